From an optimization exercise on the open Yosys and OpenROAD flow, aimed at small area; shortcuts taken in it are not production practice. At most, simulation tests tie the RTL to the original design; equivalence was not proved. The runs stand in the order in which they began. Some may have run side by side, so a run need not build on the results above it, and the first need not be the original design. The series may have gaps, and a smaller design here may also do less where the tests do not look. For runs 10, 11, 13 and 19, only the layout was checked, not whether the RTL still works. The flow treats the clock pin as an ideal source, which a real chip does not have. Power figures rest on the tool's default switching activity, not on a simulated workload.

==> flow/run.sh <==
#!/bin/bash
# synth_recipe.tcl (not shown) runs the flow's synth.tcl, then flattens the netlist and writes it again
# the make line also repeats each setting of config.mk as NAME=value (left out here)
make -C /OpenROAD-flow-scripts/flow DESIGN_CONFIG=/design/flow/config.mk WORK_HOME=/design/flow/orfs CLKGATE_MAP_FILE= SYNTH_SCRIPT=/design/flow/synth_recipe.tcl finish
==> flow/config.mk <==
export PLATFORM = sky130hd
export DESIGN_NAME = segcodec
export DESIGN_NICKNAME = segcodec
export VERILOG_FILES = /design/flow/design.v
export SDC_FILE = /design/flow/constraint.sdc
export NUM_CORES = 4
export LEC_CHECK = 0
export CAP_MARGIN = 20
export CORE_MARGIN = 2
export CORE_UTILIZATION = 40
export SLEW_MARGIN = 20
==> flow/constraint.sdc <==
create_clock -name core_clock -period 6.0 [get_ports {clk}]
set_input_delay 1.2000 -clock core_clock [delete_from_list [all_inputs] [get_ports {clk}]]
set_output_delay 1.2000 -clock core_clock [all_outputs]
set_load 0.01 [all_outputs]
==> flow/design.v <==
module segcodec (
    input             clk,
    input             rst,
    input             h_req,
    input             h_we,
    input      [1:0]  h_size,     
    input      [12:0] h_addr,
    input      [31:0] h_wdata,
    output            h_done,
    output reg        h_err,
    output reg [31:0] h_rdata,
    output reg        mem_en,
    output reg        mem_we,
    output reg [3:0]  mem_be,
    output reg [8:0]  mem_addr,
    output reg [31:0] mem_wdata,
    input      [31:0] mem_rdata
);
    localparam [2:0] S_IDLE = 3'd0, S_PRIME = 3'd1, S_SUM = 3'd2, S_FIN = 3'd3, S_DONE = 3'd4;
    reg [2:0]  state;
    reg [2:0]  tx_flags;    
    reg [10:0] tx_len;
    reg [5:0]  tx_seq;
    reg [5:0]  tx_ackn;
    reg [3:0]  lastop;      
    reg [2:0]  cause;
    reg        rxv;         
    reg [29:0] rxd;         
    reg [15:0] csum_r;      
    reg [15:0] rx_size;
    reg [15:0] cs_len;
    reg [13:0] p;           
    reg        cy;          
    wire st_idle  = (state == S_IDLE);
    wire st_prime = (state == S_PRIME);
    wire st_sum   = (state == S_SUM);
    wire st_fin   = (state == S_FIN);
    assign h_done = (state == S_DONE);
    wire [31:0] tx_hdr = {2'b01, tx_flags, tx_len, 2'b00, tx_seq, 2'b00, tx_ackn};
    wire        err    = |cause;
    wire        valid  = (lastop == 4'd2) && (cause == 3'd0);
    wire [31:0] status = {20'd0, lastop, 1'b0, cause, 2'b00, valid, err};
    wire [31:0] rx_hdr = rxv ? {2'b01, rxd} : 32'd0;
    wire [10:0] plen   = (rx_hdr[26:16] > 11'd1440) ? 11'd1440 : rx_hdr[26:16];
    wire is_reg   = (h_addr[12:5] == 8'd0) && (h_size == 2'd2) && (h_addr[1:0] == 2'b00);
    wire is_frame = h_addr[12] && (h_addr[11:0] < 12'h5A6) && (h_size == 2'd0);
    always @(*) h_err = !(is_reg || is_frame);
    wire       reg_wr = st_idle && h_req && is_reg && h_we;
    wire       cmd_wr = reg_wr && (h_addr[4:2] == 3'd0);
    wire [3:0] opw    = h_wdata[3:0];
    wire enc_bad = tx_len > 11'd1440;
    wire dec_bad = rx_size != 16'd1446;
    wire cs_bad  = cs_len > 16'd1446;
    wire enc_go  = (opw == 4'd1) && !enc_bad;
    wire go      = cmd_wr && (enc_go || ((opw == 4'd2) && !dec_bad) ||
                              ((opw == 4'd3) && !cs_bad));
    reg [2:0] cause0;
    always @(*) begin
        case (opw)
            4'd1:    cause0 = enc_bad ? 3'd4 : 3'd0;
            4'd2:    cause0 = dec_bad ? 3'd1 : 3'd0;
            4'd3:    cause0 = cs_bad  ? 3'd4 : 3'd0;
            default: cause0 = 3'd5;
        endcase
    end
    wire is_enc = (lastop[1:0] == 2'd1);
    wire is_dec = (lastop[1:0] == 2'd2);
    wire is_cs  = (lastop[1:0] == 2'd3);
    wire [14:0] pinc = {1'b0, p} + {14'd0, st_sum};
    wire        pend = pinc[14];
    wire [4:0]  c    = p[4:0];
    wire [1:0]  k    = {c[4], ~c[3]};           
    wire [10:0] idx  = {p[13:5], k};            
    wire        inv  = &p[13:4];                
    wire [1:0]  ksel = st_sum ? k : h_addr[1:0];
    reg  [7:0]  rbyte;
    always @(*) begin
        case (ksel)
            2'd0: rbyte = mem_rdata[31:24];
            2'd1: rbyte = mem_rdata[23:16];
            2'd2: rbyte = mem_rdata[15:8];
            default: rbyte = mem_rdata[7:0];
        endcase
    end
    wire rbit = rbyte[c[2:0]];
    wire [10:0] nsel     = is_enc ? (tx_len + 11'd6) : is_cs ? cs_len[10:0] : 11'd1446;
    wire        lt       = idx < nsel;
    wire        f45      = (idx[10:1] == 10'd2);
    wire        keep     = lt && !(is_enc && f45);
    wire        in_frame = idx < 11'd1446;
    wire        wz       = st_sum && is_enc && !keep && in_frame && (c[2:0] != 3'd7);
    wire        qok      = pinc[13:5] < 9'd362;
    wire opb = rbit & keep;
    wire s   = csum_r[0] ^ opb ^ cy;
    wire co  = (csum_r[0] & opb) | (csum_r[0] & cy) | (opb & cy);
    always @(*) begin
        mem_en    = (st_idle && h_req && (is_frame || (cmd_wr && enc_go))) || st_prime ||
                    (st_sum && qok) || (st_fin && is_enc);
        mem_we    = (st_idle && h_we) || wz || st_fin;
        mem_addr  = pinc[13:5] | (st_idle ? h_addr[10:2] : 9'd0) | {8'd0, st_fin};
        mem_be    = (4'b1000 >> ksel) | {4{st_idle && !h_addr[12]}} | {1'b0, st_fin, 2'b00};
        mem_wdata = st_idle ? (h_addr[12] ? {4{h_wdata[7:0]}} : tx_hdr)
                            : {csum_r & {16{st_fin}}, 16'd0};
    end
    always @(*) begin
        if (h_addr[12]) h_rdata = {24'd0, rbyte};
        else case (h_addr[4:2])
            3'd0: h_rdata = 32'd0;
            3'd1: h_rdata = status;
            3'd2: h_rdata = tx_hdr;
            3'd3: h_rdata = rx_hdr;
            3'd4: h_rdata = {16'd0, csum_r};
            3'd5: h_rdata = {16'd0, rx_size};
            3'd6: h_rdata = {16'd0, cs_len};
            default: h_rdata = {21'd0, plen};
        endcase
    end
    always @(posedge clk) begin
        if (rst) begin
            state    <= S_IDLE;
            tx_flags <= 3'd0;
            tx_len   <= 11'd0;
            tx_seq   <= 6'd0;
            tx_ackn  <= 6'd0;
            lastop   <= 4'd0;
            cause    <= 3'd0;
            rxv      <= 1'b0;
            csum_r   <= 16'd0;
            rx_size  <= 16'd0;
            cs_len   <= 16'd0;
            p        <= 14'd0;
            cy       <= 1'b0;
        end else begin
            p  <= pinc[13:0];
            cy <= st_sum & co;
            case (state)
                S_IDLE: if (h_req) begin
                    state <= go ? S_PRIME : S_DONE;
                    if (reg_wr) begin
                        case (h_addr[4:2])
                            3'd0: if (opw != 4'd0) begin
                                lastop <= opw;
                                cause  <= cause0;
                                if (opw == 4'd2) rxv <= 1'b0;
                            end
                            3'd2: begin
                                tx_flags <= h_wdata[29:27];
                                tx_len   <= h_wdata[26:16];
                                tx_seq   <= h_wdata[13:8];
                                tx_ackn  <= h_wdata[5:0];
                            end
                            3'd5: rx_size <= h_wdata[15:0];
                            3'd6: cs_len  <= h_wdata[15:0];
                            default: ;
                        endcase
                    end
                end
                S_PRIME: begin
                    csum_r <= 16'd0;
                    state  <= S_SUM;
                end
                S_SUM: begin
                    csum_r <= {s ^ inv, csum_r[15:1]};
                    if (is_dec && (p[13:5] == 9'd0)) begin
                        rxd   <= mem_rdata[29:0];
                        cause <= (mem_rdata[31:30] != 2'b01) ? 3'd3 : 3'd0;
                    end
                    if (is_dec && inv && !s) cause <= 3'd2;
                    if (pend) state <= S_FIN;
                end
                S_FIN: begin
                    if (is_dec && (cause == 3'd0)) rxv <= 1'b1;
                    state <= S_DONE;
                end
                default: state <= S_IDLE;
            endcase
        end
    end
endmodule
==> results.cfg, run 1 <==
[clock_tree]
cts.repair.resized = 0
numClockSinks = 130
cts.clk_slew.worst_paths_ns = 0.07
clk_latency_ns = 0.43
cts_tree = done
cts_hold_buf = 0
h-tree-depth = 4
cts_setup_buffers = 0
clockBufferDepth = 2
root_buffer = clkbuf_16
cts_buffers = 17

[synthesis]
synth_compound_gate_area_share = 0.2123
synth_xor_area_frac = 0.02373
synth.avg_cell_area_um2 = 8.212
synth_async_sr_flop_share = 0
synth_comb_area_leader = simple AND/OR/NAND/NOR gates
yosys_most_used_dff = dfxtp_1
postSynthCellCount = 989
synth_seq_cells = 130
ys_types = 76
synth_adder_area_share = 0.02249
muxShareOfSynthArea = 0.09244
synth_area_mm2 = 0.008122
yosysSeqAreaShare = 0.3574
synthSimpleGateAreaFrac = 0.2311
ys_warn_count = 1
synth_edf_count = 30
syn_nets = 1086

[floorplan]
start_util = 0.4040
core_region_area_mm2 = 0.02010
die_area_mm2 = 0.02146
die_width_um = 146.5
die-height_um = 146.5
rows = 52
pin_count = 164

[critical_path]
crit_buf_inv = 3
cp_top_family = buffers and inverters
critPathKind = in -> out
arrival_ns = 4.08
reg2reg_depth = 15
rrSetupSlack_ns = 1.27
startpoint_type = input pin
critPathRequiredTime_ns = 4.80
cpPeakStageDelay_ns = 0.71
crit_chain = clkdlybuf4s50_1 > nor2b_1 > buf_4 > nand2_1 > o21ai_0 > nand2_1 > a31oi_1 > a221o_1 > clkdlybuf4s50_1
cp-end-kind = output port
cp_slowest_cell = clkdlybuf4s50_1
worstPathMaxFanout = 11
reg2reg_from = tx_len[3]
r2r_end = cause[1]

[route]
wl_per_cell_um = 22.31
viasPerCell = 5.912
ant_nets = 0
post-route-drc-count = 0
routed_wl_um = 31150
first_pass_iters = 5
dr.first_iter.drc_count = 944
vias = 8253

[power_and_ir_drop]
p_sw_frac = 0.2763
ir_drop_uv = 172.1
clockPowerShare = 0.459
internal_power_w = 0.001583
p_sw_w = 0.0006047
seqPwrFrac = 0.409
p_leak_nw = 3.559
powerDensity_mw_per_mm2 = 209.4
comb_power_share = 0.131

[grt]
overflow = 0
grt_util_met2 = 0.4307
grtUsageTotal = 0.2858
grt_max_degree = 61
grt_pass1_wl_um = 46470
grt_pass1_vias = 7504
antenna_found_initial = 1
use_met3 = 0.07406
top_usage_layer = met2
met1_usage = 0.4105

[timing]
final-hold-violation-count = 0
final_max_slew_viol_count = 0
finalCritPeriodShare = 0.8795
skew_ns = 0.01334
fin_tns_setup_ns = 0
rsz0062_at_grt = false
clock.fmax_mhz = 189.5
period_needed_ns = 5.277
tightestPinTransition_ns = 1.109
setup-violations-final = 0
max-slew-margin-rel = 0.2579

[placed_design]
placed_cells = 1364
place_congestion = 0.9122
numPortBuffers = 160
hpwl_um = 23000
place_area_mm2 = 0.009884

[run]
max_cap_violations = 0

[final_layout]
final_common_cell = nand2_1
instances_no_fill = 1396
nets = 1210
area_growth_pct = 28.64
mostFrequentLayoutCells = 195 x nand2_1, 158 x clkdlybuf4s50_1, 100 x dfxtp_1
drive_above_1_share = 0.09236
diodes = 0
stdcell_area_mm2 = 0.01045

[worst_hold_path]
holdCritStartpoint = rx_size[8]
hold_end = rx_size[8]
hold_class = reg -> reg
min_path_cells = 2

[run_status]
status = timing/DRC/antenna clean
-- synthesized netlist by cell type (4+ instances only) --
library cell	number	area (um2)
nor3b_1	7	52.55
a22o_1	24	210.2
xnor2_1	13	113.9
o21ai_0	40	200.2
mux2_2	15	168.9
or3_1	4	25.02
buf_4	8	60.06
inv_1	24	90.09
nor4b_1	6	52.55
nor2_1	77	289.0
buf_1	8	30.03
mux4_2	14	315.3
edfxtp_1	30	900.9
nand2b_1	17	106.4
ha_1	13	162.7
buf_2	10	50.05
a221o_1	6	60.06
and2_1	9	56.30
nand2_1	196	735.7
or4_1	4	30.03
a32oi_1	4	35.03
nor4_1	4	25.02
o211ai_1	4	30.03
o22ai_1	5	31.28
and3_1	9	56.30
nor2b_1	13	81.33
a21oi_1	86	430.4
a21o_1	5	37.54
a211oi_1	4	30.03
nor3_1	21	105.1
a221oi_1	9	78.83
nand3_1	16	80.08
a31oi_1	6	37.54
dfxtp_1	100	2002
a22oi_1	27	202.7
nand4_1	7	43.79
clkbuf_1	52	195.2
mux2i_1	24	240.2
xor2_1	9	78.83
-- layout make-up --
class / instances / area [um2]
tap: 270 / 337.8
sequential: 130 / 2903
fill: 1916 / 9657
clock buffer: 17 / 425.4
inverter: 26 / 110.1
clock inverter: 15 / 132.6
timing repair buffer: 186 / 1787
multi-input combinational: 752 / 4752
-- power by group through the flow --
| stage | logic [W] | registers [W] | clock network (W) |
|---|---|---|---|
| 6_report | 0.000287 | 0.000895 | 0.00101 |
| 5_1_grt | 0.000303 | 0.000895 | 0.00105 |
| 4_1_cts | 0.000286 | 0.000895 | 0.00101 |
| 3_5_place_dp | 0.000284 | 0.000915 | 0 |
| 3_3_place_gp | 0.000285 | 0.000915 | 0 |
| 2_1_floorplan | 0.000123 | 0.000914 | 0 |
-- stage by stage --
stage | utilization | hold slack, ns | total power [W] | worst slack (ns)
floorplan | - | 0.4366 | 0.001037 | 1.770
global placement | 0.4916 | 0.4509 | 0.001200 | 0.7889
detailed placement | 0.4917 | 0.4587 | 0.001199 | 0.7998
CTS | 0.5194 | 0.4693 | 0.002193 | 0.7646
global route | 0.5197 | 0.4896 | 0.002252 | 0.5370
finish | 0.5197 | 0.4650 | 0.002188 | 0.7229
-- registers in the layout, indices dropped and copies added, names as in the netlist, 3 cells and up --
register,flops
tx_len,11
cause,3
tx_ackn,6
csum_r,16
state,3
tx_seq,6
cs_len,16
lastop,4
rx_size,16
tx_flags,3
rxd,30
p,14
-- cells by family (layout without fill, tap and decap cells) --
logic type      after synthesis  in the layout
flops                       130            130
xor+xnor                     22             22
compound gates              256            256
mux                          54             54
fa+ha+maj                    14             14
buf+inv                     107            244
other cells                   1              1
simple gates                405            405
-- worst reg2reg max path: stages (launching register included) --
cell       delay (ns)
dfxtp_1          0.60
nand4_1          0.25
a2111oi_0        0.58
xnor2_1          0.12
o211a_1          0.25
ha_1             0.29
nor2b_1          0.14
a311oi_1         0.24
o31ai_1          0.17
or4_1            0.56
fa_1             0.54
nand3_1          0.11
o21ai_0          0.22
a22oi_2          0.12
a311o_1          0.33
a21oi_1          0.15
-- how the worst max path moves through the flow --
stage	start	endpoint	slack [ns]	depth (start not counted)
2_1_floorplan	h_addr[0]	cause[0]	1.77	12
3_3_place_gp	h_addr[9]	mem_en	0.79	8
3_5_place_dp	h_addr[2]	h_rdata[1]	0.80	9
4_1_cts	h_addr[2]	h_rdata[1]	0.76	9
5_1_grt	state[1]	mem_en	0.54	12
6_report	h_addr[2]	h_rdata[1]	0.72	9
-- routing by layer --
layer  part of all wire  vias up
met5            0.00042        -
met4              0.019        2
met3              0.095       48
met2               0.43      440
met1               0.45     3950
li1                   -     3813
==> run 2: changes to the inputs <==
==> flow/flow/run.sh (new file) <==
#!/bin/bash
# Standard ORFS layout, with minimum-size port buffers and a lighter clock tree.
set -euo pipefail
export BUFFER_PORTS_ARGS="-buffer_cell sky130_fd_sc_hd__buf_1"
export CTS_ARGS="-sink_clustering_enable -repair_clock_nets -dont_use_dummy_load -buf_list {sky130_fd_sc_hd__clkbuf_4 sky130_fd_sc_hd__clkbuf_8}"
bash standard.sh > standard.log 2>&1
==> flow/standard.sh (new file) <==
#!/bin/bash
# synth_recipe.tcl (not shown) runs the flow's synth.tcl, then flattens the netlist and writes it again
# the make line also repeats each setting of config.mk as NAME=value (left out here)
make -C /OpenROAD-flow-scripts/flow DESIGN_CONFIG=/design/flow/config.mk WORK_HOME=/design/flow/orfs CLKGATE_MAP_FILE= SYNTH_SCRIPT=/design/flow/synth_recipe.tcl "${@:-finish}"
removed: flow/run.sh
==> run 2 against run 1 <==
Net effect:
- utilization is 6.9 points lower
- sequential share of layout area is 4.3 points higher
- area after synthesis stayed put
- still clean
- total power is 24% lower
- clock-buffer cell count stayed put
- die area stayed put
==> results.cfg, run 2 <==
[final_layout]
largest_register_ffs = 30
final_common_cell = nand2_1
mostFrequentLayoutCells = 196 x nand2_1, 156 x buf_1, 100 x dfxtp_1
fillers = 2073
nets = 1200
diodes = 0
drive_above_1_share = 0.07266
regMostFlops = rxd
area_growth_pct = 11.55

[synthesis]
synth_async_sr_flop_share = 0
yosysSeqAreaShare = 0.3574
postSynthCellCount = 989
synth_seq_cells = 130
synth_most_common_cell = nand2_1
yosys_most_used_dff = dfxtp_1
syn_nets = 1086
synth_area_leaders = dfxtp_1 25%, edfxtp_1 11%, nand2_1 9.1%
synth_edf_count = 30
synth_area_mm2 = 0.008122
ys_types = 76
synth.avg_cell_area_um2 = 8.212
synth_common_cells = 196 x nand2_1, 100 x dfxtp_1, 86 x a21oi_1, 77 x nor2_1, 52 x clkbuf_1
ys_warn_count = 1
synth_top_area_frac = 0.2465
yosys.area.top_type = dfxtp_1

[clock_tree]
cts_hold_buf = 0
cts.repair.resized = 0
numClockSinks = 130
cts_buffers = 17
cts.clk_slew.worst_paths_ns = 0.07
root_buffer = clkbuf_8
cts_tree = done
cts_setup_buffers = 0
h-tree-depth = 4
clockBufferDepth = 2
clk_latency_ns = 0.46

[critical_path]
critPathKind = in -> out
cp_top_family = simple AND/OR/NAND/NOR gates
startpoint_type = input pin
crit_chain = buf_1 > or4b_1 > nor4_2 > and3_1 > nor2b_1 > a21oi_1 > o22ai_1 > buf_1
cp_slowest_cell = or4b_1
cp_common_cell = buf_1
arrival_ns = 3.77
crit_buf_inv = 2
critPathRequiredTime_ns = 4.80
cp-end-kind = output port
cpPeakStageDelay_ns = 0.62
worstPathMaxFanout = 11

[route]
ant_nets = 0
highest_layer = met4
wl_met1_um = 13450
wl_met3_um = 2887
dr.first_iter.drc_count = 891
viasPerCell = 5.990
wl_per_cell_um = 21.74
vias = 8212
dr_wl_met2_um = 12830
post-route-drc-count = 0
routed_wl_um = 29810
first_pass_iters = 7

[floorplan]
pin_count = 164
start_util = 0.4040
rows = 52
die_area_mm2 = 0.02146
die_width_um = 146.5
die-height_um = 146.5
core_region_area_mm2 = 0.02010

[timing]
final-hold-violation-count = 0
setup-violations-final = 0
period_needed_ns = 4.967
fin_tns_setup_ns = 0
clock.fmax_mhz = 201.3
finalCritPeriodShare = 0.8278
max-slew-margin-rel = 0.2590
tightestPinTransition_ns = 1.109
skew_ns = 0.02416
rsz0062_at_grt = false
final_max_slew_viol_count = 0

[power_and_ir_drop]
ir_drop_uv = 130.9
total_power_w = 0.001673
powerDensity_mw_per_mm2 = 184.6
p_leak_nw = 2.957

[worst_hold_path]
hold_class = reg -> reg

[grt]
grt_pass1_wl_um = 45020
overflow = 0
grt_pass1_vias = 7479
grtUsageTotal = 0.2744
grt_max_degree = 61
antenna_found_initial = 0

[run]
max_cap_violations = 0

[placed_design]
hpwl_um = 22010
place_congestion = 0.9476
numPortBuffers = 160

[run_status]
status = timing/DRC/antenna clean
run 2: cell count changes in the layout (fill, tap and decap cells not counted), sizes merged:
cell,before,now
inv,35,25
clkinvlp,2,0
buf,28,173
clkdlybuf4s50,158,0
clkinv,4,1
clkbuf,17,20
run 2: path summary, 6_finish.rpt:
check | start | endpoint | slack (ns) | cells past startpoint
hold reg to reg | cs_len[13] | cs_len[13] | 0.46 | 2
setup / recovery | h_addr[1] | mem_en | 1.03 | 8
hold / removal | cs_len[13] | cs_len[13] | 0.46 | 2
setup reg to reg | tx_len[3] | cause[1] | 1.23 | 15
run 2: tightest hold or removal path, cell delays in order, from the launching register on:
cell and delay (ns):
dfxtp_1 0.32, nand2_1 0.05, a21oi_1 0.05
run 2: area by class of cell:
class                           instances  area, um2  share of cell area
Sequential cell                       130       2903              0.3204
Multi-Input combinational cell        752       4750              0.5242
Inverter                               26      110.1             0.01215
Clock buffer                           17      234.0             0.02583
Tap cell                              270      337.8             0.03729
Timing Repair Buffer                  176      725.7             0.08010
run 2: metal layers:
| metal | track usage | vias up |
|---|---|---|
| li1 | - | 3779 |
| met1 | 0.4054 | 3900 |
| met2 | 0.4099 | 480 |
| met3 | 0.05063 | 53 |
| met4 | 0.07718 | 0 |
| met5 | 0 | - |
run 2: logic make-up after synthesis:
| logic type | count (synthesis) | synth area share |
|---|---|---|
| buffers and inverters | 107 | 0.06008 |
| XOR/XNOR | 22 | 0.02373 |
| other | 1 | 0.0004617 |
| AND/OR/NAND/NOR | 405 | 0.2311 |
| AO/OA/AOI/OAI | 256 | 0.2123 |
| adder cells (fa/ha/maj) | 14 | 0.02249 |
| flip-flops | 130 | 0.3574 |
| multiplexers | 54 | 0.09244 |
run 2: power breakdown:
group	leakage, nW	internal [W]	switching (W)
Clock	0.122	0.000249	0.000314
Combinational	1.76	0.0000733	0.000141
Sequential	1.07	0.000894	0.00000126
run 2: through the flow:
stage / instance area, um2 / setup WS, ns / std cells / hold slack (ns) / utilization
floorplan: 8122 / 1.770 / 989 / 0.4366 / -
global placement: 8815 / 0.9525 / 1353 / 0.4493 / 0.4384
detailed placement: 8815 / 0.8886 / 1353 / 0.4537 / 0.4384
CTS: 9049 / 1.086 / 1370 / 0.4628 / 0.4501
global route: 9060 / 0.9240 / 1371 / 0.4869 / 0.4506
finish: 9060 / 1.033 / 1371 / 0.4647 / 0.4506
==> run 3: changes to the inputs <==
--- a/flow/design.v
+++ b/flow/design.v
@@ -25,7 +25,7 @@
     reg [3:0]  lastop;      
     reg [2:0]  cause;
     reg        rxv;         
-    reg [29:0] rxd;         
+    reg [31:0] rxr;         
     reg [15:0] csum_r;      
     reg [15:0] rx_size;
     reg [15:0] cs_len;
@@ -40,12 +40,14 @@
     wire        err    = |cause;
     wire        valid  = (lastop == 4'd2) && (cause == 3'd0);
     wire [31:0] status = {20'd0, lastop, 1'b0, cause, 2'b00, valid, err};
-    wire [31:0] rx_hdr = rxv ? {2'b01, rxd} : 32'd0;
+    wire [31:0] rx_hdr = rxv ? {1'b0, 1'b1, rxr[13:0], rxr[31:16]} : 32'd0;
     wire [10:0] plen   = (rx_hdr[26:16] > 11'd1440) ? 11'd1440 : rx_hdr[26:16];
     wire is_reg   = (h_addr[12:5] == 8'd0) && (h_size == 2'd2) && (h_addr[1:0] == 2'b00);
     wire is_frame = h_addr[12] && (h_addr[11:0] < 12'h5A6) && (h_size == 2'd0);
     always @(*) h_err = !(is_reg || is_frame);
-    wire       reg_wr = st_idle && h_req && is_reg && h_we;
+    wire       ph31   = &p[4:0];
+    wire       act    = st_idle && h_req && ph31;
+    wire       reg_wr = act && is_reg && h_we;
     wire       cmd_wr = reg_wr && (h_addr[4:2] == 3'd0);
     wire [3:0] opw    = h_wdata[3:0];
     wire enc_bad = tx_len > 11'd1440;
@@ -66,8 +68,10 @@
     wire is_enc = (lastop[1:0] == 2'd1);
     wire is_dec = (lastop[1:0] == 2'd2);
     wire is_cs  = (lastop[1:0] == 2'd3);
-    wire [14:0] pinc = {1'b0, p} + {14'd0, st_sum};
-    wire        pend = pinc[14];
+    wire [4:0]  plo  = p[4:0] + 5'd1;
+    wire [9:0]  phi  = {1'b0, p[13:5]} + {9'd0, st_sum & ph31};
+    wire [13:0] pinc = {phi[8:0], plo};
+    wire        pend = phi[9];
     wire [4:0]  c    = p[4:0];
     wire [1:0]  k    = {c[4], ~c[3]};           
     wire [10:0] idx  = {p[13:5], k};            
@@ -90,11 +94,12 @@
     wire        in_frame = idx < 11'd1446;
     wire        wz       = st_sum && is_enc && !keep && in_frame && (c[2:0] != 3'd7);
     wire        qok      = pinc[13:5] < 9'd362;
-    wire opb = rbit & keep;
+    wire cap = st_sum && is_dec && (p[13:5] == 9'd0);
+    wire opb = rbit & keep & st_sum;
     wire s   = csum_r[0] ^ opb ^ cy;
     wire co  = (csum_r[0] & opb) | (csum_r[0] & cy) | (opb & cy);
     always @(*) begin
-        mem_en    = (st_idle && h_req && (is_frame || (cmd_wr && enc_go))) || st_prime ||
+        mem_en    = (act && (is_frame || (cmd_wr && enc_go))) || st_prime ||
                     (st_sum && qok) || (st_fin && is_enc);
         mem_we    = (st_idle && h_we) || wz || st_fin;
         mem_addr  = pinc[13:5] | (st_idle ? h_addr[10:2] : 9'd0) | {8'd0, st_fin};
@@ -116,6 +121,10 @@
         endcase
     end
     always @(posedge clk) begin
+        csum_r <= (rst || st_prime) ? 16'd0 : {s ^ inv, csum_r[15:1]};
+        rxr    <= {cap ? rbit : rxr[0], rxr[31:1]};
+    end
+    always @(posedge clk) begin
         if (rst) begin
             state    <= S_IDLE;
             tx_flags <= 3'd0;
@@ -125,7 +134,6 @@
             lastop   <= 4'd0;
             cause    <= 3'd0;
             rxv      <= 1'b0;
-            csum_r   <= 16'd0;
             rx_size  <= 16'd0;
             cs_len   <= 16'd0;
             p        <= 14'd0;
@@ -134,7 +142,7 @@
             p  <= pinc[13:0];
             cy <= st_sum & co;
             case (state)
-                S_IDLE: if (h_req) begin
+                S_IDLE: if (act) begin
                     state <= go ? S_PRIME : S_DONE;
                     if (reg_wr) begin
                         case (h_addr[4:2])
@@ -155,21 +163,16 @@
                         endcase
                     end
                 end
-                S_PRIME: begin
-                    csum_r <= 16'd0;
-                    state  <= S_SUM;
-                end
+                S_PRIME: if (ph31) state <= S_SUM;
                 S_SUM: begin
-                    csum_r <= {s ^ inv, csum_r[15:1]};
-                    if (is_dec && (p[13:5] == 9'd0)) begin
-                        rxd   <= mem_rdata[29:0];
-                        cause <= (mem_rdata[31:30] != 2'b01) ? 3'd3 : 3'd0;
-                    end
                     if (is_dec && inv && !s) cause <= 3'd2;
                     if (pend) state <= S_FIN;
                 end
                 S_FIN: begin
-                    if (is_dec && (cause == 3'd0)) rxv <= 1'b1;
+                    if (is_dec && (cause == 3'd0)) begin
+                        if (rxr[15:14] != 2'b01) cause <= 3'd3;
+                        else                     rxv   <= 1'b1;
+                    end
                     state <= S_DONE;
                 end
                 default: state <= S_IDLE;
==> flow/flow/run.sh (replaced) <==
#!/bin/bash
# Standard ORFS layout, with minimum-size port buffers and a lighter clock tree.
set -euo pipefail
export BUFFER_PORTS_ARGS="-buffer_cell sky130_fd_sc_hd__buf_1"
export CTS_ARGS="-sink_clustering_enable -repair_clock_nets -dont_use_dummy_load -sink_clustering_size 40 -sink_clustering_max_diameter 150 -buf_list {sky130_fd_sc_hd__clkbuf_4 sky130_fd_sc_hd__clkbuf_8}"
bash standard.sh > standard.log 2>&1
--- a/flow/config.mk
+++ b/flow/config.mk
@@ -5,6 +5,7 @@
 export SDC_FILE = /design/flow/constraint.sdc
 export NUM_CORES = 4
 export LEC_CHECK = 0
+export ABC_AREA = 1
 export CAP_MARGIN = 20
 export CORE_MARGIN = 2
 export CORE_UTILIZATION = 40
==> run 3 against run 2 <==
Net effect:
- worst setup slack improved by 0.052 ns
- flip-flop and latch count increased by 2
- synthesized cell count increased by 7.0%
- utilization increased by 0.48 points
- via count decreased by 4.5%
- final cell count increased by 4.3%
- critical path type is now reg -> out
- critical endpoint is now mem_we
==> results.cfg, run 3 <==
[floorplan]
core_region_area_mm2 = 0.01858
die-height_um = 141.2
die_width_um = 141.2
start_util = 0.4053
die_area_mm2 = 0.01994
pin_count = 164
rows = 50

[power_and_ir_drop]
p_sw_w = 0.0004793
p_leak_nw = 3.230
comb_power_share = 0.143
p_sw_frac = 0.2862
ir_drop_uv = 141.9
seqPwrFrac = 0.528
clockPowerShare = 0.329
internal_power_w = 0.001195
powerDensity_mw_per_mm2 = 197.9

[critical_path]
arrival_ns = 3.72
cpPeakStageDelay_ns = 0.49
cp_slowest_cell = dfxtp_1
cp-end-kind = output port
crit_chain = inv_1 > ha_1 > or2_2 > nor2_1 > inv_1 > nor3_1 > nand4_1 > a31oi_1 > ha_1 > nand2_1 > o21ai_0 > a21oi_1 > nand3_1 > o311ai_0 > nand3_1 > buf_1
critPathKind = reg -> out
cp_top_family = simple AND/OR/NAND/NOR gates
startpoint_type = register
critPathRequiredTime_ns = 4.80
crit_buf_inv = 3
worstPathMaxFanout = 3

[clock_tree]
cts.repair.resized = 0
cts_hold_buf = 0
clockBufferDepth = 2
cts_tree = done
numClockSinks = 132
clk_latency_ns = 0.46
cts.clk_slew.worst_paths_ns = 0.07
cts_setup_buffers = 0
root_buffer = clkbuf_8
h-tree-depth = 4
cts_buffers = 17

[final_layout]
seq_area_mm2 = 0.002643
nets = 1298
drive_above_1_share = 0.08194
fillers = 1983
area_growth_pct = 12.36
instances_no_fill = 1430
multiInputGateArea_mm2 = 0.004003
diodes = 0
mostFrequentLayoutCells = 158 x inv_1, 158 x buf_1, 144 x nor2_1
largest_register_ffs = 32
regMostFlops = rxr

[timing]
tightestPinTransition_ns = 0.9653
finalCritPeriodShare = 0.8192
max-slew-margin-rel = 0.3546
final-hold-violation-count = 0
fin_tns_setup_ns = 0
skew_ns = 0.02458
setup-violations-final = 0
rsz0062_at_grt = false
period_needed_ns = 4.915
clock.fmax_mhz = 203.4
whs_ns = 0.3534
final_max_slew_viol_count = 0

[grt]
overflow = 0
use_met3 = 0.04857
met1_usage = 0.3457
grt_pass1_vias = 7034
top_usage_layer = met2
grt_max_degree = 47
grtUsageTotal = 0.2630
antenna_found_initial = 0
grt_util_met2 = 0.4300
grt_pass1_wl_um = 39750

[synthesis]
synth_area_mm2 = 0.007531
yosys_most_used_dff = dfxtp_1
syn_nets = 1158
synth_seq_cells = 132
ys_types = 51
synth_top_area_frac = 0.3509
synth_common_cells = 158 x inv_1, 144 x nor2_1, 132 x dfxtp_1, 126 x nand2_1, 101 x o21ai_0
yosysSeqAreaShare = 0.3509
yosys.area.top_type = dfxtp_1
postSynthCellCount = 1058
synth_edf_count = 0
synth_area_leaders = dfxtp_1 35%, inv_1 7.9%, nor2_1 7.2%
ys_warn_count = 1
synth_most_common_cell = inv_1
synth.avg_cell_area_um2 = 7.118
synth_async_sr_flop_share = 0

[placed_design]
hpwl_um = 20600
place_congestion = 0.9490
numPortBuffers = 160
placed_cells = 1413

[route]
post-route-drc-count = 0
routed_wl_um = 26610
vias = 7839
first_pass_iters = 5
viasPerCell = 5.482
wl_per_cell_um = 18.61
ant_nets = 0
dr.first_iter.drc_count = 586

[worst_hold_path]
hold_class = reg -> reg

[run_status]
status = timing/DRC/antenna clean

[run]
max_cap_violations = 0
## run 3: power groups by stage
stage               combinational [W]  sequential, W  clock [W]
finish                       0.000239       0.000885   0.000551
global route                 0.000260       0.000885   0.000591
CTS                          0.000236       0.000885   0.000562
detailed placement           0.000235       0.000905          0
global placement             0.000235       0.000905          0
floorplan                    0.000138       0.000903          0
## run 3: final timing paths
check                           endpoint  startpoint  slack, ns  cells past startpoint
worst max-delay path              mem_we   tx_len[2]       1.08                     16
worst min-delay path              rxr[5]      rxr[6]       0.35                      0
worst max register to register  cause[2]   tx_len[2]       1.64                     23
worst min register to register    rxr[5]      rxr[6]       0.35                      0
## run 3: per-layer routing
layer | part of all wire | vias to the layer above
li1 | - | 3843
met5 | 0 | -
met3 | 0.072 | 46
met4 | 0.033 | 0
met2 | 0.46 | 347
met1 | 0.44 | 3603
## run 3: cell families (layout without fill, tap and decap cells)
family          after synthesis  after routing  synth area share
other cells                   1              1         0.0004979
simple gates                413            413            0.2499
flops                       132            132            0.3509
buf+inv                     217            355            0.1176
fa+ha+maj                    17             17           0.02924
compound gates              273            273            0.2461
xor+xnor                      5              5          0.005815
## run 3: final cells by class
class / instances / share of cell area
multi-input cells: 709 / 0.4730
flip-flops and latches: 132 / 0.3123
inverters: 173 / 0.07674
repair buffers: 165 / 0.07571
well taps: 234 / 0.03460
clock buffers: 17 / 0.02765
## run 3: metrics by stage
stage | util | worst slack [ns] | area, um2 | power (W)
CTS | 0.4554 | 1.139 | 8462 | 0.001683
detailed placement | 0.4428 | 1.284 | 8228 | 0.001139
global route | 0.4554 | 0.8736 | 8462 | 0.001737
finish | 0.4554 | 1.085 | 8462 | 0.001675
floorplan | - | 2.358 | 7531 | 0.001041
global placement | 0.4428 | 1.298 | 8228 | 0.001140
==> run 4: changes to the inputs <==
--- a/flow/config.mk
+++ b/flow/config.mk
@@ -5,7 +5,6 @@
 export SDC_FILE = /design/flow/constraint.sdc
 export NUM_CORES = 4
 export LEC_CHECK = 0
-export ABC_AREA = 1
 export CAP_MARGIN = 20
 export CORE_MARGIN = 2
 export CORE_UTILIZATION = 40
==> run 4 against run 3 <==
Net effect:
- combinational power is 21% lower
- clock skew is 0.0030 ns higher
- critical path type unchanged
- hold slack worse by 0.0054 ns
- clock-buffer cell count stayed put
- clock power hardly changed
- synthesized cell count is 5.1% lower
- total power is 3.0% lower
- global-route usage is 0.28 points higher
- non-clock buffer count is 10 higher
- area after synthesis is 3.7% higher
- final cell count is 3.5% lower
- design area is 3.8% higher
==> results.cfg, run 4 <==
[critical_path]
crit_start = tx_len[3]
critPathRequiredTime_ns = 4.80
cp-end-kind = output port
cp_slowest_cell = dfxtp_1
cpPeakStageDelay_ns = 0.63
startpoint_type = register
cp_common_cell = a21o_1
critPathKind = reg -> out
r2r_end = cause[2]
critPathCapture = mem_we
rrSetupSlack_ns = 1.74
reg2reg_depth = 16
crit_chain = and3_1 > nand4_1 > xnor2_1 > mux2i_1 > and2_1 > ha_1 > a21o_1 > a21o_1 > a211oi_1 > o221ai_1 > a221o_1 > buf_1
arrival_ns = 3.50
worstPathMaxFanout = 8
reg2reg_from = tx_len[3]

[clock_tree]
cts.clk_slew.worst_paths_ns = 0.07
cts_setup_buffers = 0
numClockSinks = 132
cts.repair.resized = 0
clk_latency_ns = 0.45
cts_buffers = 17
clockBufferDepth = 2
h-tree-depth = 4
cts_tree = done
root_buffer = clkbuf_8
cts_hold_buf = 0

[power_and_ir_drop]
p_leak_nw = 3.079
ir_drop_uv = 143.0
powerDensity_mw_per_mm2 = 184.9

[timing]
final-hold-violation-count = 0
fin_tns_setup_ns = 0
skew_ns = 0.02753
clock.fmax_mhz = 212.6
tightestPinTransition_ns = 1.151
worst_slack_ns = 1.297
max-slew-margin-rel = 0.2293
setup-violations-final = 0
period_needed_ns = 4.703
final_max_slew_viol_count = 0
rsz0062_at_grt = false
finalCritPeriodShare = 0.7838

[synthesis]
synth_area_mm2 = 0.007811
synth_adder_area_share = 0.02819
postSynthCellCount = 1004
synth_common_cells = 187 x nand2_1, 132 x dfxtp_1, 103 x a21oi_1, 68 x clkbuf_1, 61 x nor2_1
ys_types = 66
synth_async_sr_flop_share = 0
synth_edf_count = 0
synth_area_leaders = dfxtp_1 34%, nand2_1 9.0%, a21oi_1 6.6%
synth_most_common_cell = nand2_1
synth_top_area_frac = 0.3383
muxShareOfSynthArea = 0.08217
synth_seq_cells = 132
ys_warn_count = 1
synth.avg_cell_area_um2 = 7.780
synth_compound_gate_area_share = 0.2217
synth_comb_area_leader = simple AND/OR/NAND/NOR gates
yosys.area.top_type = dfxtp_1
synthSimpleGateAreaFrac = 0.2552
synth_xor_area_frac = 0.01906
yosys_most_used_dff = dfxtp_1
yosysSeqAreaShare = 0.3383
syn_nets = 1104

[route]
vias = 7878
wl_per_cell_um = 20.14
first_pass_iters = 5
ant_nets = 0
routed_wl_um = 27800
viasPerCell = 5.709
dr.first_iter.drc_count = 564
post-route-drc-count = 0

[final_layout]
drive_above_1_share = 0.07002
multiInputGateArea_mm2 = 0.004761
area_growth_pct = 12.43
mostFrequentLayoutCells = 187 x nand2_1, 157 x buf_1, 132 x dfxtp_1
final_common_cell = nand2_1
regMostFlops = rxr
fillers = 2052
largest_register_ffs = 32
seq_area_mm2 = 0.002643
nets = 1216

[grt]
grtUsageTotal = 0.2658
grt_pass1_vias = 7164
grt_pass1_wl_um = 41430
antenna_found_initial = 0
grt_max_degree = 85
overflow = 0

[placed_design]
numPortBuffers = 160
place_worst_setup_slack_ns = 1.333
hpwl_um = 20580
place_congestion = 0.8962

[floorplan]
start_util = 0.4040
die_width_um = 143.7
rows = 51
die-height_um = 143.7
die_area_mm2 = 0.02066
core_region_area_mm2 = 0.01933
pin_count = 164

[run_status]
status = timing/DRC/antenna clean

[worst_hold_path]
holdCritStartpoint = rxr[17]
hold_class = reg -> reg

[run]
max_cap_violations = 0
[run 4: power breakdown]
part / switching (W) / total [W] / internal (W)
Clock: 0.000306 / 0.000554 / 0.000249
Sequential: 0.00000352 / 0.000881 / 0.000878
Combinational: 0.000121 / 0.000188 / 0.0000672
[run 4: kinds of logic (layout without fill, tap and decap cells)]
family          after synthesis  count (layout)
simple gates                410             410
buf+inv                     107             217
flops                       132             132
compound gates              266             266
xor+xnor                     17              17
mux                          54              54
other cells                   1               2
fa+ha+maj                    17              17
[run 4: metrics by stage]
step	hold slack (ns)	std cells	area, um2	util	power [W]
final	0.3480	1380	8782	0.4542	0.001624
after global routing	0.3589	1379	8780	0.4541	0.001690
after CTS	0.3480	1379	8771	0.4536	0.001630
after detailed placement	0.3390	1362	8537	0.4415	0.001086
after global placement	0.3344	1362	8532	0.4413	0.001085
after floorplan	0.3235	1004	7811	-	0.001014
[run 4: final cells by class]
class	count	share of cell area
Multi-Input combinational cell	765	0.5421
Inverter	25	0.01069
Sequential cell	132	0.3009
Antenna cell	1	0.0002849
Clock buffer	17	0.02664
Timing Repair Buffer	175	0.08164
Tap cell	265	0.03775
[run 4: worst min path at each step]
stage / end / slack, ns / cells past startpoint
6_report: rxr[16] / 0.35 / 0
5_1_grt: rxr[18] / 0.36 / 0
4_1_cts: rxr[16] / 0.35 / 0
3_5_place_dp: rxr[17] / 0.34 / 0
3_3_place_gp: rxr[29] / 0.33 / 0
2_1_floorplan: rxr[13] / 0.32 / 0
[run 4: critical path, delay by kind of cell (launching register included)]
family / cells / cell delay [ns]
flip-flops: 1 / 0.63
adder cells (fa/ha/maj): 1 / 0.29
AO/OA/AOI/OAI: 5 / 1.16
AND/OR/NAND/NOR: 3 / 0.60
XOR/XNOR: 1 / 0.17
multiplexers: 1 / 0.08
buffers and inverters: 1 / 0.13
[run 4: metal layers]
| metal | track usage | wire length [um] | vias up |
|---|---|---|---|
| met5 | 0 | 0 | - |
| met4 | 0.1073 | 969 | 0 |
| met3 | 0.06431 | 2319 | 54 |
| met2 | 0.3910 | 11830 | 327 |
| met1 | 0.3719 | 12680 | 3732 |
| li1 | - | - | 3765 |
==> run 5: changes to the inputs <==
==> flow/flow/run.sh (replaced) <==
#!/bin/bash
# Standard ORFS layout (standard.sh) with three changes:
#  - minimum-size port buffers (buf_1) instead of the resizer's pick,
#  - a clock tree of clkbuf_4/8 without dummy loads,
#  - an area-targeted ABC restructuring of the combinational logic after
#    floorplan (registers are left as synthesised).
set -euo pipefail
here=$(pwd)
export BUFFER_PORTS_ARGS="-buffer_cell sky130_fd_sc_hd__buf_1"
export CTS_ARGS="-sink_clustering_enable -repair_clock_nets -dont_use_dummy_load -buf_list {sky130_fd_sc_hd__clkbuf_4 sky130_fd_sc_hd__clkbuf_8}"
export POST_FLOORPLAN_TCL="$here/flow/restructure.tcl"
export RESTRUCTURE_DIR="$here/restructure"
mkdir -p "$RESTRUCTURE_DIR"
python3 flow/filter_lib.py "$FLOW_HOME/platforms/sky130hd/lib/sky130_fd_sc_hd__tt_025C_1v80.lib" "$RESTRUCTURE_DIR/abc.lib" > filter_lib.log 2>&1
bash standard.sh > standard.log 2>&1
==> flow/flow/filter_lib.py (new file) <==
"""Copy a Liberty file without the cells the platform marks don't-use
(sky130hd: *probe*, *lpflow*), for ABC restructuring to map onto."""
import re
import sys

src, dst = sys.argv[1], sys.argv[2]
text = open(src).read()
out = []
pos = 0
for m in re.finditer(r'\n\s*cell\s*\(\s*"?([A-Za-z0-9_]+)"?\s*\)\s*\{', text):
    if m.start() < pos:
        continue
    name = m.group(1)
    if "lpflow" not in name and "probe" not in name:
        continue
    # find the matching closing brace
    depth = 0
    i = m.end() - 1
    while True:
        c = text[i]
        if c == "{":
            depth += 1
        elif c == "}":
            depth -= 1
            if depth == 0:
                break
        i += 1
    out.append(text[pos:m.start()])
    pos = i + 1
out.append(text[pos:])
open(dst, "w").write("".join(out))
==> flow/flow/restructure.tcl (new file) <==
# Area recovery: re-map the combinational logic with ABC, targeting area.
report_design_area
# a copy of the library without the don't-use cells (run.sh writes it)
set lib $::env(RESTRUCTURE_DIR)/abc.lib
restructure -target area -liberty_file $lib \
  -tielo_port sky130_fd_sc_hd__conb_1/LO -tiehi_port sky130_fd_sc_hd__conb_1/HI \
  -work_dir $::env(RESTRUCTURE_DIR) -abc_logfile $::env(RESTRUCTURE_DIR)/abc.log
report_design_area
==> run 5 against run 4 <==
Net effect:
- via count grew 1.7%
- hold slack lost 0.017 ns
- largest cell class unchanged
- worst setup slack lost 0.83 ns
- register-to-register slack lost 0.78 ns
- still clean
- largest power group unchanged
==> results.cfg, run 5 <==
[run]
max_cap_violations = 0

[critical_path]
arrival_ns = 4.33
crit_buf_inv = 5
cp_slowest_cell = dfxtp_1
critPathKind = reg -> out
crit_chain = clkinv_1 > nor3_2 > clkinv_1 > nor3_1 > clkinv_1 > nor3_1 > nand2_1 > clkinv_1 > o221ai_1 > o211a_1 > nand2_1 > nand2_1 > nor4_1 > nor3b_1 > a311oi_2 > o221ai_1 > buf_1
cp_common_cell = clkinv_1
startpoint_type = register
r2r_end = cause[0]
reg2reg_depth = 23
rrSetupSlack_ns = 0.96
cpPeakStageDelay_ns = 0.51
cp-end-kind = output port
critPathRequiredTime_ns = 4.80
reg2reg_from = tx_len[3]
cp_top_family = simple AND/OR/NAND/NOR gates
worstPathMaxFanout = 6

[route]
routed_wl_um = 29030
dr.first_iter.drc_count = 942
vias = 8013
post-route-drc-count = 0
first_pass_iters = 8
wl_per_cell_um = 21.55
viasPerCell = 5.949
ant_nets = 0
wl_met1_um = 13010
dr_wl_met2_um = 12430
highest_layer = met4
wl_met3_um = 2540

[worst_hold_path]
hold_end = rxr[29]
min_path_cells = 0
holdCritStartpoint = rxr[30]
hold_class = reg -> reg

[synthesis]
synth_seq_cells = 132
yosys.area.top_type = dfxtp_1
syn_nets = 1104
synth_common_cells = 187 x nand2_1, 132 x dfxtp_1, 103 x a21oi_1, 68 x clkbuf_1, 61 x nor2_1
yosys_most_used_dff = dfxtp_1
synth_top_area_frac = 0.3383
synth_adder_area_share = 0.02819
synthSimpleGateAreaFrac = 0.2552
synth_area_leaders = dfxtp_1 34%, nand2_1 9.0%, a21oi_1 6.6%
synth_xor_area_frac = 0.01906
ys_types = 66
postSynthCellCount = 1004
synth_comb_area_leader = simple AND/OR/NAND/NOR gates
synth_area_mm2 = 0.007811
synth.avg_cell_area_um2 = 7.780
synth_async_sr_flop_share = 0
yosysSeqAreaShare = 0.3383
synth_compound_gate_area_share = 0.2217
ys_warn_count = 1
synth_edf_count = 0
synth_most_common_cell = nand2_1
muxShareOfSynthArea = 0.08217

[floorplan]
core_region_area_mm2 = 0.01933
die_area_mm2 = 0.02066
die_width_um = 143.7
die-height_um = 143.7
start_util = 0.4040
pin_count = 164
rows = 51

[placed_design]
hpwl_um = 21000
numPortBuffers = 160
place_congestion = 0.9743
place_area_mm2 = 0.008033

[grt]
grt_pass1_vias = 7215
antenna_found_initial = 0
grtUsageTotal = 0.2789
overflow = 0
grt_max_degree = 47
grt_pass1_wl_um = 43010

[final_layout]
fin_util = 0.4284
diodes = 0
stdcell_area_mm2 = 0.008283
mostFrequentLayoutCells = 159 x buf_1, 140 x clkinv_1, 132 x dfxtp_1
area_growth_pct = 6.039
final_common_cell = buf_1
drive_above_1_share = 0.04713
fillers = 2061
regMostFlops = rxr
largest_register_ffs = 32
nets = 1167

[clock_tree]
cts.repair.resized = 0
root_buffer = clkbuf_8
cts_buffers = 17
numClockSinks = 132
clk_latency_ns = 0.47
cts_tree = done
cts.clk_slew.worst_paths_ns = 0.09
cts_hold_buf = 0
clockBufferDepth = 2
h-tree-depth = 4
cts_setup_buffers = 0

[power_and_ir_drop]
powerDensity_mw_per_mm2 = 199.0
ir_drop_uv = 148.1
p_leak_nw = 2.576

[timing]
final_max_slew_viol_count = 0
setup-violations-final = 0
tightestPinTransition_ns = 0.9904
whs_ns = 0.3313
skew_ns = 0.04184
max-slew-margin-rel = 0.3397
clock.fmax_mhz = 180.9
fin_tns_setup_ns = 0
finalCritPeriodShare = 0.9214
period_needed_ns = 5.528
final-hold-violation-count = 0
rsz0062_at_grt = false

[run_status]
status = timing/DRC/antenna clean
## run 5: cell counts after synthesis
No cell type changed its count.
## run 5: per-stage QoR
stage,power (W),instances,worst slack (ns)
2_1_floorplan,0.001014,1004,1.906
3_3_place_gp,0.001108,1330,0.9096
3_5_place_dp,0.001108,1330,0.8985
4_1_cts,0.001652,1347,0.5610
5_1_grt,0.001702,1347,0.01876
6_report,0.001648,1347,0.4716
## run 5: report_power, final
part / total, W / switching [W] / internal [W]
registers: 0.000879 / 0.00000172 / 0.000878
clock network: 0.000555 / 0.000307 / 0.000249
logic: 0.000214 / 0.000143 / 0.0000704
## run 5: how the worst max path moves through the flow
| stage | from | endpoint | slack (ns) | depth (start not counted) |
|---|---|---|---|---|
| after global placement | h_addr[0] | mem_en | 0.91 | 9 |
| final | tx_len[3] | mem_we | 0.47 | 17 |
| after detailed placement | h_addr[1] | cause[0] | 0.90 | 17 |
| after CTS | p[3] | mem_en | 0.56 | 18 |
| after global routing | tx_len[3] | mem_we | 0.02 | 16 |
| after floorplan | h_addr[3] | h_rdata[13] | 1.91 | 8 |
## run 5: layout make-up
| class | count | area (um2) | share of cell area |
|---|---|---|---|
| Inverter | 140 | 525.5 | 0.06344 |
| Timing Repair Buffer | 185 | 789.5 | 0.09532 |
| Tap cell | 265 | 331.6 | 0.04003 |
| Multi-Input combinational cell | 608 | 3760 | 0.4539 |
| Sequential cell | 132 | 2643 | 0.3190 |
| Clock buffer | 17 | 234.0 | 0.02825 |
## run 5: per-layer routing
metal,up-vias,track usage
met1,3736,0.3899
met4,0,0.1156
met3,82,0.05032
met2,428,0.4223
met5,-,0
li1,3767,-
## run 5: cell families after synthesis
family | count (synthesis)
other | 1
buffers and inverters | 107
multiplexers | 54
adder cells (fa/ha/maj) | 17
flip-flops | 132
AO/OA/AOI/OAI | 266
XOR/XNOR | 17
AND/OR/NAND/NOR | 410
==> run 6: changes to the inputs <==
--- a/flow/config.mk
+++ b/flow/config.mk
@@ -5,6 +5,7 @@
 export SDC_FILE = /design/flow/constraint.sdc
 export NUM_CORES = 4
 export LEC_CHECK = 0
+export ABC_AREA = 1
 export CAP_MARGIN = 20
 export CORE_MARGIN = 2
 export CORE_UTILIZATION = 40
==> run 6 against run 5 <==
Net effect:
- global-route usage down 1.7 points
- first-iteration DRC count down 5.1%
- area after synthesis down 3.6%
- non-clock buffer count down 2
- clock power down 0.7%
- largest power group unchanged
==> results.cfg, run 6 <==
[route]
ant_nets = 0
vias = 7343
post-route-drc-count = 0
wl_per_cell_um = 21.99
dr.first_iter.drc_count = 894
first_pass_iters = 8
viasPerCell = 6.049
routed_wl_um = 26690

[clock_tree]
h-tree-depth = 4
numClockSinks = 132
clockBufferDepth = 2
root_buffer = clkbuf_8
cts_tree = done
cts_setup_buffers = 0
cts.clk_slew.worst_paths_ns = 0.07
cts_hold_buf = 0
clk_latency_ns = 0.45
cts.repair.resized = 0
cts_buffers = 17

[synthesis]
synth_seq_cells = 132
synth_top_area_frac = 0.3509
synth_common_cells = 158 x inv_1, 144 x nor2_1, 132 x dfxtp_1, 126 x nand2_1, 101 x o21ai_0
syn_nets = 1158
yosysSeqAreaShare = 0.3509
synth_async_sr_flop_share = 0
yosys_most_used_dff = dfxtp_1
synth_most_common_cell = inv_1
synth_area_leaders = dfxtp_1 35%, inv_1 7.9%, nor2_1 7.2%
ys_types = 51
synth.avg_cell_area_um2 = 7.118
postSynthCellCount = 1058
synth_edf_count = 0
yosys.area.top_type = dfxtp_1
ys_warn_count = 1
synth_area_mm2 = 0.007531

[power_and_ir_drop]
seqPwrFrac = 0.482
ir_drop_uv = 154.3
p_sw_frac = 0.3218
clockPowerShare = 0.294
p_sw_w = 0.0006043
p_leak_nw = 2.368
internal_power_w = 0.001274
comb_power_share = 0.224
total_power_w = 0.001878
powerDensity_mw_per_mm2 = 245.1

[critical_path]
arrival_ns = 4.24
reg2reg_depth = 25
rrSetupSlack_ns = 0.65
critPathRequiredTime_ns = 4.80
startpoint_type = register
cp-end-kind = output port
worstPathMaxFanout = 6
critPathKind = reg -> out
r2r_end = cause[2]
reg2reg_from = tx_len[1]

[timing]
final-hold-violation-count = 0
tightestPinTransition_ns = 0.9718
final_max_slew_viol_count = 0
fin_tns_setup_ns = 0
setup-violations-final = 0
period_needed_ns = 5.443
skew_ns = 0.02579
max-slew-margin-rel = 0.3472
worst_slack_ns = 0.5571
clock.fmax_mhz = 183.7
finalCritPeriodShare = 0.9072
rsz0062_at_grt = false

[worst_hold_path]
holdCritStartpoint = rxr[28]
hold_end = rxr[27]
min_path_cells = 0
hold_class = reg -> reg

[grt]
grt_pass1_wl_um = 39420
grt_max_degree = 57
antenna_found_initial = 0
grt_pass1_vias = 6584
grtUsageTotal = 0.2618
overflow = 0

[final_layout]
largest_register_ffs = 32
instances_no_fill = 1214
fin_util = 0.4124
nets = 1065
final_common_cell = buf_1
area_growth_pct = 1.744
diodes = 0
regMostFlops = rxr
fillers = 1952
seq_area_mm2 = 0.002643
multiInputGateArea_mm2 = 0.003278
drive_above_1_share = 0.04286
mostFrequentLayoutCells = 159 x buf_1, 132 x dfxtp_1, 112 x clkinv_1

[run_status]
status = timing/DRC/antenna clean

[floorplan]
die_width_um = 141.2
core_region_area_mm2 = 0.01858
pin_count = 164
start_util = 0.4053
die-height_um = 141.2
rows = 50
die_area_mm2 = 0.01994

[placed_design]
place_congestion = 0.9617
hpwl_um = 19950
placed_cells = 1196
place_worst_setup_slack_ns = 0.8280
numPortBuffers = 160

[run]
max_cap_violations = 0
## run 6: cell types whose count changed after synthesis, moves of 21 or more
cell	delta
mux2_2	-21
mux2i_1	-27
a211oi_2	+41
clkbuf_1	-44
and2_1	-25
nor2_1	+83
inv_1	+133
o21ai_0	+66
nand3_1	+56
a21oi_1	-48
nand2_1	-61
## run 6: logic make-up (layout without fill, tap and decap cells)
kind of cell / Yosys count / in the layout / synth area share
xor+xnor: 5 / 0 / 0.005815
other cells: 1 / 2 / 0.0004979
compound gates: 273 / 343 / 0.2461
fa+ha+maj: 17 / 0 / 0.02924
flops: 132 / 132 / 0.3509
simple gates: 413 / 191 / 0.2499
buf+inv: 217 / 312 / 0.1176
## run 6: critical path, cell delays in order (launching register included)
cell,delay [ns]
dfxtp_1,0.58
o21ai_0,0.20
nor2_1,0.26
clkinv_1,0.13
nor3_1,0.15
buf_4,0.15
clkinv_1,0.07
nor3_1,0.30
nand2_1,0.13
o221ai_1,0.15
o21ai_0,0.22
a22oi_1,0.31
o221a_1,0.24
o2111ai_1,0.11
o21ai_0,0.39
a221o_1,0.23
buf_1,0.17
## run 6: metrics by stage
step           area (um2)  hold slack (ns)
2_1_floorplan        7531           0.3308
3_3_place_gp         7401           0.3354
3_5_place_dp         7401           0.3372
4_1_cts              7635           0.3478
5_1_grt              7662           0.3552
6_report             7662           0.3486
## run 6: worst max-delay path by stage
stage               endpoint  startpoint  depth (start not counted)
finish                mem_we   tx_len[1]                         16
floorplan             mem_we   tx_len[1]                         16
CTS                   mem_we   tx_len[1]                         16
detailed placement  cause[2]   h_addr[0]                         20
global route          mem_we   tx_len[2]                         16
global placement    cause[2]   h_addr[0]                         20
## run 6: area by class of cell
class / count / area share
multi-input combinational: 536 / 0.4278
sequential: 132 / 0.3449
timing repair buffer: 183 / 0.1037
inverter: 112 / 0.05487
tap: 234 / 0.03821
clock buffer: 17 / 0.03054
## run 6: per-layer routing
layer | track usage | vias to the layer above | share of wire
met3 | 0.05639 | 32 | 0.10
met1 | 0.3683 | 3494 | 0.44
li1 | - | 3373 | -
met2 | 0.3975 | 444 | 0.43
met4 | 0.08895 | 0 | 0.029
met5 | 0 | - | 0
## run 6: power groups by stage
stage / clock network, W / logic (W) / registers [W]
3_3_place_gp: 0 / 0.000415 / 0.000925
4_1_cts: 0.000565 / 0.000416 / 0.000905
3_5_place_dp: 0 / 0.000414 / 0.000925
5_1_grt: 0.000595 / 0.000458 / 0.000907
6_report: 0.000551 / 0.000421 / 0.000906
2_1_floorplan: 0 / 0.000138 / 0.000903
==> run 7: changes to the inputs <==
--- a/flow/flow/run.sh
+++ b/flow/flow/run.sh
@@ -1,13 +1,18 @@
 #!/bin/bash
 # Standard ORFS layout (standard.sh) with three changes:
 #  - minimum-size port buffers (buf_1) instead of the resizer's pick,
-#  - a clock tree of clkbuf_4/8 without dummy loads,
+#  - a small balanced clock tree built by hand before CTS (flow/clocktree.tcl):
+#    one root buffer and eight leaf buffers (TritonCTS then skips the net),
 #  - an area-targeted ABC restructuring of the combinational logic after
 #    floorplan (registers are left as synthesised).
 set -euo pipefail
 here=$(pwd)
 export BUFFER_PORTS_ARGS="-buffer_cell sky130_fd_sc_hd__buf_1"
 export CTS_ARGS="-sink_clustering_enable -repair_clock_nets -dont_use_dummy_load -buf_list {sky130_fd_sc_hd__clkbuf_4 sky130_fd_sc_hd__clkbuf_8}"
+export PRE_CTS_TCL="$here/flow/clocktree.tcl"
+export CLOCK_LEAVES=8
+export CLOCK_LEAF_CELL=sky130_fd_sc_hd__clkbuf_8
+export CLOCK_ROOT_CELL=sky130_fd_sc_hd__clkbuf_8
 export POST_FLOORPLAN_TCL="$here/flow/restructure.tcl"
 export RESTRUCTURE_DIR="$here/restructure"
 mkdir -p "$RESTRUCTURE_DIR"
==> flow/flow/clocktree.tcl (new file) <==
# Manual two-level clock tree: the register clock pins are split into
# CLOCK_LEAVES groups around median positions; each group gets one leaf
# buffer at its centroid, and a root buffer next to the leaves' centroid
# drives the leaves, so the clock port feeds a single cell.
set leaf_cell  $::env(CLOCK_LEAF_CELL)
set root_cell  $::env(CLOCK_ROOT_CELL)
set block [ord::get_db_block]
set dbu [$block getDbUnitsPerMicron]
set net [[$block findBTerm clk] getNet]
set clk_net_name [$net getName]
set sinks {}
foreach it [$net getITerms] {
  if {[$it isInputSignal] || [$it getIoType] == "INPUT"} {
    set inst [$it getInst]
    set bb [$inst getBBox]
    set x [expr {([$bb xMin] + [$bb xMax]) / 2.0 / $dbu}]
    set y [expr {([$bb yMin] + [$bb yMax]) / 2.0 / $dbu}]
    lappend sinks [list $x $y "[$inst getName]/[[$it getMTerm] getName]"]
  }
}
proc median {vals} {
  set s [lsort -real $vals]
  return [lindex $s [expr {[llength $s] / 2}]]
}
proc split_by {items idx} {
  set m [median [lmap s $items {lindex $s $idx}]]
  set lo {}; set hi {}
  foreach s [lsort -real -index $idx $items] {
    if {[llength $lo] < [llength $items] / 2} { lappend lo $s } else { lappend hi $s }
  }
  return [list $lo $hi]
}
# recursive median splits, alternating x and y, into CLOCK_LEAVES groups
set groups [list $sinks]
set axis 0
while {[llength $groups] < $::env(CLOCK_LEAVES)} {
  set next {}
  foreach g $groups { lappend next {*}[split_by $g $axis] }
  set groups $next
  set axis [expr {1 - $axis}]
}
set i 0
set leaf_pins {}
set cxs {}; set cys {}
foreach g $groups {
  set sx 0.0; set sy 0.0
  foreach s $g { set sx [expr {$sx + [lindex $s 0]}]; set sy [expr {$sy + [lindex $s 1]}] }
  set cx [expr {$sx / [llength $g]}]; set cy [expr {$sy / [llength $g]}]
  lappend cxs $cx; lappend cys $cy
  set pins [lmap s $g {get_pins [lindex $s 2]}]
  puts "clock leaf $i: [llength $g] sinks at ($cx, $cy)"
  insert_buffer -buffer_cell $leaf_cell -net $clk_net_name -load_pins $pins \
    -location [list $cx $cy] -buffer_name clkleaf_$i -net_name clknet_leaf_$i
  incr i
}
# the clock net now feeds only the leaf buffers
foreach it [$net getITerms] {
  lappend leaf_pins [get_pins "[[$it getInst] getName]/[[$it getMTerm] getName]"]
}
set rx [expr {([tcl::mathfunc::min {*}$cxs] + [tcl::mathfunc::max {*}$cxs]) / 2.0}]
set ry [expr {([tcl::mathfunc::min {*}$cys] + [tcl::mathfunc::max {*}$cys]) / 2.0}]
insert_buffer -buffer_cell $root_cell -net $clk_net_name -load_pins $leaf_pins \
  -location [list $rx $ry] -buffer_name clkroot -net_name clknet_root
--- a/flow/config.mk
+++ b/flow/config.mk
@@ -9,4 +9,5 @@
 export CAP_MARGIN = 20
 export CORE_MARGIN = 2
 export CORE_UTILIZATION = 40
+export GPL_TIMING_DRIVEN = 0
 export SLEW_MARGIN = 20
==> run 7 against run 6 <==
Net effect:
- design area down 2.3%
- critical path depth down 5
- sequential power about the same
- utilization down 0.94 points
- critical endpoint is now mem_en
- hold slack better by 0.010 ns
- largest cell class unchanged
==> results.cfg, run 7 <==
[critical_path]
cp-end-kind = output port
critPathRequiredTime_ns = 4.80
startpoint_type = input pin
arrival_ns = 4.53
reg2reg_from = tx_len[2]
worstPathMaxFanout = 31
critPathKind = in -> out
crit_start = h_addr[12]

[synthesis]
postSynthCellCount = 1058
synth_area_mm2 = 0.007531
synth_edf_count = 0
synth_area_leaders = dfxtp_1 35%, inv_1 7.9%, nor2_1 7.2%
synth.avg_cell_area_um2 = 7.118
yosys.area.top_type = dfxtp_1
syn_nets = 1158
synth_async_sr_flop_share = 0
synth_common_cells = 158 x inv_1, 144 x nor2_1, 132 x dfxtp_1, 126 x nand2_1, 101 x o21ai_0
ys_warn_count = 1
synth_most_common_cell = inv_1
ys_types = 51
synth_seq_cells = 132
yosysSeqAreaShare = 0.3509
yosys_most_used_dff = dfxtp_1
synth_top_area_frac = 0.3509

[timing]
finalCritPeriodShare = 0.9557
fin_tns_setup_ns = 0
final-hold-violation-count = 0
setup-violations-final = 0
worst_slack_ns = 0.2656
rsz0062_at_grt = false
period_needed_ns = 5.734
tightestPinTransition_ns = 1.016
final_max_slew_viol_count = 0
max-slew-margin-rel = 0.3167
clock.fmax_mhz = 174.4
skew_ns = 0.01186

[placed_design]
place_congestion = 0.9552
hpwl_um = 19600
numPortBuffers = 160
placed_cells = 1182
place_worst_setup_slack_ns = 0.1488

[worst_hold_path]
hold_class = reg -> reg
holdCritStartpoint = rxr[18]

[route]
ant_nets = 0
vias = 7135
dr.first_iter.drc_count = 644
viasPerCell = 5.991
first_pass_iters = 7
wl_per_cell_um = 21.79
post-route-drc-count = 0
routed_wl_um = 25960

[final_layout]
largest_register_ffs = 32
area_growth_pct = -0.5815
final_common_cell = buf_1
drive_above_1_share = 0.03344
regMostFlops = rxr
diodes = 0
mostFrequentLayoutCells = 160 x buf_1, 132 x dfxtp_1, 109 x clkinv_1
instances_no_fill = 1191
nets = 1042

[grt]
overflow = 0
grt_max_degree = 55
antenna_found_initial = 0
grt_pass1_wl_um = 38760
grtUsageTotal = 0.2481
grt_pass1_vias = 6501

[floorplan]
die-height_um = 141.2
die_width_um = 141.2
pin_count = 164
die_area_mm2 = 0.01994
core_region_area_mm2 = 0.01858
start_util = 0.4053
rows = 50

[power_and_ir_drop]
powerDensity_mw_per_mm2 = 232.3
p_sw_w = 0.0005855
p_leak_nw = 2.243
internal_power_w = 0.001154
seqPwrFrac = 0.521
total_power_w = 0.001739
ir_drop_uv = 135.6
comb_power_share = 0.239
clockPowerShare = 0.240
p_sw_frac = 0.3366

[clock_tree]
clk_latency_ns = 0.41
cts.clk_slew.worst_paths_ns = 0.10

[run_status]
status = timing/DRC/antenna clean

[run]
max_cap_violations = 0
[run 7: cell counts after synthesis]
Identical to the previous run, type by type.
[run 7: path summary, 6_finish.rpt]
kind,to,slack (ns),cells after the start
worst max-delay path,mem_en,0.27,11
worst min-delay path,rxr[17],0.36,0
worst max register to register,cause[2],0.58,24
worst min register to register,rxr[17],0.36,0
[run 7: through the flow]
stage | utilization | hold slack, ns | area, um2
3_3_place_gp | 0.3895 | 0.3342 | 7237
2_1_floorplan | - | 0.3308 | 7531
5_1_grt | 0.4030 | 0.3574 | 7487
4_1_cts | 0.4022 | 0.3391 | 7473
3_5_place_dp | 0.3956 | 0.3401 | 7350
6_report | 0.4030 | 0.3589 | 7487
[run 7: cell type report, without the clock buffers]
cell class / count / area [um2]
fill: 1978 / 11090
multi-input combinational: 536 / 3327
sequential: 132 / 2643
timing repair buffer: 166 / 671.9
inverter: 112 / 421.7
tap: 234 / 292.8
buffer: 2 / 7.507
[run 7: layer usage]
layer	share of wire	GRT usage
met5	0	0
met4	0.033	0.06421
met3	0.10	0.04620
met2	0.43	0.3861
met1	0.44	0.3539
[run 7: worst max-delay path, stage by stage]
cell	delay (ns)
buf_2	0.29
buf_16	0.26
or4_1	0.41
nor3_1	0.28
nand4_1	0.37
nor4_1	0.90
nand2_1	0.24
nand2_1	0.13
a31oi_1	0.11
o21ai_0	0.12
buf_1	0.19
[run 7: what timing repair did]
| item | in CTS | in global routing |
|---|---|---|
| setup endpoints to repair | 0 | 6 |
| setup buffers | 0 | 0 |
| hold buffers | 0 | 0 |
| gates resized for setup | 0 | 3 |
[run 7: power groups by stage]
stage | Combinational [W] | Clock, W | Sequential, W
finish | 0.000416 | 0.000417 | 0.000906
global route | 0.000454 | 0.000453 | 0.000908
global placement | 0.000400 | 0 | 0.000924
floorplan | 0.000138 | 0 | 0.000903
CTS | 0.000412 | 0.000288 | 0.000925
detailed placement | 0.000410 | 0 | 0.000924
[run 7: cells by family (layout without fill, tap and decap cells)]
logic type | count (synthesis) | in the layout | synth area share
other | 1 | 2 | 0.0004979
adder cells (fa/ha/maj) | 17 | 0 | 0.02924
AND/OR/NAND/NOR | 413 | 191 | 0.2499
flip-flops | 132 | 132 | 0.3509
buffers and inverters | 217 | 289 | 0.1176
XOR/XNOR | 5 | 0 | 0.005815
AO/OA/AOI/OAI | 273 | 343 | 0.2461
==> run 8: changes to the inputs <==
--- a/flow/config.mk
+++ b/flow/config.mk
@@ -8,6 +8,6 @@
 export ABC_AREA = 1
 export CAP_MARGIN = 20
 export CORE_MARGIN = 2
-export CORE_UTILIZATION = 40
+export CORE_UTILIZATION = 55
 export GPL_TIMING_DRIVEN = 0
 export SLEW_MARGIN = 20
==> run 8 against run 7 <==
Net effect:
- global-route usage increased by 9.4 points
- combinational power fell by 1%
- still clean on timing, DRC and antenna
- largest power group unchanged
- hold slack worse by 0.0075 ns
- die area shrank 27%
- final cell count is 4.9% lower
- design area fell by 0.84%
- synthesized cell count unchanged
- critical path type unchanged
- first-iteration DRC count rose by 30%
- sequential power about the same
- flip-flop and latch count is the same
- critical path depth is the same
- utilization increased by 16 points
==> results.cfg, run 8 <==
[timing]
final-hold-violation-count = 0
finalCritPeriodShare = 0.9412
max-slew-margin-rel = 0.3191
period_needed_ns = 5.647
clock.fmax_mhz = 177.1
rsz0062_at_grt = false
whs_ns = 0.3514
worst_slack_ns = 0.3528
final_max_slew_viol_count = 0
skew_ns = 0.01772
setup-violations-final = 0
tightestPinTransition_ns = 1.014

[final_layout]
largest_register_ffs = 32
final_common_cell = buf_1
area_growth_pct = -1.412
regMostFlops = rxr
drive_above_1_share = 0.03448
diodes = 0
mostFrequentLayoutCells = 160 x buf_1, 132 x dfxtp_1, 109 x clkinv_1
fillers = 1352
stdcell_area_mm2 = 0.007425
nets = 1042

[route]
dr.first_iter.drc_count = 835
post-route-drc-count = 0
ant_nets = 0
wl_per_cell_um = 22.84
first_pass_iters = 5
routed_wl_um = 25870
vias = 7284
viasPerCell = 6.429

[critical_path]
critPathKind = in -> out
reg2reg_from = tx_len[1]
critPathRequiredTime_ns = 4.80
r2r_end = cause[2]
rrSetupSlack_ns = 0.45
reg2reg_depth = 24
arrival_ns = 4.45
cp-end-kind = output port
worstPathMaxFanout = 41
startpoint_type = input pin

[synthesis]
syn_nets = 1158
synth_area_leaders = dfxtp_1 35%, inv_1 7.9%, nor2_1 7.2%
synth_comb_area_leader = simple AND/OR/NAND/NOR gates
synth_top_area_frac = 0.3509
ys_types = 51
synth_xor_area_frac = 0.005815
synth_area_mm2 = 0.007531
synth_async_sr_flop_share = 0
synth_compound_gate_area_share = 0.2461
yosysSeqAreaShare = 0.3509
synth_seq_cells = 132
synth_edf_count = 0
synthSimpleGateAreaFrac = 0.2499
postSynthCellCount = 1058
muxShareOfSynthArea = 0
ys_warn_count = 1
yosys.area.top_type = dfxtp_1
yosys_most_used_dff = dfxtp_1
synth_common_cells = 158 x inv_1, 144 x nor2_1, 132 x dfxtp_1, 126 x nand2_1, 101 x o21ai_0
synth_adder_area_share = 0.02924
synth_most_common_cell = inv_1
synth.avg_cell_area_um2 = 7.118

[clock_tree]
cts_setup_buffers = 0
clk_latency_ns = 0.41
cts.clk_slew.worst_paths_ns = 0.11
cts_hold_buf = 0

[run_status]
status = timing/DRC/antenna clean

[placed_design]
place_area_mm2 = 0.007274
numPortBuffers = 160
hpwl_um = 19610
place_worst_setup_slack_ns = -0.06183
place_congestion = 0.9879

[worst_hold_path]
holdCritStartpoint = rxr[27]
hold_class = reg -> reg
hold_end = rxr[26]
min_path_cells = 0

[floorplan]
die_width_um = 121.0
die_area_mm2 = 0.01464
die-height_um = 121.0
rows = 42
pin_count = 164
start_util = 0.5664
core_region_area_mm2 = 0.01330

[grt]
grt_pass1_wl_um = 38710
grt_max_degree = 55
grtUsageTotal = 0.3420
antenna_found_initial = 0
overflow = 0
grt_pass1_vias = 6695

[power_and_ir_drop]
p_leak_nw = 2.246
ir_drop_uv = 178.0
powerDensity_mw_per_mm2 = 232.4

[run]
max_cap_violations = 0
## run 8: metal layers
metal / part of all wire / vias up / GRT usage
met5: 0 / - / 0
met4: 0.039 / 0 / 0.1185
met3: 0.11 / 52 / 0.06626
met2: 0.44 / 468 / 0.5442
met1: 0.41 / 3441 / 0.4633
li1: - / 3323 / -
## run 8: area by class of cell, without the clock buffers
class,count,area (um2),share of cell area
timing repair buffer,166,671.9,0.09050
multi-input combinational,536,3337,0.4494
tap,176,220.2,0.02966
buffer,2,7.507,0.001011
inverter,112,421.7,0.05679
sequential,132,2643,0.3559
## run 8: worst max-delay path, stage by stage
cell and delay (ns):
buf_2 0.23, buf_12 0.23, or4_1 0.41, nor3_1 0.28, nand4_1 0.41, nor4_1 0.91
nand2_1 0.23, nand2_1 0.13, a31oi_1 0.10, o21ai_0 0.12, buf_1 0.18
## run 8: kinds of logic (layout without fill, tap and decap cells)
kind of cell	Yosys count	count (layout)
AO/OA/AOI/OAI	273	343
XOR/XNOR	5	0
other	1	2
adder cells (fa/ha/maj)	17	0
AND/OR/NAND/NOR	413	191
buffers and inverters	217	289
flip-flops	132	132
## run 8: power by group
group,internal [W],switching [W]
registers,0.000887,0.0000165
logic,0.000130,0.000281
clock network,0.000136,0.000274
total,0.00115,0.000571
## run 8: worst max path at each step
| stage | startpoint | to | slack, ns | cells after the start |
|---|---|---|---|---|
| 3_3_place_gp | h_addr[3] | tx_len[2] | -2.23 | 8 |
| 4_1_cts | state[1] | cause[2] | 0.14 | 22 |
| 5_1_grt | tx_len[1] | cause[2] | 0.1 | 24 |
| 3_5_place_dp | state[1] | cause[2] | -0.06 | 22 |
| 2_1_floorplan | tx_len[1] | mem_we | 2.36 | 16 |
| 6_report | h_addr[12] | mem_en | 0.35 | 11 |
## run 8: what timing repair did
item | 4_1_cts | 5_1_grt
resized for setup | 1 | 4
endpoints found under the setup margin | 1 | 6
cloned | 0 | 0
## run 8: per-stage QoR
step	total power [W]	util	instances	setup TNS, ns
6_report	0.001725	0.5584	1133	0
2_1_floorplan	0.001041	-	1058	0
3_3_place_gp	0.001310	0.5389	1118	-76.05
4_1_cts	0.001613	0.5569	1133	0
3_5_place_dp	0.001322	0.5471	1124	-0.06183
5_1_grt	0.001800	0.5584	1133	0
==> run 9: changes to the inputs <==
--- a/flow/config.mk
+++ b/flow/config.mk
@@ -8,6 +8,6 @@
 export ABC_AREA = 1
 export CAP_MARGIN = 20
 export CORE_MARGIN = 2
-export CORE_UTILIZATION = 55
+export CORE_UTILIZATION = 70
 export GPL_TIMING_DRIVEN = 0
 export SLEW_MARGIN = 20
==> run 9 against run 8 <==
Net effect:
- critical path depth is 13 higher
- total power is 0.18% lower
- first-iteration DRC count is 25% higher
- highest routed layer is now met5
==> results.cfg, run 9 <==
[grt]
grtUsageTotal = 0.4060
grt_pass1_wl_um = 36670
antenna_found_initial = 1
grt_pass1_vias = 6812
grt_max_degree = 55
overflow = 0

[power_and_ir_drop]
seqPwrFrac = 0.527
powerDensity_mw_per_mm2 = 233.8
comb_power_share = 0.241
ir_drop_uv = 193.2
p_sw_frac = 0.3305
p_sw_w = 0.0005692
internal_power_w = 0.001153
p_leak_nw = 2.242
total_power_w = 0.001722
clockPowerShare = 0.231

[placed_design]
hpwl_um = 18380
place_worst_setup_slack_ns = -0.2066
place_area_mm2 = 0.007212
numPortBuffers = 160
place_congestion = 0.9997

[route]
post-route-drc-count = 0
dr.first_iter.drc_count = 1045
first_pass_iters = 7
vias = 7496
routed_wl_um = 24680
wl_per_cell_um = 22.58
viasPerCell = 6.858
ant_nets = 0

[synthesis]
synth.avg_cell_area_um2 = 7.118
ys_warn_count = 1
synth_most_common_cell = inv_1
syn_nets = 1158
synth_area_leaders = dfxtp_1 35%, inv_1 7.9%, nor2_1 7.2%
synth_seq_cells = 132
synth_common_cells = 158 x inv_1, 144 x nor2_1, 132 x dfxtp_1, 126 x nand2_1, 101 x o21ai_0
yosys_most_used_dff = dfxtp_1
yosysSeqAreaShare = 0.3509
synth_top_area_frac = 0.3509
postSynthCellCount = 1058
synth_area_mm2 = 0.007531
ys_types = 51
synth_async_sr_flop_share = 0
synth_edf_count = 0
yosys.area.top_type = dfxtp_1

[clock_tree]
clk_latency_ns = 0.39
cts_setup_buffers = 0
cts.clk_slew.worst_paths_ns = 0.11
cts_hold_buf = 0

[timing]
skew_ns = 0.01467
max-slew-margin-rel = 0.3316
setup-violations-final = 0
finalCritPeriodShare = 0.9442
rsz0062_at_grt = false
tightestPinTransition_ns = 0.9972
final_max_slew_viol_count = 0
whs_ns = 0.3489
period_needed_ns = 5.665
final-hold-violation-count = 0
fin_tns_setup_ns = 0
worst_slack_ns = 0.3349
clock.fmax_mhz = 176.5

[final_layout]
stdcell_area_mm2 = 0.007367
drive_above_1_share = 0.03448
largest_register_ffs = 32
final_common_cell = buf_1
area_growth_pct = -2.176
diodes = 0
nets = 1042
mostFrequentLayoutCells = 160 x buf_1, 132 x dfxtp_1, 109 x clkinv_1
regMostFlops = rxr

[critical_path]
arrival_ns = 5.93
critPathRequiredTime_ns = 6.27
critPathKind = reg -> reg
worstPathMaxFanout = 6
reg2reg_from = tx_len[1]
rrSetupSlack_ns = 0.33
startpoint_type = register
r2r_end = cause[2]
cp-end-kind = register
reg2reg_depth = 24

[worst_hold_path]
hold_class = reg -> reg
min_path_cells = 0
hold_end = rxr[18]
holdCritStartpoint = rxr[19]

[floorplan]
die_width_um = 107.7
core_region_area_mm2 = 0.01037
pin_count = 164
rows = 37
die_area_mm2 = 0.01160
die-height_um = 107.7
start_util = 0.7262

[run_status]
status = timing/DRC/antenna clean

[run]
max_cap_violations = 0
[run 9: cell count changes in the layout (fill, tap and decap cells not counted)]
cell	change
buf_2	+1
nor2_1	+1
o22ai_2	+1
o22ai_4	-1
nor3_1	-1
nor2_2	-1
buf_4	-1
nor3_2	+1
[run 9: cell type report, without the clock buffers]
cell class / count / area (um2)
well taps: 136 / 170.2
flip-flops and latches: 132 / 2643
inverters: 112 / 421.7
plain buffers: 2 / 7.507
repair buffers: 166 / 669.4
fillers: 862 / 3003
multi-input cells: 536 / 3332
[run 9: logic make-up (layout without fill, tap and decap cells)]
group,Yosys count,count (layout),share of synthesized area
fa+ha+maj,17,0,0.02924
compound gates,273,343,0.2461
flops,132,132,0.3509
buf+inv,217,289,0.1176
xor+xnor,5,0,0.005815
other cells,1,2,0.0004979
simple gates,413,191,0.2499
[run 9: per-layer routing]
layer  GRT usage  wire length [um]  up-vias
li1            -                 -     3328
met5     0.03333                46        -
met3      0.1029              3641       66
met1      0.5427              9391     3472
met4      0.1190               686        2
met2      0.6451             10910      628
[run 9: power by group through the flow]
stage	registers [W]	logic, W	clock network (W)
2_1_floorplan	0.000903	0.000138	0
3_3_place_gp	0.000924	0.000386	0
3_5_place_dp	0.000925	0.000397	0
4_1_cts	0.000926	0.000400	0.000288
5_1_grt	0.000908	0.000442	0.000428
6_report	0.000908	0.000416	0.000399
[run 9: stage by stage]
stage	std cells	util
2_1_floorplan	1058	-
3_3_place_gp	1078	0.6861
3_5_place_dp	1084	0.6955
4_1_cts	1093	0.7085
5_1_grt	1093	0.7104
6_report	1093	0.7104
[run 9: how the worst max path moves through the flow]
stage          slack, ns  depth (start not counted)        end  startpoint
2_1_floorplan       2.36                         16     mem_we   tx_len[1]
3_3_place_gp       -2.04                          8  tx_len[2]   h_addr[3]
3_5_place_dp       -0.21                         22   cause[2]    state[1]
4_1_cts             0.37                         22   cause[2]    state[1]
5_1_grt             0.02                         24   cause[2]   tx_len[1]
6_report            0.33                         24   cause[2]   tx_len[1]
[run 9: critical path: stages, from the launching register on]
cell,delay (ns)
dfxtp_1,0.55
o21ai_0,0.20
nor2_1,0.25
clkinv_1,0.15
nor3_2,0.39
clkinv_1,0.16
nor3_1,0.29
nand2_1,0.12
o221ai_1,0.17
o21ai_0,0.17
a22oi_1,0.29
o221a_1,0.24
o2111ai_1,0.12
o21ai_0,0.52
nor3_1,0.13
and2_0,0.21
or2_0,0.25
nor2_1,0.11
a21oi_1,0.10
nor2_1,0.17
a21oi_1,0.09
nor4_1,0.47
clkinv_1,0.15
a21oi_1,0.18
nor2_1,0.05
[run 9: repair_timing]
action | 4_1_cts | 5_1_grt
hold endpoints to repair | 0 | 0
gates resized for setup | 2 | 2
endpoints found under the setup margin | 3 | 4
==> run 10: changes to the inputs <==
--- a/flow/design.v
+++ b/flow/design.v
@@ -27,8 +27,7 @@
     reg        rxv;         
     reg [31:0] rxr;         
     reg [15:0] csum_r;      
-    reg [15:0] rx_size;
-    reg [15:0] cs_len;
+    reg [15:0] ra, rb;      
     reg [13:0] p;           
     reg        cy;          
     wire st_idle  = (state == S_IDLE);
@@ -46,7 +45,10 @@
     wire is_frame = h_addr[12] && (h_addr[11:0] < 12'h5A6) && (h_size == 2'd0);
     always @(*) h_err = !(is_reg || is_frame);
     wire       ph31   = &p[4:0];
-    wire       act    = st_idle && h_req && ph31;
+    wire       a_rs   = (h_addr[4:2] == 3'd5);           
+    wire       act    = st_idle && h_req && (&p[4:1]) && (p[0] != a_rs);
+    wire [15:0] rx_size = ra;
+    wire [15:0] cs_len  = rb;
     wire       reg_wr = act && is_reg && h_we;
     wire       cmd_wr = reg_wr && (h_addr[4:2] == 3'd0);
     wire [3:0] opw    = h_wdata[3:0];
@@ -87,8 +89,11 @@
         endcase
     end
     wire rbit = rbyte[c[2:0]];
-    wire [10:0] nsel     = is_enc ? (tx_len + 11'd6) : is_cs ? cs_len[10:0] : 11'd1446;
-    wire        lt       = idx < nsel;
+    wire [10:0] nsel     = is_enc ? (tx_len + 11'd6) : is_cs ? ra[10:0] : 11'd1446;
+    wire        lt_now   = idx < nsel;
+    reg         lt_q;
+    always @(posedge clk) lt_q <= lt_now;
+    wire        lt       = p[0] ? lt_q : lt_now;
     wire        f45      = (idx[10:1] == 10'd2);
     wire        keep     = lt && !(is_enc && f45);
     wire        in_frame = idx < 11'd1446;
@@ -115,14 +120,17 @@
             3'd2: h_rdata = tx_hdr;
             3'd3: h_rdata = rx_hdr;
             3'd4: h_rdata = {16'd0, csum_r};
-            3'd5: h_rdata = {16'd0, rx_size};
-            3'd6: h_rdata = {16'd0, cs_len};
+            3'd5: h_rdata = {16'd0, ra};    
+            3'd6: h_rdata = {16'd0, ra};    
             default: h_rdata = {21'd0, plen};
         endcase
     end
     always @(posedge clk) begin
         csum_r <= (rst || st_prime) ? 16'd0 : {s ^ inv, csum_r[15:1]};
         rxr    <= {cap ? rbit : rxr[0], rxr[31:1]};
+        ra     <= rst ? 16'd0 : (reg_wr && ((h_addr[4:2] == 3'd5) || (h_addr[4:2] == 3'd6)))
+                                ? h_wdata[15:0] : rb;
+        rb     <= rst ? 16'd0 : ra;
     end
     always @(posedge clk) begin
         if (rst) begin
@@ -134,8 +142,6 @@
             lastop   <= 4'd0;
             cause    <= 3'd0;
             rxv      <= 1'b0;
-            rx_size  <= 16'd0;
-            cs_len   <= 16'd0;
             p        <= 14'd0;
             cy       <= 1'b0;
         end else begin
@@ -157,8 +163,6 @@
                                 tx_seq   <= h_wdata[13:8];
                                 tx_ackn  <= h_wdata[5:0];
                             end
-                            3'd5: rx_size <= h_wdata[15:0];
-                            3'd6: cs_len  <= h_wdata[15:0];
                             default: ;
                         endcase
                     end
--- a/flow/config.mk
+++ b/flow/config.mk
@@ -8,6 +8,6 @@
 export ABC_AREA = 1
 export CAP_MARGIN = 20
 export CORE_MARGIN = 2
-export CORE_UTILIZATION = 70
+export CORE_UTILIZATION = 40
 export GPL_TIMING_DRIVEN = 0
 export SLEW_MARGIN = 20
==> run 10 against run 9 <==
Net effect:
- die area grew 63%
- critical path depth shrank 16
- clock skew grew 0.0084 ns
- flip-flop and latch count grew 1
- hold slack lost 0.0022 ns
- synthesized cell count grew 0.66%
- worst setup slack lost 0.24 ns
- largest power group unchanged
- first-iteration DRC count shrank 37%
- clock power grew 4%
- sequential power shrank 2%
- still clean
==> results.cfg, run 10 <==
[synthesis]
yosysSeqAreaShare = 0.3725
ys_types = 43
syn_nets = 1165
synth_area_leaders = dfxtp_1 37%, nand2_1 10%, inv_1 7.9%
ys_warn_count = 1
synth_common_cells = 190 x nand2_1, 151 x inv_1, 133 x dfxtp_1, 118 x nor2_1, 90 x o21ai_0
synth_most_common_cell = nand2_1
synth_edf_count = 0
synth_area_mm2 = 0.007147
yosys.area.top_type = dfxtp_1
synth_async_sr_flop_share = 0
synth_top_area_frac = 0.3725
postSynthCellCount = 1065
yosys_most_used_dff = dfxtp_1
synth.avg_cell_area_um2 = 6.711
synth_seq_cells = 133

[route]
routed_wl_um = 24260
wl_per_cell_um = 20.52
post-route-drc-count = 0
vias = 6805
dr.first_iter.drc_count = 661
ant_nets = 0
first_pass_iters = 5
viasPerCell = 5.757

[critical_path]
rrSetupSlack_ns = 0.58
reg2reg_depth = 20
startpoint_type = input pin
reg2reg_from = state[1]
critPathRequiredTime_ns = 4.80
cp-end-kind = output port
critPathKind = in -> out
r2r_end = cause[0]
worstPathMaxFanout = 13
arrival_ns = 4.71

[floorplan]
core_region_area_mm2 = 0.01736
start_util = 0.4118
die_width_um = 137.7
rows = 48
pin_count = 164
die-height_um = 137.7
die_area_mm2 = 0.01895

[timing]
final-hold-violation-count = 0
finalCritPeriodShare = 0.9845
skew_ns = 0.02304
setup-violations-final = 0
clock.fmax_mhz = 169.3
max-slew-margin-rel = 0.2393
rsz0062_at_grt = false
final_max_slew_viol_count = 0
tightestPinTransition_ns = 1.141
period_needed_ns = 5.907
whs_ns = 0.3467

[placed_design]
place_congestion = 0.9237
hpwl_um = 18570
numPortBuffers = 160
place_area_mm2 = 0.007136

[clock_tree]
cts_hold_buf = 0
clk_latency_ns = 0.42
cts.clk_slew.worst_paths_ns = 0.11

[final_layout]
final_common_cell = buf_1
drive_above_1_share = 0.03344
stdcell_area_mm2 = 0.007312
mostFrequentLayoutCells = 161 x buf_1, 133 x dfxtp_1, 123 x clkinv_1
fillers = 1850
diodes = 0
largest_register_ffs = 32
regMostFlops = rxr
area_growth_pct = 2.311
nets = 1042

[power_and_ir_drop]
total_power_w = 0.001487
p_leak_nw = 2.245
powerDensity_mw_per_mm2 = 203.4
ir_drop_uv = 100.1

[run]
max_cap_violations = 0

[grt]
antenna_found_initial = 0
grtUsageTotal = 0.2478
grt_max_degree = 47
overflow = 0
grt_pass1_wl_um = 35850
grt_pass1_vias = 6218

[worst_hold_path]
holdCritStartpoint = rxr[27]
hold_end = rxr[26]
hold_class = reg -> reg
min_path_cells = 0

[run_status]
status = timing/DRC/antenna clean
run 10: metrics by stage:
step                setup slack [ns]  TNS (ns)  cells    util
finish                       0.09289         0   1182  0.4213
global route                 0.02390         0   1182  0.4213
CTS                           0.3138         0   1182  0.4189
detailed placement           -0.4372    -1.243   1173  0.4111
global placement              -1.447    -42.57   1168  0.4056
floorplan                      2.063         0   1065       -
run 10: metal layers:
metal	GRT usage	routed length (um)
met5	0	0
met2	0.3972	10710
met3	0.04084	2203
met4	0.06930	766
met1	0.3435	10570
run 10: worst max-delay path by stage:
| stage | startpoint | depth (start not counted) | to | slack, ns |
|---|---|---|---|---|
| after global routing | tx_len[1] | 19 | mem_we | 0.02 |
| after detailed placement | state[1] | 20 | cause[0] | -0.44 |
| after floorplan | tx_len[1] | 19 | mem_we | 2.06 |
| final | h_addr[3] | 8 | h_rdata[6] | 0.09 |
| after global placement | h_addr[3] | 8 | tx_len[7] | -1.45 |
| after CTS | h_addr[3] | 8 | h_rdata[4] | 0.31 |
run 10: cells by family (layout without fill, tap and decap cells):
logic type | after synthesis | after routing | share of synthesized area
and+or+nand+nor | 470 | 219 | 0.2866
AOI/OAI and AO/OA | 235 | 302 | 0.1893
buffers and inverters | 203 | 301 | 0.1129
DFF | 133 | 133 | 0.3725
adders and majority gates | 17 | 0 | 0.03081
xor gates and xnor gates | 6 | 0 | 0.007353
other | 1 | 2 | 0.0005247
run 10: critical path: stages:
cell	delay, ns
buf_1	0.31
clkinv_1	0.29
o221ai_1	0.76
clkinv_1	0.77
a222oi_1	0.62
a21boi_0	0.41
o221ai_1	0.16
buf_1	0.17
run 10: final cells by class, without the clock buffers:
class	count	area, um2	share of cell area
Tap cell	225	281.5	0.03850
Inverter	125	474.2	0.06485
Sequential cell	133	2663	0.3641
Multi-Input combinational cell	523	3107	0.4249
Timing Repair Buffer	165	655.6	0.08966
Buffer	2	7.507	0.001027
run 10: what timing repair did:
action	CTS	global route
setup buffers	0	0
pin swaps	0	0
setup endpoints to repair	4	4
resized for setup	2	7
run 10: power breakdown:
part           internal, W  total (W)  leakage [nW]  switching (W)
registers         0.000885   0.000890          1.07     0.00000442
clock network     0.000136   0.000414        0.0647       0.000278
logic            0.0000572   0.000184          1.11       0.000127
total              0.00108    0.00149          2.25       0.000409
==> run 11: changes to the inputs <==
--- a/flow/flow/run.sh
+++ b/flow/flow/run.sh
@@ -2,7 +2,7 @@
 # Standard ORFS layout (standard.sh) with three changes:
 #  - minimum-size port buffers (buf_1) instead of the resizer's pick,
 #  - a small balanced clock tree built by hand before CTS (flow/clocktree.tcl):
-#    one root buffer and eight leaf buffers (TritonCTS then skips the net),
+#    one root buffer and ten leaf buffers (TritonCTS then skips the net),
 #  - an area-targeted ABC restructuring of the combinational logic after
 #    floorplan (registers are left as synthesised).
 set -euo pipefail
@@ -10,7 +10,7 @@
 export BUFFER_PORTS_ARGS="-buffer_cell sky130_fd_sc_hd__buf_1"
 export CTS_ARGS="-sink_clustering_enable -repair_clock_nets -dont_use_dummy_load -buf_list {sky130_fd_sc_hd__clkbuf_4 sky130_fd_sc_hd__clkbuf_8}"
 export PRE_CTS_TCL="$here/flow/clocktree.tcl"
-export CLOCK_LEAVES=8
+export CLOCK_LEAVES=10
 export CLOCK_LEAF_CELL=sky130_fd_sc_hd__clkbuf_8
 export CLOCK_ROOT_CELL=sky130_fd_sc_hd__clkbuf_8
 export POST_FLOORPLAN_TCL="$here/flow/restructure.tcl"
--- a/flow/flow/clocktree.tcl
+++ b/flow/flow/clocktree.tcl
@@ -1,5 +1,5 @@
 # Manual two-level clock tree: the register clock pins are split into
-# CLOCK_LEAVES groups around median positions; each group gets one leaf
+# CLOCK_LEAVES groups of nearby pins; each group gets one leaf
 # buffer at its centroid, and a root buffer next to the leaves' centroid
 # drives the leaves, so the clock port feeds a single cell.
 set leaf_cell  $::env(CLOCK_LEAF_CELL)
@@ -18,27 +18,23 @@
     lappend sinks [list $x $y "[$inst getName]/[[$it getMTerm] getName]"]
   }
 }
-proc median {vals} {
-  set s [lsort -real $vals]
-  return [lindex $s [expr {[llength $s] / 2}]]
+# Split items into k groups by recursive bisection along the longer side of
+# each group's bounding box, group sizes in proportion to the leaf counts.
+proc bisect {items k} {
+  if {$k <= 1 || [llength $items] <= 1} { return [list $items] }
+  set xs [lmap s $items {lindex $s 0}]
+  set ys [lmap s $items {lindex $s 1}]
+  set w [expr {[tcl::mathfunc::max {*}$xs] - [tcl::mathfunc::min {*}$xs]}]
+  set h [expr {[tcl::mathfunc::max {*}$ys] - [tcl::mathfunc::min {*}$ys]}]
+  set axis [expr {$w >= $h ? 0 : 1}]
+  set k1 [expr {$k / 2}]
+  set k2 [expr {$k - $k1}]
+  set n1 [expr {int(round(double([llength $items]) * $k1 / $k))}]
+  set sorted [lsort -real -index $axis $items]
+  return [concat [bisect [lrange $sorted 0 [expr {$n1 - 1}]] $k1] \
+                 [bisect [lrange $sorted $n1 end] $k2]]
 }
-proc split_by {items idx} {
-  set m [median [lmap s $items {lindex $s $idx}]]
-  set lo {}; set hi {}
-  foreach s [lsort -real -index $idx $items] {
-    if {[llength $lo] < [llength $items] / 2} { lappend lo $s } else { lappend hi $s }
-  }
-  return [list $lo $hi]
-}
-# recursive median splits, alternating x and y, into CLOCK_LEAVES groups
-set groups [list $sinks]
-set axis 0
-while {[llength $groups] < $::env(CLOCK_LEAVES)} {
-  set next {}
-  foreach g $groups { lappend next {*}[split_by $g $axis] }
-  set groups $next
-  set axis [expr {1 - $axis}]
-}
+set groups [bisect $sinks $::env(CLOCK_LEAVES)]
 set i 0
 set leaf_pins {}
 set cxs {}; set cys {}
--- a/flow/config.mk
+++ b/flow/config.mk
@@ -8,6 +8,6 @@
 export ABC_AREA = 1
 export CAP_MARGIN = 20
 export CORE_MARGIN = 2
-export CORE_UTILIZATION = 40
+export CORE_UTILIZATION = 60
 export GPL_TIMING_DRIVEN = 0
 export SLEW_MARGIN = 20
==> run 11 against run 10 <==
Net effect:
- synthesized cell count stayed put
- design area is 0.43% lower
- sequential share of layout area is 0.16 points higher
- first-iteration DRC count is 69% higher
- largest power group unchanged
- clock skew is 0.012 ns lower
- still clean on timing, DRC and antenna
- critical path depth is 2 higher
- flip-flop and latch count stayed put
==> results.cfg, run 11 <==
[run_status]
status = timing/DRC/antenna clean

[grt]
antenna_found_initial = 0
overflow = 0
grt_pass1_vias = 6456
grt_max_degree = 35
grtUsageTotal = 0.3509
grt_pass1_wl_um = 35490

[power_and_ir_drop]
p_leak_nw = 2.278
powerDensity_mw_per_mm2 = 209.1
ir_drop_uv = 203.6

[synthesis]
yosys_most_used_dff = dfxtp_1
synth_top_area_frac = 0.3725
syn_nets = 1165
yosysSeqAreaShare = 0.3725
ys_warn_count = 1
postSynthCellCount = 1065
synth_common_cells = 190 x nand2_1, 151 x inv_1, 133 x dfxtp_1, 118 x nor2_1, 90 x o21ai_0
synth_area_mm2 = 0.007147
synth_edf_count = 0
synth_area_leaders = dfxtp_1 37%, nand2_1 10%, inv_1 7.9%
synth.avg_cell_area_um2 = 6.711
yosys.area.top_type = dfxtp_1
ys_types = 43
synth_seq_cells = 133
synth_most_common_cell = nand2_1
synth_async_sr_flop_share = 0

[worst_hold_path]
min_path_cells = 0
holdCritStartpoint = rxr[13]
hold_class = reg -> reg
hold_end = rxr[12]

[timing]
period_needed_ns = 5.583
setup-violations-final = 0
skew_ns = 0.01062
final-hold-violation-count = 0
final_max_slew_viol_count = 0
finalCritPeriodShare = 0.9305
max-slew-margin-rel = 0.3142
clock.fmax_mhz = 179.1
tightestPinTransition_ns = 1.021
worst_slack_ns = 0.4169

[route]
wl_per_cell_um = 21.14
dr.first_iter.drc_count = 1120
first_pass_iters = 24
post-route-drc-count = 0
viasPerCell = 6.524
ant_nets = 0
routed_wl_um = 23380
vias = 7216

[final_layout]
seq_area_mm2 = 0.002663
mostFrequentLayoutCells = 161 x buf_1, 133 x dfxtp_1, 124 x clkinv_1
area_growth_pct = 1.873
multiInputGateArea_mm2 = 0.003108
largest_register_ffs = 32
nets = 1047
drive_above_1_share = 0.03742
fillers = 1067
stdcell_area_mm2 = 0.007281
regMostFlops = rxr
final_common_cell = buf_1

[placed_design]
place_worst_setup_slack_ns = -0.3706
numPortBuffers = 160
hpwl_um = 17650
place_congestion = 0.9538
place_area_mm2 = 0.007059

[clock_tree]
cts_hold_buf = 0
clk_latency_ns = 0.42
cts.clk_slew.worst_paths_ns = 0.08

[floorplan]
pin_count = 164
start_util = 0.6206
die_width_um = 113.1
rows = 39
core_region_area_mm2 = 0.01152
die-height_um = 113.1
die_area_mm2 = 0.01280

[critical_path]
critPathRequiredTime_ns = 4.80
rrSetupSlack_ns = 0.45
critPathKind = in -> out
r2r_end = cause[0]
cp-end-kind = output port
worstPathMaxFanout = 25
reg2reg_depth = 20
startpoint_type = input pin
arrival_ns = 4.38
reg2reg_from = state[1]

[run]
max_cap_violations = 0
-- run 11: layout make-up, without the clock buffers --
class | instances | share of cell area
Buffer | 2 | 0.001031
Antenna cell | 1 | 0.0003437
Sequential cell | 133 | 0.3657
Tap cell | 143 | 0.02457
Timing Repair Buffer | 168 | 0.09572
Inverter | 125 | 0.06496
Multi-Input combinational cell | 523 | 0.4269
-- run 11: logic make-up after synthesis --
kind of cell | Yosys count | share of synthesized area
AO/OA/AOI/OAI | 235 | 0.1893
other | 1 | 0.0005247
adder cells (fa/ha/maj) | 17 | 0.03081
flip-flops | 133 | 0.3725
AND/OR/NAND/NOR | 470 | 0.2866
XOR/XNOR | 6 | 0.007353
buffers and inverters | 203 | 0.1129
-- run 11: power breakdown --
| group | internal [W] | switching (W) |
|---|---|---|
| Sequential | 0.000885 | 0.00000463 |
| Clock | 0.000164 | 0.000283 |
| Combinational | 0.0000583 | 0.000128 |
| Total | 0.00111 | 0.000415 |
-- run 11: critical path, cell delays in order --
cell       delay [ns]
buf_1            0.29
clkinv_1         0.31
nor3_1           0.87
nand2_1          0.25
clkinv_1         0.56
a222oi_1         0.16
nand3_1          0.18
o32a_1           0.17
a2bb2oi_1        0.21
buf_1            0.18
-- run 11: worst max-delay path by stage --
stage	startpoint	end	slack (ns)	cells after the start
3_5_place_dp	state[1]	cause[0]	-0.37	20
2_1_floorplan	tx_len[1]	mem_we	2.06	19
4_1_cts	h_addr[2]	h_rdata[6]	0.13	8
5_1_grt	state[1]	cause[0]	-0.002	20
6_report	h_addr[2]	h_rdata[5]	0.42	10
3_3_place_gp	h_addr[3]	tx_ackn[2]	-1.53	7
-- run 11: per-stage QoR --
stage	hold slack [ns]	instances	TNS, ns	util	power, W
2_1_floorplan	0.3259	1065	0	-	0.001001
5_1_grt	0.3601	1105	-0.002003	0.6320	0.001567
3_3_place_gp	0.3328	1086	-47.83	0.6025	0.001079
6_report	0.3536	1106	0	0.6322	0.001523
4_1_cts	0.3379	1104	0	0.6271	0.001412
3_5_place_dp	0.3379	1093	-0.8811	0.6130	0.001088
-- run 11: metal layers --
layer	GRT usage	part of all wire	vias to the layer above
met5	0	0	-
met4	0.07805	0.025	0
met3	0.06856	0.13	52
met2	0.5501	0.43	498
met1	0.5042	0.41	3390
li1	-	-	3276
-- run 11: timing repair --
item                                    CTS  global route
endpoints found under the setup margin    3             5
cloned                                    0             0
resized for setup                         2             8
pin swaps                                 0             0
setup buffers                             0             0
==> run 12: changes to the inputs <==
--- a/flow/design.v
+++ b/flow/design.v
@@ -16,7 +16,8 @@
     output reg [31:0] mem_wdata,
     input      [31:0] mem_rdata
 );
-    localparam [2:0] S_IDLE = 3'd0, S_PRIME = 3'd1, S_SUM = 3'd2, S_FIN = 3'd3, S_DONE = 3'd4;
+    localparam [2:0] S_IDLE = 3'd0, S_PRIME = 3'd1, S_SUM = 3'd2, S_FIN = 3'd3, S_DONE = 3'd4,
+                     S_RST = 3'd5;
     reg [2:0]  state;
     reg [2:0]  tx_flags;    
     reg [10:0] tx_len;
@@ -32,6 +33,7 @@
     reg        cy;          
     wire st_idle  = (state == S_IDLE);
     wire st_prime = (state == S_PRIME);
+    wire st_rst   = (state == S_RST);
     wire st_sum   = (state == S_SUM);
     wire st_fin   = (state == S_FIN);
     assign h_done = (state == S_DONE);
@@ -126,15 +128,15 @@
         endcase
     end
     always @(posedge clk) begin
-        csum_r <= (rst || st_prime) ? 16'd0 : {s ^ inv, csum_r[15:1]};
+        csum_r <= {(st_rst || st_prime) ? 1'b0 : s ^ inv, csum_r[15:1]};
         rxr    <= {cap ? rbit : rxr[0], rxr[31:1]};
-        ra     <= rst ? 16'd0 : (reg_wr && ((h_addr[4:2] == 3'd5) || (h_addr[4:2] == 3'd6)))
+        ra     <= st_rst ? 16'd0 : (reg_wr && ((h_addr[4:2] == 3'd5) || (h_addr[4:2] == 3'd6)))
                                 ? h_wdata[15:0] : rb;
-        rb     <= rst ? 16'd0 : ra;
+        rb     <= ra;
     end
     always @(posedge clk) begin
         if (rst) begin
-            state    <= S_IDLE;
+            state    <= S_RST;
             tx_flags <= 3'd0;
             tx_len   <= 11'd0;
             tx_seq   <= 6'd0;
@@ -179,6 +181,7 @@
                     end
                     state <= S_DONE;
                 end
+                S_RST: if (&p[3:0]) state <= S_IDLE;
                 default: state <= S_IDLE;
             endcase
         end
--- a/flow/config.mk
+++ b/flow/config.mk
@@ -8,6 +8,6 @@
 export ABC_AREA = 1
 export CAP_MARGIN = 20
 export CORE_MARGIN = 2
-export CORE_UTILIZATION = 60
+export CORE_UTILIZATION = 45
 export GPL_TIMING_DRIVEN = 0
 export SLEW_MARGIN = 20
==> run 12 against run 11 <==
Net effect:
- die area increased by 30%
- worst setup slack got worse by 0.15 ns
- maximum frequency decreased by 2.7%
- first-iteration DRC count decreased by 43%
- clock power about the same
- hold slack got worse by 0.0026 ns
- final cell count increased by 1.7%
- total power decreased by 4.8%
- wire length decreased by 1.5%
- global-route usage decreased by 8.4 points
- register-to-register slack improved by 0.33 ns
- critical path type is now reg -> out
- largest power group unchanged
- highest routed layer unchanged
==> results.cfg, run 12 <==
[timing]
max-slew-margin-rel = 0.2392
whs_ns = 0.3509
period_needed_ns = 5.736
rsz0062_at_grt = false
skew_ns = 0.01724
final-hold-violation-count = 0
final_max_slew_viol_count = 0
setup-violations-final = 0
clock.fmax_mhz = 174.3
finalCritPeriodShare = 0.9560
tightestPinTransition_ns = 1.132

[synthesis]
synth_async_sr_flop_share = 0
synth_compound_gate_area_share = 0.1995
synth_top_area_frac = 0.3784
synth_area_mm2 = 0.007037
yosys.area.top_type = dfxtp_1
ys_warn_count = 1
ys_types = 44
yosysSeqAreaShare = 0.3784
postSynthCellCount = 1030
yosys_most_used_dff = dfxtp_1
synth_seq_cells = 133
synthSimpleGateAreaFrac = 0.2600
synth_xor_area_frac = 0.008713
synth_area_leaders = dfxtp_1 38%, nand2_1 10%, inv_1 8.7%
syn_nets = 1130
synth.avg_cell_area_um2 = 6.832
synth_comb_area_leader = simple AND/OR/NAND/NOR gates
synth_common_cells = 188 x nand2_1, 164 x inv_1, 133 x dfxtp_1, 97 x nand3_1, 93 x a21oi_1
synth_most_common_cell = nand2_1
muxShareOfSynthArea = 0
synth_adder_area_share = 0.03129
synth_edf_count = 0

[power_and_ir_drop]
comb_power_share = 0.078
p_leak_nw = 2.192
p_sw_w = 0.0003645
p_sw_frac = 0.2514
seqPwrFrac = 0.611
powerDensity_mw_per_mm2 = 203.4
clockPowerShare = 0.310
internal_power_w = 0.001085
ir_drop_uv = 110.1

[final_layout]
regMostFlops = rxr
diodes = 0
drive_above_1_share = 0.03392
final_common_cell = buf_1
largest_register_ffs = 32
area_growth_pct = 1.280
mostFrequentLayoutCells = 160 x buf_1, 132 x dfxtp_1, 122 x clkinv_1
stdcell_area_mm2 = 0.007127
nets = 999

[floorplan]
die_width_um = 129.1
rows = 45
die_area_mm2 = 0.01665
pin_count = 164
core_region_area_mm2 = 0.01526
die-height_um = 129.1
start_util = 0.4612

[critical_path]
critPathRequiredTime_ns = 4.80
critPathKind = reg -> out
cp-end-kind = output port
worstPathMaxFanout = 15
startpoint_type = register
arrival_ns = 4.54

[clock_tree]
cts.clk_slew.worst_paths_ns = 0.09
clk_latency_ns = 0.43
cts_hold_buf = 0
cts_setup_buffers = 0

[grt]
grt_pass1_vias = 5940
grt_max_degree = 47
overflow = 0
antenna_found_initial = 0
grt_pass1_wl_um = 34480
grtUsageTotal = 0.2671

[route]
dr.first_iter.drc_count = 641
first_pass_iters = 6
ant_nets = 0
vias = 6585
wl_per_cell_um = 20.47
viasPerCell = 5.853
post-route-drc-count = 0
routed_wl_um = 23030

[run]
max_cap_violations = 0

[run_status]
status = timing/DRC/antenna clean

[placed_design]
numPortBuffers = 160
hpwl_um = 17400
place_area_mm2 = 0.006935
place_congestion = 0.9274

[worst_hold_path]
hold_class = reg -> reg
## run 12: changes by cell type after synthesis, sizes merged, moves of 5 or more
cell | before | now
nor2 | 125 | 78
a21oi | 75 | 93
nor3 | 34 | 17
inv | 153 | 168
nand3 | 88 | 99
clkbuf | 27 | 19
nand4 | 18 | 10
nor4 | 4 | 9
## run 12: per-stage QoR
step	util	worst slack, ns	total power [W]	setup TNS [ns]	instances
after CTS	0.4649	0.2181	0.001342	0	1125
after global placement	0.4503	-1.684	0.001016	-48.80	1110
after floorplan	-	2.109	0.0009763	0	1030
final	0.4671	0.2642	0.001450	0	1125
after global routing	0.4671	0.01679	0.001504	0	1125
after detailed placement	0.4545	-0.1174	0.001018	-0.2124	1114
## run 12: layout make-up, without the clock buffers
| class | instances | area [um2] |
|---|---|---|
| multi-input cells | 481 | 2943 |
| plain buffers | 2 | 7.507 |
| well taps | 211 | 264.0 |
| fillers | 1610 | 8132 |
| inverters | 123 | 462.9 |
| flip-flops and latches | 133 | 2664 |
| repair buffers | 164 | 634.4 |
## run 12: what timing repair did
action | CTS | global route
gates resized for setup | 1 | 6
hold endpoints to repair | 0 | 0
endpoints found under the setup margin | 2 | 6
## run 12: final timing paths
check	slack [ns]	end	cells after the start	start
min	0.35	csum_r[10]	0	csum_r[11]
max	0.26	mem_en	10	state[2]
min reg2reg	0.35	csum_r[10]	0	csum_r[11]
max reg2reg	0.78	cause[2]	23	state[1]
## run 12: layer usage
| layer | GRT usage | share of wire | vias up |
|---|---|---|---|
| met3 | 0.04789 | 0.10 | 39 |
| met1 | 0.3891 | 0.44 | 3037 |
| met5 | 0 | 0 | - |
| li1 | - | - | 3143 |
| met4 | 0.06586 | 0.028 | 0 |
| met2 | 0.4111 | 0.43 | 366 |
## run 12: cell families after synthesis
kind of cell	Yosys count
AND/OR/NAND/NOR	412
AO/OA/AOI/OAI	248
buffers and inverters	212
flip-flops	133
adder cells (fa/ha/maj)	17
XOR/XNOR	7
other	1
## run 12: critical path: stages (launching register included)
cell and delay [ns]:
dfxtp_1 0.46, nor3_2 0.75, clkinv_1 0.73, a2111oi_1 0.73, nand3_1 0.28, nor4_2 0.56
nand2_1 0.15, nand2_1 0.11, a222oi_1 0.09, clkinv_1 0.07, buf_1 0.17
## run 12: power groups by stage
stage	clock network, W	logic, W	registers [W]
floorplan	0	0.0000704	0.000906
global placement	0	0.000110	0.000907
detailed placement	0	0.000111	0.000907
CTS	0.000323	0.000112	0.000907
global route	0.000493	0.000125	0.000887
finish	0.000450	0.000113	0.000886
==> run 13: changes to the inputs <==
--- a/flow/design.v
+++ b/flow/design.v
@@ -19,16 +19,12 @@
     localparam [2:0] S_IDLE = 3'd0, S_PRIME = 3'd1, S_SUM = 3'd2, S_FIN = 3'd3, S_DONE = 3'd4,
                      S_RST = 3'd5;
     reg [2:0]  state;
-    reg [2:0]  tx_flags;    
-    reg [10:0] tx_len;
-    reg [5:0]  tx_seq;
-    reg [5:0]  tx_ackn;
     reg [3:0]  lastop;      
     reg [2:0]  cause;
     reg        rxv;         
     reg [31:0] rxr;         
     reg [15:0] csum_r;      
-    reg [15:0] ra, rb;      
+    reg [15:0] s0, s1, s2, s3;    
     reg [13:0] p;           
     reg        cy;          
     wire st_idle  = (state == S_IDLE);
@@ -37,7 +33,7 @@
     wire st_sum   = (state == S_SUM);
     wire st_fin   = (state == S_FIN);
     assign h_done = (state == S_DONE);
-    wire [31:0] tx_hdr = {2'b01, tx_flags, tx_len, 2'b00, tx_seq, 2'b00, tx_ackn};
+    wire [31:0] tx_hdr = {2'b01, s2[13:0], s1};
     wire        err    = |cause;
     wire        valid  = (lastop == 4'd2) && (cause == 3'd0);
     wire [31:0] status = {20'd0, lastop, 1'b0, cause, 2'b00, valid, err};
@@ -47,10 +43,11 @@
     wire is_frame = h_addr[12] && (h_addr[11:0] < 12'h5A6) && (h_size == 2'd0);
     always @(*) h_err = !(is_reg || is_frame);
     wire       ph31   = &p[4:0];
-    wire       a_rs   = (h_addr[4:2] == 3'd5);           
-    wire       act    = st_idle && h_req && (&p[4:1]) && (p[0] != a_rs);
-    wire [15:0] rx_size = ra;
-    wire [15:0] cs_len  = rb;
+    wire [1:0] a_ph   = (h_addr[4:2] == 3'd5) ? 2'd2 : (h_addr[4:2] == 3'd2) ? 2'd1 : 2'd3;
+    wire       act    = st_idle && h_req && (&p[4:2]) && (p[1:0] == a_ph);
+    wire [15:0] rx_size = s0;
+    wire [15:0] cs_len  = s3;
+    wire [10:0] tx_len  = s2[10:0];
     wire       reg_wr = act && is_reg && h_we;
     wire       cmd_wr = reg_wr && (h_addr[4:2] == 3'd0);
     wire [3:0] opw    = h_wdata[3:0];
@@ -91,11 +88,11 @@
         endcase
     end
     wire rbit = rbyte[c[2:0]];
-    wire [10:0] nsel     = is_enc ? (tx_len + 11'd6) : is_cs ? ra[10:0] : 11'd1446;
+    wire [10:0] nsel     = is_enc ? (s3[10:0] + 11'd6) : is_cs ? s0[10:0] : 11'd1446;
     wire        lt_now   = idx < nsel;
     reg         lt_q;
-    always @(posedge clk) lt_q <= lt_now;
-    wire        lt       = p[0] ? lt_q : lt_now;
+    wire        lt       = (p[1:0] == 2'd0) ? lt_now : lt_q;
+    always @(posedge clk) lt_q <= lt;
     wire        f45      = (idx[10:1] == 10'd2);
     wire        keep     = lt && !(is_enc && f45);
     wire        in_frame = idx < 11'd1446;
@@ -119,28 +116,27 @@
         else case (h_addr[4:2])
             3'd0: h_rdata = 32'd0;
             3'd1: h_rdata = status;
-            3'd2: h_rdata = tx_hdr;
+            3'd2: h_rdata = {2'b01, s1[13:0], s0};    
             3'd3: h_rdata = rx_hdr;
             3'd4: h_rdata = {16'd0, csum_r};
-            3'd5: h_rdata = {16'd0, ra};    
-            3'd6: h_rdata = {16'd0, ra};    
+            3'd5: h_rdata = {16'd0, s0};    
+            3'd6: h_rdata = {16'd0, s0};    
             default: h_rdata = {21'd0, plen};
         endcase
     end
     always @(posedge clk) begin
         csum_r <= {(st_rst || st_prime) ? 1'b0 : s ^ inv, csum_r[15:1]};
         rxr    <= {cap ? rbit : rxr[0], rxr[31:1]};
-        ra     <= st_rst ? 16'd0 : (reg_wr && ((h_addr[4:2] == 3'd5) || (h_addr[4:2] == 3'd6)))
-                                ? h_wdata[15:0] : rb;
-        rb     <= ra;
+        s0     <= st_rst ? 16'd0 :
+                  (reg_wr && ((h_addr[4:2] == 3'd5) || (h_addr[4:2] == 3'd6))) ? h_wdata[15:0] :
+                  (reg_wr && (h_addr[4:2] == 3'd2)) ? (h_wdata[15:0] & 16'h3F3F) : s3;
+        s1     <= (reg_wr && (h_addr[4:2] == 3'd2)) ? {2'b00, h_wdata[29:16]} : s0;
+        s2     <= s1;
+        s3     <= s2;
     end
     always @(posedge clk) begin
         if (rst) begin
             state    <= S_RST;
-            tx_flags <= 3'd0;
-            tx_len   <= 11'd0;
-            tx_seq   <= 6'd0;
-            tx_ackn  <= 6'd0;
             lastop   <= 4'd0;
             cause    <= 3'd0;
             rxv      <= 1'b0;
@@ -158,12 +154,6 @@
                                 lastop <= opw;
                                 cause  <= cause0;
                                 if (opw == 4'd2) rxv <= 1'b0;
-                            end
-                            3'd2: begin
-                                tx_flags <= h_wdata[29:27];
-                                tx_len   <= h_wdata[26:16];
-                                tx_seq   <= h_wdata[13:8];
-                                tx_ackn  <= h_wdata[5:0];
                             end
                             default: ;
                         endcase
==> run 13 against run 12 <==
Net effect:
- clock power is 0.9% higher
- critical path type unchanged
- highest routed layer unchanged
- synthesized cell count fell by 3.3%
- combinational power about the same
- clock skew grew 0.00063 ns
- die area decreased by 0.98%
==> results.cfg, run 13 <==
[route]
wl_met1_um = 9944
first_pass_iters = 6
dr_wl_met2_um = 9818
post-route-drc-count = 0
wl_met3_um = 1526
routed_wl_um = 22090
highest_layer = met4
dr.first_iter.drc_count = 566
vias = 6288
wl_per_cell_um = 20.43
viasPerCell = 5.817
ant_nets = 0

[critical_path]
worstPathMaxFanout = 5
cp_common_cell = o221ai_1
cp-end-kind = output port
critPathRequiredTime_ns = 4.80
cp_slowest_cell = nor4_1
cpPeakStageDelay_ns = 0.71
crit_chain = clkinv_1 > nor4_1 > clkinv_1 > nor3_1 > o21a_1 > o221ai_1 > a22oi_1 > o221ai_1 > nor4b_1 > nand2_1 > nor4_1 > o21ai_0 > o41a_1 > o221ai_1 > buf_1
arrival_ns = 4.54
startpoint_type = register
critPathKind = reg -> out

[final_layout]
instances_no_fill = 1081
largest_register_ffs = 32
drive_above_1_share = 0.03583
area_growth_pct = 1.994
diodes = 0
seq_area_mm2 = 0.002784
final_common_cell = buf_1
fillers = 1583
multiInputGateArea_mm2 = 0.002888
regMostFlops = rxr
mostFrequentLayoutCells = 159 x buf_1, 138 x dfxtp_1, 97 x clkinv_1
nets = 978

[timing]
final-hold-violation-count = 0
fin_tns_setup_ns = 0
finalCritPeriodShare = 0.9564
whs_ns = 0.3338
max-slew-margin-rel = 0.3750
clock.fmax_mhz = 174.3
rsz0062_at_grt = false
setup-violations-final = 0
skew_ns = 0.01787
final_max_slew_viol_count = 0
worst_slack_ns = 0.2615
tightestPinTransition_ns = 0.9304
period_needed_ns = 5.738

[synthesis]
synth_area_mm2 = 0.006965
synth_area_leaders = dfxtp_1 40%, nand2_1 11%, nor2_1 7.0%
synth_common_cells = 200 x nand2_1, 139 x dfxtp_1, 129 x nor2_1, 122 x inv_1, 86 x o21ai_0
ys_warn_count = 1
synth.avg_cell_area_um2 = 6.993
ys_types = 48
postSynthCellCount = 996
synth_seq_cells = 139
synth_async_sr_flop_share = 0
yosys.area.top_type = dfxtp_1
synth_top_area_frac = 0.3995
synth_edf_count = 0
synth_most_common_cell = nand2_1
yosysSeqAreaShare = 0.3995
yosys_most_used_dff = dfxtp_1
syn_nets = 1097

[floorplan]
die_area_mm2 = 0.01649
core_region_area_mm2 = 0.01515
die-height_um = 128.4
rows = 45
die_width_um = 128.4
start_util = 0.4599
pin_count = 164

[run]
max_cap_violations = 0

[placed_design]
place_worst_setup_slack_ns = -0.1440
place_congestion = 0.9183
numPortBuffers = 160
placed_cells = 1069
hpwl_um = 17030

[clock_tree]
cts.clk_slew.worst_paths_ns = 0.09
cts_setup_buffers = 0
clk_latency_ns = 0.44

[power_and_ir_drop]
total_power_w = 0.001492
p_leak_nw = 2.283
ir_drop_uv = 100.1
powerDensity_mw_per_mm2 = 210.1

[grt]
grt_pass1_vias = 5766
grtUsageTotal = 0.2550
antenna_found_initial = 0
overflow = 0
grt_max_degree = 37
grt_pass1_wl_um = 32510

[worst_hold_path]
hold_class = reg -> reg

[run_status]
status = timing/DRC/antenna clean
-- run 13: cell types whose count changed after synthesis, sizes merged, moves of 4 or more --
cell,change
a22oi,+9
nor3,+4
nand2,+9
nand4,+6
a21oi,-38
inv,-44
o221ai,-9
nor2,+58
nand3,-28
buf,-6
dfxtp,+6
-- run 13: logic make-up after synthesis --
kind of cell             Yosys count  synth area share
other                              1         0.0005384
buffers and inverters            160           0.09412
AND/OR/NAND/NOR                  465            0.2950
XOR/XNOR                           8           0.01006
AO/OA/AOI/OAI                    205            0.1674
adder cells (fa/ha/maj)           18           0.03341
flip-flops                       139            0.3995
-- run 13: timing repair --
| action | in CTS | in global routing |
|---|---|---|
| gates resized for setup | 1 | 6 |
| hold buffers | 0 | 0 |
| hold endpoints to repair | 0 | 0 |
| endpoints found under the setup margin | 3 | 4 |
-- run 13: power by group --
| group | internal (W) | leakage, nW | total (W) | switching (W) |
|---|---|---|---|---|
| combinational | 0.0000374 | 1.08 | 0.000111 | 0.0000735 |
| sequential | 0.000924 | 1.12 | 0.000927 | 0.00000305 |
| clock | 0.000164 | 0.0791 | 0.000454 | 0.000290 |
-- run 13: worst max-delay path, delay by kind of cell, from the launching register on --
kind,cells,cell delay [ns]
AND/OR/NAND/NOR,5,1.75
buffers and inverters,3,0.51
flip-flops,1,0.38
AO/OA/AOI/OAI,7,1.45
-- run 13: path summary, 6_finish.rpt --
check	slack, ns	cells past startpoint	startpoint	end
setup / recovery	0.26	15	s3[4]	mem_we
hold / removal	0.33	0	s2[14]	s3[14]
setup reg to reg	0.61	23	s3[4]	cause[2]
hold reg to reg	0.33	0	s2[14]	s3[14]
-- run 13: area by class of cell, without the clock buffers --
cell class	count	area share
Tap cell	188	0.03311
Timing Repair Buffer	167	0.09493
Sequential cell	139	0.3919
Multi-Input combinational cell	478	0.4065
Inverter	98	0.05231
-- run 13: per-layer routing --
layer	track usage	up-vias
li1	-	3024
met1	0.3559	2906
met2	0.4171	312
met3	0.02412	46
met4	0.08403	0
met5	0	-
-- run 13: metrics by stage --
| stage | util | instance area [um2] |
|---|---|---|
| final | 0.4691 | 7104 |
| after global routing | 0.4691 | 7104 |
| after CTS | 0.4664 | 7064 |
| after detailed placement | 0.4560 | 6907 |
| after global placement | 0.4496 | 6809 |
| after floorplan | - | 6965 |
==> run 14: changes to the inputs <==
==> flow/design.v: back to that of run 12 <==
--- a/flow/config.mk
+++ b/flow/config.mk
@@ -6,8 +6,8 @@
 export NUM_CORES = 4
 export LEC_CHECK = 0
 export ABC_AREA = 1
-export CAP_MARGIN = 20
+export CAP_MARGIN = 0
 export CORE_MARGIN = 2
 export CORE_UTILIZATION = 45
 export GPL_TIMING_DRIVEN = 0
-export SLEW_MARGIN = 20
+export SLEW_MARGIN = 0
==> run 14 against run 13 <==
Net effect:
- sequential power shrank 4.4%
- flip-flop and latch count shrank 6
- combinational power grew 4%
- utilization is essentially flat
- wire length grew 3.9%
- area after synthesis grew 1.0%
- sequential share of layout area shrank 1.9 points
- clock power shrank 2%
- maximum frequency grew 2.4%
- largest power group unchanged
==> results.cfg, run 14 <==
[synthesis]
postSynthCellCount = 1030
synth_area_leaders = dfxtp_1 38%, nand2_1 10%, inv_1 8.7%
ys_types = 44
yosys_most_used_dff = dfxtp_1
yosysSeqAreaShare = 0.3784
syn_nets = 1130
synth_async_sr_flop_share = 0
synth_area_mm2 = 0.007037
yosys.area.top_type = dfxtp_1
synth_seq_cells = 133
synth_common_cells = 188 x nand2_1, 164 x inv_1, 133 x dfxtp_1, 97 x nand3_1, 93 x a21oi_1
synth_top_area_frac = 0.3784
synth_edf_count = 0
synth_most_common_cell = nand2_1
ys_warn_count = 1
synth.avg_cell_area_um2 = 6.832

[clock_tree]
clk_latency_ns = 0.42
cts.clk_slew.worst_paths_ns = 0.09
cts_setup_buffers = 0
cts_hold_buf = 0

[grt]
grt_max_degree = 47
grtUsageTotal = 0.2678
overflow = 0
grt_pass1_wl_um = 34860
antenna_found_initial = 0
grt_pass1_vias = 6022

[power_and_ir_drop]
ir_drop_uv = 101.3
total_power_w = 0.001446
clockPowerShare = 0.308
p_leak_nw = 2.200
internal_power_w = 0.001086
p_sw_frac = 0.2486
comb_power_share = 0.079
p_sw_w = 0.0003594
seqPwrFrac = 0.613
powerDensity_mw_per_mm2 = 201.9

[critical_path]
critPathRequiredTime_ns = 4.80
startpoint_type = register
cpPeakStageDelay_ns = 0.73
cp-end-kind = output port
arrival_ns = 4.40
critPathKind = reg -> out
cp_top_family = simple AND/OR/NAND/NOR gates
crit_chain = nor3_2 > clkinv_1 > a2111oi_1 > nand3_1 > nor4_2 > nand2_1 > nand2_1 > a222oi_1 > clkinv_1 > buf_1
cp_slowest_cell = a2111oi_1
crit_buf_inv = 3
worstPathMaxFanout = 15

[placed_design]
place_worst_setup_slack_ns = -0.1561
hpwl_um = 17420
numPortBuffers = 160
place_congestion = 0.9274

[timing]
final_max_slew_viol_count = 0
worst_slack_ns = 0.3955
whs_ns = 0.3503
tightestPinTransition_ns = 1.311
period_needed_ns = 5.605
finalCritPeriodShare = 0.9341
max-slew-margin-rel = 0.1190
clock.fmax_mhz = 178.4
final-hold-violation-count = 0
rsz0062_at_grt = false
skew_ns = 0.01489
setup-violations-final = 0

[run]
max_cap_violations = 0

[floorplan]
rows = 45
core_region_area_mm2 = 0.01526
start_util = 0.4612
pin_count = 164
die_width_um = 129.1
die_area_mm2 = 0.01665
die-height_um = 129.1

[final_layout]
fillers = 1619
mostFrequentLayoutCells = 161 x buf_1, 132 x dfxtp_1, 122 x clkinv_1
final_common_cell = buf_1
nets = 999
drive_above_1_share = 0.03173
largest_register_ffs = 32
fin_util = 0.4691
area_growth_pct = 1.725
diodes = 0
regMostFlops = rxr

[route]
vias = 6534
post-route-drc-count = 0
wl_per_cell_um = 20.41
viasPerCell = 5.808
first_pass_iters = 7
ant_nets = 0
dr.first_iter.drc_count = 745
routed_wl_um = 22960

[run_status]
status = timing/DRC/antenna clean

[worst_hold_path]
hold_class = reg -> reg
[run 14: cells by family after synthesis]
kind of cell / synth area share
AOI/OAI and AO/OA: 0.1995
adders and majority gates: 0.03129
buffers and inverters: 0.1216
DFF: 0.3784
xor gates and xnor gates: 0.008713
and+or+nand+nor: 0.2600
other: 0.0005329
[run 14: power groups by stage]
stage / logic (W) / registers (W) / clock network, W
after floorplan: 0.0000704 / 0.000906 / 0
after global placement: 0.000110 / 0.000907 / 0
after detailed placement: 0.000112 / 0.000907 / 0
after CTS: 0.000113 / 0.000907 / 0.000323
after global routing: 0.000126 / 0.000887 / 0.000490
final: 0.000115 / 0.000886 / 0.000445
[run 14: repair_timing]
item | in CTS | in global routing
gates cloned | 0 | 0
setup endpoints to repair | 3 | 17
gates resized for setup | 2 | 11
pin swaps | 0 | 0
[run 14: final cells by class, without the clock buffers]
| type | instances | area, um2 | share of cell area |
|---|---|---|---|
| plain buffers | 2 | 7.507 | 0.001049 |
| inverters | 123 | 465.4 | 0.06502 |
| multi-input cells | 481 | 2937 | 0.4102 |
| flip-flops and latches | 133 | 2666 | 0.3725 |
| well taps | 211 | 264.0 | 0.03688 |
| repair buffers | 164 | 666.9 | 0.09317 |
[run 14: through the flow]
stage                     cells  TNS (ns)  instance area [um2]
after floorplan            1030         0                 7037
after CTS                  1125         0                 7112
after detailed placement   1114   -0.2764                 6949
after global routing       1125         0                 7158
final                      1125         0                 7158
after global placement     1110    -48.80                 6870
[run 14: worst paths after layout]
check                           depth (start not counted)        end  slack, ns  startpoint
worst max-delay path                                   10     mem_en       0.40    state[2]
worst min-delay path                                    0    rxr[25]       0.35     rxr[26]
worst max register to register                          8  tx_len[4]       0.71    state[2]
worst min register to register                          0    rxr[25]       0.35     rxr[26]
[run 14: worst reg2reg max path, stage by stage, from the launching register on]
cell and delay, ns:
dfxtp_1 0.46, nor3_2 0.72, clkinv_1 0.68, a2111oi_1 0.73, nand3_1 0.26, nor2_1 0.50, clkinv_1 1.10, o21ai_0 0.64
a21oi_1 0.08
[run 14: per-layer routing]
| metal | track usage | wire length (um) |
|---|---|---|
| met4 | 0.05179 | 510 |
| met3 | 0.04418 | 2139 |
| met5 | 0 | 0 |
| met2 | 0.4143 | 9910 |
| met1 | 0.3966 | 10400 |
==> run 15: changes to the inputs <==
--- a/flow/flow/run.sh
+++ b/flow/flow/run.sh
@@ -2,7 +2,7 @@
 # Standard ORFS layout (standard.sh) with three changes:
 #  - minimum-size port buffers (buf_1) instead of the resizer's pick,
 #  - a small balanced clock tree built by hand before CTS (flow/clocktree.tcl):
-#    one root buffer and ten leaf buffers (TritonCTS then skips the net),
+#    one root buffer and nine leaf buffers (TritonCTS then skips the net),
 #  - an area-targeted ABC restructuring of the combinational logic after
 #    floorplan (registers are left as synthesised).
 set -euo pipefail
@@ -10,7 +10,7 @@
 export BUFFER_PORTS_ARGS="-buffer_cell sky130_fd_sc_hd__buf_1"
 export CTS_ARGS="-sink_clustering_enable -repair_clock_nets -dont_use_dummy_load -buf_list {sky130_fd_sc_hd__clkbuf_4 sky130_fd_sc_hd__clkbuf_8}"
 export PRE_CTS_TCL="$here/flow/clocktree.tcl"
-export CLOCK_LEAVES=10
+export CLOCK_LEAVES=9
 export CLOCK_LEAF_CELL=sky130_fd_sc_hd__clkbuf_8
 export CLOCK_ROOT_CELL=sky130_fd_sc_hd__clkbuf_8
 export POST_FLOORPLAN_TCL="$here/flow/restructure.tcl"
--- a/flow/config.mk
+++ b/flow/config.mk
@@ -6,8 +6,8 @@
 export NUM_CORES = 4
 export LEC_CHECK = 0
 export ABC_AREA = 1
-export CAP_MARGIN = 0
+export CAP_MARGIN = 20
 export CORE_MARGIN = 2
 export CORE_UTILIZATION = 45
 export GPL_TIMING_DRIVEN = 0
-export SLEW_MARGIN = 0
+export SLEW_MARGIN = 20
==> run 15 against run 14 <==
Net effect:
- final cell count about the same
- area after synthesis stayed put
- critical path depth down 4
- critical path type unchanged
- design area is 0.63% lower
==> results.cfg, run 15 <==
[timing]
clock.fmax_mhz = 176.4
rsz0062_at_grt = false
max-slew-margin-rel = 0.2154
skew_ns = 0.01321
final_max_slew_viol_count = 0
setup-violations-final = 0
tightestPinTransition_ns = 1.168
finalCritPeriodShare = 0.9449
fin_tns_setup_ns = 0
final-hold-violation-count = 0
period_needed_ns = 5.669

[route]
first_pass_iters = 9
dr.first_iter.drc_count = 689
wl_per_cell_um = 20.50
post-route-drc-count = 0
viasPerCell = 5.831
ant_nets = 0
routed_wl_um = 23050
vias = 6554

[synthesis]
yosys.area.top_type = dfxtp_1
syn_nets = 1130
synth_edf_count = 0
synth_most_common_cell = nand2_1
synth_area_leaders = dfxtp_1 38%, nand2_1 10%, inv_1 8.7%
synth_seq_cells = 133
yosys_most_used_dff = dfxtp_1
postSynthCellCount = 1030
synth_area_mm2 = 0.007037
synth.avg_cell_area_um2 = 6.832
synth_async_sr_flop_share = 0
synth_top_area_frac = 0.3784
ys_warn_count = 1
synth_common_cells = 188 x nand2_1, 164 x inv_1, 133 x dfxtp_1, 97 x nand3_1, 93 x a21oi_1
yosysSeqAreaShare = 0.3784
ys_types = 44

[clock_tree]
cts.clk_slew.worst_paths_ns = 0.10
cts_setup_buffers = 0
clk_latency_ns = 0.41
cts_hold_buf = 0

[floorplan]
core_region_area_mm2 = 0.01526
start_util = 0.4612
die-height_um = 129.1
rows = 45
die_width_um = 129.1
pin_count = 164
die_area_mm2 = 0.01665

[final_layout]
fillers = 1613
drive_above_1_share = 0.03286
regMostFlops = rxr
final_common_cell = buf_1
diodes = 0
nets = 998
mostFrequentLayoutCells = 160 x buf_1, 132 x dfxtp_1, 122 x clkinv_1
largest_register_ffs = 32
instances_no_fill = 1124
fin_util = 0.4662
area_growth_pct = 1.085
multiInputGateArea_mm2 = 0.002943
seq_area_mm2 = 0.002664

[run]
max_cap_violations = 0

[grt]
antenna_found_initial = 0
grt_max_degree = 47
overflow = 0
grt_pass1_vias = 5929
grtUsageTotal = 0.2669
grt_pass1_wl_um = 34470

[run_status]
status = timing/DRC/antenna clean

[placed_design]
numPortBuffers = 160
placed_cells = 1114
place_congestion = 0.9274
hpwl_um = 17400

[power_and_ir_drop]
ir_drop_uv = 128.7
powerDensity_mw_per_mm2 = 201.1
p_leak_nw = 2.185

[worst_hold_path]
holdCritStartpoint = rxr[21]
hold_class = reg -> reg

[critical_path]
critPathKind = reg -> out
worstPathMaxFanout = 30
cp-end-kind = output port
startpoint_type = register
crit_start = state[2]
reg2reg_from = state[1]
arrival_ns = 4.47
critPathRequiredTime_ns = 4.80
## run 15: cell families after synthesis
logic type	share of synthesized area
flip-flops	0.3784
XOR/XNOR	0.008713
adder cells (fa/ha/maj)	0.03129
buffers and inverters	0.1216
AO/OA/AOI/OAI	0.1995
AND/OR/NAND/NOR	0.2600
other	0.0005329
## run 15: final cells by class, without the clock buffers
cell class                      count  area share
Multi-Input combinational cell    481      0.4137
Sequential cell                   133      0.3745
Timing Repair Buffer              164     0.08918
Inverter                          123     0.06508
Tap cell                          211     0.03712
Buffer                              2    0.001055
## run 15: path summary, 6_finish.rpt
check | slack (ns) | end | depth (start not counted)
setup reg to reg | 0.83 | cause[2] | 22
setup / recovery | 0.33 | mem_wdata[2] | 6
hold reg to reg | 0.35 | rxr[20] | 0
hold / removal | 0.35 | rxr[20] | 0
## run 15: what timing repair did
action / CTS / global route
endpoints found under the setup margin: 2 / 6
cloned: 0 / 0
resized for setup: 1 / 6
## run 15: critical path: stages (launching register included)
cell and delay [ns]:
dfxtp_1 0.46, nor3_2 0.74, clkinv_1 0.71, nor2_1 0.32, clkinv_1 0.87, o21ai_0 0.74
buf_1 0.20
## run 15: power breakdown
group / internal, W / total, W / switching (W)
registers: 0.000884 / 0.000886 / 0.00000278
logic: 0.0000375 / 0.000114 / 0.0000762
clock network: 0.000151 / 0.000430 / 0.000280
## run 15: per-stage QoR
step	power [W]	worst slack [ns]	hold slack (ns)	cell area, um2
after global placement	0.001016	-1.684	0.3362	6870
after global routing	0.001488	0.01370	0.3623	7113
after floorplan	0.0009763	2.109	0.3308	7037
after detailed placement	0.001018	-0.1174	0.3388	6935
final	0.001430	0.3307	0.3524	7113
after CTS	0.001325	0.2181	0.3388	7079
## run 15: layer usage
layer | global-route usage | wire length (um) | vias up
met2 | 0.4164 | 10090 | 316
met3 | 0.05037 | 2240 | 27
met4 | 0.05882 | 518 | 0
met1 | 0.3855 | 10200 | 3074
li1 | - | - | 3137
met5 | 0 | 0 | -
==> run 16: changes to the inputs <==
--- a/flow/design.v
+++ b/flow/design.v
@@ -25,7 +25,6 @@
     reg [5:0]  tx_ackn;
     reg [3:0]  lastop;      
     reg [2:0]  cause;
-    reg        rxv;         
     reg [31:0] rxr;         
     reg [15:0] csum_r;      
     reg [15:0] ra, rb;      
@@ -41,6 +40,7 @@
     wire        err    = |cause;
     wire        valid  = (lastop == 4'd2) && (cause == 3'd0);
     wire [31:0] status = {20'd0, lastop, 1'b0, cause, 2'b00, valid, err};
+    wire        rxv    = rxr[14];    
     wire [31:0] rx_hdr = rxv ? {1'b0, 1'b1, rxr[13:0], rxr[31:16]} : 32'd0;
     wire [10:0] plen   = (rx_hdr[26:16] > 11'd1440) ? 11'd1440 : rx_hdr[26:16];
     wire is_reg   = (h_addr[12:5] == 8'd0) && (h_size == 2'd2) && (h_addr[1:0] == 2'b00);
@@ -102,6 +102,9 @@
     wire        wz       = st_sum && is_enc && !keep && in_frame && (c[2:0] != 3'd7);
     wire        qok      = pinc[13:5] < 9'd362;
     wire cap = st_sum && is_dec && (p[13:5] == 9'd0);
+    wire rx_kill = st_rst ||
+                   ((st_fin || (h_done && !p[0])) && (lastop == 4'd2) &&
+                    ((cause != 3'd0) || (rxr[15:14] != 2'b01)));
     wire opb = rbit & keep & st_sum;
     wire s   = csum_r[0] ^ opb ^ cy;
     wire co  = (csum_r[0] & opb) | (csum_r[0] & cy) | (opb & cy);
@@ -129,7 +132,7 @@
     end
     always @(posedge clk) begin
         csum_r <= {(st_rst || st_prime) ? 1'b0 : s ^ inv, csum_r[15:1]};
-        rxr    <= {cap ? rbit : rxr[0], rxr[31:1]};
+        rxr    <= {cap ? rbit : rxr[0], rxr[31:15], rxr[14] & !rx_kill, rxr[13:1]};
         ra     <= st_rst ? 16'd0 : (reg_wr && ((h_addr[4:2] == 3'd5) || (h_addr[4:2] == 3'd6)))
                                 ? h_wdata[15:0] : rb;
         rb     <= ra;
@@ -143,7 +146,6 @@
             tx_ackn  <= 6'd0;
             lastop   <= 4'd0;
             cause    <= 3'd0;
-            rxv      <= 1'b0;
             p        <= 14'd0;
             cy       <= 1'b0;
         end else begin
@@ -157,7 +159,6 @@
                             3'd0: if (opw != 4'd0) begin
                                 lastop <= opw;
                                 cause  <= cause0;
-                                if (opw == 4'd2) rxv <= 1'b0;
                             end
                             3'd2: begin
                                 tx_flags <= h_wdata[29:27];
@@ -175,13 +176,10 @@
                     if (pend) state <= S_FIN;
                 end
                 S_FIN: begin
-                    if (is_dec && (cause == 3'd0)) begin
-                        if (rxr[15:14] != 2'b01) cause <= 3'd3;
-                        else                     rxv   <= 1'b1;
-                    end
+                    if (is_dec && (cause == 3'd0) && (rxr[15:14] != 2'b01)) cause <= 3'd3;
                     state <= S_DONE;
                 end
-                S_RST: if (&p[3:0]) state <= S_IDLE;
+                S_RST: if (ph31) state <= S_IDLE;
                 default: state <= S_IDLE;
             endcase
         end
==> run 16 against run 15 <==
Net effect:
- maximum frequency rose by 0.82%
- critical path type unchanged
- sequential share of layout area rose by 0.13 points
- still clean
- highest routed layer unchanged
- die area rose by 2.2%
- via count fell by 0.17%
- critical path depth rose by 11
- largest power group unchanged
==> results.cfg, run 16 <==
[run_status]
status = timing/DRC/antenna clean

[grt]
grtUsageTotal = 0.2535
antenna_found_initial = 0
grt_max_degree = 47
grt_pass1_vias = 5780
grt_pass1_wl_um = 33290
overflow = 0

[final_layout]
regMostFlops = rxr
drive_above_1_share = 0.03132
diodes = 0
instances_no_fill = 1110
fillers = 1705
stdcell_area_mm2 = 0.007032
mostFrequentLayoutCells = 160 x buf_1, 132 x dfxtp_1, 106 x clkinv_1
final_common_cell = buf_1
largest_register_ffs = 32
area_growth_pct = -2.261
nets = 979

[synthesis]
synth_top_area_frac = 0.3673
synth_most_common_cell = nand2_1
ys_warn_count = 1
yosys_most_used_dff = dfxtp_1
synth_async_sr_flop_share = 0
synthSimpleGateAreaFrac = 0.3106
synth_area_mm2 = 0.007194
synth_comb_area_leader = simple AND/OR/NAND/NOR gates
synth_seq_cells = 132
synth_compound_gate_area_share = 0.1743
synth_adder_area_share = 0.03061
syn_nets = 1122
synth_area_leaders = dfxtp_1 37%, nand2_1 8.5%, nor2_1 7.5%
yosysSeqAreaShare = 0.3673
ys_types = 47
muxShareOfSynthArea = 0
postSynthCellCount = 1022
synth_edf_count = 0
synth_common_cells = 162 x nand2_1, 143 x nor2_1, 136 x inv_1, 132 x dfxtp_1, 85 x nand3_1
yosys.area.top_type = dfxtp_1
synth.avg_cell_area_um2 = 7.040
synth_xor_area_frac = 0.008522

[power_and_ir_drop]
clockPowerShare = 0.303
p_sw_frac = 0.2502
comb_power_share = 0.076
powerDensity_mw_per_mm2 = 201.3
ir_drop_uv = 109.4
p_leak_nw = 2.133
p_sw_w = 0.0003542
internal_power_w = 0.001061
seqPwrFrac = 0.621

[timing]
tightestPinTransition_ns = 1.218
final-hold-violation-count = 0
finalCritPeriodShare = 0.9372
final_max_slew_viol_count = 0
period_needed_ns = 5.623
skew_ns = 0.02220
rsz0062_at_grt = false
max-slew-margin-rel = 0.1858
worst_slack_ns = 0.3768
setup-violations-final = 0
clock.fmax_mhz = 177.8

[floorplan]
core_region_area_mm2 = 0.01577
rows = 46
pin_count = 164
die_area_mm2 = 0.01701
die-height_um = 130.4
start_util = 0.4562
die_width_um = 130.4

[placed_design]
place_worst_setup_slack_ns = 0.4920
placed_cells = 1100
place_congestion = 0.9156
hpwl_um = 17290
place_area_mm2 = 0.006864
numPortBuffers = 160

[worst_hold_path]
hold_end = rxr[16]
holdCritStartpoint = rxr[17]
min_path_cells = 0
hold_class = reg -> reg

[critical_path]
critPathKind = reg -> out
reg2reg_depth = 24
cp_top_family = compound AO/OA/AOI/OAI gates
startpoint_type = register
arrival_ns = 4.42
cpPeakStageDelay_ns = 0.44
critPathRequiredTime_ns = 4.80
cp-end-kind = output port
cp_slowest_cell = dfxtp_1
r2r_end = cause[0]
worstPathMaxFanout = 5
rrSetupSlack_ns = 0.75
crit_start = tx_len[2]
crit_buf_inv = 3
crit_chain = o21ai_0 > nor2_1 > clkinv_1 > nor3_2 > clkinv_1 > nor4_2 > o2bb2ai_1 > o22a_1 > a2bb2oi_1 > nor2_1 > o2111ai_1 > o32ai_1 > a2111oi_1 > o22ai_1 > a21oi_1 > o221ai_1 > buf_1
reg2reg_from = tx_len[2]

[route]
viasPerCell = 5.895
dr.first_iter.drc_count = 612
vias = 6543
post-route-drc-count = 0
routed_wl_um = 22630
wl_per_cell_um = 20.38
first_pass_iters = 5
ant_nets = 0

[clock_tree]
clk_latency_ns = 0.42
cts.clk_slew.worst_paths_ns = 0.11
cts_setup_buffers = 0

[run]
max_cap_violations = 0
==> run 16: power groups by stage <==
stage,Clock [W],Sequential (W),Combinational [W]
6_report,0.000429,0.000879,0.000107
5_1_grt,0.000466,0.000880,0.000117
4_1_cts,0.000305,0.000900,0.000105
3_5_place_dp,0,0.000900,0.000105
3_3_place_gp,0,0.000900,0.000104
2_1_floorplan,0,0.000900,0.0000719
==> run 16: how the worst max path moves through the flow <==
stage / slack, ns / end / cells after the start
6_report: 0.38 / mem_we / 17
4_1_cts: 0.47 / cause[0] / 18
5_1_grt: 0.09 / mem_we / 17
3_5_place_dp: 0.49 / cause[0] / 18
3_3_place_gp: -1.46 / h_rdata[6] / 6
2_1_floorplan: 2.27 / mem_we / 18
==> run 16: cell families (layout without fill, tap and decap cells) <==
group | Yosys count | after routing
AO/OA/AOI/OAI | 188 | 298
XOR/XNOR | 7 | 0
flip-flops | 132 | 132
AND/OR/NAND/NOR | 491 | 177
adder cells (fa/ha/maj) | 17 | 0
buffers and inverters | 186 | 284
multiplexers | 0 | 1
other | 1 | 2
==> run 16: final cells by class, without the clock buffers <==
type | count | area, um2 | area share
plain buffers | 2 | 7.507 | 0.001068
inverters | 107 | 402.9 | 0.05730
multi-input cells | 478 | 2938 | 0.4178
flip-flops and latches | 132 | 2643 | 0.3758
well taps | 216 | 270.3 | 0.03843
repair buffers | 165 | 633.1 | 0.09004
==> run 16: per-stage QoR <==
stage	setup TNS (ns)	utilization	hold WS, ns	total power [W]
floorplan	0	-	0.3308	0.0009716
global placement	-56.67	0.4313	0.3328	0.001004
detailed placement	0	0.4353	0.3376	0.001005
CTS	0	0.4440	0.3363	0.001311
global route	0	0.4459	0.3537	0.001463
finish	0	0.4459	0.3485	0.001416
==> run 16: repair_timing <==
| action | CTS | global route |
|---|---|---|
| endpoints found under the setup margin | 0 | 4 |
| resized for setup | 0 | 5 |
| hold buffers | 0 | 0 |
| hold endpoints to repair | 0 | 0 |
==> run 16: per-layer routing <==
layer | up-vias | share of wire | GRT usage
met5 | - | 0 | 0
met4 | 0 | 0.024 | 0.05131
met2 | 334 | 0.43 | 0.3936
li1 | 3111 | - | -
met3 | 32 | 0.10 | 0.03257
met1 | 3066 | 0.45 | 0.3796
==> run 17: changes to the inputs <==
--- a/flow/flow/run.sh
+++ b/flow/flow/run.sh
@@ -2,7 +2,7 @@
 # Standard ORFS layout (standard.sh) with three changes:
 #  - minimum-size port buffers (buf_1) instead of the resizer's pick,
 #  - a small balanced clock tree built by hand before CTS (flow/clocktree.tcl):
-#    one root buffer and nine leaf buffers (TritonCTS then skips the net),
+#    one root buffer and ten leaf buffers (TritonCTS then skips the net),
 #  - an area-targeted ABC restructuring of the combinational logic after
 #    floorplan (registers are left as synthesised).
 set -euo pipefail
@@ -10,7 +10,7 @@
 export BUFFER_PORTS_ARGS="-buffer_cell sky130_fd_sc_hd__buf_1"
 export CTS_ARGS="-sink_clustering_enable -repair_clock_nets -dont_use_dummy_load -buf_list {sky130_fd_sc_hd__clkbuf_4 sky130_fd_sc_hd__clkbuf_8}"
 export PRE_CTS_TCL="$here/flow/clocktree.tcl"
-export CLOCK_LEAVES=9
+export CLOCK_LEAVES=10
 export CLOCK_LEAF_CELL=sky130_fd_sc_hd__clkbuf_8
 export CLOCK_ROOT_CELL=sky130_fd_sc_hd__clkbuf_8
 export POST_FLOORPLAN_TCL="$here/flow/restructure.tcl"
==> run 17 against run 16 <==
Net effect:
- still clean on timing, DRC and antenna
- wire length grew 0.11%
- critical endpoint unchanged
- worst setup slack gained 0.0077 ns
- largest power group unchanged
- critical path depth is the same
- flip-flop and latch count is the same
- highest routed layer unchanged
- design area grew 0.20%
==> results.cfg, run 17 <==
[run_status]
status = timing/DRC/antenna clean

[grt]
overflow = 0
grt_pass1_vias = 5806
grt_pass1_wl_um = 33480
antenna_found_initial = 0
grt_max_degree = 47
grtUsageTotal = 0.2541

[critical_path]
crit_buf_inv = 3
critPathCapture = mem_we
arrival_ns = 4.42
crit_chain = o21ai_0 > nor2_1 > clkinv_1 > nor3_2 > clkinv_1 > nor4_2 > o2bb2ai_1 > o22a_1 > a2bb2oi_1 > nor2_1 > o2111ai_1 > o32ai_1 > a2111oi_1 > o22ai_1 > a21oi_1 > o221ai_1 > buf_1
cp-end-kind = output port
cp.depth = 17
worstPathMaxFanout = 5
rrSetupSlack_ns = 0.73
critPathRequiredTime_ns = 4.80
startpoint_type = register
reg2reg_depth = 24
crit_start = tx_len[2]
cp_slowest_cell = a2111oi_1
critPathKind = reg -> out
cp_top_family = compound AO/OA/AOI/OAI gates
cpPeakStageDelay_ns = 0.44
r2r_end = cause[0]
reg2reg_from = tx_len[2]

[final_layout]
regMostFlops = rxr
drive_above_1_share = 0.03240
stdcell_area_mm2 = 0.007046
mostFrequentLayoutCells = 160 x buf_1, 132 x dfxtp_1, 106 x clkinv_1
final_common_cell = buf_1
area_growth_pct = -2.070
diodes = 0
fin_util = 0.4468
instances_no_fill = 1111
nets = 980
largest_register_ffs = 32

[power_and_ir_drop]
p_sw_frac = 0.2500
comb_power_share = 0.075
p_leak_nw = 2.140
internal_power_w = 0.001075
powerDensity_mw_per_mm2 = 203.5
total_power_w = 0.001434
p_sw_w = 0.0003584
seqPwrFrac = 0.613
ir_drop_uv = 132.1
clockPowerShare = 0.312

[synthesis]
synth_top_area_frac = 0.3673
synth_area_mm2 = 0.007194
synth_common_cells = 162 x nand2_1, 143 x nor2_1, 136 x inv_1, 132 x dfxtp_1, 85 x nand3_1
postSynthCellCount = 1022
synth_async_sr_flop_share = 0
synth_edf_count = 0
ys_warn_count = 1
yosys_most_used_dff = dfxtp_1
yosys.area.top_type = dfxtp_1
synth_area_leaders = dfxtp_1 37%, nand2_1 8.5%, nor2_1 7.5%
synth_seq_cells = 132
synth_most_common_cell = nand2_1
syn_nets = 1122
yosysSeqAreaShare = 0.3673
synth.avg_cell_area_um2 = 7.040
ys_types = 47

[timing]
final-hold-violation-count = 0
max-slew-margin-rel = 0.2012
rsz0062_at_grt = false
period_needed_ns = 5.616
setup-violations-final = 0
finalCritPeriodShare = 0.9359
worst_slack_ns = 0.3845
tightestPinTransition_ns = 1.195
skew_ns = 0.02773
final_max_slew_viol_count = 0
clock.fmax_mhz = 178.1

[placed_design]
place_area_mm2 = 0.006864
numPortBuffers = 160
place_worst_setup_slack_ns = 0.4920
placed_cells = 1100
place_congestion = 0.9156
hpwl_um = 17290

[run]
max_cap_violations = 0

[clock_tree]
cts_hold_buf = 0
cts.clk_slew.worst_paths_ns = 0.11
clk_latency_ns = 0.43
cts_setup_buffers = 0
cts.repair.resized = 0

[route]
first_pass_iters = 9
vias = 6573
wl_per_cell_um = 20.39
viasPerCell = 5.916
ant_nets = 0
dr.first_iter.drc_count = 699
post-route-drc-count = 0
routed_wl_um = 22650

[floorplan]
die-height_um = 130.4
pin_count = 164
die_area_mm2 = 0.01701
die_width_um = 130.4
rows = 46
start_util = 0.4562
core_region_area_mm2 = 0.01577

[worst_hold_path]
hold_class = reg -> reg
holdCritStartpoint = rxr[19]
## run 17: logic make-up after synthesis
group	count (synthesis)	share of synthesized area
AND/OR/NAND/NOR	491	0.3106
other	1	0.0005212
AO/OA/AOI/OAI	188	0.1743
flip-flops	132	0.3673
buffers and inverters	186	0.1082
adder cells (fa/ha/maj)	17	0.03061
XOR/XNOR	7	0.008522
## run 17: per-stage QoR
step / hold WS (ns) / TNS (ns)
after global routing: 0.3476 / 0
after CTS: 0.3363 / 0
after detailed placement: 0.3376 / 0
after global placement: 0.3328 / -56.67
after floorplan: 0.3308 / 0
final: 0.3366 / 0
## run 17: final cells by class, without the clock buffers
class / count / area [um2]
flip-flops and latches: 132 / 2643
well taps: 216 / 270.3
fillers: 1709 / 8725
repair buffers: 165 / 633.1
multi-input cells: 478 / 2938
plain buffers: 2 / 7.507
inverters: 107 / 402.9
## run 17: power groups by stage
stage | sequential [W] | clock [W] | combinational (W)
2_1_floorplan | 0.000900 | 0 | 0.0000719
3_3_place_gp | 0.000900 | 0 | 0.000104
3_5_place_dp | 0.000900 | 0 | 0.000105
4_1_cts | 0.000900 | 0.000322 | 0.000105
5_1_grt | 0.000880 | 0.000481 | 0.000117
6_report | 0.000879 | 0.000448 | 0.000107
## run 17: worst register-to-register path, delay by kind of cell (launching register included)
| family | cells | cell delay [ns] |
|---|---|---|
| AO/OA/AOI/OAI | 13 | 2.82 |
| AND/OR/NAND/NOR | 8 | 1.38 |
| buffers and inverters | 3 | 0.49 |
| flip-flops | 1 | 0.43 |
## run 17: how the worst min path moves through the flow
stage | end | slack (ns) | depth (start not counted)
2_1_floorplan | csum_r[0] | 0.33 | 0
3_3_place_gp | rxr[21] | 0.33 | 0
3_5_place_dp | rxr[25] | 0.34 | 0
4_1_cts | rxr[23] | 0.34 | 0
5_1_grt | rxr[16] | 0.35 | 0
6_report | rxr[18] | 0.34 | 0
## run 17: per-layer routing
layer	global-route usage	vias to the layer above	wire length, um
met5	0	-	0
met4	0.05194	0	560
met3	0.02606	32	2278
met2	0.4007	368	9708
met1	0.3793	3060	10100
li1	-	3113	-
==> run 18: changes to the inputs <==
==> flow/flow/run.sh (replaced) <==
#!/bin/bash
# Standard ORFS layout (standard.sh) with three changes:
#  - minimum-size port buffers (buf_1) instead of the resizer's pick,
#  - a small balanced clock tree built by hand before CTS (flow/clocktree.tcl):
#    one root buffer and sixteen leaf buffers (TritonCTS then skips the net),
#  - an area-targeted ABC restructuring of the combinational logic after
#    floorplan (registers are left as synthesised).
set -euo pipefail
here=$(pwd)
export BUFFER_PORTS_ARGS="-buffer_cell sky130_fd_sc_hd__buf_1"
export CTS_ARGS="-sink_clustering_enable -repair_clock_nets -dont_use_dummy_load -buf_list {sky130_fd_sc_hd__clkbuf_4 sky130_fd_sc_hd__clkbuf_8}"
export PRE_CTS_TCL="$here/flow/clocktree.tcl"
export CLOCK_LEAVES=16
export CLOCK_LEAF_CELL=sky130_fd_sc_hd__clkbuf_4
export CLOCK_ROOT_CELL=sky130_fd_sc_hd__clkbuf_8
export POST_FLOORPLAN_TCL="$here/flow/restructure.tcl"
export RESTRUCTURE_DIR="$here/restructure"
mkdir -p "$RESTRUCTURE_DIR"
python3 flow/filter_lib.py "$FLOW_HOME/platforms/sky130hd/lib/sky130_fd_sc_hd__tt_025C_1v80.lib" "$RESTRUCTURE_DIR/abc.lib" > filter_lib.log 2>&1
bash standard.sh > standard.log 2>&1
==> run 18 against run 17 <==
Net effect:
- still clean on timing, DRC and antenna
- clock skew shrank 0.0084 ns
- total power down 1.7%
- sequential share of layout area grew 0.13 points
- hold slack better by 0.015 ns
- worst setup slack worse by 0.070 ns
- final cell count grew 0.54%
- maximum frequency shrank 1.2%
- critical path depth unchanged
- largest cell class unchanged
==> results.cfg, run 18 <==
[final_layout]
largest_register_ffs = 32
drive_above_1_share = 0.03774
final_common_cell = buf_1
stdcell_area_mm2 = 0.007022
seq_area_mm2 = 0.002643
fin_util = 0.4453
diodes = 0
mostFrequentLayoutCells = 160 x buf_1, 132 x dfxtp_1, 106 x clkinv_1
nets = 986
instances_no_fill = 1117
fillers = 1712
regMostFlops = rxr
multiInputGateArea_mm2 = 0.002932
area_growth_pct = -2.400

[critical_path]
critPathRequiredTime_ns = 4.80
reg2reg_depth = 18
crit_start = tx_len[2]
reg2reg_from = state[1]
critPathKind = reg -> out
startpoint_type = register
cp-end-kind = output port
worstPathMaxFanout = 5
arrival_ns = 4.49

[placed_design]
placed_cells = 1100
place_area_mm2 = 0.006864
place_congestion = 0.9156
numPortBuffers = 160
hpwl_um = 17290

[timing]
period_needed_ns = 5.686
finalCritPeriodShare = 0.9476
clock.fmax_mhz = 175.9
skew_ns = 0.01931
tightestPinTransition_ns = 1.172
setup-violations-final = 0
rsz0062_at_grt = false
max-slew-margin-rel = 0.2170
fin_tns_setup_ns = 0
final-hold-violation-count = 0
final_max_slew_viol_count = 0

[floorplan]
rows = 46
start_util = 0.4562
die-height_um = 130.4
die_area_mm2 = 0.01701
pin_count = 164
die_width_um = 130.4
core_region_area_mm2 = 0.01577

[grt]
use_met3 = 0.02850
grt_max_degree = 47
top_usage_layer = met2
antenna_found_initial = 0
grtUsageTotal = 0.2553
grt_pass1_vias = 5852
grt_util_met2 = 0.3939
overflow = 0
grt_pass1_wl_um = 33550
met1_usage = 0.3807

[clock_tree]
clk_latency_ns = 0.46
cts.clk_slew.worst_paths_ns = 0.09
cts_hold_buf = 0

[route]
routed_wl_um = 22660
ant_nets = 0
viasPerCell = 5.920
dr.first_iter.drc_count = 673
post-route-drc-count = 0
wl_per_cell_um = 20.28
vias = 6613
first_pass_iters = 6

[synthesis]
synth.avg_cell_area_um2 = 7.040
synth_seq_cells = 132
synth_area_mm2 = 0.007194
yosys_most_used_dff = dfxtp_1
synth_common_cells = 162 x nand2_1, 143 x nor2_1, 136 x inv_1, 132 x dfxtp_1, 85 x nand3_1
postSynthCellCount = 1022
synth_area_leaders = dfxtp_1 37%, nand2_1 8.5%, nor2_1 7.5%
synth_async_sr_flop_share = 0
synth_most_common_cell = nand2_1
synth_edf_count = 0
syn_nets = 1122
ys_warn_count = 1
synth_top_area_frac = 0.3673
ys_types = 47
yosysSeqAreaShare = 0.3673
yosys.area.top_type = dfxtp_1

[power_and_ir_drop]
p_leak_nw = 2.141
ir_drop_uv = 125.4
total_power_w = 0.001409
powerDensity_mw_per_mm2 = 200.7

[worst_hold_path]
hold_class = reg -> reg
holdCritStartpoint = rxr[28]
min_path_cells = 0

[run]
max_cap_violations = 0

[run_status]
status = timing/DRC/antenna clean
## run 18: cell families after synthesis
| family | Yosys count | share of synthesized area |
|---|---|---|
| buffers and inverters | 186 | 0.1082 |
| adders and majority gates | 17 | 0.03061 |
| DFF | 132 | 0.3673 |
| xor gates and xnor gates | 7 | 0.008522 |
| and+or+nand+nor | 491 | 0.3106 |
| AOI/OAI and AO/OA | 188 | 0.1743 |
| other | 1 | 0.0005212 |
## run 18: layer usage
layer	routed length, um	share of wire
met3	2147	0.095
met4	738	0.033
met5	0	0
met2	9544	0.42
met1	10230	0.45
## run 18: area by class of cell, without the clock buffers
class	count	share of cell area
well taps	216	0.03849
inverters	107	0.05738
repair buffers	165	0.09016
multi-input cells	478	0.4175
flip-flops and latches	132	0.3763
plain buffers	2	0.001069
## run 18: critical path: stages, from the launching register on
cell	delay [ns]
dfxtp_1	0.43
o21ai_0	0.18
nor2_1	0.20
clkinv_1	0.15
nor3_2	0.25
clkinv_1	0.18
nor4_2	0.26
o2bb2ai_1	0.16
o22a_1	0.25
a2bb2oi_1	0.30
nor2_1	0.09
o2111ai_1	0.10
o32ai_1	0.14
a2111oi_1	0.46
o22ai_1	0.15
a21oi_1	0.32
o221ai_1	0.21
buf_1	0.18
## run 18: path summary, 6_finish.rpt
kind	slack [ns]	end
max reg2reg	0.70	cause[0]
min	0.35	rxr[27]
min reg2reg	0.35	rxr[27]
max	0.31	mem_we
## run 18: power by group
group	total (W)	internal [W]	switching (W)	leakage (nW)
registers	0.000879	0.000877	0.00000270	1.06
clock network	0.000423	0.000138	0.000285	0.0808
logic	0.000107	0.0000342	0.0000727	0.997
total	0.00141	0.00105	0.000360	2.14
## run 18: through the flow
step	hold slack (ns)	setup slack [ns]
final	0.3519	0.3143
after global routing	0.3576	0.03702
after CTS	0.3363	0.4728
after detailed placement	0.3376	0.4920
after global placement	0.3328	-1.459
after floorplan	0.3308	2.270
## run 18: what timing repair did
action / in CTS / in global routing
resized for setup: 0 / 4
endpoints found under the setup margin: 0 / 4
setup buffers: 0 / 0
==> run 19: changes to the inputs <==
--- a/flow/design.v
+++ b/flow/design.v
@@ -112,7 +112,7 @@
         mem_en    = (act && (is_frame || (cmd_wr && enc_go))) || st_prime ||
                     (st_sum && qok) || (st_fin && is_enc);
         mem_we    = (st_idle && h_we) || wz || st_fin;
-        mem_addr  = pinc[13:5] | (st_idle ? h_addr[10:2] : 9'd0) | {8'd0, st_fin};
+        mem_addr  = pinc[13:5] | h_addr[10:2] | {8'd0, st_fin};
         mem_be    = (4'b1000 >> ksel) | {4{st_idle && !h_addr[12]}} | {1'b0, st_fin, 2'b00};
         mem_wdata = st_idle ? (h_addr[12] ? {4{h_wdata[7:0]}} : tx_hdr)
                             : {csum_r & {16{st_fin}}, 16'd0};
==> run 19 against run 18 <==
Net effect:
- critical endpoint is now mem_en
- global-route usage rose by 0.36 points
- register-to-register slack got worse by 0.20 ns
- critical path type is now in -> out
- largest power group unchanged
- critical path depth fell by 5
- maximum frequency rose by 3.4%
==> results.cfg, run 19 <==
[run_status]
status = timing/DRC/antenna clean

[timing]
finalCritPeriodShare = 0.9161
final_max_slew_viol_count = 0
skew_ns = 0.02425
period_needed_ns = 5.497
tightestPinTransition_ns = 1.180
final-hold-violation-count = 0
setup-violations-final = 0
whs_ns = 0.3356
fin_tns_setup_ns = 0
rsz0062_at_grt = false
clock.fmax_mhz = 181.9
max-slew-margin-rel = 0.2071

[critical_path]
critPathKind = in -> out
reg2reg_from = state[1]
crit_chain = buf_1 > clkinv_1 > nor3_1 > a2bb2oi_1 > nor4b_1 > nand3_1 > nor4_2 > nand2_1 > nand2_1 > a222oi_1 > clkinv_1 > buf_1
cp-end-kind = output port
critPathRequiredTime_ns = 4.80
reg2reg_depth = 20
r2r_end = cause[0]
startpoint_type = input pin
arrival_ns = 4.30
rrSetupSlack_ns = 0.50
worstPathMaxFanout = 8
cpPeakStageDelay_ns = 0.63
cp_slowest_cell = nor4b_1

[synthesis]
postSynthCellCount = 1025
synth_edf_count = 0
synth_top_area_frac = 0.3720
synth.avg_cell_area_um2 = 6.931
yosysSeqAreaShare = 0.3720
synth_most_common_cell = nand2_1
synth_area_leaders = dfxtp_1 37%, nand2_1 9.2%, inv_1 7.4%
syn_nets = 1125
ys_types = 44
synth_area_mm2 = 0.007104
yosys.area.top_type = dfxtp_1
synth_async_sr_flop_share = 0
ys_warn_count = 1
synth_common_cells = 174 x nand2_1, 140 x inv_1, 132 x dfxtp_1, 130 x nor2_1, 87 x nand3_1
yosys_most_used_dff = dfxtp_1
synth_seq_cells = 132

[placed_design]
place_congestion = 0.9423
hpwl_um = 17350
numPortBuffers = 160

[floorplan]
core_region_area_mm2 = 0.01531
rows = 45
die_area_mm2 = 0.01681
pin_count = 164
start_util = 0.4639
die_width_um = 129.6
die-height_um = 129.6

[power_and_ir_drop]
clockPowerShare = 0.299
comb_power_share = 0.082
ir_drop_uv = 138.5
p_leak_nw = 2.223
total_power_w = 0.001420
powerDensity_mw_per_mm2 = 200.9
seqPwrFrac = 0.619
p_sw_frac = 0.2578
internal_power_w = 0.001054
p_sw_w = 0.0003660

[route]
dr.first_iter.drc_count = 749
wl_per_cell_um = 20.35
first_pass_iters = 7
viasPerCell = 5.911
ant_nets = 0
post-route-drc-count = 0
vias = 6609
routed_wl_um = 22750

[run]
max_cap_violations = 0

[clock_tree]
cts_setup_buffers = 0
clk_latency_ns = 0.46
cts.clk_slew.worst_paths_ns = 0.11

[worst_hold_path]
hold_end = rxr[21]
hold_class = reg -> reg
min_path_cells = 0
holdCritStartpoint = rxr[22]

[final_layout]
nets = 992
mostFrequentLayoutCells = 160 x buf_1, 132 x dfxtp_1, 104 x clkinv_1
largest_register_ffs = 32
regMostFlops = rxr
area_growth_pct = -0.5283
fin_util = 0.4614
diodes = 0
final_common_cell = buf_1
fillers = 1599
drive_above_1_share = 0.03749

[grt]
grt_pass1_wl_um = 33970
grtUsageTotal = 0.2589
grt_pass1_vias = 5832
antenna_found_initial = 0
overflow = 0
grt_max_degree = 30
## run 19: changes by cell type after synthesis, sizes merged, moves of 4 or more
| cell | change |
|---|---|
| a21oi | +4 |
| clkbuf | +7 |
| nand2 | +10 |
| nor2 | -12 |
| nor3 | +7 |
| nor4 | -6 |
## run 19: critical path, delay by kind of cell
| kind | cells | cell delay (ns) |
|---|---|---|
| simple gates | 6 | 2.00 |
| buf+inv | 4 | 0.91 |
| compound gates | 2 | 0.19 |
## run 19: cell families after synthesis
| logic type | Yosys count | synth area share |
|---|---|---|
| DFF | 132 | 0.3720 |
| adders and majority gates | 17 | 0.03100 |
| xor gates and xnor gates | 6 | 0.007397 |
| buffers and inverters | 189 | 0.1095 |
| and+or+nand+nor | 492 | 0.3110 |
| other | 1 | 0.0005278 |
| AOI/OAI and AO/OA | 188 | 0.1685 |
## run 19: worst max path at each step
stage                          from         end  slack [ns]
after floorplan           tx_len[1]      mem_we        2.19
after global placement    h_addr[3]  h_rdata[7]       -1.27
after detailed placement   state[1]    cause[0]        0.08
after CTS                  state[1]    cause[0]        0.06
after global routing       state[1]      mem_en        0.06
final                     h_addr[4]      mem_en        0.50
## run 19: final cells by class, without the clock buffers
class | instances | area, um2 | area share
multi-input cells | 484 | 2950 | 0.4175
inverters | 104 | 390.4 | 0.05524
repair buffers | 168 | 678.2 | 0.09596
well taps | 211 | 264.0 | 0.03736
flip-flops and latches | 132 | 2643 | 0.3739
plain buffers | 2 | 7.507 | 0.001062
## run 19: what timing repair did
| action | 4_1_cts | 5_1_grt |
|---|---|---|
| hold buffers | 0 | 0 |
| resized for setup | 0 | 3 |
| setup endpoints to repair | 0 | 15 |
| endpoints found under the hold margin | 0 | 0 |
## run 19: through the flow
stage               instances  setup slack [ns]  area, um2
floorplan                1025             2.189       7104
global placement         1093            -1.273       6814
detailed placement       1101           0.07882       6915
CTS                      1118           0.06265       7049
global route             1118           0.06149       7067
finish                   1118            0.5034       7067
## run 19: power groups by stage
stage / Combinational, W / Sequential (W) / Clock (W)
2_1_floorplan: 0.0000735 / 0.000899 / 0
3_3_place_gp: 0.000113 / 0.000900 / 0
3_5_place_dp: 0.000115 / 0.000900 / 0
4_1_cts: 0.000115 / 0.000900 / 0.000295
5_1_grt: 0.000127 / 0.000880 / 0.000464
6_report: 0.000116 / 0.000879 / 0.000424
## run 19: layer usage
layer / up-vias / share of wire / track usage
met1: 3104 / 0.44 / 0.3742
met5: - / 0 / 0
met4: 0 / 0.023 / 0.05187
met2: 338 / 0.45 / 0.4173
met3: 36 / 0.087 / 0.03220
li1: 3131 / - / -
==> run 20: changes to the inputs <==
--- a/flow/design.v
+++ b/flow/design.v
@@ -19,15 +19,12 @@
     localparam [2:0] S_IDLE = 3'd0, S_PRIME = 3'd1, S_SUM = 3'd2, S_FIN = 3'd3, S_DONE = 3'd4,
                      S_RST = 3'd5;
     reg [2:0]  state;
-    reg [2:0]  tx_flags;    
-    reg [10:0] tx_len;
-    reg [5:0]  tx_seq;
-    reg [5:0]  tx_ackn;
     reg [3:0]  lastop;      
     reg [2:0]  cause;
     reg [31:0] rxr;         
     reg [15:0] csum_r;      
-    reg [15:0] ra, rb;      
+    reg [13:0] s0, s1, s2, s3;    
+    reg [1:0]  ua, ub;            
     reg [13:0] p;           
     reg        cy;          
     wire st_idle  = (state == S_IDLE);
@@ -36,7 +33,7 @@
     wire st_sum   = (state == S_SUM);
     wire st_fin   = (state == S_FIN);
     assign h_done = (state == S_DONE);
-    wire [31:0] tx_hdr = {2'b01, tx_flags, tx_len, 2'b00, tx_seq, 2'b00, tx_ackn};
+    wire [31:0] tx_hdr = {2'b01, s2, 2'b00, s1};
     wire        err    = |cause;
     wire        valid  = (lastop == 4'd2) && (cause == 3'd0);
     wire [31:0] status = {20'd0, lastop, 1'b0, cause, 2'b00, valid, err};
@@ -47,10 +44,11 @@
     wire is_frame = h_addr[12] && (h_addr[11:0] < 12'h5A6) && (h_size == 2'd0);
     always @(*) h_err = !(is_reg || is_frame);
     wire       ph31   = &p[4:0];
-    wire       a_rs   = (h_addr[4:2] == 3'd5);           
-    wire       act    = st_idle && h_req && (&p[4:1]) && (p[0] != a_rs);
-    wire [15:0] rx_size = ra;
-    wire [15:0] cs_len  = rb;
+    wire [1:0] a_ph   = (h_addr[4:2] == 3'd5) ? 2'd2 : (h_addr[4:2] == 3'd2) ? 2'd1 : 2'd3;
+    wire       act    = st_idle && h_req && (&p[4:2]) && (p[1:0] == a_ph);
+    wire [15:0] rx_size = {ua, s0};
+    wire [15:0] cs_len  = {ub, s3};
+    wire [10:0] tx_len  = s2[10:0];
     wire       reg_wr = act && is_reg && h_we;
     wire       cmd_wr = reg_wr && (h_addr[4:2] == 3'd0);
     wire [3:0] opw    = h_wdata[3:0];
@@ -91,11 +89,11 @@
         endcase
     end
     wire rbit = rbyte[c[2:0]];
-    wire [10:0] nsel     = is_enc ? (tx_len + 11'd6) : is_cs ? ra[10:0] : 11'd1446;
+    wire [10:0] nsel     = is_enc ? (s3[10:0] + 11'd6) : is_cs ? s0[10:0] : 11'd1446;
     wire        lt_now   = idx < nsel;
     reg         lt_q;
-    always @(posedge clk) lt_q <= lt_now;
-    wire        lt       = p[0] ? lt_q : lt_now;
+    wire        lt       = (p[1:0] == 2'd0) ? lt_now : lt_q;
+    always @(posedge clk) lt_q <= lt;
     wire        f45      = (idx[10:1] == 10'd2);
     wire        keep     = lt && !(is_enc && f45);
     wire        in_frame = idx < 11'd1446;
@@ -103,7 +101,7 @@
     wire        qok      = pinc[13:5] < 9'd362;
     wire cap = st_sum && is_dec && (p[13:5] == 9'd0);
     wire rx_kill = st_rst ||
-                   ((st_fin || (h_done && !p[0])) && (lastop == 4'd2) &&
+                   ((st_fin || (h_done && (p[1:0] == 2'd0))) && (lastop == 4'd2) &&
                     ((cause != 3'd0) || (rxr[15:14] != 2'b01)));
     wire opb = rbit & keep & st_sum;
     wire s   = csum_r[0] ^ opb ^ cy;
@@ -112,7 +110,7 @@
         mem_en    = (act && (is_frame || (cmd_wr && enc_go))) || st_prime ||
                     (st_sum && qok) || (st_fin && is_enc);
         mem_we    = (st_idle && h_we) || wz || st_fin;
-        mem_addr  = pinc[13:5] | h_addr[10:2] | {8'd0, st_fin};
+        mem_addr  = pinc[13:5] | (st_idle ? h_addr[10:2] : 9'd0) | {8'd0, st_fin};
         mem_be    = (4'b1000 >> ksel) | {4{st_idle && !h_addr[12]}} | {1'b0, st_fin, 2'b00};
         mem_wdata = st_idle ? (h_addr[12] ? {4{h_wdata[7:0]}} : tx_hdr)
                             : {csum_r & {16{st_fin}}, 16'd0};
@@ -122,28 +120,30 @@
         else case (h_addr[4:2])
             3'd0: h_rdata = 32'd0;
             3'd1: h_rdata = status;
-            3'd2: h_rdata = tx_hdr;
+            3'd2: h_rdata = {2'b01, s1, 2'b00, s0};    
             3'd3: h_rdata = rx_hdr;
             3'd4: h_rdata = {16'd0, csum_r};
-            3'd5: h_rdata = {16'd0, ra};    
-            3'd6: h_rdata = {16'd0, ra};    
+            3'd5: h_rdata = {16'd0, ua, s0};    
+            3'd6: h_rdata = {16'd0, ua, s0};    
             default: h_rdata = {21'd0, plen};
         endcase
     end
     always @(posedge clk) begin
         csum_r <= {(st_rst || st_prime) ? 1'b0 : s ^ inv, csum_r[15:1]};
         rxr    <= {cap ? rbit : rxr[0], rxr[31:15], rxr[14] & !rx_kill, rxr[13:1]};
-        ra     <= st_rst ? 16'd0 : (reg_wr && ((h_addr[4:2] == 3'd5) || (h_addr[4:2] == 3'd6)))
-                                ? h_wdata[15:0] : rb;
-        rb     <= ra;
+        s0     <= st_rst ? 14'd0 :
+                  (reg_wr && ((h_addr[4:2] == 3'd5) || (h_addr[4:2] == 3'd6))) ? h_wdata[13:0] :
+                  (reg_wr && (h_addr[4:2] == 3'd2)) ? (h_wdata[13:0] & 14'h3F3F) : s3;
+        s1     <= (reg_wr && (h_addr[4:2] == 3'd2)) ? h_wdata[29:16] : s0;
+        s2     <= s1;
+        s3     <= s2;
+        ua     <= st_rst ? 2'd0 :
+                  (reg_wr && ((h_addr[4:2] == 3'd5) || (h_addr[4:2] == 3'd6))) ? h_wdata[15:14] : ub;
+        ub     <= ua;
     end
     always @(posedge clk) begin
         if (rst) begin
             state    <= S_RST;
-            tx_flags <= 3'd0;
-            tx_len   <= 11'd0;
-            tx_seq   <= 6'd0;
-            tx_ackn  <= 6'd0;
             lastop   <= 4'd0;
             cause    <= 3'd0;
             p        <= 14'd0;
@@ -159,12 +159,6 @@
                             3'd0: if (opw != 4'd0) begin
                                 lastop <= opw;
                                 cause  <= cause0;
-                            end
-                            3'd2: begin
-                                tx_flags <= h_wdata[29:27];
-                                tx_len   <= h_wdata[26:16];
-                                tx_seq   <= h_wdata[13:8];
-                                tx_ackn  <= h_wdata[5:0];
                             end
                             default: ;
                         endcase
==> run 20 against run 19 <==
Net effect:
- largest cell class unchanged
- largest power group unchanged
- global-route usage about the same
- still clean
- maximum frequency down 2.0%
- via count down 3.9%
==> results.cfg, run 20 <==
[critical_path]
rrSetupSlack_ns = 0.58
reg2reg_depth = 23
cp_common_cell = clkinv_1
arrival_ns = 4.41
critPathKind = in -> out
critPathRequiredTime_ns = 4.80
startpoint_type = input pin
cp-end-kind = output port
cp_slowest_cell = nor3_2
crit_chain = buf_1 > clkinv_1 > nor3_2 > clkinv_1 > a222oi_1 > nor4b_2 > nand3_1 > nor3_2 > nand2_1 > nand2_1 > a222oi_1 > clkinv_1 > buf_1
r2r_end = cause[0]
reg2reg_from = s3[2]
worstPathMaxFanout = 6
cpPeakStageDelay_ns = 0.67

[final_layout]
biggestRegsByFlops = rxr (32), csum_r (16)
area_growth_pct = 1.791
fillers = 1610
diodes = 0
regMostFlops = rxr
fin_util = 0.4635
drive_above_1_share = 0.04762
nets = 967
largest_register_ffs = 32
mostFrequentLayoutCells = 159 x buf_1, 134 x dfxtp_1, 94 x clkinv_1
final_common_cell = buf_1

[synthesis]
synth_seq_cells = 134
ys_types = 44
synth_area_mm2 = 0.006845
postSynthCellCount = 1000
syn_nets = 1101
yosys_most_used_dff = dfxtp_1
yosysSeqAreaShare = 0.3919
synth_common_cells = 200 x nand2_1, 160 x nor2_1, 134 x dfxtp_1, 120 x inv_1, 80 x o21ai_0
synth_area_leaders = dfxtp_1 39%, nand2_1 11%, nor2_1 8.8%
yosys.area.top_type = dfxtp_1
synth.avg_cell_area_um2 = 6.845
synth_async_sr_flop_share = 0
synth_top_area_frac = 0.3919
synth_edf_count = 0
synth_most_common_cell = nand2_1
ys_warn_count = 1

[route]
ant_nets = 0
first_pass_iters = 7
vias = 6348
wl_per_cell_um = 20.69
routed_wl_um = 22140
dr.first_iter.drc_count = 663
post-route-drc-count = 0
viasPerCell = 5.933

[worst_hold_path]
hold_end = s3[11]
min_path_cells = 0
hold_class = reg -> reg
holdCritStartpoint = s2[11]

[timing]
clock.fmax_mhz = 178.3
skew_ns = 0.01960
period_needed_ns = 5.608
fin_tns_setup_ns = 0
max-slew-margin-rel = 0.3167
setup-violations-final = 0
finalCritPeriodShare = 0.9346
final_max_slew_viol_count = 0
tightestPinTransition_ns = 1.025
final-hold-violation-count = 0

[clock_tree]
cts.clk_slew.worst_paths_ns = 0.09
cts_hold_buf = 0
clk_latency_ns = 0.44

[grt]
grtUsageTotal = 0.2587
grt_pass1_wl_um = 32580
antenna_found_initial = 1
met1_usage = 0.3719
grt_util_met2 = 0.4225
overflow = 0
top_usage_layer = met2
use_met3 = 0.03601
grt_max_degree = 40
grt_pass1_vias = 5708

[power_and_ir_drop]
powerDensity_mw_per_mm2 = 204.6
p_leak_nw = 2.274
total_power_w = 0.001426
ir_drop_uv = 133.7

[placed_design]
numPortBuffers = 160
place_congestion = 0.9015
hpwl_um = 17260

[floorplan]
die-height_um = 127.3
rows = 45
pin_count = 164
start_util = 0.4553
core_region_area_mm2 = 0.01503
die_width_um = 127.3
die_area_mm2 = 0.01621

[run_status]
status = timing/DRC/antenna clean

[run]
max_cap_violations = 0
-- run 20: changes by cell type in the layout (fill, tap and decap cells not counted), sizes merged, moves of 10 or more --
cell and change:
a21oi -29, a22o +12, a221oi -14, nor2 +26
o221ai -10, clkinv -10
-- run 20: how the worst max path moves through the flow --
stage,depth (start not counted),end,slack [ns],from
2_1_floorplan,18,mem_we,2.38,s3[1]
3_3_place_gp,10,s1[1],-1.82,h_addr[3]
3_5_place_dp,21,cause[0],-0.15,state[1]
4_1_cts,21,cause[0],0.18,state[1]
5_1_grt,23,cause[0],-0.06,s3[2]
6_report,13,mem_en,0.39,h_addr[3]
-- run 20: where the power goes --
group / total [W] / switching (W) / leakage [nW] / internal [W]
Clock: 0.000421 / 0.000283 / 0.0808 / 0.000138
Sequential: 0.000894 / 0.00000264 / 1.08 / 0.000891
Combinational: 0.000110 / 0.0000741 / 1.11 / 0.0000363
-- run 20: per-stage QoR --
stage,std cells,setup WS (ns),cell area [um2],hold WS (ns)
5_1_grt,1070,-0.06439,6968,0.3528
3_5_place_dp,1050,-0.1548,6751,0.3322
3_3_place_gp,1045,-1.821,6661,0.3315
2_1_floorplan,1000,2.376,6845,0.3308
6_report,1070,0.3922,6968,0.3518
4_1_cts,1067,0.1816,6895,0.3322
-- run 20: final cells by class, without the clock buffers --
cell class	instances	area (um2)	area share
inverter	98	375.4	0.05387
multi-input combinational	465	2858	0.4101
sequential	134	2683	0.3850
tap	188	235.2	0.03376
timing repair buffer	168	683.2	0.09804
-- run 20: timing repair --
item / 4_1_cts / 5_1_grt
gates resized for setup: 2 / 12
setup buffers: 0 / 2
endpoints found under the hold margin: 0 / 0
pin swaps: 0 / 1
endpoints found under the setup margin: 3 / 5
cloned: 0 / 0
-- run 20: critical path, delay by kind of cell --
family / cells / cell delay, ns
compound gates: 2 / 0.44
buf+inv: 5 / 0.74
simple gates: 6 / 2.03
-- run 20: logic make-up (layout without fill, tap and decap cells) --
| group | after synthesis | after routing | share of synthesized area |
|---|---|---|---|
| AO/OA/AOI/OAI | 178 | 266 | 0.1519 |
| XOR/XNOR | 7 | 1 | 0.008956 |
| other | 1 | 2 | 0.0005478 |
| flip-flops | 134 | 134 | 0.3919 |
| buffers and inverters | 161 | 283 | 0.09103 |
| AND/OR/NAND/NOR | 501 | 196 | 0.3217 |
| adder cells (fa/ha/maj) | 18 | 0 | 0.03400 |
-- run 20: layer usage --
| layer | wire [um] | vias up |
|---|---|---|
| li1 | - | 3006 |
| met1 | 9782 | 2980 |
| met2 | 9978 | 325 |
| met3 | 1963 | 35 |
| met4 | 400 | 2 |
| met5 | 11 | - |

## separate check: timing with driven ports
In the flow no input, the clock included, has a driving cell. The finished layouts below were timed again as built, in two steps. Step 1, drivers: a clkbuf_16 drives clk and a buf_2 each remaining input, both assumed. Step 2 adds t to the input delays and takes it off the output delays; t is the mean of the earliest and latest rising clock arrival at the registers after step 1. Input paths then give back, and output paths get back, about the clock's delay inside the block. a / b / c = no drivers / after step 1 / after step 2; a / b = the first two.
| run | t (ns) | setup slack, ns | hold slack, ns | worst slew at a driven data input, ns |
|---|---|---|---|---|
| run 1 | 0.473 | 0.723 / 0.677 / 0.677 | 0.465 / 0.465 / 0.465 | 0.06 |
| run 2 | 0.488 | 1.033 / 1.014 / 0.903 | 0.465 / 0.465 / 0.465 | 0.06 |
| run 3 | 0.488 | 1.085 / 1.043 / 1.123 | 0.353 / 0.353 / 0.353 | 0.05 |
| run 4 | 0.484 | 1.297 / 1.255 / 1.294 | 0.348 / 0.348 / 0.348 | 0.06 |
| run 5 | 0.489 | 0.472 / 0.433 / 0.766 | 0.331 / 0.331 / 0.331 | 0.04 |
| run 6 | 0.475 | 0.557 / 0.517 / 0.652 | 0.349 / 0.349 / 0.349 | 0.05 |
| run 7 | 0.446 | 0.266 / 0.247 / 0.247 | 0.359 / 0.359 / 0.359 | 0.06 |
| run 8 | 0.434 | 0.353 / 0.335 / 0.335 | 0.351 / 0.351 / 0.351 | 0.04 |
| run 9 | 0.427 | 0.335 / 0.335 / 0.325 | 0.349 / 0.349 / 0.349 | 0.04 |
| run 10 | 0.452 | 0.093 / 0.062 / 0.062 | 0.347 / 0.347 / 0.347 | 0.05 |
| run 11 | 0.458 | 0.417 / 0.381 / 0.394 | 0.354 / 0.354 / 0.354 | 0.04 |
| run 12 | 0.462 | 0.264 / 0.225 / 0.552 | 0.351 / 0.351 / 0.351 | 0.04 |
| run 13 | 0.462 | 0.262 / 0.226 / 0.335 | 0.334 / 0.334 / 0.334 | 0.04 |
| run 14 | 0.454 | 0.395 / 0.354 / 0.340 | 0.350 / 0.350 / 0.350 | 0.04 |
| run 15 | 0.442 | 0.331 / 0.294 / 0.539 | 0.352 / 0.352 / 0.352 | 0.04 |
| run 16 | 0.451 | 0.377 / 0.339 / 0.466 | 0.349 / 0.349 / 0.349 | 0.05 |
| run 17 | 0.460 | 0.384 / 0.346 / 0.467 | 0.337 / 0.337 / 0.337 | 0.05 |
| run 18 | 0.490 | 0.314 / 0.278 / 0.508 | 0.352 / 0.352 / 0.352 | 0.05 |
| run 19 | 0.491 | 0.503 / 0.476 / 0.479 | 0.336 / 0.336 / 0.336 | 0.04 |
| run 20 | 0.473 | 0.392 / 0.365 / 0.365 | 0.352 / 0.352 / 0.352 | 0.05 |
After both steps setup and hold are still met in every run listed. For run 2, which loses most, drivers alone change the setup slack by -0.019 ns; drivers and shift together by -0.130 ns.
